This is an optimization exercise on Yosys and OpenROAD, whose aim is small area, not a production implementation.
At most, simulation tests tie the RTL to the original design; equivalence was not proved.
The runs stand in the order in which they began. Some may have run side by side, so a run need not build on the results above it, and the first need not be the original design.
The series may have gaps, and a smaller design here may also do less where the tests do not look.
Function not checked in runs 10 to 12: the RTL went through the layout flow alone.
No driver is modelled on the clock port, so clocking that relies on it looks cheaper here than on a real chip.
Power is estimated from default activity; no workload was simulated.

===== design/flow/design.v =====
module ts_framer (
    input  wire        clk,
    input  wire        rst,
    input  wire        byte_valid,
    input  wire [7:0]  byte_data,
    input  wire        eos,
    input  wire        cfg_wr,
    input  wire        cfg_rd,
    input  wire [7:0]  cfg_addr,
    input  wire [15:0] cfg_wdata,
    output reg         frame_valid,
    output reg  [12:0] frame_pid,
    output reg         frame_pusi,
    output reg         frame_has_af,
    output reg         frame_has_payload,
    output reg  [3:0]  frame_cc,
    output reg  [7:0]  frame_af_len,
    output reg  [8:0]  frame_off,
    output reg  [7:0]  frame_n,
    output reg         frame_overrun,
    output reg         frame_deliver,
    output reg         frame_pcr_valid,
    output reg  [41:0] frame_pcr,
    output reg  [3:0]  frame_route,
    output reg  [3:0]  frame_cc_disc,
    output reg  [15:0] frame_cc_expected,
    output reg         rd_valid,
    output reg  [7:0]  rd_addr,
    output reg  [15:0] rd_data
);
    localparam N_SEC = 3;
    localparam N_CH  = N_SEC + 1;      
    localparam [1:0] MODE_RUN   = 2'd0;
    localparam [1:0] MODE_DONE  = 2'd1;
    localparam [1:0] MODE_FATAL = 2'd2;
    localparam [1:0] ERR_NONE  = 2'd0;
    localparam [1:0] ERR_SYNC  = 2'd1;
    localparam [1:0] ERR_TRUNC = 2'd2;
    reg [1:0]  mode;
    reg [1:0]  err;
    reg [7:0]  byte_idx;
    reg        flag_af_overrun;
    reg        flag_cc_disc;
    reg        route_en  [0:N_CH-1];
    reg [12:0] route_pid [0:N_CH-1];
    reg        cc_valid  [0:N_CH-1];
    reg [3:0]  cc_last   [0:N_CH-1];
    reg [7:0]  hdr [0:11];
    wire        running    = (mode == MODE_RUN);
    wire        last_byte  = byte_valid && running && (byte_idx == 8'd187);
    wire        sync_ok    = (hdr[0] == 8'h47);
    wire        frame_done = last_byte && sync_ok;
    wire [12:0] d_pid         = {hdr[1][4:0], hdr[2]};
    wire        d_pusi        = hdr[1][6];
    wire        d_has_af      = hdr[3][5];
    wire        d_has_payload = hdr[3][4];
    wire [3:0]  d_cc          = hdr[3][3:0];
    wire [7:0]  d_af_len      = d_has_af ? hdr[4] : 8'd0;
    wire [8:0]  d_off         = d_has_af ? (9'd5 + {1'b0, hdr[4]}) : 9'd4;
    wire        d_overrun     = (d_off > 9'd188);
    wire [8:0]  d_n_full      = 9'd188 - d_off;
    wire [7:0]  d_n           = d_overrun ? 8'd0 : d_n_full[7:0];
    wire        d_deliver     = d_has_payload && !d_overrun;
    wire        d_pcr_valid   = d_has_af && (hdr[4] >= 8'd7) && hdr[5][4];
    wire [32:0] d_pcr_base    = {hdr[6], hdr[7], hdr[8], hdr[9], hdr[10][7]};
    wire [8:0]  d_pcr_ext     = {hdr[10][0], hdr[11]};
    wire [41:0] d_pcr_full    = d_pcr_base * 42'd300 + {33'd0, d_pcr_ext};
    wire [41:0] d_pcr         = d_pcr_valid ? d_pcr_full : 42'd0;
    reg  [3:0]  d_route;
    reg  [3:0]  d_cc_disc;
    reg  [15:0] d_cc_expected;
    integer c;
    always @(*) begin
        for (c = 0; c < N_CH; c = c + 1) begin
            d_route[c]              = route_en[c] && (route_pid[c] == d_pid);
            d_cc_expected[4*c +: 4] = cc_last[c] + 4'd1;
            d_cc_disc[c]            = d_route[c] && d_has_payload && cc_valid[c] &&
                                      (d_cc != d_cc_expected[4*c +: 4]);
        end
    end
    reg [15:0] rd_value;
    always @(*) begin
        rd_value = 16'h0000;
        if (cfg_addr == 8'h00)
            rd_value = {byte_idx, 1'b0, flag_cc_disc, 1'b0, flag_af_overrun, err, mode};
        else if (cfg_addr == 8'h01)
            rd_value = {route_en[N_SEC], 2'b00, route_pid[N_SEC]};
        else if (cfg_addr >= 8'h10 && cfg_addr < 8'h10 + N_SEC)
            rd_value = {route_en[cfg_addr[1:0]], 2'b00, route_pid[cfg_addr[1:0]]};
    end
    wire       wr_route = cfg_wr && ((cfg_addr == 8'h01) ||
                                     (cfg_addr >= 8'h10 && cfg_addr < 8'h10 + N_SEC));
    wire [1:0] wr_ch    = (cfg_addr == 8'h01) ? N_SEC[1:0] : cfg_addr[1:0];
    integer k;
    always @(posedge clk) begin
        if (byte_valid && running && byte_idx < 8'd12)
            hdr[byte_idx[3:0]] <= byte_data;
    end
    always @(posedge clk) begin
        if (rst) begin
            mode            <= MODE_RUN;
            err             <= ERR_NONE;
            byte_idx        <= 8'd0;
            flag_af_overrun <= 1'b0;
            flag_cc_disc    <= 1'b0;
            for (k = 0; k < N_CH; k = k + 1) begin
                route_en[k]  <= 1'b0;
                route_pid[k] <= 13'd0;
                cc_valid[k]  <= 1'b0;
                cc_last[k]   <= 4'd0;
            end
            frame_valid <= 1'b0;
            rd_valid    <= 1'b0;
        end else begin
            frame_valid <= frame_done;
            rd_valid    <= cfg_rd;
            if (byte_valid && running) begin
                if (byte_idx == 8'd187) begin
                    byte_idx <= 8'd0;
                    if (!sync_ok) begin
                        mode <= MODE_FATAL;
                        err  <= ERR_SYNC;
                    end
                end else begin
                    byte_idx <= byte_idx + 8'd1;
                end
            end
            if (eos && running) begin
                if (byte_idx == 8'd0) begin
                    mode <= MODE_DONE;
                end else begin
                    mode <= MODE_FATAL;
                    err  <= ERR_TRUNC;
                end
            end
            if (frame_done) begin
                if (d_overrun)
                    flag_af_overrun <= 1'b1;
                if (|d_cc_disc)
                    flag_cc_disc <= 1'b1;
                for (k = 0; k < N_CH; k = k + 1) begin
                    if (d_route[k] && d_has_payload) begin
                        cc_valid[k] <= 1'b1;
                        cc_last[k]  <= d_cc;
                    end
                end
            end
            if (wr_route) begin
                route_en[wr_ch]  <= cfg_wdata[15];
                route_pid[wr_ch] <= cfg_wdata[12:0];
                cc_valid[wr_ch]  <= 1'b0;
            end
        end
    end
    always @(posedge clk) begin
        if (frame_done) begin
            frame_pid         <= d_pid;
            frame_pusi        <= d_pusi;
            frame_has_af      <= d_has_af;
            frame_has_payload <= d_has_payload;
            frame_cc          <= d_cc;
            frame_af_len      <= d_af_len;
            frame_off         <= d_off;
            frame_n           <= d_n;
            frame_overrun     <= d_overrun;
            frame_deliver     <= d_deliver;
            frame_pcr_valid   <= d_pcr_valid;
            frame_pcr         <= d_pcr;
            frame_route       <= d_route;
            frame_cc_disc     <= d_cc_disc;
            frame_cc_expected <= d_cc_expected;
        end
        if (cfg_rd) begin
            rd_addr <= cfg_addr;
            rd_data <= rd_value;
        end
    end
endmodule

===== design/flow/run.sh =====
#!/bin/bash
# synth_recipe.tcl (not shown) runs the flow's synth.tcl, then flattens the netlist and writes it again
# the make line also repeats each setting of config.mk as NAME=value (left out here)
make -C /OpenROAD-flow-scripts/flow DESIGN_CONFIG=/design/flow/config.mk WORK_HOME=/design/flow/orfs CLKGATE_MAP_FILE= SYNTH_SCRIPT=/design/flow/synth_recipe.tcl finish

===== design/flow/config.mk =====
export PLATFORM = sky130hd
export DESIGN_NAME = ts_framer
export DESIGN_NICKNAME = ts_framer
export VERILOG_FILES = /design/flow/design.v
export SDC_FILE = /design/flow/constraint.sdc
export NUM_CORES = 4
export LEC_CHECK = 0
export CAP_MARGIN = 20
export CORE_MARGIN = 2
export CORE_UTILIZATION = 40
export SLEW_MARGIN = 20

===== design/flow/constraint.sdc =====
create_clock -name core_clock -period 8.0 [get_ports {clk}]
set_input_delay 1.6000 -clock core_clock [delete_from_list [all_inputs] [get_ports {clk}]]
set_output_delay 1.6000 -clock core_clock [all_outputs]
set_load 0.01 [all_outputs]

==> out/summary.txt, run 1 <==
Status -> finished clean
Cell Rows -> 78
Critical path type -> reg2reg
Syn Nets -> 1,904
Max_slew headroom -> 0.331
Worst Clk Skew -> 33.1 ps
DRT Pass-1 Iters -> 6
Startpoint Class -> flip-flop
Unrepaired setup endpoints after global routing -> false
CTS root buf -> clkbuf_16
Total Wirelength -> 44,500 um
Crit-path slowest cell -> a2111oi_0
Fin cells -> 2,476
Post-DR vias/cell -> 5.16
Share of cells above drive strength 1 -> 0.0544
Top-Level Pins -> 178
Core area -> 0.0452 mm^2
Crit path DAT -> 6140 ps
TritonCTS clock tree -> done
H-Tree Depth -> 2
Remaining Overflow, GRT -> 0
Finished Core Util -> 0.486
Wire per inst -> 18.0 um
Largest net degree at the start of global routing -> 113
Starting density of the core -> 0.404
Dpl ws -> 2200 ps
Initial antenna violation count -> 1
Synth Flop Type -> edfxtp_1
End point of the worst hold path -> flag_cc_disc
Buffer count from post-CTS setup fixing -> 0
Actual slew at the worst max-slew pin -> 991 ps
Max-cap violations -> 0
Worst VDD drop -> 0.133 mV
Filler Cells Inserted -> 4,067
Syn_area_per_cell -> 10.9 um^2
DRC viols -> 0
Final period util -> 0.733
Hold Crit Class -> reg2reg
Synth Warn # -> 2
Die height -> 218 um
Crit. End Element -> flip-flop
Final nets -> 2,073
Setup_tns -> 0 ps
Area Growth Syn to Fin -> 20.2%
CP most frequent cell -> ha_1
Clock tree buffer depth -> 3
Netlist Area Pre-Place -> 0.0182 mm^2
Vias in the first global route -> 12,800
Post-synthesis sequential area ratio -> 0.489
Critical Path RT -> 8280 ps
Most frequent cells in the layout -> edfxtp_1 (273), inv_1 (188), clkdlybuf4s50_1 (175), nand2_1 (144), ha_1 (129)
FF-to-FF End -> frame_pcr[41]
Final setup violation count -> 0
Reg area -> 0.00892 mm^2
Dpl cells -> 2,410
Global-route wire length before repair -> 69,800 um
R2R Path Start -> hdr[8][0]
GPL Wtd Cong -> 0.872
# port buffers -> 175
#FFs+latches synth -> 309
Die X -> 218 um
Total routing usage reported by global routing -> 0.190
Die Area -> 0.0473 mm^2
Tmin final -> 5860 ps
Worst setup margin -> 2140 ps
Hold Path Stages -> 2
Final Power -> 3.69 mW
Clock Latency Late Sink -> 560 ps
Worst R2R Setup Slack -> 2140 ps
Total number of vias -> 12,800
Fin. Hold Viols -> 0
Leakage -> 8.46 nW
Critical Path, Cell by Cell -> ha_1 -> ha_1 -> fa_1 -> inv_1 -> fa_1 -> inv_1 -> ha_1 -> nand4_1 -> nor3_1 -> o211ai_1 -> a311o_1 -> a2111oi_0 -> or3_1 -> nand3_1 -> nor4_1 -> and4_1 -> nor3_1
Hold_buf cts -> 0
Cells after synthesis -> 1,679
PostCTS Resize Cnt -> 0
Initial DRC Count -> 728
Power density of the placed cells -> 168 mW/mm^2
R2R depth -> 17
Clock tree sinks -> 309
Post-synth EDFFs -> 273
Max stage delay on crit path -> 670 ps
Antenna cells -> 0
Area of the multi-input gates -> 0.00843 mm^2
Worst-path maximum fanout -> 11
TritonCTS Buffers -> 36
Fin. max-slew vios -> 0
Post-route antenna net violation count -> 0
Post-synth cell types -> 74
Async S/R FF share, synth -> 0
Max Freq -> 0.171 GHz
Commonest non-fill, non-tap cell in the layout -> edfxtp_1
Clock Pin Slew Worst Setup and Hold Paths -> 60 ps
HPWL after DPL -> 33,600 um
HP Start -> flag_cc_disc
[cells in the mapped netlist (all sizes together), types with 11 or more instances]
| master | instances | area (um^2) |
|---|---|---|
| nor3 | 39 | 195 |
| fa | 58 | 1160 |
| o21ai | 72 | 372 |
| nand2b | 15 | 93.8 |
| and3 | 11 | 68.8 |
| mux2i | 15 | 150 |
| a21oi | 86 | 434 |
| nor4 | 16 | 106 |
| nand3 | 45 | 225 |
| edfxtp | 273 | 8200 |
| dfxtp | 36 | 721 |
| and2 | 31 | 194 |
| xnor2 | 96 | 848 |
| nor2 | 119 | 447 |
| clkbuf | 51 | 191 |
| a22oi | 11 | 82.6 |
| nand2 | 144 | 541 |
| o21a | 11 | 82.6 |
| ha | 129 | 1610 |
| xor2 | 48 | 428 |
| nand4 | 48 | 300 |
| or3 | 16 | 105 |
| inv | 188 | 706 |
| nor2b | 11 | 68.8 |
[critical path, delay by kind of cell (launching register included)]
| family | cells | cell delay [ps] |
|---|---|---|
| simple gates | 7 | 1600 |
| compound gates | 3 | 1290 |
| flops | 1 | 460 |
| fa+ha+maj | 5 | 2130 |
| buf+inv | 2 | 90 |
[kinds of logic after synthesis]
| family | synth area share |
|---|---|
| AOI/OAI and AO/OA | 0.0863 |
| muxes | 0.00823 |
| and+or+nand+nor | 0.143 |
| DFF | 0.489 |
| adders and majority gates | 0.152 |
| xor gates and xnor gates | 0.0699 |
| buffers and inverters | 0.0516 |
[power breakdown]
part | internal (mW) | total, mW | switching, mW | leakage [nW]
logic | 0.0615 | 0.149 | 0.0873 | 5.02
clock network | 1.04 | 1.74 | 0.701 | 0.617
registers | 1.78 | 1.81 | 0.0285 | 2.82
[registers in the layout (all words and copies together) (netlist names), 9 cells and up]
signal and cells:
hdr 79, route_pid 52, frame_pcr 42, cc_last 16, frame_cc_expected 16, rd_data 16
frame_pid 13, frame_off 9
[worst max path at each step]
stage | startpoint | end | slack, ps | depth (start not counted)
floorplan | byte_valid | flag_cc_disc | 1550 | 6
global placement | hdr[8][0] | frame_pcr[41] | 2220 | 17
detailed placement | hdr[9][3] | frame_pcr[41] | 2200 | 17
CTS | hdr[8][0] | frame_pcr[41] | 2180 | 17
global route | hdr[7][1] | frame_pcr[41] | 1790 | 17
finish | hdr[8][0] | frame_pcr[41] | 2140 | 17
[area by class of cell]
| cell class | count | share of cell area |
|---|---|---|
| Tap cell | 600 | 0.0342 |
| Sequential cell | 309 | 0.407 |
| Clock buffer | 38 | 0.0414 |
| Multi-Input combinational cell | 1122 | 0.384 |
| Clock inverter | 28 | 0.0155 |
| Timing Repair Buffer | 191 | 0.0859 |
| Inverter | 188 | 0.0322 |
[stage by stage]
stage / hold WS, ps / cell area (um^2)
after floorplan: 400 / 18300
after global placement: 440 / 20700
after detailed placement: 444 / 20700
after CTS: 464 / 21900
after global routing: 476 / 21900
final: 459 / 21900
[metal layers]
metal,GRT usage,part of all wire,vias up
met5,0,0,-
met4,0.0667,0.032,0
met3,0.0303,0.047,76
met2,0.329,0.50,322
met1,0.239,0.43,6138
li1,-,-,6242
==> run 2: changes to the inputs <==
==> design/flow/design.v (replaced) <==
module ts_framer (
    input  wire        clk,
    input  wire        rst,
    input  wire        byte_valid,
    input  wire [7:0]  byte_data,
    input  wire        eos,
    input  wire        cfg_wr,
    input  wire        cfg_rd,
    input  wire [7:0]  cfg_addr,
    input  wire [15:0] cfg_wdata,
    output wire        frame_valid,
    output wire [12:0] frame_pid,
    output wire        frame_pusi,
    output wire        frame_has_af,
    output wire        frame_has_payload,
    output wire [3:0]  frame_cc,
    output wire [7:0]  frame_af_len,
    output wire [8:0]  frame_off,
    output wire [7:0]  frame_n,
    output wire        frame_overrun,
    output wire        frame_deliver,
    output wire        frame_pcr_valid,
    output wire [41:0] frame_pcr,
    output wire [3:0]  frame_route,
    output wire [3:0]  frame_cc_disc,
    output wire [15:0] frame_cc_expected,
    output wire        rd_valid,
    output wire [7:0]  rd_addr,
    output wire [15:0] rd_data
);
    reg [1:0]  st;
    reg [7:0]  byte_idx;
    reg        flag_af_overrun;
    reg        flag_cc_disc;
    reg [3:0]  route_en;
    reg [12:0] route_pid [0:3];
    reg [3:0]  cc_valid;
    reg [3:0]  cc_exp [0:3];           
    reg        h_sync;                 
    reg        h_pusi;
    reg [12:0] h_pid;
    reg        h_has_af;
    reg        h_has_pl;
    reg [3:0]  h_cc;
    reg [7:0]  h_af_len;               
    reg        h_pcr_valid;
    reg [41:0] pcr;
    reg        m3_d;                   
    reg        m3_c;
    reg [1:0]  m5a_d;                  
    reg        m5a_c;
    reg [1:0]  m5b_d;                  
    reg        m5b_c;
    reg        me_c;                   
    wire running = (st == 2'd0);
    wire byte_ev = byte_valid && running;
    wire last    = (byte_idx == 8'd187);
    wire [3:0] cc_inc = h_cc + 4'd1;
    wire       ovr    = h_af_len > 8'd183;
    wire [7:0] n_full = 8'd184 - h_af_len - {7'd0, h_has_af};
    reg [3:0] route, disc;
    integer c;
    always @(*) begin
        for (c = 0; c < 4; c = c + 1) begin
            route[c] = route_en[c] && (route_pid[c] == h_pid);
            disc[c]  = route[c] && h_has_pl && cc_valid[c] && (h_cc != cc_exp[c]);
        end
    end
    wire frame_done = byte_ev && last && h_sync;
    assign frame_valid       = frame_done;
    assign frame_pid         = h_pid;
    assign frame_pusi        = h_pusi;
    assign frame_has_af      = h_has_af;
    assign frame_has_payload = h_has_pl;
    assign frame_cc          = h_cc;
    assign frame_af_len      = h_af_len;
    assign frame_off         = {1'b0, h_af_len} + 9'd4 + {8'd0, h_has_af};
    assign frame_overrun     = ovr;
    assign frame_n           = ovr ? 8'd0 : n_full;
    assign frame_deliver     = h_has_pl && !ovr;
    assign frame_pcr_valid   = h_pcr_valid;
    assign frame_pcr         = pcr;
    assign frame_route       = route;
    assign frame_cc_disc     = disc;
    assign frame_cc_expected = {cc_exp[3], cc_exp[2], cc_exp[1], cc_exp[0]};
    wire [1:0] mode = {st[1], st[0] & ~st[1]};
    wire [1:0] err  = {st[1] & st[0], st[1] & ~st[0]};
    reg [15:0] rd_value;
    always @(*) begin
        rd_value = 16'h0000;
        if (cfg_addr == 8'h00)
            rd_value = {byte_idx, 1'b0, flag_cc_disc, 1'b0, flag_af_overrun, err, mode};
        else if (cfg_addr == 8'h01)
            rd_value = {route_en[3], 2'b00, route_pid[3]};
        else if (cfg_addr >= 8'h10 && cfg_addr < 8'h13)
            rd_value = {route_en[cfg_addr[1:0]], 2'b00, route_pid[cfg_addr[1:0]]};
    end
    assign rd_valid = cfg_rd;
    assign rd_addr  = cfg_addr;
    assign rd_data  = rd_value;
    wire       wr_route = cfg_wr && ((cfg_addr == 8'h01) ||
                                     (cfg_addr >= 8'h10 && cfg_addr < 8'h13));
    wire [1:0] wr_ch    = (cfg_addr == 8'h01) ? 2'd3 : cfg_addr[1:0];
    integer k;
    always @(posedge clk) begin
        if (rst) begin
            st              <= 2'd0;
            byte_idx        <= 8'd0;
            flag_af_overrun <= 1'b0;
            flag_cc_disc    <= 1'b0;
            route_en        <= 4'd0;
            cc_valid        <= 4'd0;
            for (k = 0; k < 4; k = k + 1)
                route_pid[k] <= 13'd0;
        end else begin
            if (byte_ev) begin
                if (last) begin
                    byte_idx <= 8'd0;
                    if (!h_sync)
                        st <= 2'd2;
                end else begin
                    byte_idx <= byte_idx + 8'd1;
                end
            end
            if (eos && running)
                st <= (byte_idx == 8'd0) ? 2'd1 : 2'd3;
            if (frame_done) begin
                if (ovr)
                    flag_af_overrun <= 1'b1;
                if (|disc)
                    flag_cc_disc <= 1'b1;
                for (k = 0; k < 4; k = k + 1)
                    if (route[k] && h_has_pl)
                        cc_valid[k] <= 1'b1;
            end
            if (wr_route) begin
                route_en[wr_ch]  <= cfg_wdata[15];
                route_pid[wr_ch] <= cfg_wdata[12:0];
                cc_valid[wr_ch]  <= 1'b0;
            end
        end
    end
    always @(posedge clk) begin
        if (frame_done)
            for (k = 0; k < 4; k = k + 1)
                if (route[k] && h_has_pl)
                    cc_exp[k] <= cc_inc;
    end
    wire step    = byte_valid && byte_idx >= 8'd12 && byte_idx < 8'd52;
    wire x_in    = pcr[0]  & (byte_idx < 8'd45);      
    wire e_in    = pcr[33] & (byte_idx < 8'd19);      
    wire [1:0] s3  = x_in + m3_d + m3_c;
    wire [1:0] s5a = s3[0] + m5a_d[1] + m5a_c;
    wire [1:0] s5b = s5a[0] + m5b_d[1] + m5b_c;
    wire [1:0] se  = s5b[0] + e_in + me_c;
    always @(posedge clk) begin
        if (byte_valid) begin
            case (byte_idx)
                8'd0: h_sync <= (byte_data == 8'h47);
                8'd1: begin h_pusi <= byte_data[6]; h_pid[12:8] <= byte_data[4:0]; end
                8'd2: h_pid[7:0] <= byte_data;
                8'd3: begin
                    h_has_af <= byte_data[5];
                    h_has_pl <= byte_data[4];
                    h_cc     <= byte_data[3:0];
                end
                8'd4: h_af_len <= h_has_af ? byte_data : 8'd0;
                8'd5: h_pcr_valid <= (h_af_len >= 8'd7) && byte_data[4];
                8'd6: pcr[32:25] <= byte_data;
                8'd7: pcr[24:17] <= byte_data;
                8'd8: pcr[16:9]  <= byte_data;
                8'd9: pcr[8:1]   <= byte_data;
                8'd10: begin pcr[0] <= byte_data[7]; pcr[39] <= byte_data[0]; end
                8'd11: begin
                    pcr[38:33] <= byte_data[7:2];
                    pcr[41:40] <= byte_data[1:0] & {2{h_pcr_valid}};
                end
                default: ;
            endcase
            if (step)
                pcr <= {se[0] & h_pcr_valid, pcr[41:1]};
            m3_d  <= step & x_in;
            m3_c  <= step & s3[1];
            m5a_d <= {m5a_d[0], s3[0]} & {2{step}};
            m5a_c <= step & s5a[1];
            m5b_d <= {m5b_d[0], s5a[0]} & {2{step}};
            m5b_c <= step & s5b[1];
            me_c  <= step & se[1];
        end
    end
endmodule
==> run 2 against run 1 <==
Against the previous run: cell count shrank 50%; non-clock buffer count shrank 5; critical path type is now in2out; still clean on timing, DRC and antenna; die area shrank 52%.
==> out/summary.txt, run 2 <==
# port buffers -> 173
DRT Pass-1 Iters -> 5
Clock Pin Slew Worst Setup and Hold Paths -> 70 ps
Final period util -> 0.742
Die Area -> 0.0228 mm^2
Share of cells above drive strength 1 -> 0.0599
Worst VDD drop -> 0.159 mV
Buffer count from post-CTS setup fixing -> 0
Die height -> 151 um
Fin. max-slew vios -> 0
WP buf/inv -> 3
TritonCTS Buffers -> 17
Die X -> 151 um
Dpl cells -> 1,194
Power density of the placed cells -> 174 mW/mm^2
Synth Flop Type -> edfxtp_1
Max stage delay on crit path -> 930 ps
Core area -> 0.0211 mm^2
Hold Crit Class -> reg2reg
Filler Cells Inserted -> 1,938
Clock tree sinks -> 169
Top-Level Pins -> 178
Global-route wire length before repair -> 36,600 um
Syn Nets -> 850
Fin. Hold Viols -> 0
Top cells by count, synth -> edfxtp_1 (149), nand2_1 (149), xnor2_1 (73), nor2_1 (47), and2_1 (41)
Dpl ws -> 2060 ps
Commonest non-fill, non-tap cell in the layout -> clkdlybuf4s50_1
Largest area contributor in the netlist -> edfxtp_1
Fin cells -> 1,226
Setup_tns -> 0 ps
Final instance area -> 0.0111 mm^2
Hold_buf cts -> 0
Syn_area_per_cell -> 11.0 um^2
Actual slew at the worst max-slew pin -> 1050 ps
HPWL after DPL -> 17,500 um
#FFs+latches synth -> 169
Critical Path RT -> 6400 ps
Cell Rows -> 53
Area of the multi-input gates -> 0.00340 mm^2
Max Freq -> 0.168 GHz
Worst Clk Skew -> 11.1 ps
Post-synth EDFFs -> 149
Post-DR vias/cell -> 5.20
Final setup violation count -> 0
CP top delay family -> buffers and inverters
Synth Warn # -> 2
Post-synth cell types -> 57
Crit-path slowest cell -> clkdlybuf4s50_1
Critical path type -> in2out
Worst setup margin -> 2060 ps
Total number of vias -> 6,376
Async S/R FF share, synth -> 0
Critical Path, Cell by Cell -> clkdlybuf4s50_1 -> nor2b_1 -> buf_4 -> nand2_1 -> o21ai_0 -> a22oi_1 -> nand2_1 -> clkdlybuf4s50_1
Remaining Overflow, GRT -> 0
Area Growth Syn to Fin -> 29.0%
Cells after synthesis -> 786
Max_slew headroom -> 0.291
Antenna cells -> 0
Starting density of the core -> 0.409
Synth area leaders -> edfxtp_1 (52%), xnor2_1 (7.4%), nand2_1 (6.5%)
Wire per inst -> 20.0 um
DRC viols -> 0
Largest net degree at the start of global routing -> 46
Leakage -> 4.18 nW
Netlist Area Pre-Place -> 0.00863 mm^2
Crit path DAT -> 4340 ps
Reg area -> 0.00487 mm^2
Total Wirelength -> 24,500 um
Initial DRC Count -> 469
Tmin final -> 5940 ps
Finished Core Util -> 0.528
Worst-path maximum fanout -> 26
Clock tree buffer depth -> 2
Most frequent cells in the layout -> clkdlybuf4s50_1 (173), nand2_1 (149), edfxtp_1 (149), xnor2_1 (73), nor2_1 (47)
H-Tree Depth -> 4
Post-route antenna net violation count -> 0
CTS root buf -> clkbuf_16
Initial antenna violation count -> 0
Max-cap violations -> 0
Total routing usage reported by global routing -> 0.218
Final nets -> 1,002
Clock Latency Late Sink -> 430 ps
Unrepaired setup endpoints after global routing -> false
Startpoint Class -> primary input
Max FFs per register -> 52
Status -> finished clean
Synth top area share -> 0.518
Crit. End Element -> output pin
TritonCTS clock tree -> done
GPL Wtd Cong -> 0.857
PostCTS Resize Cnt -> 0
Post-Place Cell Area -> 0.0106 mm^2
Post-synthesis sequential area ratio -> 0.565
Vias in the first global route -> 6,161
==> run 2: cell count changes in the layout (fill, tap and decap cells not counted), sizes merged, moves of 33 or more <==
cell	delta
inv	-154
edfxtp	-124
ha	-107
a21oi	-78
nor2	-71
fa	-54
o21ai	-45
nand3	-36
nor3	-34
xor2	-33
==> run 2: kinds of logic (layout without fill, tap and decap cells) <==
family	after synthesis	after routing	synth area share
AOI/OAI and AO/OA	68	68	0.0529
buffers and inverters	83	248	0.0425
and+or+nand+nor	337	337	0.192
adders and majority gates	26	26	0.0412
xor gates and xnor gates	88	88	0.0893
DFF	169	169	0.565
muxes	15	15	0.0175
==> run 2: worst reg2reg max path, stage by stage, from the launching register on <==
cell and delay, ps:
dfxtp_1 480, inv_1 150, ha_1 220, nor2_1 90
o21ai_0 90, nand3_1 150, fa_1 470, fa_1 510
fa_1 510, inv_1 60, fa_1 520, nand2_1 60
a21boi_0 240
==> run 2: final timing paths <==
check / startpoint / slack (ps) / end / depth (start not counted)
min: flag_af_overrun / 490 / flag_af_overrun / 2
max reg2reg: byte_idx[0] / 4280 / pcr[41] / 12
min reg2reg: flag_af_overrun / 490 / flag_af_overrun / 2
max: cfg_addr[1] / 2060 / rd_data[4] / 8
==> run 2: area by class of cell <==
type / count / area share
multi-input cells: 534 / 0.305
repair buffers: 186 / 0.164
inverters: 30 / 0.0101
flip-flops and latches: 169 / 0.438
well taps: 275 / 0.0309
clock buffers: 18 / 0.0385
clock inverters: 14 / 0.0131
==> run 2: stage by stage <==
step | total power [mW] | hold WS, ps
finish | 1.94 | 493
global route | 2.00 | 521
CTS | 1.95 | 496
detailed placement | 1.15 | 466
global placement | 1.15 | 453
floorplan | 1.08 | 437
==> run 2: power breakdown <==
group	switching (mW)	internal, mW	leakage [nW]
combinational	0.0722	0.0566	2.36
sequential	0.0221	0.977	1.54
clock	0.393	0.417	0.280
==> run 2: layer usage <==
layer / GRT usage / wire, um / up-vias
met2: 0.344 / 11400 / 225
met5: 0 / 0 / -
li1: - / - / 3026
met1: 0.309 / 11100 / 3096
met3: 0.0416 / 1560 / 29
met4: 0.0612 / 428 / 0
==> run 3: changes to the inputs <==
--- a/design/flow/design.v
+++ b/design/flow/design.v
@@ -58,5 +58,4 @@
     wire [3:0] cc_inc = h_cc + 4'd1;
     wire       ovr    = h_af_len > 8'd183;
-    wire [7:0] n_full = 8'd184 - h_af_len - {7'd0, h_has_af};
     reg [3:0] route, disc;
     integer c;
@@ -75,7 +74,7 @@
     assign frame_cc          = h_cc;
     assign frame_af_len      = h_af_len;
-    assign frame_off         = {1'b0, h_af_len} + 9'd4 + {8'd0, h_has_af};
+    assign frame_off         = h_has_af ? {1'b0, h_af_len} + 9'd5 : 9'd4;
     assign frame_overrun     = ovr;
-    assign frame_n           = ovr ? 8'd0 : n_full;
+    assign frame_n           = !h_has_af ? 8'd184 : ovr ? 8'd0 : ~h_af_len + 8'd184;
     assign frame_deliver     = h_has_pl && !ovr;
     assign frame_pcr_valid   = h_pcr_valid;
@@ -109,8 +108,5 @@
             flag_af_overrun <= 1'b0;
             flag_cc_disc    <= 1'b0;
-            route_en        <= 4'd0;
             cc_valid        <= 4'd0;
-            for (k = 0; k < 4; k = k + 1)
-                route_pid[k] <= 13'd0;
         end else begin
             if (byte_ev) begin
@@ -134,10 +130,13 @@
                         cc_valid[k] <= 1'b1;
             end
-            if (wr_route) begin
-                route_en[wr_ch]  <= cfg_wdata[15];
-                route_pid[wr_ch] <= cfg_wdata[12:0];
-                cc_valid[wr_ch]  <= 1'b0;
-            end
+            if (wr_route)
+                cc_valid[wr_ch] <= 1'b0;
         end
+    end
+    wire [13:0] route_wd = {cfg_wdata[15], cfg_wdata[12:0]} & {14{~rst}};
+    always @(posedge clk) begin
+        for (k = 0; k < 4; k = k + 1)
+            if (rst || (wr_route && wr_ch == k))
+                {route_en[k], route_pid[k]} <= route_wd;
     end
     always @(posedge clk) begin
==> design/flow/flow/run.sh (new file) <==
#!/bin/bash
# Own layout flow: the standard ORFS layout, with
#  - the port buffers made from the smallest buffer cell (every port still
#    gets its own buffer),
#  - a clock tree built from small clock buffers without dummy loads.
set -euo pipefail
export BUFFER_PORTS_ARGS="-buffer_cell sky130_fd_sc_hd__buf_1"
export CTS_ARGS="-sink_clustering_enable -repair_clock_nets -dont_use_dummy_load -buf_list {sky130_fd_sc_hd__clkbuf_4 sky130_fd_sc_hd__clkbuf_8} -sink_clustering_size 16 -sink_clustering_max_diameter 60"
bash standard.sh > standard_make.log 2>&1
==> design/flow/standard.sh (new file) <==
#!/bin/bash
# synth_recipe.tcl (not shown) runs the flow's synth.tcl, then flattens the netlist and writes it again
# the make line also repeats each setting of config.mk as NAME=value (left out here)
make -C /OpenROAD-flow-scripts/flow DESIGN_CONFIG=/design/flow/config.mk WORK_HOME=/design/flow/orfs CLKGATE_MAP_FILE= SYNTH_SCRIPT=/design/flow/synth_recipe.tcl "${@:-finish}"
--- a/design/flow/config.mk
+++ b/design/flow/config.mk
@@ -8,4 +8,4 @@
 export CAP_MARGIN = 20
 export CORE_MARGIN = 2
-export CORE_UTILIZATION = 40
+export CORE_UTILIZATION = 50
 export SLEW_MARGIN = 20
removed: design/flow/run.sh
==> run 3 against run 2 <==
Against the previous run: global-route usage rose by 2.7 points; clock power fell by 45%; largest cell class unchanged; sequential cell count did not move; clock-buffer cell count fell by 1; die area fell by 24%; final area fell by 18%; sequential share of layout area rose by 9.9 points.
==> out/summary.txt, run 3 <==
Status -> finished clean
Max-cap violations -> 0
Fin Hold WS -> 486 ps
Worst R2R Setup Slack -> 4370 ps
Net Sw Frac -> 0.225
Synth Flop Type -> edfxtp_1
Antenna cells -> 0
Post-route antenna net violation count -> 0
CTS root buf -> clkbuf_8
Critical Path RT -> 6400 ps
PostCTS Resize Cnt -> 0
Int Pwr -> 1.23 mW
Synth area leaders -> edfxtp_1 (56%), xnor2_1 (6.6%), nand2_1 (5.8%)
Mux cell area share after synthesis -> 0.0373
Initial DRC Count -> 516
Clock Pin Slew Worst Setup and Hold Paths -> 80 ps
Netlist Area Pre-Place -> 0.00814 mm^2
Cell Rows -> 46
Synth Warn # -> 3
Max_slew headroom -> 0.297
Synth top area share -> 0.564
Most instantiated library cell after synthesis -> edfxtp_1
DRC viols -> 0
Starting density of the core -> 0.513
Dpl cells -> 1,027
Post-synth EDFFs -> 153
Tmin final -> 5430 ps
Post-synth cell types -> 55
Die height -> 132 um
Simple-gate share of the synthesized area -> 0.162
Power density of the placed cells -> 174 mW/mm^2
Total number of vias -> 5,662
Post-Place Cell Area -> 0.00893 mm^2
Remaining Overflow, GRT -> 0
Critical Path, Cell by Cell -> buf_1 -> or4_4 -> nor2_2 -> and3_1 -> o221ai_2 -> o21a_1 -> a221oi_2 -> buf_1
H-Tree Depth -> 4
Adder-Cell Fraction of Synth Area -> 0.0221
Cells after synthesis -> 676
Top-Level Pins -> 178
CP most frequent cell -> buf_1
Max Freq -> 0.184 GHz
Total routing usage reported by global routing -> 0.245
Final instance area -> 0.00916 mm^2
Clock tree sinks -> 169
# port buffers -> 173
Actual slew at the worst max-slew pin -> 1040 ps
Die Area -> 0.0173 mm^2
DRT Pass-1 Iters -> 5
Startpoint Class -> primary input
Top cells by count, synth -> edfxtp_1 (153), nand2_1 (126), xnor2_1 (61), nor2_1 (44), clkbuf_1 (26)
Dpl ws -> 2590 ps
Final period util -> 0.679
Xor-xnor portion of the synthesized cell area -> 0.0903
CP top delay family -> simple AND/OR/NAND/NOR gates
Vias in the first global route -> 5,679
Commonest non-fill, non-tap cell in the layout -> buf_1
Main combinational cell family by area after synthesis -> simple AND/OR/NAND/NOR gates
Total Wirelength -> 20,900 um
Critical path type -> in2out
Unrepaired setup endpoints after global routing -> false
Max stage delay on crit path -> 650 ps
Fin. max-slew vios -> 0
Core area -> 0.0159 mm^2
Share of cells above drive strength 1 -> 0.0616
Crit. End Element -> output pin
Crit path depth -> 8
Global-route wire length before repair -> 32,100 um
Clock share of power -> 0.278
Async S/R FF share, synth -> 0
FF-to-FF End -> pcr[41]
Clock tree buffer depth -> 2
Buffer count from post-CTS setup fixing -> 0
Worst setup margin -> 2570 ps
Setup_tns -> 0 ps
Hold Crit Class -> reg2reg
R2R Path Start -> byte_idx[0]
Final Power -> 1.59 mW
Setup crit start -> cfg_addr[5]
Clock Latency Late Sink -> 470 ps
TritonCTS clock tree -> done
Final setup violation count -> 0
Most frequent cells in the layout -> buf_1 (173), edfxtp_1 (153), nand2_1 (126), xnor2_1 (61), nor2_1 (44)
Largest area contributor in the netlist -> edfxtp_1
TritonCTS Buffers -> 17
Largest net degree at the start of global routing -> 44
HPWL after DPL -> 15,300 um
Setup crit end -> rd_data[15]
Crit path DAT -> 3830 ps
Worst Clk Skew -> 32.2 ps
Hold_buf cts -> 0
Initial antenna violation count -> 0
Max FFs per register -> 52
Combinational fraction of design power -> 0.080
Part of the power in registers -> 0.642
R2R depth -> 11
WP buf/inv -> 2
Syn_area_per_cell -> 12.0 um^2
Area Growth Syn to Fin -> 12.5%
Wire per inst -> 20.0 um
GPL Wtd Cong -> 0.837
Leakage -> 3.16 nW
Worst VDD drop -> 0.104 mV
Die X -> 132 um
Syn Nets -> 726
Fin. Hold Viols -> 0
Finished Core Util -> 0.577
Post-synthesis sequential area ratio -> 0.603
Post-DR vias/cell -> 5.42
Crit-path slowest cell -> and3_1
NetSw -> 0.359 mW
Compound-Gate Fraction of Synth Area -> 0.0478
Final nets -> 880
Fin cells -> 1,044
Worst-path maximum fanout -> 14
#FFs+latches synth -> 169
## run 3: cells by family (layout without fill, tap and decap cells)
family                   Yosys count  after routing
AND/OR/NAND/NOR                  275            275
flip-flops                       169            169
XOR/XNOR                          84             84
buffers and inverters             67            219
AO/OA/AOI/OAI                     55             55
multiplexers                      14             14
adder cells (fa/ha/maj)           12             12
## run 3: worst register-to-register path: cells and delay by family, from the launching register on
family / cells / cell delay, ps
AND/OR/NAND/NOR: 3 / 420
AO/OA/AOI/OAI: 2 / 160
flip-flops: 1 / 430
buffers and inverters: 1 / 120
adder cells (fa/ha/maj): 5 / 2270
## run 3: per-layer routing
metal | part of all wire | vias up | track usage
met5 | 0 | - | 0
met4 | 0.013 | 0 | 0.0700
met3 | 0.074 | 20 | 0.0613
met2 | 0.51 | 229 | 0.413
met1 | 0.41 | 2758 | 0.314
li1 | - | 2655 | -
## run 3: layout make-up
class / instances / area [um^2]
well taps: 216 / 270
fillers: 1436 / 6720
clock buffers: 17 / 234
inverters: 23 / 86.3
multi-input cells: 440 / 2970
repair buffers: 179 / 692
flip-flops and latches: 169 / 4910
## run 3: worst min-delay path by stage
stage,end,startpoint,slack [ps],cells past startpoint
2_1_floorplan,flag_af_overrun,flag_af_overrun,440,2
3_3_place_gp,cc_valid[3],cc_valid[3],460,1
3_5_place_dp,cc_valid[2],cc_valid[2],470,1
4_1_cts,cc_valid[2],cc_valid[2],480,1
5_1_grt,cc_valid[2],cc_valid[2],500,1
6_report,cc_valid[2],cc_valid[2],490,1
## run 3: power groups by stage
stage                     clock (mW)  sequential (mW)  combinational [mW]
after CTS                      0.452             1.02               0.128
after floorplan                    0             1.03              0.0862
final                          0.443             1.02               0.127
after detailed placement           0             1.04               0.127
after global placement             0             1.04               0.125
after global routing           0.487             1.03               0.139
==> run 4: changes to the inputs <==
--- a/design/flow/design.v
+++ b/design/flow/design.v
@@ -85,14 +85,16 @@
     wire [1:0] mode = {st[1], st[0] & ~st[1]};
     wire [1:0] err  = {st[1] & st[0], st[1] & ~st[0]};
-    reg [15:0] rd_value;
-    always @(*) begin
-        rd_value = 16'h0000;
-        if (cfg_addr == 8'h00)
-            rd_value = {byte_idx, 1'b0, flag_cc_disc, 1'b0, flag_af_overrun, err, mode};
-        else if (cfg_addr == 8'h01)
-            rd_value = {route_en[3], 2'b00, route_pid[3]};
-        else if (cfg_addr >= 8'h10 && cfg_addr < 8'h13)
-            rd_value = {route_en[cfg_addr[1:0]], 2'b00, route_pid[cfg_addr[1:0]]};
-    end
+    wire a_hi0   = (cfg_addr[7:5] == 3'd0) && (cfg_addr[3:2] == 2'd0);
+    wire sel_st  = a_hi0 && !cfg_addr[4] && (cfg_addr[1:0] == 2'd0);
+    wire sel_r3  = a_hi0 && !cfg_addr[4] && (cfg_addr[1:0] == 2'd1);
+    wire sel_r0  = a_hi0 &&  cfg_addr[4] && (cfg_addr[1:0] == 2'd0);
+    wire sel_r1  = a_hi0 &&  cfg_addr[4] && (cfg_addr[1:0] == 2'd1);
+    wire sel_r2  = a_hi0 &&  cfg_addr[4] && (cfg_addr[1:0] == 2'd2);
+    wire [15:0] rd_value =
+        ({16{sel_st}} & {byte_idx, 1'b0, flag_cc_disc, 1'b0, flag_af_overrun, err, mode}) |
+        ({16{sel_r0}} & {route_en[0], 2'b00, route_pid[0]}) |
+        ({16{sel_r1}} & {route_en[1], 2'b00, route_pid[1]}) |
+        ({16{sel_r2}} & {route_en[2], 2'b00, route_pid[2]}) |
+        ({16{sel_r3}} & {route_en[3], 2'b00, route_pid[3]});
     assign rd_valid = cfg_rd;
     assign rd_addr  = cfg_addr;
==> run 4 against run 3 <==
Against the previous run: still clean; non-clock buffer count decreased by 3; clock power increased by 2%; utilization decreased by 1.2 points; synthesized cell count increased by 0.15%; first-iteration DRC count decreased by 16%; clock skew decreased by 10 ps; critical path depth unchanged; hold slack got worse by 12 ps; area after synthesis decreased by 2.0%; sequential share of layout area increased by 1.5 points; die area decreased by 1.9%; fmax decreased by 1.5%; critical endpoint is now rd_data[2]; largest cell class unchanged; largest power group unchanged; highest routed layer unchanged.
==> out/summary.txt, run 4 <==
Initial antenna violation count -> 0
Buffer count from post-CTS setup fixing -> 0
Initial DRC Count -> 433
Tmin final -> 5510 ps
#FFs+latches synth -> 169
Crit. End Element -> output pin
Post-route antenna net violation count -> 0
Net Sw Frac -> 0.224
Post-synthesis sequential area ratio -> 0.615
Hold Crit Class -> reg2reg
Critical Path RT -> 6400 ps
Die X -> 130 um
Worst-path maximum fanout -> 14
TritonCTS clock tree -> done
# port buffers -> 173
Top-Level Pins -> 178
Core area -> 0.0158 mm^2
Worst setup margin -> 2490 ps
Antenna cells -> 0
Final period util -> 0.689
Crit path DAT -> 3910 ps
H-Tree Depth -> 4
Actual slew at the worst max-slew pin -> 1160 ps
Max Freq -> 0.181 GHz
Int Pwr -> 1.22 mW
Worst Clk Skew -> 21.8 ps
Top cells by count, synth -> edfxtp_1 (153), nand2_1 (132), xnor2_1 (77), nor2_1 (44), clkbuf_1 (32)
Syn Nets -> 727
Setup_tns -> 0 ps
Max-cap violations -> 0
CTS root buf -> clkbuf_8
Die Area -> 0.0170 mm^2
Fin Hold WS -> 474 ps
NetSw -> 0.353 mW
Largest net degree at the start of global routing -> 44
Hold_buf cts -> 0
Max FFs per register -> 52
Total routing usage reported by global routing -> 0.235
Synth Flop Type -> edfxtp_1
Cells after synthesis -> 677
Final setup violation count -> 0
Fin. max-slew vios -> 0
Critical path type -> in2out
Finished Core Util -> 0.565
Vias in the first global route -> 5,147
HPWL after DPL -> 14,700 um
Remaining Overflow, GRT -> 0
Status -> finished clean
Wire per inst -> 19.6 um
PostCTS Resize Cnt -> 0
Syn_area_per_cell -> 11.8 um^2
DRT Pass-1 Iters -> 5
Most instantiated library cell after synthesis -> edfxtp_1
Die height -> 130 um
Clock Latency Late Sink -> 460 ps
Global-route wire length before repair -> 29,200 um
Clock Pin Slew Worst Setup and Hold Paths -> 60 ps
Cell Rows -> 46
Synth top area share -> 0.575
Clock share of power -> 0.286
Combinational fraction of design power -> 0.065
Netlist Area Pre-Place -> 0.00799 mm^2
Synth Warn # -> 3
Fin. Hold Viols -> 0
Post-DR vias/cell -> 5.36
Clock tree sinks -> 169
Startpoint Class -> primary input
Max_slew headroom -> 0.221
Filler Cells Inserted -> 1,432
Clock tree buffer depth -> 2
Commonest non-fill, non-tap cell in the layout -> buf_1
Largest area contributor in the netlist -> edfxtp_1
Dpl ws -> 2520 ps
Area Growth Syn to Fin -> 11.6%
DRC viols -> 0
Total number of vias -> 5,544
Part of the power in registers -> 0.649
GPL Wtd Cong -> 0.823
Worst VDD drop -> 0.105 mV
Most frequent cells in the layout -> buf_1 (173), edfxtp_1 (153), nand2_1 (132), xnor2_1 (77), nor2_1 (43)
Share of cells above drive strength 1 -> 0.0427
Leakage -> 3.02 nW
Async S/R FF share, synth -> 0
TritonCTS Buffers -> 17
Final nets -> 871
Post-synth cell types -> 49
Total Wirelength -> 20,200 um
Starting density of the core -> 0.506
Unrepaired setup endpoints after global routing -> false
Power density of the placed cells -> 177 mW/mm^2
Synth area leaders -> edfxtp_1 (58%), xnor2_1 (8.4%), nand2_1 (6.2%)
Post-synth EDFFs -> 153
==> run 4: cell count changes after synthesis, moves of 9 or more <==
cell | previous run | this run
and2_1 | 20 | 29
xnor2_1 | 61 | 77
o21ai_1 | 9 | 0
mux4_2 | 13 | 0
xor2_1 | 23 | 8
a222oi_1 | 0 | 10
==> run 4: through the flow <==
step	power (mW)	area [um^2]	std cells
floorplan	1.10	7990	677
global placement	1.14	8670	1018
detailed placement	1.14	8680	1018
CTS	1.59	8910	1035
global route	1.63	8910	1035
finish	1.58	8910	1035
==> run 4: logic make-up (layout without fill, tap and decap cells) <==
group,Yosys count,in the layout,share of synthesized area
fa+ha+maj,12,12,0.0226
simple gates,282,282,0.173
buf+inv,69,211,0.0401
compound gates,60,60,0.0559
flops,169,169,0.615
xor+xnor,85,85,0.0932
==> run 4: area by class of cell <==
cell class	instances	area (um^2)	share of cell area
Clock buffer	17	234	0.0263
Inverter	18	67.6	0.00758
Multi-Input combinational cell	439	2750	0.309
Sequential cell	169	4910	0.552
Tap cell	216	270	0.0303
Timing Repair Buffer	176	672	0.0754
==> run 4: path summary, 6_finish.rpt <==
check	startpoint	to	slack [ps]	cells after the start
max	cfg_addr[2]	rd_data[2]	2490	8
min	cc_valid[1]	cc_valid[1]	470	2
max reg2reg	byte_idx[0]	pcr[41]	4410	11
min reg2reg	cc_valid[1]	cc_valid[1]	470	2
==> run 4: worst max-delay path: stages <==
cell      delay (ps)
buf_1             80
or4_4            530
nor2_1           170
nand2_1          120
nor3_2           890
a22oi_1          180
o211ai_2         150
buf_1            180
==> run 4: layer usage <==
layer / up-vias / global-route usage / wire length, um
li1: 2625 / - / -
met1: 2676 / 0.325 / 9140
met2: 223 / 0.383 / 9540
met3: 20 / 0.0493 / 1370
met4: 0 / 0.0657 / 199
met5: - / 0 / 0
==> run 4: power by group through the flow <==
| stage | registers (mW) | logic (mW) | clock network (mW) |
|---|---|---|---|
| 2_1_floorplan | 1.03 | 0.0716 | 0 |
| 3_3_place_gp | 1.04 | 0.101 | 0 |
| 3_5_place_dp | 1.04 | 0.103 | 0 |
| 4_1_cts | 1.02 | 0.104 | 0.460 |
| 5_1_grt | 1.03 | 0.115 | 0.488 |
| 6_report | 1.02 | 0.103 | 0.451 |
==> run 5: changes to the inputs <==
==> design/flow/flow/run.sh (replaced) <==
#!/bin/bash
# Own layout flow: the standard ORFS layout (standard.sh), with
#  - the port buffers made from the smallest buffer cell (every port still
#    gets its own buffer),
#  - a clock tree built from clkbuf_8 cells without dummy loads,
#  - after placement, cells on paths with spare setup slack sized down
#    (repair_timing -recover_power), then re-legalised.
set -euo pipefail
export BUFFER_PORTS_ARGS="-buffer_cell sky130_fd_sc_hd__buf_1"
export CTS_ARGS="-sink_clustering_enable -repair_clock_nets -dont_use_dummy_load -buf_list {sky130_fd_sc_hd__clkbuf_8} -sink_clustering_size 16 -sink_clustering_max_diameter 60"
bash standard.sh place > standard_place.log 2>&1
RES=orfs/results/${FLOW_PLATFORM}/ts_framer/base
PLAT=${FLOW_HOME}/platforms/${FLOW_PLATFORM}
cat > downsize.tcl <<EOT
read_liberty ${PLAT}/lib/sky130_fd_sc_hd__tt_025C_1v80.lib
read_db ${RES}/3_place.odb
read_sdc ${RES}/3_place.sdc
source ${PLAT}/setRC.tcl
set_dont_use [get_lib_cells {*/sky130_fd_sc_hd__probe_p_8 */sky130_fd_sc_hd__probec_p_8 */sky130_fd_sc_hd__lpflow_*}]
estimate_parasitics -placement
report_design_area
repair_timing -recover_power 100
detailed_placement
check_placement
estimate_parasitics -placement
report_design_area
report_worst_slack -max
report_worst_slack -min
write_db ${RES}/3_place.odb
EOT
openroad -no_init -exit downsize.tcl > downsize.log 2>&1
bash standard.sh > standard_finish.log 2>&1
==> run 5 against run 4 <==
Against the previous run: via count is 0.18% higher; clock power is 1% lower; global-route usage is 0.079 points lower; critical path depth is 2 lower; sequential share of layout area is 0.18 points higher; cell count is 0.19% higher; utilization is 0.18 points lower; register-to-register slack worse by 20 ps; sequential cell count stayed put; final area is 0.32% lower; largest cell class unchanged.
==> out/summary.txt, run 5 <==
Fin. max-slew vios -> 0
Post-Place Cell Area -> 0.00868 mm^2
Met2 WL -> 9550 um
Global-route wire length before repair -> 29,200 um
Most instantiated library cell after synthesis -> edfxtp_1
Die height -> 130 um
Top cells by count, synth -> edfxtp_1 (153), nand2_1 (132), xnor2_1 (77), nor2_1 (44), clkbuf_1 (32)
H-Tree Depth -> 4
Critical path type -> in2out
#FFs+latches synth -> 169
Syn_area_per_cell -> 11.8 um^2
Antenna cells -> 0
Metal-1 WL -> 9210 um
Int Pwr -> 1.22 mW
Worst VDD drop -> 0.105 mV
Highest routing layer actually used -> met4
Async S/R FF share, synth -> 0
HP Start -> cc_valid[1]
Post-route antenna net violation count -> 0
Core area -> 0.0158 mm^2
Cells after synthesis -> 677
Final Power -> 1.57 mW
Synth Flop Type -> edfxtp_1
PostCTS Resize Cnt -> 0
Filler Cells Inserted -> 1,449
Max Freq -> 0.168 GHz
Unrepaired setup endpoints after global routing -> false
Status -> finished clean
Clock Latency Late Sink -> 450 ps
Remaining Overflow, GRT -> 0
Setup_tns -> 0 ps
Netlist Area Pre-Place -> 0.00799 mm^2
Commonest non-fill, non-tap cell in the layout -> buf_1
Post-synth cell types -> 49
Net Sw Frac -> 0.221
# port buffers -> 173
Initial DRC Count -> 541
Post-synth EDFFs -> 153
Share of cells above drive strength 1 -> 0.0317
Clock tree sinks -> 169
Final setup violation count -> 0
Top-Level Pins -> 178
Crit. End Element -> output pin
Die Area -> 0.0170 mm^2
DRC viols -> 0
TritonCTS Buffers -> 17
Total routing usage reported by global routing -> 0.234
Total Wirelength -> 20,300 um
Max FFs per register -> 52
Startpoint Class -> primary input
Die X -> 130 um
Critical Path RT -> 6400 ps
Part of the power in registers -> 0.651
CTS root buf -> clkbuf_8
Crit path DAT -> 4370 ps
Hold_buf cts -> 0
Initial antenna violation count -> 0
Leakage -> 2.99 nW
GPL Wtd Cong -> 0.823
Cell Rows -> 46
NetSw -> 0.348 mW
Total number of vias -> 5,554
R2R Path Start -> byte_idx[0]
Synth Warn # -> 3
Starting density of the core -> 0.506
Area Growth Syn to Fin -> 11.2%
Most frequent cells in the layout -> buf_1 (165), edfxtp_1 (153), nand2_1 (132), xnor2_1 (77), nor2_1 (43)
Clock Pin Slew Worst Setup and Hold Paths -> 70 ps
Clock share of power -> 0.284
Final nets -> 873
Synth top area share -> 0.575
Vias in the first global route -> 5,161
Largest area contributor in the netlist -> edfxtp_1
HPWL after DPL -> 14,700 um
Tmin final -> 5970 ps
Actual slew at the worst max-slew pin -> 1160 ps
Buffer count from post-CTS setup fixing -> 0
Worst-path maximum fanout -> 14
Max_slew headroom -> 0.223
Combinational fraction of design power -> 0.065
Routed wl met3 -> 1290 um
Synth area leaders -> edfxtp_1 (58%), xnor2_1 (8.4%), nand2_1 (6.2%)
Post-DR vias/cell -> 5.36
Max-cap violations -> 0
Fin. Hold Viols -> 0
Largest net degree at the start of global routing -> 44
Syn Nets -> 727
Wire per inst -> 19.5 um
Post-synthesis sequential area ratio -> 0.615
Worst Clk Skew -> 27.1 ps
Final instance area -> 0.00888 mm^2
DRT Pass-1 Iters -> 5
Setup crit start -> byte_valid
Final period util -> 0.746
Clock tree buffer depth -> 2
Hold Crit Class -> reg2reg
TritonCTS clock tree -> done
Power density of the placed cells -> 177 mW/mm^2
## run 5: cell counts after synthesis
Identical to the previous run, type by type.
## run 5: routing by layer
metal / global-route usage / vias up
li1: - / 2629
met1: 0.324 / 2698
met2: 0.383 / 211
met3: 0.0432 / 16
met4: 0.0695 / 0
met5: 0 / -
## run 5: kinds of logic (layout without fill, tap and decap cells)
logic type,count (synthesis),in the layout,synth area share
adders and majority gates,12,12,0.0226
buffers and inverters,69,213,0.0401
DFF,169,169,0.615
AOI/OAI and AO/OA,60,60,0.0559
xor gates and xnor gates,85,85,0.0932
and+or+nand+nor,282,282,0.173
## run 5: worst max-delay path, cell delays in order
cell	delay, ps
clkbuf_1	560
nor3b_1	600
nand2_1	230
nor4_1	850
and2_0	350
buf_1	180
## run 5: path summary, 6_finish.rpt
path                 endpoint  slack [ps]  depth (start not counted)
setup / recovery  frame_valid        2030                          6
hold / removal    cc_valid[1]         470                          2
setup reg to reg      pcr[41]        4390                         11
hold reg to reg   cc_valid[1]         470                          2
## run 5: power groups by stage
stage / Clock [mW] / Sequential, mW / Combinational [mW]
after floorplan: 0 / 1.03 / 0.0716
after global placement: 0 / 1.04 / 0.101
after detailed placement: 0 / 1.04 / 0.103
after CTS: 0.454 / 1.02 / 0.102
after global routing: 0.485 / 1.03 / 0.114
final: 0.446 / 1.02 / 0.102
## run 5: metrics by stage
stage / cells / setup slack (ps) / hold WS [ps] / utilization
global placement: 1018 / 2400 / 442 / 0.550
finish: 1037 / 2030 / 474 / 0.563
floorplan: 677 / 3350 / 429 / -
detailed placement: 1018 / 2520 / 457 / 0.550
CTS: 1035 / 1440 / 474 / 0.561
global route: 1037 / 1730 / 503 / 0.563
## run 5: cell type report
class	instances	area, um^2	share of cell area
sequential	169	4910	0.553
timing repair buffer	178	691	0.0778
inverter	18	67.6	0.00761
tap	216	270	0.0304
clock buffer	17	234	0.0263
multi-input combinational	439	2710	0.305
==> run 6: changes to the inputs <==
--- a/design/flow/flow/run.sh
+++ b/design/flow/flow/run.sh
@@ -1,4 +1,8 @@
 #!/bin/bash
 # Own layout flow: the standard ORFS layout (standard.sh), with
+#  - synthesis run by standard.sh with ORFS's own scripts, except that the
+#    ABC mapping script is an area-oriented variant (delay relaxation on
+#    &nf, no buffering/upsizing inside ABC); the flip-flops Yosys infers
+#    are unchanged, only the combinational mapping differs,
 #  - the port buffers made from the smallest buffer cell (every port still
 #    gets its own buffer),
@@ -6,7 +10,16 @@
 #  - after placement, cells on paths with spare setup slack sized down
 #    (repair_timing -recover_power), then re-legalised.
+# Each tool's output goes to a log file in this folder (ORFS's own logs are
+# under orfs/logs/).
 set -euo pipefail
 export BUFFER_PORTS_ARGS="-buffer_cell sky130_fd_sc_hd__buf_1"
 export CTS_ARGS="-sink_clustering_enable -repair_clock_nets -dont_use_dummy_load -buf_list {sky130_fd_sc_hd__clkbuf_8} -sink_clustering_size 16 -sink_clustering_max_diameter 60"
+
+# synthesis with the area-oriented ABC script
+rm -rf scripts_area
+cp -r "${FLOW_HOME}/scripts" scripts_area
+cp flow/abc_area_nf.script scripts_area/abc_speed.script
+SCRIPTS_DIR="$PWD/scripts_area" bash standard.sh synth > standard_synth.log 2>&1
+
 bash standard.sh place > standard_place.log 2>&1
 RES=orfs/results/${FLOW_PLATFORM}/ts_framer/base
==> design/flow/flow/abc_area_nf.script (new file) <==
&get -n
&st
&dch
&nf -R 1000 -p -F 8 -C 32
&st
&syn2
&if -g -K 6
&synch2
&nf -R 1000 -p -F 8 -C 32
&st
&syn2
&if -g -K 6
&synch2
&nf -R 1000 -p -F 8 -C 32
&put
topo
stime -c
dnsize -c
==> run 6 against run 5 <==
Against the previous run: synthesized cell count shrank 8.0%; clock-buffer cell count stayed put; routed wire length is 2.2% lower.
==> out/summary.txt, run 6 <==
Status -> finished clean
Dpl ws -> 2320 ps
Leakage -> 2.94 nW
Post-synth cell types -> 41
Max_slew headroom -> 0.370
Wire per inst -> 19.8 um
Critical Path, Cell by Cell -> clkbuf_1 -> nor3b_1 -> nand2_1 -> nor4_1 -> and2_0 -> buf_1
Clock share of power -> 0.282
Post-DR vias/cell -> 5.61
Top-Level Pins -> 178
Startpoint Class -> primary input
Top cells by count, synth -> edfxtp_1 (153), nand2_1 (119), xnor2_1 (65), nor2_1 (44), and2_0 (23)
Final instance area -> 0.00883 mm^2
Critical path type -> in2out
Antenna cells -> 0
TritonCTS clock tree -> done
Fin Hold WS -> 465 ps
Clock tree sinks -> 169
Hold_buf cts -> 0
Syn_area_per_cell -> 12.4 um^2
Cells after synthesis -> 623
Post-synthesis sequential area ratio -> 0.638
Fin. max-slew vios -> 0
Crit. End Element -> output pin
Worst R2R Setup Slack -> 4170 ps
Tmin final -> 5690 ps
Crit path depth -> 6
Max-cap violations -> 0
Core area -> 0.0151 mm^2
Initial DRC Count -> 520
CP top delay family -> simple AND/OR/NAND/NOR gates
Final nets -> 867
Unrepaired setup endpoints after global routing -> false
Hold Crit Class -> reg2reg
Post-route antenna net violation count -> 0
Buffer count from post-CTS setup fixing -> 0
Dpl cells -> 984
Total number of vias -> 5,628
Async S/R FF share, synth -> 0
WP buf/inv -> 2
Clock tree buffer depth -> 2
Int Pwr -> 1.22 mW
Actual slew at the worst max-slew pin -> 946 ps
Largest area contributor in the netlist -> edfxtp_1
HPWL after DPL -> 14,100 um
#FFs+latches synth -> 169
Worst VDD drop -> 0.0994 mV
Setup crit start -> byte_valid
Clock Pin Slew Worst Setup and Hold Paths -> 70 ps
Final setup violation count -> 0
Area Growth Syn to Fin -> 14.7%
FF-to-FF End -> pcr[41]
Power density of the placed cells -> 177 mW/mm^2
Total Wirelength -> 19,800 um
Part of the power in registers -> 0.652
Most instantiated library cell after synthesis -> edfxtp_1
Synth area leaders -> edfxtp_1 (60%), xnor2_1 (7.4%), nand2_1 (5.8%)
H-Tree Depth -> 4
Worst Clk Skew -> 16.0 ps
Setup crit end -> frame_valid
Largest net degree at the start of global routing -> 44
Post-Place Cell Area -> 0.00859 mm^2
R2R depth -> 11
Share of cells above drive strength 1 -> 0.0294
Net Sw Frac -> 0.221
Total routing usage reported by global routing -> 0.245
Fin. Hold Viols -> 0
Crit-path slowest cell -> nor3b_1
Die height -> 128 um
DRT Pass-1 Iters -> 5
NetSw -> 0.345 mW
Crit path DAT -> 4090 ps
Max Freq -> 0.176 GHz
Starting density of the core -> 0.508
Initial antenna violation count -> 1
Die X -> 128 um
Clock Latency Late Sink -> 450 ps
Netlist Area Pre-Place -> 0.00770 mm^2
Remaining Overflow, GRT -> 0
Cell Rows -> 45
Synth Warn # -> 3
# port buffers -> 173
Synth top area share -> 0.597
Critical Path RT -> 6400 ps
Post-synth EDFFs -> 153
DRC viols -> 0
Most frequent cells in the layout -> buf_1 (163), edfxtp_1 (153), nand2_1 (119), xnor2_1 (65), nor2_1 (44)
PostCTS Resize Cnt -> 0
Synth Flop Type -> edfxtp_1
Max FFs per register -> 52
CTS root buf -> clkbuf_8
Combinational fraction of design power -> 0.066
Max stage delay on crit path -> 580 ps
Worst setup margin -> 2310 ps
R2R Path Start -> byte_idx[0]
Worst-path maximum fanout -> 14
Global-route wire length before repair -> 29,700 um
Fin cells -> 1,003
TritonCTS Buffers -> 17
GPL Wtd Cong -> 0.830
Syn Nets -> 673
Die Area -> 0.0164 mm^2
Vias in the first global route -> 5,360
Commonest non-fill, non-tap cell in the layout -> buf_1
Setup_tns -> 0 ps
Final period util -> 0.711
run 6: cell count changes in the layout (fill, tap and decap cells not counted), moves of 6 or more:
cell      delta
a21oi_1      -6
xor2_1      +12
and2_1      -14
nand2_1     -13
clkinv_1    +14
xnor2_1     -12
clkbuf_1     +7
inv_1       -17
and2_0       +8
run 6: area by class of cell:
class / instances / area, um^2
Fill cell: 1330 / 6310
Sequential cell: 169 / 4910
Multi-Input combinational cell: 430 / 2670
Timing Repair Buffer: 184 / 721
Tap cell: 188 / 235
Clock buffer: 17 / 234
Inverter: 15 / 56.3
run 6: how the worst min path moves through the flow:
| stage | from | endpoint | slack (ps) | cells after the start |
|---|---|---|---|---|
| 2_1_floorplan | cc_valid[0] | cc_valid[0] | 430 | 2 |
| 3_3_place_gp | cc_valid[0] | cc_valid[0] | 450 | 2 |
| 3_5_place_dp | cc_valid[0] | cc_valid[0] | 450 | 2 |
| 4_1_cts | cc_valid[0] | cc_valid[0] | 470 | 2 |
| 5_1_grt | cc_valid[0] | cc_valid[0] | 480 | 2 |
| 6_report | cc_valid[0] | cc_valid[0] | 470 | 2 |
run 6: layer usage:
metal | vias to the layer above | wire (um) | track usage
li1 | 2626 | - | -
met1 | 2719 | 8590 | 0.342
met2 | 265 | 9320 | 0.381
met3 | 18 | 1630 | 0.0651
met4 | 0 | 272 | 0.0737
met5 | - | 0 | 0
run 6: power by group through the flow:
stage	clock (mW)	sequential, mW	combinational, mW
after floorplan	0	1.03	0.0633
after CTS	0.453	1.02	0.103
after global placement	0	1.04	0.102
after global routing	0.482	1.02	0.114
after detailed placement	0	1.04	0.104
final	0.442	1.02	0.103
run 6: worst min-delay path: cells and delay by family, from the launching register on:
family,cells,cell delay (ps)
and+or+nand+nor,2,110
DFF,1,320
run 6: logic make-up after synthesis:
kind of cell	Yosys count	synth area share
AND/OR/NAND/NOR	272	0.168
flip-flops	169	0.638
XOR/XNOR	85	0.0967
AO/OA/AOI/OAI	61	0.0574
buffers and inverters	24	0.0161
adder cells (fa/ha/maj)	12	0.0234
run 6: metrics by stage:
stage / util / power, mW
2_1_floorplan: - / 1.10
3_3_place_gp: 0.567 / 1.14
3_5_place_dp: 0.567 / 1.14
4_1_cts: 0.580 / 1.58
5_1_grt: 0.583 / 1.62
6_report: 0.583 / 1.57
==> run 7: changes to the inputs <==
--- a/design/flow/config.mk
+++ b/design/flow/config.mk
@@ -8,4 +8,4 @@
 export CAP_MARGIN = 20
 export CORE_MARGIN = 2
-export CORE_UTILIZATION = 50
+export CORE_UTILIZATION = 65
 export SLEW_MARGIN = 20
==> run 7 against run 6 <==
Against the previous run: hold slack improved by 4.8 ps; still clean; non-clock buffer count decreased by 3; clock-buffer cell count unchanged; register-to-register slack worse by 40 ps; critical path depth unchanged.
==> out/summary.txt, run 7 <==
FF-to-FF End -> pcr[41]
Setup crit end -> frame_valid
Final period util -> 0.720
WP buf/inv -> 2
Global-route wire length before repair -> 28,600 um
Initial antenna violation count -> 0
Post-synth cell types -> 41
Final nets -> 864
Cells after synthesis -> 623
DRT Pass-1 Iters -> 5
Commonest non-fill, non-tap cell in the layout -> buf_1
Clock tree sinks -> 169
Worst R2R Setup Slack -> 4130 ps
Clock tree buffer depth -> 2
Remaining Overflow, GRT -> 0
Largest area contributor in the netlist -> edfxtp_1
Dpl ws -> 2290 ps
Most instantiated library cell after synthesis -> edfxtp_1
Clock Latency Late Sink -> 460 ps
Max Freq -> 0.174 GHz
Setup_tns -> 0 ps
Antenna cells -> 0
Post-synthesis sequential area ratio -> 0.638
Max_slew headroom -> 0.212
Dpl cells -> 937
Final setup violation count -> 0
Critical path type -> in2out
R2R depth -> 11
Clock Pin Slew Worst Setup and Hold Paths -> 70 ps
# port buffers -> 173
Die X -> 113 um
Critical Path, Cell by Cell -> clkbuf_1 -> nor3b_1 -> nand2_1 -> nor4_1 -> and2_0 -> buf_1
Max stage delay on crit path -> 610 ps
Power density of the placed cells -> 180 mW/mm^2
Synth Flop Type -> edfxtp_1
Actual slew at the worst max-slew pin -> 1180 ps
#FFs+latches synth -> 169
Max FFs per register -> 52
R2R Path Start -> byte_idx[0]
Starting density of the core -> 0.671
Leakage -> 2.92 nW
Total Wirelength -> 19,000 um
Post-synth EDFFs -> 153
Crit path DAT -> 4160 ps
Crit-path slowest cell -> nor3b_1
Worst setup margin -> 2240 ps
Post-DR vias/cell -> 6.02
Fin. Hold Viols -> 0
Finished Core Util -> 0.762
Total number of vias -> 5,749
Fin Hold WS -> 470 ps
Crit path depth -> 6
Worst-path maximum fanout -> 14
Cell Rows -> 39
Unrepaired setup endpoints after global routing -> false
Hold Crit Class -> reg2reg
GPL Wtd Cong -> 0.908
DRC viols -> 0
Synth area leaders -> edfxtp_1 (60%), xnor2_1 (7.4%), nand2_1 (5.8%)
Post-route antenna net violation count -> 0
Syn Nets -> 673
Vias in the first global route -> 5,360
HPWL after DPL -> 13,400 um
Startpoint Class -> primary input
Share of cells above drive strength 1 -> 0.0283
Fin. max-slew vios -> 0
Worst VDD drop -> 0.153 mV
Area Growth Syn to Fin -> 13.5%
Core area -> 0.0115 mm^2
Hold_buf cts -> 0
Crit. End Element -> output pin
Wire per inst -> 19.9 um
Top cells by count, synth -> edfxtp_1 (153), nand2_1 (119), xnor2_1 (65), nor2_1 (44), and2_0 (23)
Synth top area share -> 0.597
Critical Path RT -> 6400 ps
TritonCTS clock tree -> done
Most frequent cells in the layout -> buf_1 (166), edfxtp_1 (153), nand2_1 (119), xnor2_1 (65), nor2_1 (42)
Syn_area_per_cell -> 12.4 um^2
CTS root buf -> clkbuf_8
Top-Level Pins -> 178
Setup crit start -> byte_valid
Max-cap violations -> 0
Die Area -> 0.0127 mm^2
Largest net degree at the start of global routing -> 44
Tmin final -> 5760 ps
Async S/R FF share, synth -> 0
Die height -> 113 um
Netlist Area Pre-Place -> 0.00770 mm^2
Fin cells -> 955
Buffer count from post-CTS setup fixing -> 0
PostCTS Resize Cnt -> 0
Synth Warn # -> 3
H-Tree Depth -> 4
Initial DRC Count -> 567
Total routing usage reported by global routing -> 0.299
Worst Clk Skew -> 23.2 ps
TritonCTS Buffers -> 17
CP top delay family -> simple AND/OR/NAND/NOR gates
Status -> finished clean
[run 7: worst min-delay path by stage]
| stage | from | end | slack [ps] | depth (start not counted) |
|---|---|---|---|---|
| floorplan | cc_valid[0] | cc_valid[0] | 430 | 2 |
| global placement | cc_valid[2] | cc_valid[2] | 450 | 2 |
| detailed placement | cc_valid[2] | cc_valid[2] | 460 | 2 |
| CTS | cc_valid[0] | cc_valid[0] | 480 | 2 |
| global route | cc_valid[1] | cc_valid[1] | 490 | 2 |
| finish | cc_valid[2] | cc_valid[2] | 470 | 2 |
[run 7: routing by layer]
layer  share of wire  GRT usage  routed length [um]  vias to the layer above
met4           0.022     0.0976                 414                        0
li1                -          -                   -                     2616
met1            0.40      0.407                7550                     2746
met5               0          0                   0                        -
met3            0.11     0.0766                2020                       39
met2            0.47      0.478                9000                      348
[run 7: per-stage QoR]
step                instance area [um^2]  power, mW
detailed placement                  8520       1.14
finish                              8740       1.57
global route                        8740       1.61
global placement                    8520       1.14
CTS                                 8720       1.57
floorplan                           7700       1.10
[run 7: worst reg2reg max path, delay by kind of cell, from the launching register on]
kind / cells / cell delay (ps)
compound gates: 2 / 170
simple gates: 3 / 440
flops: 1 / 500
fa+ha+maj: 5 / 2290
buf+inv: 1 / 190
[run 7: cells by family after synthesis]
| group | synth area share |
|---|---|
| compound gates | 0.0574 |
| xor+xnor | 0.0967 |
| fa+ha+maj | 0.0234 |
| buf+inv | 0.0161 |
| flops | 0.638 |
| simple gates | 0.168 |
[run 7: area by class of cell]
class / instances / area (um^2)
multi-input combinational: 430 / 2670
sequential: 169 / 4910
clock buffer: 17 / 234
tap: 143 / 179
fill: 802 / 2730
timing repair buffer: 181 / 683
inverter: 15 / 56.3
[run 7: power breakdown]
group	total, mW	switching [mW]	internal [mW]	leakage, nW
Combinational	0.103	0.0640	0.0387	1.24
Sequential	1.02	0.0275	0.995	1.56
Clock	0.446	0.259	0.188	0.122
==> run 8: changes to the inputs <==
--- a/design/flow/flow/run.sh
+++ b/design/flow/flow/run.sh
@@ -7,5 +7,4 @@
 #  - the port buffers made from the smallest buffer cell (every port still
 #    gets its own buffer),
-#  - a clock tree built from clkbuf_8 cells without dummy loads,
 #  - after placement, cells on paths with spare setup slack sized down
 #    (repair_timing -recover_power), then re-legalised.
@@ -14,4 +13,5 @@
 set -euo pipefail
 export BUFFER_PORTS_ARGS="-buffer_cell sky130_fd_sc_hd__buf_1"
+export POST_CTS_TCL="$PWD/flow/post_cts.tcl"
 export CTS_ARGS="-sink_clustering_enable -repair_clock_nets -dont_use_dummy_load -buf_list {sky130_fd_sc_hd__clkbuf_8} -sink_clustering_size 16 -sink_clustering_max_diameter 60"
 
==> design/flow/flow/post_cts.tcl (new file) <==
proc clk_sink_slew {net} {
  set mx 0
  foreach it [$net getITerms] {
    if {[$it isInputSignal] || [$it getIoType] == "INPUT"} {
      set pin [get_pins [$it getName]]
      foreach rf {rise fall} {
        set s [get_property $pin slew_max_$rf]
        if {$s ne "" && $s > $mx} { set mx $s }
      }
    }
  }
  return $mx
}
set lim 0.110
set block [ord::get_db_block]
set cands {}
foreach inst [$block getInsts] {
  set m [[$inst getMaster] getName]
  if {[string match "sky130_fd_sc_hd__clkbuf_*" $m] && [string match "clkbuf_*" [$inst getName]]} {
    lappend cands $inst
  }
}
puts "clock buffer downsizing: [llength $cands] candidates"
foreach inst $cands {
  set name [$inst getName]
  set orig [[$inst getMaster] getName]
  set onet [[$inst findITerm X] getNet]
  foreach try {sky130_fd_sc_hd__clkbuf_2 sky130_fd_sc_hd__clkbuf_4} {
    if {$try eq $orig} break
    replace_cell [get_cells $name] $try
    estimate_parasitics -placement
    set s [clk_sink_slew $onet]
    if {$s <= $lim} { puts "  $name: $orig -> $try (sink slew [format %.3f $s])"; set orig $try; break }
    replace_cell [get_cells $name] $orig
  }
}
estimate_parasitics -placement
--- a/design/flow/config.mk
+++ b/design/flow/config.mk
@@ -8,4 +8,4 @@
 export CAP_MARGIN = 20
 export CORE_MARGIN = 2
-export CORE_UTILIZATION = 65
+export CORE_UTILIZATION = 50
 export SLEW_MARGIN = 20
==> run 8 against run 7 <==
Against the previous run: critical path depth is the same; area after synthesis unchanged; clock-buffer cell count did not move; synthesized cell count stayed put; utilization fell by 18 points; final area increased by 0.50%; clock power shrank 11%; power fell by 3.3%; first-iteration DRC count is 18% lower; via count down 2.0%; critical endpoint unchanged; largest cell class unchanged; highest routed layer unchanged.
==> out/summary.txt, run 8 <==
Status -> finished clean
Crit path DAT -> 4090 ps
Syn_area_per_cell -> 12.4 um^2
Fin Hold WS -> 464 ps
Global-route wire length before repair -> 29,700 um
Netlist Area Pre-Place -> 0.00770 mm^2
Largest area contributor in the netlist -> edfxtp_1
Async S/R FF share, synth -> 0
#FFs+latches synth -> 169
Most frequent cells in the layout -> buf_1 (163), edfxtp_1 (153), nand2_1 (119), xnor2_1 (65), nor2_1 (44)
# port buffers -> 173
Leakage -> 2.92 nW
Critical Path RT -> 6400 ps
Filler Cells Inserted -> 1,339
Core area -> 0.0151 mm^2
Post-route antenna net violation count -> 0
Die Area -> 0.0164 mm^2
Antenna cells -> 0
Final nets -> 867
Startpoint Class -> primary input
Vias in the first global route -> 5,355
Cells after synthesis -> 623
Max-cap violations -> 0
Mux cell area share after synthesis -> 0
Commonest non-fill, non-tap cell in the layout -> buf_1
Synth Warn # -> 3
Initial antenna violation count -> 1
Synth area leaders -> edfxtp_1 (60%), xnor2_1 (7.4%), nand2_1 (5.8%)
Clock Pin Slew Worst Setup and Hold Paths -> 80 ps
Die height -> 128 um
HPWL after DPL -> 14,100 um
Post-synth cell types -> 41
DRC viols -> 0
Wire per inst -> 19.7 um
Fin. Hold Viols -> 0
Remaining Overflow, GRT -> 0
Adder-Cell Fraction of Synth Area -> 0.0234
Tmin final -> 5690 ps
Power density of the placed cells -> 173 mW/mm^2
Total Wirelength -> 19,800 um
Synth Flop Type -> edfxtp_1
Compound-Gate Fraction of Synth Area -> 0.0574
Cell Rows -> 45
Starting density of the core -> 0.508
Clock tree sinks -> 169
Xor-xnor portion of the synthesized cell area -> 0.0967
Worst VDD drop -> 0.0996 mV
Hold Crit Class -> reg2reg
Critical path type -> in2out
Fin. max-slew vios -> 0
Main combinational cell family by area after synthesis -> simple AND/OR/NAND/NOR gates
Actual slew at the worst max-slew pin -> 918 ps
Most instantiated library cell after synthesis -> edfxtp_1
Initial DRC Count -> 467
Top cells by count, synth -> edfxtp_1 (153), nand2_1 (119), xnor2_1 (65), nor2_1 (44), and2_0 (23)
Post-DR vias/cell -> 5.62
Max Freq -> 0.176 GHz
GPL Wtd Cong -> 0.830
Synth top area share -> 0.597
Syn Nets -> 673
Final period util -> 0.711
DRT Pass-1 Iters -> 5
Simple-gate share of the synthesized area -> 0.168
Share of cells above drive strength 1 -> 0.0294
Crit. End Element -> output pin
Die X -> 128 um
Unrepaired setup endpoints after global routing -> false
Largest net degree at the start of global routing -> 44
Total number of vias -> 5,632
Final setup violation count -> 0
Clock Latency Late Sink -> 450 ps
Worst-path maximum fanout -> 14
Post-synth EDFFs -> 153
Total routing usage reported by global routing -> 0.246
Max_slew headroom -> 0.388
Area Growth Syn to Fin -> 14.1%
Post-synthesis sequential area ratio -> 0.638
Worst Clk Skew -> 33.4 ps
Setup_tns -> 0 ps
Max FFs per register -> 52
Top-Level Pins -> 178
TritonCTS clock tree -> done
-- run 8: cell counts after synthesis --
No cell type changed its count.
-- run 8: worst paths after layout --
kind                    start     endpoint  slack, ps  cells past startpoint
setup / recovery   byte_valid  frame_valid       2310                      6
setup reg to reg  byte_idx[0]      pcr[41]       4180                     11
hold reg to reg   cc_valid[0]  cc_valid[0]        460                      2
hold / removal    cc_valid[0]  cc_valid[0]        460                      2
-- run 8: layer usage --
layer,global-route usage,share of wire,vias to the layer above
li1,-,-,2629
met1,0.343,0.44,2740
met2,0.380,0.47,242
met3,0.0651,0.072,21
met4,0.0737,0.015,0
met5,0,0,-
-- run 8: layout make-up --
| cell class | count | area (um^2) | share of cell area |
|---|---|---|---|
| sequential | 169 | 4910 | 0.560 |
| multi-input combinational | 430 | 2670 | 0.304 |
| timing repair buffer | 184 | 721 | 0.0821 |
| tap | 188 | 235 | 0.0268 |
| clock buffer | 17 | 184 | 0.0209 |
| inverter | 15 | 56.3 | 0.00641 |
-- run 8: stage by stage --
step / utilization / power, mW / cell area [um^2] / std cells / setup slack (ps)
after floorplan: - / 1.10 / 7700 / 623 / 2830
after global placement: 0.567 / 1.14 / 8590 / 984 / 2300
after detailed placement: 0.567 / 1.14 / 8590 / 984 / 2320
after global routing: 0.580 / 1.57 / 8780 / 1003 / 2060
final: 0.580 / 1.52 / 8780 / 1003 / 2310
-- run 8: worst max-delay path, stage by stage --
cell      delay [ps]
clkbuf_1         480
nor3b_1          580
nand2_1          240
nor4_1           460
and2_0           510
buf_1            200
-- run 8: kinds of logic after synthesis --
kind of cell               count (synthesis)
and+or+nand+nor                          272
DFF                                      169
xor gates and xnor gates                  85
AOI/OAI and AO/OA                         61
buffers and inverters                     24
adders and majority gates                 12
-- run 8: where the power goes --
group | switching (mW) | internal (mW)
Sequential | 0.0267 | 0.994
Combinational | 0.0642 | 0.0386
Clock | 0.249 | 0.146
==> run 9: changes to the inputs <==
--- a/design/flow/flow/run.sh
+++ b/design/flow/flow/run.sh
@@ -7,4 +7,5 @@
 #  - the port buffers made from the smallest buffer cell (every port still
 #    gets its own buffer),
+#  - a clock tree built from clkbuf_8 cells without dummy loads,
 #  - after placement, cells on paths with spare setup slack sized down
 #    (repair_timing -recover_power), then re-legalised.
@@ -13,5 +14,4 @@
 set -euo pipefail
 export BUFFER_PORTS_ARGS="-buffer_cell sky130_fd_sc_hd__buf_1"
-export POST_CTS_TCL="$PWD/flow/post_cts.tcl"
 export CTS_ARGS="-sink_clustering_enable -repair_clock_nets -dont_use_dummy_load -buf_list {sky130_fd_sc_hd__clkbuf_8} -sink_clustering_size 16 -sink_clustering_max_diameter 60"
 
--- a/design/flow/config.mk
+++ b/design/flow/config.mk
@@ -8,4 +8,4 @@
 export CAP_MARGIN = 20
 export CORE_MARGIN = 2
-export CORE_UTILIZATION = 50
+export CORE_UTILIZATION = 78
 export SLEW_MARGIN = 20
removed: design/flow/flow/post_cts.tcl
==> run 9 against run 8 <==
Against the previous run: largest cell class unchanged; clock skew is 13 ps lower; worst setup slack worse by 410 ps; register-to-register slack worse by 140 ps; critical endpoint unchanged; sequential cell count stayed put; synthesized cell count stayed put; critical path depth stayed put; via count is 8.0% higher; cell count is 5.8% lower.
==> out/summary.txt, run 9 <==
Largest net degree at the start of global routing -> 44
Clock tree buffer depth -> 2
Final Power -> 1.57 mW
Post-synthesis sequential area ratio -> 0.638
PostCTS Resize Cnt -> 0
Most frequent cells in the layout -> buf_1 (166), edfxtp_1 (153), nand2_1 (119), xnor2_1 (65), nor2_1 (43)
# port buffers -> 173
Clock share of power -> 0.281
Final nets -> 864
Dpl cells -> 927
Area Growth Syn to Fin -> 13.5%
TritonCTS Buffers -> 17
Async S/R FF share, synth -> 0
Int Pwr -> 1.22 mW
Part of the power in registers -> 0.651
Max_slew headroom -> 0.213
Filler Cells Inserted -> 403
Initial antenna violation count -> 0
Critical Path RT -> 6400 ps
Total number of vias -> 6,083
Netlist Area Pre-Place -> 0.00770 mm^2
Crit. End Element -> output pin
Combinational fraction of design power -> 0.069
Synth area leaders -> edfxtp_1 (60%), xnor2_1 (7.4%), nand2_1 (5.8%)
DRT Pass-1 Iters -> 9
Post-Place Cell Area -> 0.00851 mm^2
Largest area contributor in the netlist -> edfxtp_1
Share of cells above drive strength 1 -> 0.0283
Post-route antenna net violation count -> 0
Clock tree sinks -> 169
Power density of the placed cells -> 180 mW/mm^2
Antenna cells -> 0
Hold_buf cts -> 0
Worst VDD drop -> 0.132 mV
Crit path DAT -> 4500 ps
Top-Level Pins -> 178
Leakage -> 2.93 nW
Top cells by count, synth -> edfxtp_1 (153), nand2_1 (119), xnor2_1 (65), nor2_1 (44), and2_0 (23)
Commonest non-fill, non-tap cell in the layout -> buf_1
Fin. Hold Viols -> 0
Global-route wire length before repair -> 30,600 um
NetSw -> 0.350 mW
Remaining Overflow, GRT -> 0
Total Wirelength -> 20,900 um
Hold Crit Class -> reg2reg
#FFs+latches synth -> 169
Post-synth EDFFs -> 153
Initial DRC Count -> 723
Die Area -> 0.0107 mm^2
GPL Wtd Cong -> 0.916
Worst-path maximum fanout -> 14
Die X -> 103 um
Fin. max-slew vios -> 0
Starting density of the core -> 0.795
TritonCTS clock tree -> done
Net Sw Frac -> 0.223
Clock Pin Slew Worst Setup and Hold Paths -> 90 ps
Synth Warn # -> 3
Cells after synthesis -> 623
Fin cells -> 945
Synth Flop Type -> edfxtp_1
Total routing usage reported by global routing -> 0.400
Tmin final -> 6100 ps
Critical path type -> in2out
Max Freq -> 0.164 GHz
Post-synth cell types -> 41
Final period util -> 0.762
Vias in the first global route -> 5,784
Critical Path, Cell by Cell -> clkbuf_1 -> nor3b_1 -> nand2_1 -> nor4_1 -> and2_0 -> buf_1
Final setup violation count -> 0
Clock Latency Late Sink -> 440 ps
Hold Path Stages -> 2
Final instance area -> 0.00874 mm^2
Unrepaired setup endpoints after global routing -> false
Setup_tns -> 0 ps
Syn Nets -> 673
Buffer count from post-CTS setup fixing -> 0
HPWL after DPL -> 14,700 um
Max stage delay on crit path -> 700 ps
Core area -> 0.00968 mm^2
Most instantiated library cell after synthesis -> edfxtp_1
Max FFs per register -> 52
CTS root buf -> clkbuf_8
H-Tree Depth -> 4
Startpoint Class -> primary input
Finished Core Util -> 0.903
Max-cap violations -> 0
Syn_area_per_cell -> 12.4 um^2
Post-DR vias/cell -> 6.44
Synth top area share -> 0.597
Cell Rows -> 36
DRC viols -> 0
Worst Clk Skew -> 20.1 ps
Die height -> 103 um
Wire per inst -> 22.1 um
Crit-path slowest cell -> nor3b_1
Actual slew at the worst max-slew pin -> 1170 ps
R2R depth -> 11
Status -> finished clean
-- run 9: cell type report --
type	count	area, um^2	area share
multi-input combinational	430	2670	0.305
timing repair buffer	181	702	0.0803
inverter	15	56.3	0.00644
clock buffer	17	234	0.0268
sequential	169	4910	0.562
tap	133	166	0.0190
-- run 9: final timing paths --
check,from,endpoint,slack (ps)
worst min-delay path,cc_valid[0],cc_valid[0],480
worst max register to register,byte_idx[0],pcr[41],4040
worst min register to register,cc_valid[0],cc_valid[0],480
worst max-delay path,byte_valid,frame_valid,1900
-- run 9: routing by layer --
| layer | part of all wire | global-route usage | routed length [um] |
|---|---|---|---|
| met1 | 0.33 | 0.491 | 6870 |
| met3 | 0.13 | 0.100 | 2640 |
| met5 | 0 | 0 | 0 |
| met4 | 0.034 | 0.163 | 702 |
| met2 | 0.51 | 0.683 | 10700 |
-- run 9: critical path, delay by kind of cell --
family,cells,cell delay [ps]
buffers and inverters,2,750
and+or+nand+nor,4,2150
-- run 9: logic make-up (layout without fill, tap and decap cells) --
family	count (synthesis)	after routing	share of synthesized area
and+or+nand+nor	272	272	0.168
xor gates and xnor gates	85	85	0.0967
DFF	169	169	0.638
AOI/OAI and AO/OA	61	61	0.0574
buffers and inverters	24	213	0.0161
adders and majority gates	12	12	0.0234
-- run 9: power groups by stage --
stage	Sequential [mW]	Combinational, mW	Clock [mW]
2_1_floorplan	1.03	0.0633	0
3_3_place_gp	1.04	0.0972	0
3_5_place_dp	1.04	0.105	0
4_1_cts	1.02	0.105	0.436
5_1_grt	1.03	0.116	0.465
6_report	1.02	0.108	0.441
-- run 9: per-stage QoR --
stage	worst slack (ps)	hold WS, ps
floorplan	2830	432
global placement	2210	446
detailed placement	1970	457
CTS	2020	476
global route	1780	524
finish	1900	476
==> run 10: changes to the inputs <==
--- a/design/flow/design.v
+++ b/design/flow/design.v
@@ -155,4 +155,18 @@
     wire [1:0] s5b = s5a[0] + m5b_d[1] + m5b_c;
     wire [1:0] se  = s5b[0] + e_in + me_c;
+    wire ld6  = byte_valid && byte_idx == 8'd6;
+    wire ld7  = byte_valid && byte_idx == 8'd7;
+    wire ld8  = byte_valid && byte_idx == 8'd8;
+    wire ld9  = byte_valid && byte_idx == 8'd9;
+    wire ld10 = byte_valid && byte_idx == 8'd10;
+    wire ld11 = byte_valid && byte_idx == 8'd11;
+    wire [41:0] pcr_le = {{2{ld11}}, ld10, {6{ld11}}, {8{ld6}}, {8{ld7}}, {8{ld8}}, {8{ld9}}, ld10};
+    wire [41:0] pcr_lv = {byte_data[1:0] & {2{h_pcr_valid}}, byte_data[0], byte_data[7:2],
+                          byte_data, byte_data, byte_data, byte_data, byte_data[7]};
+    wire [41:0] pcr_sh = {se[0] & h_pcr_valid, pcr[41:1]};
+    wire [41:0] pcr_hold = ~(pcr_le | {42{step}});
+    wire [41:0] pcr_next = (pcr & pcr_hold) | (pcr_lv & pcr_le) | (pcr_sh & {42{step}});
+    always @(posedge clk)
+        pcr <= pcr_next;
     always @(posedge clk) begin
         if (byte_valid) begin
@@ -166,27 +180,20 @@
                     h_cc     <= byte_data[3:0];
                 end
-                8'd4: h_af_len <= h_has_af ? byte_data : 8'd0;
                 8'd5: h_pcr_valid <= (h_af_len >= 8'd7) && byte_data[4];
-                8'd6: pcr[32:25] <= byte_data;
-                8'd7: pcr[24:17] <= byte_data;
-                8'd8: pcr[16:9]  <= byte_data;
-                8'd9: pcr[8:1]   <= byte_data;
-                8'd10: begin pcr[0] <= byte_data[7]; pcr[39] <= byte_data[0]; end
-                8'd11: begin
-                    pcr[38:33] <= byte_data[7:2];
-                    pcr[41:40] <= byte_data[1:0] & {2{h_pcr_valid}};
-                end
                 default: ;
             endcase
-            if (step)
-                pcr <= {se[0] & h_pcr_valid, pcr[41:1]};
-            m3_d  <= step & x_in;
-            m3_c  <= step & s3[1];
-            m5a_d <= {m5a_d[0], s3[0]} & {2{step}};
-            m5a_c <= step & s5a[1];
-            m5b_d <= {m5b_d[0], s5a[0]} & {2{step}};
-            m5b_c <= step & s5b[1];
-            me_c  <= step & se[1];
         end
     end
+    wire ld4 = byte_valid && byte_idx == 8'd4;
+    wire nbv = ~byte_valid;
+    always @(posedge clk) begin
+        h_af_len <= (h_af_len & {8{~ld4}}) | (byte_data & {8{ld4 & h_has_af}});
+        m3_d  <= (m3_d  & nbv) | (step & x_in);
+        m3_c  <= (m3_c  & nbv) | (step & s3[1]);
+        m5a_d <= (m5a_d & {2{nbv}}) | ({m5a_d[0], s3[0]} & {2{step}});
+        m5a_c <= (m5a_c & nbv) | (step & s5a[1]);
+        m5b_d <= (m5b_d & {2{nbv}}) | ({m5b_d[0], s5a[0]} & {2{step}});
+        m5b_c <= (m5b_c & nbv) | (step & s5b[1]);
+        me_c  <= (me_c  & nbv) | (step & se[1]);
+    end
 endmodule
--- a/design/flow/flow/run.sh
+++ b/design/flow/flow/run.sh
@@ -7,5 +7,4 @@
 #  - the port buffers made from the smallest buffer cell (every port still
 #    gets its own buffer),
-#  - a clock tree built from clkbuf_8 cells without dummy loads,
 #  - after placement, cells on paths with spare setup slack sized down
 #    (repair_timing -recover_power), then re-legalised.
@@ -14,4 +13,5 @@
 set -euo pipefail
 export BUFFER_PORTS_ARGS="-buffer_cell sky130_fd_sc_hd__buf_1"
+export POST_CTS_TCL="$PWD/flow/post_cts.tcl"
 export CTS_ARGS="-sink_clustering_enable -repair_clock_nets -dont_use_dummy_load -buf_list {sky130_fd_sc_hd__clkbuf_8} -sink_clustering_size 16 -sink_clustering_max_diameter 60"
 
==> design/flow/flow/post_cts.tcl (new file) <==
proc clk_sink_slew {net} {
  set mx 0
  foreach it [$net getITerms] {
    if {[$it isInputSignal] || [$it getIoType] == "INPUT"} {
      set pin [get_pins [$it getName]]
      foreach rf {rise fall} {
        set s [get_property $pin slew_max_$rf]
        if {$s ne "" && $s > $mx} { set mx $s }
      }
    }
  }
  return $mx
}
set lim 0.110
set block [ord::get_db_block]
set cands {}
foreach inst [$block getInsts] {
  set m [[$inst getMaster] getName]
  if {[string match "sky130_fd_sc_hd__clkbuf_*" $m] && [string match "clkbuf_*" [$inst getName]]} {
    lappend cands $inst
  }
}
puts "clock buffer downsizing: [llength $cands] candidates"
foreach inst $cands {
  set name [$inst getName]
  set orig [[$inst getMaster] getName]
  set onet [[$inst findITerm X] getNet]
  foreach try {sky130_fd_sc_hd__clkbuf_2 sky130_fd_sc_hd__clkbuf_4} {
    if {$try eq $orig} break
    replace_cell [get_cells $name] $try
    estimate_parasitics -placement
    set s [clk_sink_slew $onet]
    if {$s <= $lim} { puts "  $name: $orig -> $try (sink slew [format %.3f $s])"; set orig $try; break }
    replace_cell [get_cells $name] $orig
  }
}
estimate_parasitics -placement
--- a/design/flow/config.mk
+++ b/design/flow/config.mk
@@ -8,4 +8,4 @@
 export CAP_MARGIN = 20
 export CORE_MARGIN = 2
-export CORE_UTILIZATION = 78
+export CORE_UTILIZATION = 65
 export SLEW_MARGIN = 20
==> run 10 against run 9 <==
Against the previous run: largest power group unchanged; utilization fell by 15 points; still clean on timing, DRC and antenna; sequential power fell by 4%; sequential cell count did not move; clock-buffer cell count did not move; clock power fell by 11%; cell count rose by 8.6%; combinational power fell by 5%; sequential share of layout area fell by 5.8 points.
==> out/summary.txt, run 10 <==
Global-route wire length before repair -> 30,200 um
Clock tree sinks -> 169
R2R Path Start -> byte_idx[0]
Max_slew headroom -> 0.289
Worst Clk Skew -> 32.9 ps
Initial DRC Count -> 535
TritonCTS clock tree -> done
FF-to-FF End -> pcr[41]
Critical path type -> in2out
HPWL after DPL -> 14,100 um
Worst-path maximum fanout -> 8
Post-synth cell types -> 46
Post-Place Cell Area -> 0.00837 mm^2
Netlist Area Pre-Place -> 0.00757 mm^2
Most instantiated library cell after synthesis -> nand2_1
Tmin final -> 5790 ps
Final instance area -> 0.00857 mm^2
Power density of the placed cells -> 172 mW/mm^2
Adder-Cell Fraction of Synth Area -> 0.0238
End point of the worst hold path -> pcr[36]
Starting density of the core -> 0.663
Final period util -> 0.724
Die height -> 112 um
Syn Nets -> 746
Vias in the first global route -> 5,696
# port buffers -> 173
Crit. End Element -> output pin
Commonest non-fill, non-tap cell in the layout -> buf_1
Clock Latency Late Sink -> 450 ps
Worst R2R Setup Slack -> 4280 ps
Total number of vias -> 6,212
Wire per inst -> 19.1 um
Setup_tns -> 0 ps
Post-DR vias/cell -> 6.05
DRT Pass-1 Iters -> 7
Mux cell area share after synthesis -> 0.00793
Syn_area_per_cell -> 10.9 um^2
Filler Cells Inserted -> 849
Post-route antenna net violation count -> 0
Area Growth Syn to Fin -> 13.2%
Leakage -> 3.02 nW
Die X -> 112 um
Antenna cells -> 0
Core area -> 0.0114 mm^2
Total routing usage reported by global routing -> 0.314
Remaining Overflow, GRT -> 0
Crit path DAT -> 4190 ps
Total Wirelength -> 19,600 um
Final Power -> 1.47 mW
Hold Crit Class -> reg2reg
GPL Wtd Cong -> 0.911
Compound-Gate Fraction of Synth Area -> 0.118
Cell Rows -> 39
Top-Level Pins -> 178
R2R depth -> 12
Synth Flop Type -> edfxtp_1
Die Area -> 0.0125 mm^2
Final nets -> 935
Async S/R FF share, synth -> 0
Max FFs per register -> 52
#FFs+latches synth -> 169
Synth top area share -> 0.373
Initial antenna violation count -> 0
Worst VDD drop -> 0.124 mV
Synth area leaders -> edfxtp_1 (37%), dfxtp_1 (20%), nand2_1 (5.7%)
Status -> finished clean
Final setup violation count -> 0
Largest area contributor in the netlist -> edfxtp_1
Share of cells above drive strength 1 -> 0.0238
Actual slew at the worst max-slew pin -> 1060 ps
Synth Warn # -> 3
Top cells by count, synth -> nand2_1 (116), edfxtp_1 (94), dfxtp_1 (75), nor2_1 (50), a22oi_1 (49)
Clock Pin Slew Worst Setup and Hold Paths -> 70 ps
Critical Path RT -> 6400 ps
Post-synth EDFFs -> 94
Main combinational cell family by area after synthesis -> simple AND/OR/NAND/NOR gates
DRC viols -> 0
Unrepaired setup endpoints after global routing -> false
Startpoint Class -> primary input
Max Freq -> 0.173 GHz
Max-cap violations -> 0
Most frequent cells in the layout -> buf_1 (162), nand2_1 (116), edfxtp_1 (94), dfxtp_1 (75), nor2_1 (50)
Post-synthesis sequential area ratio -> 0.571
Xor-xnor portion of the synthesized cell area -> 0.0914
Fin. Hold Viols -> 0
Fin. max-slew vios -> 0
Cells after synthesis -> 696
Simple-gate share of the synthesized area -> 0.166
HP Start -> pcr[36]
Hold Path Stages -> 2
Largest net degree at the start of global routing -> 50
run 10: cell families (layout without fill, tap and decap cells):
group / count (synthesis) / after routing
AOI/OAI and AO/OA: 130 / 130
xor gates and xnor gates: 79 / 79
adders and majority gates: 12 / 12
buffers and inverters: 34 / 221
DFF: 169 / 169
muxes: 6 / 6
and+or+nand+nor: 266 / 266
run 10: area by class of cell:
cell class | instances | area, um^2 | share of cell area
flip-flops and latches | 169 | 4320 | 0.505
multi-input cells | 493 | 3090 | 0.360
repair buffers | 179 | 702 | 0.0819
clock buffers | 17 | 184 | 0.0215
well taps | 143 | 179 | 0.0209
inverters | 25 | 93.8 | 0.0109
run 10: critical path, cell delays in order:
cell      delay, ps
buf_1            80
or4_1           550
nor2_1          210
nand2_1         260
nor3_1          880
a221oi_1        270
o21ai_0         170
buf_1           180
run 10: per-layer routing:
layer	track usage	wire, um	share of wire	vias up
li1	-	-	-	2881
met1	0.414	7770	0.40	2965
met2	0.520	9830	0.50	325
met3	0.0577	1580	0.081	41
met4	0.124	405	0.021	0
met5	0	0	0	-
run 10: how the worst max path moves through the flow:
stage	start	to	cells past startpoint
after global routing	cfg_addr[3]	rd_data[2]	8
after global placement	cfg_addr[3]	rd_data[2]	8
after floorplan	cfg_addr[3]	rd_data[2]	5
final	cfg_addr[3]	rd_data[2]	8
after detailed placement	cfg_addr[3]	rd_data[2]	8
run 10: metrics by stage:
stage	utilization	hold WS, ps	std cells	setup WS, ps
finish	0.751	456	1026	2210
global route	0.751	482	1026	2060
detailed placement	0.733	443	1008	2290
global placement	0.733	430	1007	2220
floorplan	-	424	696	2820
run 10: power by group:
part           internal (mW)  switching [mW]  total (mW)  leakage [nW]
registers              0.949          0.0300       0.979          1.49
logic                 0.0373          0.0657       0.103          1.43
clock network          0.146           0.245       0.391         0.102
==> run 11: changes to the inputs <==
==> design/flow/flow/run.sh (replaced) <==
#!/bin/bash
# Own layout flow: the standard ORFS layout (standard.sh), with
#  - synthesis run by standard.sh with ORFS's own scripts, except that the
#    ABC mapping script is an area-oriented variant (delay relaxation on
#    &nf, no buffering/upsizing inside ABC); the flip-flops Yosys infers
#    are unchanged, only the combinational mapping differs,
#  - the port buffers made from the smallest buffer cell (every port still
#    gets its own buffer),
#  - after placement and again after clock tree synthesis, cells on paths
#    with spare setup slack sized down (repair_timing -recover_power), then
#    re-legalised (flow/downsize.tcl).
# Each tool's output goes to a log file in this folder (ORFS's own logs are
# under orfs/logs/).
set -euo pipefail
export BUFFER_PORTS_ARGS="-buffer_cell sky130_fd_sc_hd__buf_1"
export POST_CTS_TCL="$PWD/flow/post_cts.tcl"
export CTS_ARGS="-sink_clustering_enable -repair_clock_nets -dont_use_dummy_load -buf_list {sky130_fd_sc_hd__clkbuf_8} -sink_clustering_size 16 -sink_clustering_max_diameter 60"
RES=orfs/results/${FLOW_PLATFORM}/ts_framer/base
export DS_LIB=${FLOW_HOME}/platforms/${FLOW_PLATFORM}/lib/sky130_fd_sc_hd__tt_025C_1v80.lib
export DS_RC=${FLOW_HOME}/platforms/${FLOW_PLATFORM}/setRC.tcl

# synthesis with the area-oriented ABC script
rm -rf scripts_area
cp -r "${FLOW_HOME}/scripts" scripts_area
cp flow/abc_area_nf.script scripts_area/abc_speed.script
SCRIPTS_DIR="$PWD/scripts_area" bash standard.sh synth > standard_synth.log 2>&1

bash standard.sh place > standard_place.log 2>&1
DS_DB=${RES}/3_place.odb DS_SDC=${RES}/3_place.sdc DS_PROP=0 \
  openroad -no_init -exit flow/downsize.tcl > downsize_place.log 2>&1

bash standard.sh cts > standard_cts.log 2>&1
DS_DB=${RES}/4_cts.odb DS_SDC=${RES}/4_cts.sdc DS_PROP=1 \
  openroad -no_init -exit flow/downsize.tcl > downsize_cts.log 2>&1

bash standard.sh > standard_finish.log 2>&1
==> design/flow/flow/downsize.tcl (new file) <==
# Size down cells on paths with spare setup slack, keep hold met, then
# re-legalise. Reads and rewrites $DS_DB.
read_liberty $::env(DS_LIB)
read_db $::env(DS_DB)
read_sdc $::env(DS_SDC)
source $::env(DS_RC)
set_dont_use [get_lib_cells {*/sky130_fd_sc_hd__probe_p_8 */sky130_fd_sc_hd__probec_p_8 */sky130_fd_sc_hd__lpflow_*}]
if {$::env(DS_PROP)} { set_propagated_clock [all_clocks] }
estimate_parasitics -placement
report_design_area
repair_timing -recover_power 100
estimate_parasitics -placement
repair_timing -hold
detailed_placement
check_placement
estimate_parasitics -placement
report_design_area
report_worst_slack -max
report_worst_slack -min
write_db $::env(DS_DB)
==> run 11 against run 10 <==
Against the previous run: still clean; clock skew stayed put; die area stayed put; cell count is the same; power stayed put; sequential power hardly changed; utilization unchanged; combinational power barely moved; clock power barely moved; clock-buffer cell count unchanged; worst setup slack is the same.
==> out/summary.txt, run 11 <==
R2R Path Start -> byte_idx[0]
Setup_tns -> 0 ps
Clock Pin Slew Worst Setup and Hold Paths -> 70 ps
Worst R2R Setup Slack -> 4280 ps
Hold Path Stages -> 2
HP Start -> pcr[36]
Leakage -> 3.02 nW
GPL Wtd Cong -> 0.911
Final instance area -> 0.00857 mm^2
#FFs+latches synth -> 169
Hold Crit Class -> reg2reg
Dpl ws -> 2290 ps
Syn Nets -> 746
Synth Flop Type -> edfxtp_1
Area Growth Syn to Fin -> 13.2%
Critical path type -> in2out
Syn_area_per_cell -> 10.9 um^2
Final Power -> 1.47 mW
Async S/R FF share, synth -> 0
Initial antenna violation count -> 0
Clock tree sinks -> 169
Max Freq -> 0.173 GHz
Main combinational cell family by area after synthesis -> simple AND/OR/NAND/NOR gates
Starting density of the core -> 0.663
Worst-path maximum fanout -> 8
Startpoint Class -> primary input
Worst Clk Skew -> 32.9 ps
DRC viols -> 0
DRT Pass-1 Iters -> 7
Unrepaired setup endpoints after global routing -> false
Initial DRC Count -> 535
Die Area -> 0.0125 mm^2
R2R depth -> 12
Post-synthesis sequential area ratio -> 0.571
Routed wl met3 -> 1580 um
Crit path DAT -> 4190 ps
Global-route wire length before repair -> 30,200 um
Fin. max-slew vios -> 0
Post-synth cell types -> 46
Max_slew headroom -> 0.289
Synth area leaders -> edfxtp_1 (37%), dfxtp_1 (20%), nand2_1 (5.7%)
Crit. End Element -> output pin
Top-Level Pins -> 178
Post-route antenna net violation count -> 0
Final setup violation count -> 0
Most frequent cells in the layout -> buf_1 (162), nand2_1 (116), edfxtp_1 (94), dfxtp_1 (75), nor2_1 (50)
HPWL after DPL -> 14,100 um
End point of the worst hold path -> pcr[36]
Largest area contributor in the netlist -> edfxtp_1
Metal-1 WL -> 7770 um
Post-Place Cell Area -> 0.00837 mm^2
Final period util -> 0.724
Highest routing layer actually used -> met4
Fin. Hold Viols -> 0
# port buffers -> 173
Total Wirelength -> 19,600 um
Commonest non-fill, non-tap cell in the layout -> buf_1
Synth top area share -> 0.373
Max-cap violations -> 0
Simple-gate share of the synthesized area -> 0.166
FF-to-FF End -> pcr[41]
Final nets -> 935
Most instantiated library cell after synthesis -> nand2_1
Post-DR vias/cell -> 6.05
Die X -> 112 um
Worst VDD drop -> 0.124 mV
Critical Path RT -> 6400 ps
Compound-Gate Fraction of Synth Area -> 0.118
Max FFs per register -> 52
Tmin final -> 5790 ps
Filler Cells Inserted -> 849
Xor-xnor portion of the synthesized cell area -> 0.0914
Vias in the first global route -> 5,696
Adder-Cell Fraction of Synth Area -> 0.0238
Worst setup margin -> 2210 ps
Share of cells above drive strength 1 -> 0.0238
Top cells by count, synth -> nand2_1 (116), edfxtp_1 (94), dfxtp_1 (75), nor2_1 (50), a22oi_1 (49)
Actual slew at the worst max-slew pin -> 1060 ps
Post-synth EDFFs -> 94
Die height -> 112 um
Cells after synthesis -> 696
Mux cell area share after synthesis -> 0.00793
TritonCTS clock tree -> done
Remaining Overflow, GRT -> 0
Met2 WL -> 9830 um
Largest net degree at the start of global routing -> 50
Total routing usage reported by global routing -> 0.314
Cell Rows -> 39
Wire per inst -> 19.1 um
Antenna cells -> 0
Core area -> 0.0114 mm^2
Synth Warn # -> 3
Total number of vias -> 6,212
Netlist Area Pre-Place -> 0.00757 mm^2
Status -> finished clean
Clock Latency Late Sink -> 450 ps
Power density of the placed cells -> 172 mW/mm^2
==> run 11: cell counts after synthesis <==
Identical to the previous run, type by type.
==> run 11: area by class of cell <==
cell class,count,area [um^2],area share
well taps,143,179,0.0209
multi-input cells,493,3090,0.360
repair buffers,179,702,0.0819
inverters,25,93.8,0.0109
flip-flops and latches,169,4320,0.505
clock buffers,17,184,0.0215
==> run 11: metrics by stage <==
stage               utilization  std cells  hold WS, ps
detailed placement        0.733       1008          443
global route              0.751       1026          482
global placement          0.733       1007          430
finish                    0.751       1026          456
floorplan                     -        696          424
==> run 11: worst max-delay path: stages <==
cell	delay, ps
buf_1	80
or4_1	550
nor2_1	210
nand2_1	260
nor3_1	880
a221oi_1	270
o21ai_0	170
buf_1	180
==> run 11: layer usage <==
metal  GRT usage  up-vias
met2       0.520      325
met3      0.0577       41
li1            -     2881
met4       0.124        0
met1       0.414     2965
met5           0        -
==> run 11: cells by family (layout without fill, tap and decap cells) <==
logic type / after synthesis / count (layout)
adder cells (fa/ha/maj): 12 / 12
buffers and inverters: 34 / 221
multiplexers: 6 / 6
AO/OA/AOI/OAI: 130 / 130
XOR/XNOR: 79 / 79
flip-flops: 169 / 169
AND/OR/NAND/NOR: 266 / 266
==> run 11: worst max path at each step <==
stage | to | cells past startpoint | startpoint
after global routing | rd_data[2] | 8 | cfg_addr[3]
after global placement | rd_data[2] | 8 | cfg_addr[3]
after detailed placement | rd_data[2] | 8 | cfg_addr[3]
final | rd_data[2] | 8 | cfg_addr[3]
after floorplan | rd_data[2] | 5 | cfg_addr[3]
==> run 11: where the power goes <==
group	internal, mW	total, mW	leakage [nW]	switching, mW
combinational	0.0373	0.103	1.43	0.0657
clock	0.146	0.391	0.102	0.245
sequential	0.949	0.979	1.49	0.0300
total	1.13	1.47	3.02	0.341
==> run 12: changes to the inputs <==
==> design/flow/flow/abc_area_nf.script (replaced) <==
&get -n
&st
&dch
&nf -R 1000 -p -F 8 -C 32 -E 100
&put
topo
stime -c
dnsize -c
==> run 12 against run 11 <==
Against the previous run: power increased by 2.9%; clock skew is 1.0 ps higher; critical path depth is the same; still clean; clock-buffer cell count unchanged; area after synthesis is 1.5% lower; sequential share of layout area rose by 0.14 points; first-iteration DRC count is 59% higher; global-route usage increased by 2.3 points; sequential cell count unchanged; largest power group unchanged; utilization grew 0.44 points.
==> out/summary.txt, run 12 <==
Final setup violation count -> 0
Die Area -> 0.0124 mm^2
Die X -> 111 um
Worst-path maximum fanout -> 14
Unrepaired setup endpoints after global routing -> false
Cells after synthesis -> 686
Area Growth Syn to Fin -> 14.6%
Most frequent cells in the layout -> buf_1 (163), nand2_1 (116), edfxtp_1 (94), dfxtp_1 (75), a22oi_1 (49)
Post-synthesis sequential area ratio -> 0.580
TritonCTS clock tree -> done
Actual slew at the worst max-slew pin -> 1130 ps
Clock Latency Late Sink -> 440 ps
Total Wirelength -> 21,100 um
Synth Warn # -> 3
Finished Core Util -> 0.755
Worst Clk Skew -> 33.9 ps
Core area -> 0.0113 mm^2
#FFs+latches synth -> 169
Largest area contributor in the netlist -> edfxtp_1
Vias in the first global route -> 6,235
Max FFs per register -> 52
Fin. Hold Viols -> 0
Int Pwr -> 1.14 mW
Final period util -> 0.690
Syn_area_per_cell -> 10.9 um^2
Cell Rows -> 39
Max Freq -> 0.181 GHz
Fin. max-slew vios -> 0
Global-route wire length before repair -> 32,500 um
Largest net degree at the start of global routing -> 51
Crit. End Element -> output pin
Critical Path RT -> 6400 ps
Commonest non-fill, non-tap cell in the layout -> buf_1
Synth top area share -> 0.378
Total routing usage reported by global routing -> 0.337
WP buf/inv -> 2
DRT Pass-1 Iters -> 6
Max-cap violations -> 0
Total number of vias -> 6,584
Part of the power in registers -> 0.663
Netlist Area Pre-Place -> 0.00746 mm^2
Share of cells above drive strength 1 -> 0.0387
Startpoint Class -> primary input
Tmin final -> 5520 ps
Post-route antenna net violation count -> 0
Net Sw Frac -> 0.249
Top-Level Pins -> 178
Status -> finished clean
HPWL after DPL -> 15,100 um
DRC viols -> 0
Crit path DAT -> 3920 ps
NetSw -> 0.377 mW
Clock share of power -> 0.247
Max_slew headroom -> 0.247
Remaining Overflow, GRT -> 0
CP most frequent cell -> buf_1
Critical path type -> in2out
Leakage -> 3.00 nW
Max stage delay on crit path -> 840 ps
Antenna cells -> 0
Hold Crit Class -> reg2reg
# port buffers -> 173
Synth Flop Type -> edfxtp_1
Initial antenna violation count -> 0
Async S/R FF share, synth -> 0
Post-DR vias/cell -> 6.45
Most instantiated library cell after synthesis -> nand2_1
Clock Pin Slew Worst Setup and Hold Paths -> 80 ps
Final nets -> 930
Wire per inst -> 20.7 um
Clock tree sinks -> 169
Syn Nets -> 736
Post-synth cell types -> 48
Filler Cells Inserted -> 790
Combinational fraction of design power -> 0.090
Synth area leaders -> edfxtp_1 (38%), dfxtp_1 (20%), nand2_1 (5.8%)
GPL Wtd Cong -> 0.943
Critical Path, Cell by Cell -> buf_1 -> or3_1 -> nor3_1 -> nand2_1 -> nor3_2 -> a222oi_1 -> o211ai_1 -> buf_1
Die height -> 111 um
Setup_tns -> 0 ps
Starting density of the core -> 0.659
Power density of the placed cells -> 177 mW/mm^2
CP top delay family -> simple AND/OR/NAND/NOR gates
Initial DRC Count -> 851
Post-synth EDFFs -> 94
Top cells by count, synth -> nand2_1 (116), edfxtp_1 (94), dfxtp_1 (75), a22oi_1 (49), nor2_1 (49)
Crit-path slowest cell -> nor3_2
Worst VDD drop -> 0.134 mV
[run 12: cell count changes after synthesis, moves of 5 or more]
cell       previous run  this run
o21ai_0              26        17
xnor2_1              45        10
nand4_1              12         4
o41ai_1               0         5
o22ai_1              10        16
mux2i_1               6         0
clkinv_1             25        38
and2_0               14         5
a221oi_1              2         7
a222oi_1              4        16
o2bb2ai_1             0         6
nor3_1                5        16
[run 12: metrics by stage]
| step | cell area [um^2] | hold WS, ps | std cells | total power [mW] | setup slack, ps |
|---|---|---|---|---|---|
| after global placement | 8300 | 431 | 997 | 1.15 | 2540 |
| after global routing | 8550 | 484 | 1021 | 1.57 | 2270 |
| after detailed placement | 8300 | 445 | 997 | 1.15 | 2470 |
| final | 8550 | 456 | 1021 | 1.52 | 2480 |
| after floorplan | 7460 | 415 | 686 | 1.09 | 3000 |
[run 12: final cells by class]
class	count	area [um^2]	share of cell area
clock buffer	17	165	0.0193
tap	143	179	0.0209
multi-input combinational	470	2980	0.349
sequential	169	4320	0.506
timing repair buffer	184	757	0.0886
inverter	38	143	0.0167
[run 12: worst register-to-register path, delay by kind of cell (launching register included)]
family,cells,cell delay (ps)
adders and majority gates,5,2160
buffers and inverters,2,260
DFF,1,490
and+or+nand+nor,4,510
[run 12: power groups by stage]
stage                     sequential [mW]  combinational, mW  clock (mW)
after detailed placement             1.02              0.132           0
after global routing                 1.01              0.149       0.412
after floorplan                      1.01             0.0758           0
final                                1.00              0.137       0.374
after global placement               1.02              0.128           0
[run 12: per-layer routing]
metal / global-route usage / part of all wire / vias up
met5: 0 / 0 / -
met4: 0.123 / 0.026 / 0
met3: 0.0858 / 0.10 / 59
met2: 0.559 / 0.49 / 448
met1: 0.432 / 0.38 / 3129
li1: - / - / 2948
[run 12: worst paths after layout]
path | depth (start not counted) | to | slack, ps | start
hold / removal | 2 | pcr[10] | 460 | pcr[10]
setup / recovery | 8 | rd_data[3] | 2480 | cfg_addr[5]
setup reg to reg | 11 | pcr[41] | 4500 | byte_idx[0]
hold reg to reg | 2 | pcr[10] | 460 | pcr[10]
[run 12: kinds of logic (layout without fill, tap and decap cells)]
family,count (synthesis),after routing,synth area share
flip-flops,169,169,0.580
AO/OA/AOI/OAI,165,165,0.166
buffers and inverters,47,239,0.0282
AND/OR/NAND/NOR,252,252,0.154
XOR/XNOR,41,41,0.0481
adder cells (fa/ha/maj),12,12,0.0241
==> run 13: changes to the inputs <==
--- a/design/flow/design.v
+++ b/design/flow/design.v
@@ -46,11 +46,5 @@
     reg        h_pcr_valid;
     reg [41:0] pcr;
-    reg        m3_d;                   
-    reg        m3_c;
-    reg [1:0]  m5a_d;                  
-    reg        m5a_c;
-    reg [1:0]  m5b_d;                  
-    reg        m5b_c;
-    reg        me_c;                   
+    reg [2:0]  mc;                     
     wire running = (st == 2'd0);
     wire byte_ev = byte_valid && running;
@@ -149,10 +143,10 @@
     end
     wire step    = byte_valid && byte_idx >= 8'd12 && byte_idx < 8'd52;
-    wire x_in    = pcr[0]  & (byte_idx < 8'd45);      
-    wire e_in    = pcr[33] & (byte_idx < 8'd19);      
-    wire [1:0] s3  = x_in + m3_d + m3_c;
-    wire [1:0] s5a = s3[0] + m5a_d[1] + m5a_c;
-    wire [1:0] s5b = s5a[0] + m5b_d[1] + m5b_c;
-    wire [1:0] se  = s5b[0] + e_in + me_c;
+    wire t6 = pcr[6]  & (byte_idx < 8'd45);                            
+    wire t5 = pcr[5]  & (byte_idx >= 8'd13) & (byte_idx < 8'd46);      
+    wire t3 = pcr[3]  & (byte_idx >= 8'd15) & (byte_idx < 8'd48);      
+    wire t0 = pcr[0]  & (byte_idx < 8'd51);                            
+    wire t8 = pcr[33] & (byte_idx == 8'd18);                           
+    wire [3:0] msum = t6 + t5 + t3 + t0 + t8 + mc;
     wire ld6  = byte_valid && byte_idx == 8'd6;
     wire ld7  = byte_valid && byte_idx == 8'd7;
@@ -161,8 +155,8 @@
     wire ld10 = byte_valid && byte_idx == 8'd10;
     wire ld11 = byte_valid && byte_idx == 8'd11;
-    wire [41:0] pcr_le = {{2{ld11}}, ld10, {6{ld11}}, {8{ld6}}, {8{ld7}}, {8{ld8}}, {8{ld9}}, ld10};
-    wire [41:0] pcr_lv = {byte_data[1:0] & {2{h_pcr_valid}}, byte_data[0], byte_data[7:2],
-                          byte_data, byte_data, byte_data, byte_data, byte_data[7]};
-    wire [41:0] pcr_sh = {se[0] & h_pcr_valid, pcr[41:1]};
+    wire [41:0] pcr_le = {{2{ld11}}, ld10, {8{ld6}}, {8{ld7}}, {8{ld8}}, {8{ld9}}, ld10, {6{ld11}}};
+    wire [41:0] pcr_lv = {byte_data[1:0] & {2{h_pcr_valid}}, byte_data[0],
+                          byte_data, byte_data, byte_data, byte_data, byte_data[7], byte_data[7:2]};
+    wire [41:0] pcr_sh = {msum[0] & h_pcr_valid, pcr[41:1]};
     wire [41:0] pcr_hold = ~(pcr_le | {42{step}});
     wire [41:0] pcr_next = (pcr & pcr_hold) | (pcr_lv & pcr_le) | (pcr_sh & {42{step}});
@@ -189,11 +183,5 @@
     always @(posedge clk) begin
         h_af_len <= (h_af_len & {8{~ld4}}) | (byte_data & {8{ld4 & h_has_af}});
-        m3_d  <= (m3_d  & nbv) | (step & x_in);
-        m3_c  <= (m3_c  & nbv) | (step & s3[1]);
-        m5a_d <= (m5a_d & {2{nbv}}) | ({m5a_d[0], s3[0]} & {2{step}});
-        m5a_c <= (m5a_c & nbv) | (step & s5a[1]);
-        m5b_d <= (m5b_d & {2{nbv}}) | ({m5b_d[0], s5a[0]} & {2{step}});
-        m5b_c <= (m5b_c & nbv) | (step & s5b[1]);
-        me_c  <= (me_c  & nbv) | (step & se[1]);
+        mc    <= (mc & {3{nbv}}) | (msum[3:1] & {3{step}});
     end
 endmodule
==> run 13 against run 12 <==
Against the previous run: critical endpoint is now rd_data[12]; non-clock buffer count down 2; clock-buffer cell count is the same; fmax is 0.91% lower; critical path depth did not move.
==> out/summary.txt, run 13 <==
Top-Level Pins -> 178
Fin. max-slew vios -> 0
Main combinational cell family by area after synthesis -> simple AND/OR/NAND/NOR gates
Synth top area share -> 0.382
Tmin final -> 5570 ps
Antenna cells -> 0
Crit. End Element -> output pin
Critical Path, Cell by Cell -> buf_1 -> or3_1 -> nor3_1 -> nand2_1 -> nor3_2 -> a222oi_1 -> nand3_1 -> buf_1
Remaining Overflow, GRT -> 0
Synth area leaders -> edfxtp_1 (38%), dfxtp_1 (19%), nand2_1 (6.1%)
Post-route antenna net violation count -> 0
CP most frequent cell -> buf_1
Max Freq -> 0.179 GHz
Cells after synthesis -> 690
Global-route wire length before repair -> 32,000 um
Largest area contributor in the netlist -> edfxtp_1
Post-synthesis sequential area ratio -> 0.569
R2R Path Start -> byte_idx[4]
Critical path type -> in2out
Vias in the first global route -> 6,106
Starting density of the core -> 0.673
GPL Wtd Cong -> 0.932
#FFs+latches synth -> 163
Post-DR vias/cell -> 6.31
Synth Flop Type -> edfxtp_1
Cell Rows -> 38
Fin. Hold Viols -> 0
Final Power -> 1.47 mW
DRT Pass-1 Iters -> 6
Actual slew at the worst max-slew pin -> 1160 ps
TritonCTS clock tree -> done
Total routing usage reported by global routing -> 0.332
Startpoint Class -> primary input
End point of the worst hold path -> pcr[32]
Mux cell area share after synthesis -> 0
Final period util -> 0.697
Most instantiated library cell after synthesis -> nand2_1
Total Wirelength -> 20,400 um
Worst Clk Skew -> 30.0 ps
Critical Path RT -> 6400 ps
Hold Path Stages -> 2
Core area -> 0.0110 mm^2
Die height -> 111 um
Initial DRC Count -> 861
Leakage -> 3.00 nW
Final nets -> 936
Worst R2R Setup Slack -> 4190 ps
Post-synth cell types -> 47
Setup_tns -> 0 ps
Largest net degree at the start of global routing -> 52
Worst-path maximum fanout -> 14
Max FFs per register -> 52
Clock Pin Slew Worst Setup and Hold Paths -> 80 ps
Area Growth Syn to Fin -> 14.5%
Most frequent cells in the layout -> buf_1 (161), nand2_1 (121), edfxtp_1 (94), dfxtp_1 (69), nor2_1 (54)
Final setup violation count -> 0
Crit-path slowest cell -> nor3_2
Top cells by count, synth -> nand2_1 (121), edfxtp_1 (94), dfxtp_1 (69), nor2_1 (55), a22oi_1 (48)
Total number of vias -> 6,433
HP Start -> pcr[32]
Netlist Area Pre-Place -> 0.00739 mm^2
# port buffers -> 173
HPWL after DPL -> 14,500 um
Clock Latency Late Sink -> 440 ps
Initial antenna violation count -> 0
R2R depth -> 11
Status -> finished clean
Adder-Cell Fraction of Synth Area -> 0.0301
Power density of the placed cells -> 174 mW/mm^2
Max-cap violations -> 0
Share of cells above drive strength 1 -> 0.0375
Wire per inst -> 20.0 um
Unrepaired setup endpoints after global routing -> false
Hold Crit Class -> reg2reg
Max_slew headroom -> 0.225
Simple-gate share of the synthesized area -> 0.159
Clock tree sinks -> 163
Async S/R FF share, synth -> 0
Xor-xnor portion of the synthesized cell area -> 0.0569
Crit path DAT -> 3970 ps
Die X -> 111 um
Compound-Gate Fraction of Synth Area -> 0.159
Max stage delay on crit path -> 900 ps
Worst VDD drop -> 0.161 mV
Syn Nets -> 744
FF-to-FF End -> mc[1]
Post-synth EDFFs -> 94
Commonest non-fill, non-tap cell in the layout -> buf_1
DRC viols -> 0
Synth Warn # -> 3
Die Area -> 0.0122 mm^2
Syn_area_per_cell -> 10.7 um^2
run 13: cell types whose count changed after synthesis, moves of 4 or more:
| cell | change |
|---|---|
| o21ai_0 | +6 |
| dfxtp_1 | -6 |
| xor2_1 | +7 |
| nor2_1 | +6 |
| o22ai_1 | -12 |
| ha_1 | +5 |
| nand2_1 | +5 |
| o221ai_1 | +4 |
run 13: through the flow:
stage | hold WS [ps] | instances | worst slack [ps] | cell area [um^2] | utilization
2_1_floorplan | 431 | 690 | 3010 | 7390 | -
3_3_place_gp | 440 | 997 | 2480 | 8220 | 0.749
3_5_place_dp | 445 | 998 | 2470 | 8240 | 0.750
5_1_grt | 473 | 1020 | 2360 | 8460 | 0.771
6_report | 457 | 1020 | 2430 | 8460 | 0.771
run 13: area by class of cell:
cell class | instances | area [um^2]
Fill cell | 744 | 2520
Inverter | 35 | 131
Timing Repair Buffer | 182 | 749
Clock buffer | 17 | 159
Sequential cell | 163 | 4200
Multi-Input combinational cell | 483 | 3040
Tap cell | 140 | 175
run 13: worst max-delay path by stage:
stage,startpoint,endpoint,slack (ps)
floorplan,cfg_addr[5],rd_data[12],3010
global placement,cfg_addr[5],rd_data[12],2480
detailed placement,cfg_addr[5],rd_data[12],2470
global route,cfg_addr[5],rd_data[8],2360
finish,cfg_addr[5],rd_data[12],2430
run 13: metal layers:
layer	track usage	wire length, um	vias to the layer above
met5	0	0	-
met4	0.135	593	0
met3	0.0755	2040	51
met2	0.544	9770	377
met1	0.431	8000	3060
li1	-	-	2945
run 13: kinds of logic (layout without fill, tap and decap cells):
| group | Yosys count | after routing |
|---|---|---|
| compound gates | 157 | 157 |
| xor+xnor | 48 | 48 |
| fa+ha+maj | 16 | 16 |
| buf+inv | 44 | 234 |
| flops | 163 | 163 |
| simple gates | 262 | 262 |
run 13: power by group:
group / internal (mW) / switching (mW)
combinational: 0.0488 / 0.0858
clock: 0.125 / 0.240
sequential: 0.927 / 0.0443
total: 1.10 / 0.370
run 13: critical path: cells and delay by family:
family / cells / cell delay (ps)
buffers and inverters: 2 / 270
AO/OA/AOI/OAI: 1 / 230
AND/OR/NAND/NOR: 5 / 1880
==> run 14: changes to the inputs <==
--- a/design/flow/design.v
+++ b/design/flow/design.v
@@ -46,5 +46,10 @@
     reg        h_pcr_valid;
     reg [41:0] pcr;
-    reg [2:0]  mc;                     
+    reg        m5a_c;                  
+    reg [1:0]  m5b_d;                  
+    reg        m5b_c;
+    reg        m3_d;                   
+    reg        m3_c;
+    reg        me_c;                   
     wire running = (st == 2'd0);
     wire byte_ev = byte_valid && running;
@@ -143,10 +148,11 @@
     end
     wire step    = byte_valid && byte_idx >= 8'd12 && byte_idx < 8'd52;
-    wire t6 = pcr[6]  & (byte_idx < 8'd45);                            
-    wire t5 = pcr[5]  & (byte_idx >= 8'd13) & (byte_idx < 8'd46);      
-    wire t3 = pcr[3]  & (byte_idx >= 8'd15) & (byte_idx < 8'd48);      
-    wire t0 = pcr[0]  & (byte_idx < 8'd51);                            
-    wire t8 = pcr[33] & (byte_idx == 8'd18);                           
-    wire [3:0] msum = t6 + t5 + t3 + t0 + t8 + mc;
+    wire xa      = pcr[2] & (byte_idx < 8'd45);                           
+    wire xb      = pcr[0] & (byte_idx >= 8'd14) & (byte_idx < 8'd47);     
+    wire e_in    = (byte_idx < 8'd14) ? pcr[0] : (pcr[33] & (byte_idx < 8'd19));  
+    wire [1:0] s5a = xa + xb + m5a_c;
+    wire [1:0] s5b = s5a[0] + m5b_d[1] + m5b_c;
+    wire [1:0] s3  = s5b[0] + m3_d + m3_c;
+    wire [1:0] se  = s3[0] + e_in + me_c;
     wire ld6  = byte_valid && byte_idx == 8'd6;
     wire ld7  = byte_valid && byte_idx == 8'd7;
@@ -155,8 +161,8 @@
     wire ld10 = byte_valid && byte_idx == 8'd10;
     wire ld11 = byte_valid && byte_idx == 8'd11;
-    wire [41:0] pcr_le = {{2{ld11}}, ld10, {8{ld6}}, {8{ld7}}, {8{ld8}}, {8{ld9}}, ld10, {6{ld11}}};
-    wire [41:0] pcr_lv = {byte_data[1:0] & {2{h_pcr_valid}}, byte_data[0],
-                          byte_data, byte_data, byte_data, byte_data, byte_data[7], byte_data[7:2]};
-    wire [41:0] pcr_sh = {msum[0] & h_pcr_valid, pcr[41:1]};
+    wire [41:0] pcr_le = {{2{ld11}}, ld10, {4{ld11}}, {8{ld6}}, {8{ld7}}, {8{ld8}}, {8{ld9}}, ld10, {2{ld11}}};
+    wire [41:0] pcr_lv = {byte_data[1:0] & {2{h_pcr_valid}}, byte_data[0], byte_data[7:4],
+                          byte_data, byte_data, byte_data, byte_data, byte_data[7], byte_data[3:2]};
+    wire [41:0] pcr_sh = {se[0] & h_pcr_valid, pcr[41:1]};
     wire [41:0] pcr_hold = ~(pcr_le | {42{step}});
     wire [41:0] pcr_next = (pcr & pcr_hold) | (pcr_lv & pcr_le) | (pcr_sh & {42{step}});
@@ -183,5 +189,10 @@
     always @(posedge clk) begin
         h_af_len <= (h_af_len & {8{~ld4}}) | (byte_data & {8{ld4 & h_has_af}});
-        mc    <= (mc & {3{nbv}}) | (msum[3:1] & {3{step}});
+        m5a_c <= (m5a_c & nbv) | (step & s5a[1]);
+        m3_d  <= (m3_d  & nbv) | (step & s5b[0]);
+        m3_c  <= (m3_c  & nbv) | (step & s3[1]);
+        m5b_d <= (m5b_d & {2{nbv}}) | ({m5b_d[0], s5a[0]} & {2{step}});
+        m5b_c <= (m5b_c & nbv) | (step & s5b[1]);
+        me_c  <= (me_c  & nbv) | (step & se[1]);
     end
 endmodule
==> run 14 against run 13 <==
Against the previous run: final area shrank 0.31%; sequential power grew 0.6%; critical endpoint is now rd_data[2]; worst setup slack gained 52 ps; hold slack is essentially flat; still clean on timing, DRC and antenna; sequential cell count grew 4.
==> out/summary.txt, run 14 <==
Wire per inst -> 20.0 um
Vias in the first global route -> 6,096
HPWL after DPL -> 14,500 um
Actual slew at the worst max-slew pin -> 1080 ps
Critical path type -> in2out
Largest area contributor in the netlist -> edfxtp_1
Starting density of the core -> 0.658
Critical Path RT -> 6400 ps
Global-route wire length before repair -> 31,900 um
Total number of vias -> 6,422
Most instantiated library cell after synthesis -> nand2_1
Max FFs per register -> 52
Tmin final -> 5520 ps
Total routing usage reported by global routing -> 0.332
Fin. max-slew vios -> 0
DRT Pass-1 Iters -> 7
Commonest non-fill, non-tap cell in the layout -> buf_1
Core area -> 0.0113 mm^2
# port buffers -> 173
#FFs+latches synth -> 167
Syn_area_per_cell -> 10.8 um^2
Synth Warn # -> 3
Netlist Area Pre-Place -> 0.00742 mm^2
Total Wirelength -> 20,400 um
Largest net degree at the start of global routing -> 50
GPL Wtd Cong -> 0.940
Hold Crit Class -> reg2reg
Die X -> 111 um
Final nets -> 928
Antenna cells -> 0
Clock Latency Late Sink -> 440 ps
Max_slew headroom -> 0.276
Share of cells above drive strength 1 -> 0.0297
TritonCTS clock tree -> done
Crit. End Element -> output pin
Fin. Hold Viols -> 0
Die Area -> 0.0123 mm^2
Worst-path maximum fanout -> 14
Synth top area share -> 0.381
Final period util -> 0.690
Post-synth cell types -> 47
Hold Path Stages -> 2
Syn Nets -> 737
Worst Clk Skew -> 31.5 ps
Final setup violation count -> 0
Cells after synthesis -> 687
Worst R2R Setup Slack -> 4110 ps
Leakage -> 2.96 nW
Synth Flop Type -> edfxtp_1
Startpoint Class -> primary input
Top-Level Pins -> 178
Post-DR vias/cell -> 6.30
Fin cells -> 1,019
Most frequent cells in the layout -> buf_1 (162), nand2_1 (117), edfxtp_1 (94), dfxtp_1 (73), nor2_1 (60)
Worst VDD drop -> 0.140 mV
Status -> finished clean
Post-synth EDFFs -> 94
Power density of the placed cells -> 174 mW/mm^2
Crit path DAT -> 3920 ps
R2R depth -> 11
Dpl ws -> 2440 ps
Worst setup margin -> 2480 ps
DRC viols -> 0
Max Freq -> 0.181 GHz
Cell Rows -> 39
Synth area leaders -> edfxtp_1 (38%), dfxtp_1 (20%), nand2_1 (5.9%)
Post-synthesis sequential area ratio -> 0.578
Setup_tns -> 0 ps
Clock Pin Slew Worst Setup and Hold Paths -> 100 ps
Max-cap violations -> 0
Unrepaired setup endpoints after global routing -> false
Remaining Overflow, GRT -> 0
Dpl cells -> 1,000
Initial antenna violation count -> 0
Async S/R FF share, synth -> 0
Clock tree sinks -> 167
Initial DRC Count -> 868
Area Growth Syn to Fin -> 13.7%
Die height -> 111 um
Top cells by count, synth -> nand2_1 (117), edfxtp_1 (94), dfxtp_1 (73), nor2_1 (60), a22oi_1 (48)
Post-route antenna net violation count -> 0
run 14: cell families after synthesis:
kind of cell / Yosys count / share of synthesized area
AND/OR/NAND/NOR: 264 / 0.160
flip-flops: 167 / 0.578
AO/OA/AOI/OAI: 158 / 0.160
XOR/XNOR: 44 / 0.0519
buffers and inverters: 41 / 0.0253
adder cells (fa/ha/maj): 12 / 0.0243
multiplexers: 1 / 0.00135
run 14: critical path, cell delays in order:
cell and delay (ps):
buf_1 80, or3_1 370, nor3_1 240, nand2_1 190, nor3_2 840, a22o_1 240, a221oi_1 50, o21ai_0 120
buf_1 190
run 14: final timing paths:
check / from / end
setup reg to reg: byte_idx[1] / pcr[41]
hold reg to reg: m5b_d[0] / m5b_d[1]
hold / removal: m5b_d[0] / m5b_d[1]
setup / recovery: cfg_addr[5] / rd_data[2]
run 14: per-stage QoR:
stage,instance area [um^2],util,hold WS (ps),total power [mW]
6_report,8440,0.748,457,1.47
3_3_place_gp,8230,0.730,432,1.10
3_5_place_dp,8240,0.731,438,1.10
5_1_grt,8440,0.748,480,1.52
2_1_floorplan,7420,-,424,1.05
run 14: layout make-up:
class	count	area, um^2
tap	143	179
multi-input combinational	479	2960
inverter	32	120
timing repair buffer	181	713
sequential	167	4280
clock buffer	17	178
fill	816	2840
run 14: power breakdown:
group	internal (mW)	switching, mW
clock	0.141	0.246
combinational	0.0367	0.0715
sequential	0.941	0.0353
total	1.12	0.352
run 14: layer usage:
layer  up-vias  part of all wire  GRT usage
li1       2950                 -          -
met1      3035              0.38      0.429
met2       393              0.49      0.556
met3        44              0.10     0.0782
met4         0             0.020      0.110
met5         -                 0          0
==> run 15: changes to the inputs <==
--- a/design/flow/config.mk
+++ b/design/flow/config.mk
@@ -6,6 +6,6 @@
 export NUM_CORES = 4
 export LEC_CHECK = 0
-export CAP_MARGIN = 20
+export CAP_MARGIN = 0
 export CORE_MARGIN = 2
 export CORE_UTILIZATION = 65
-export SLEW_MARGIN = 20
+export SLEW_MARGIN = 0
==> run 15 against run 14 <==
Against the previous run: hold slack worse by 2.9 ps; cell count down 0.29%; sequential share of layout area increased by 0.32 points; non-clock buffer count decreased by 3; utilization decreased by 0.47 points; highest routed layer unchanged.
==> out/summary.txt, run 15 <==
Fin. max-slew vios -> 0
Wire per inst -> 20.0 um
Fin cells -> 1,016
Largest area contributor in the netlist -> edfxtp_1
Core area -> 0.0113 mm^2
Post-DR vias/cell -> 6.34
Crit path DAT -> 4080 ps
Setup_tns -> 0 ps
Commonest non-fill, non-tap cell in the layout -> buf_1
Synth top area share -> 0.381
DRT Pass-1 Iters -> 6
Async S/R FF share, synth -> 0
Post-synth EDFFs -> 94
Final nets -> 925
Unrepaired setup endpoints after global routing -> false
Post-synthesis sequential area ratio -> 0.578
Initial antenna violation count -> 0
Post-synth cell types -> 47
Top cells by count, synth -> nand2_1 (117), edfxtp_1 (94), dfxtp_1 (73), nor2_1 (60), a22oi_1 (48)
Max Freq -> 0.176 GHz
Max FFs per register -> 52
Reg area -> 0.00428 mm^2
Final Power -> 1.46 mW
Area of the multi-input gates -> 0.00296 mm^2
Post-route antenna net violation count -> 0
HPWL after DPL -> 14,300 um
Power density of the placed cells -> 175 mW/mm^2
Antenna cells -> 0
Initial DRC Count -> 738
Area Growth Syn to Fin -> 13.0%
Met2 Use GR -> 0.549
GPL Wtd Cong -> 0.940
Global-route wire length before repair -> 31,700 um
Most frequent cells in the layout -> buf_1 (162), nand2_1 (117), edfxtp_1 (94), dfxtp_1 (73), nor2_1 (60)
Synth Flop Type -> edfxtp_1
Met3 Resource Use GR -> 0.0776
Worst setup margin -> 2320 ps
Remaining Overflow, GRT -> 0
Worst Clk Skew -> 34.4 ps
#FFs+latches synth -> 167
Most instantiated library cell after synthesis -> nand2_1
Critical Path RT -> 6400 ps
Status -> finished clean
Finished Core Util -> 0.744
Die X -> 111 um
Top-Level Pins -> 178
Clock tree sinks -> 167
Starting density of the core -> 0.658
Total routing usage reported by global routing -> 0.330
Clock Latency Late Sink -> 450 ps
Startpoint Class -> primary input
Critical path type -> in2out
Clock Pin Slew Worst Setup and Hold Paths -> 80 ps
Tmin final -> 5680 ps
TritonCTS clock tree -> done
Actual slew at the worst max-slew pin -> 1370 ps
Vias in the first global route -> 6,049
Dpl ws -> 2360 ps
Leakage -> 2.93 nW
M1 GR Usage -> 0.424
Cells after synthesis -> 687
Gr busiest metal -> met2
Largest net degree at the start of global routing -> 50
Fin. Hold Viols -> 0
Syn_area_per_cell -> 10.8 um^2
Die height -> 111 um
Cell Rows -> 39
Hold Crit Class -> reg2reg
Worst VDD drop -> 0.129 mV
Total number of vias -> 6,444
# port buffers -> 173
Synth area leaders -> edfxtp_1 (38%), dfxtp_1 (20%), nand2_1 (5.9%)
Max-cap violations -> 0
Die Area -> 0.0123 mm^2
Max_slew headroom -> 0.0848
Crit. End Element -> output pin
Netlist Area Pre-Place -> 0.00742 mm^2
DRC viols -> 0
Final period util -> 0.710
Filler Cells Inserted -> 814
Dpl cells -> 999
Syn Nets -> 737
Final setup violation count -> 0
Total Wirelength -> 20,300 um
Worst-path maximum fanout -> 14
Share of cells above drive strength 1 -> 0.0241
Synth Warn # -> 3
-- run 15: stage by stage --
step / hold WS (ps) / cell area (um^2)
final: 454 / 8380
after global routing: 480 / 8380
after detailed placement: 438 / 8230
after global placement: 432 / 8230
after floorplan: 424 / 7420
-- run 15: worst max-delay path, cell delays in order --
cell	delay [ps]
buf_1	80
or3_1	360
nor3_1	240
nand2_1	190
nor2_1	960
a22o_1	280
a221oi_1	50
o21ai_0	160
buf_1	170
-- run 15: area by class of cell --
cell class | instances | share of cell area
well taps | 143 | 0.0213
repair buffers | 178 | 0.0803
flip-flops and latches | 167 | 0.511
clock buffers | 17 | 0.0204
inverters | 32 | 0.0143
multi-input cells | 479 | 0.353
-- run 15: kinds of logic after synthesis --
family / after synthesis / share of synthesized area
xor gates and xnor gates: 44 / 0.0519
muxes: 1 / 0.00135
buffers and inverters: 41 / 0.0253
and+or+nand+nor: 264 / 0.160
DFF: 167 / 0.578
AOI/OAI and AO/OA: 158 / 0.160
adders and majority gates: 12 / 0.0243
-- run 15: worst paths after layout --
path	from	endpoint	slack [ps]	depth (start not counted)
max reg2reg	byte_idx[1]	pcr[41]	4200	11
max	cfg_addr[5]	rd_data[2]	2320	9
min	m5b_d[0]	m5b_d[1]	450	2
min reg2reg	m5b_d[0]	m5b_d[1]	450	2
-- run 15: per-layer routing --
layer  wire length [um]  vias up
met5                  0        -
met4                474        0
met3               1990       44
met2               9850      372
met1               8020     3102
li1                   -     2926
-- run 15: where the power goes --
part	internal (mW)	switching [mW]	total (mW)
clock network	0.136	0.244	0.380
registers	0.941	0.0352	0.977
logic	0.0366	0.0700	0.107
total	1.11	0.349	1.46
==> run 16: changes to the inputs <==
--- a/design/flow/config.mk
+++ b/design/flow/config.mk
@@ -9,3 +9,4 @@
 export CORE_MARGIN = 2
 export CORE_UTILIZATION = 65
+export GPL_TIMING_DRIVEN = 0
 export SLEW_MARGIN = 0
==> run 16 against run 15 <==
Against the previous run: clock skew up 7.0 ps; critical path depth unchanged; clock-buffer cell count is the same; die area unchanged; register-to-register slack got worse by 490 ps; routed wire length increased by 1.6%; via count rose by 0.47%; utilization increased by 0.55 points; critical path type unchanged.
==> out/summary.txt, run 16 <==
Critical path type -> in2out
Final setup violation count -> 0
Unrepaired setup endpoints after global routing -> false
R2R Path Start -> byte_idx[4]
Post-DR vias/cell -> 6.32
Final nets -> 933
Worst Clk Skew -> 41.4 ps
Clock Latency Late Sink -> 440 ps
Worst VDD drop -> 0.149 mV
HPWL after DPL -> 14,900 um
Worst-path maximum fanout -> 14
#FFs+latches synth -> 167
Part of the power in registers -> 0.673
Max_slew headroom -> 0.0750
Post-synthesis sequential area ratio -> 0.578
GPL Wtd Cong -> 0.901
Max-cap violations -> 0
Synth Warn # -> 3
Status -> finished clean
Cells after synthesis -> 687
Most instantiated library cell after synthesis -> nand2_1
Syn_area_per_cell -> 10.8 um^2
Total routing usage reported by global routing -> 0.335
Syn Nets -> 737
Clock Pin Slew Worst Setup and Hold Paths -> 100 ps
FF-to-FF End -> pcr[41]
Tmin final -> 5810 ps
Worst setup margin -> 2190 ps
Wire per inst -> 20.2 um
Commonest non-fill, non-tap cell in the layout -> buf_1
Die X -> 111 um
Total Wirelength -> 20,600 um
Clock share of power -> 0.251
Worst R2R Setup Slack -> 3710 ps
Fin. max-slew vios -> 0
Dpl ws -> 2290 ps
R2R depth -> 10
Combinational fraction of design power -> 0.076
Critical Path RT -> 6400 ps
Largest area contributor in the netlist -> edfxtp_1
Cell Rows -> 39
Largest net degree at the start of global routing -> 50
Net Sw Frac -> 0.238
Remaining Overflow, GRT -> 0
Starting density of the core -> 0.658
Clock tree sinks -> 167
Max FFs per register -> 52
# port buffers -> 174
Synth area leaders -> edfxtp_1 (38%), dfxtp_1 (20%), nand2_1 (5.9%)
Setup_tns -> 0 ps
Post-synth EDFFs -> 94
Post-synth cell types -> 47
Die Area -> 0.0123 mm^2
Finished Core Util -> 0.749
TritonCTS clock tree -> done
Power density of the placed cells -> 172 mW/mm^2
Filler Cells Inserted -> 820
Netlist Area Pre-Place -> 0.00742 mm^2
Antenna cells -> 0
Max Freq -> 0.172 GHz
Startpoint Class -> primary input
End point of the worst hold path -> pcr[31]
Initial antenna violation count -> 0
Post-route antenna net violation count -> 0
Initial DRC Count -> 776
Top-Level Pins -> 178
Total number of vias -> 6,474
Most frequent cells in the layout -> buf_1 (162), nand2_1 (117), edfxtp_1 (94), dfxtp_1 (73), nor2_1 (60)
Fin. Hold Viols -> 0
Int Pwr -> 1.11 mW
Synth top area share -> 0.381
Area Growth Syn to Fin -> 13.9%
HP Start -> pcr[31]
Global-route wire length before repair -> 32,100 um
Crit. End Element -> output pin
Hold Crit Class -> reg2reg
Core area -> 0.0113 mm^2
Crit path DAT -> 4210 ps
Share of cells above drive strength 1 -> 0.0352
Hold Path Stages -> 2
Actual slew at the worst max-slew pin -> 1380 ps
DRC viols -> 0
DRT Pass-1 Iters -> 8
Async S/R FF share, synth -> 0
Final period util -> 0.726
NetSw -> 0.345 mW
Top cells by count, synth -> nand2_1 (117), edfxtp_1 (94), dfxtp_1 (73), nor2_1 (60), a22oi_1 (48)
Vias in the first global route -> 6,086
Die height -> 111 um
Synth Flop Type -> edfxtp_1
Leakage -> 2.97 nW
run 16: cell counts after synthesis:
Identical to the previous run, type by type.
run 16: cell families after synthesis:
family / Yosys count / synth area share
compound gates: 158 / 0.160
xor+xnor: 44 / 0.0519
fa+ha+maj: 12 / 0.0243
buf+inv: 41 / 0.0253
flops: 167 / 0.578
mux: 1 / 0.00135
simple gates: 264 / 0.160
run 16: stage by stage:
stage | hold WS (ps) | power, mW | instance area [um^2] | cells
finish | 461 | 1.45 | 8450 | 1024
global route | 480 | 1.50 | 8450 | 1024
detailed placement | 445 | 1.10 | 8300 | 1007
global placement | 432 | 1.10 | 8250 | 1004
floorplan | 424 | 1.05 | 7420 | 687
run 16: area by class of cell:
type                            instances  area, um^2  area share
Clock buffer                           17         159      0.0188
Timing Repair Buffer                  177         679      0.0804
Buffer                                  9        67.6     0.00800
Multi-Input combinational cell        479        2960       0.350
Sequential cell                       167        4280       0.507
Tap cell                              143         179      0.0212
Inverter                               32         120      0.0142
run 16: power groups by stage:
| stage | clock (mW) | combinational [mW] | sequential, mW |
|---|---|---|---|
| after floorplan | 0 | 0.0617 | 0.984 |
| after global placement | 0 | 0.106 | 0.993 |
| after detailed placement | 0 | 0.110 | 0.994 |
| after global routing | 0.398 | 0.120 | 0.979 |
| final | 0.364 | 0.110 | 0.976 |
run 16: worst max path at each step:
stage	slack, ps	endpoint	startpoint	cells past startpoint
2_1_floorplan	2880	rd_data[12]	cfg_addr[5]	6
3_3_place_gp	1710	rd_data[12]	cfg_addr[5]	8
3_5_place_dp	2290	rd_data[2]	cfg_addr[5]	9
5_1_grt	2050	rd_data[2]	cfg_addr[5]	9
6_report	2190	rd_data[2]	cfg_addr[5]	9
run 16: routing by layer:
layer  wire length, um  global-route usage
met5                 0                   0
met4               435               0.111
met3              2030              0.0776
met2             10200               0.570
met1              8010               0.425
run 16: critical path, stage by stage:
cell,delay (ps)
buf_1,80
or3_1,380
nor3_1,270
nand2_1,190
nor2_1,1010
a22o_1,280
a221oi_1,40
o21ai_0,160
buf_1,180
==> run 17: changes to the inputs <==
==> design/flow/design.v: back to that of run 13 <==
--- a/design/flow/config.mk
+++ b/design/flow/config.mk
@@ -8,5 +8,4 @@
 export CAP_MARGIN = 0
 export CORE_MARGIN = 2
-export CORE_UTILIZATION = 65
-export GPL_TIMING_DRIVEN = 0
+export CORE_UTILIZATION = 70
 export SLEW_MARGIN = 0
==> run 17 against run 16 <==
Against the previous run: critical path depth fell by 1; global-route usage rose by 2.7 points; routed wire length fell by 0.88%; via count rose by 0.77%; clock power barely moved; clock skew rose by 5.4 ps; sequential power fell by 0.5%; combinational power rose by 21%; non-clock buffer count fell by 11; fmax rose by 1.9%.
==> out/summary.txt, run 17 <==
Part of the power in registers -> 0.661
Clock Pin Slew Worst Setup and Hold Paths -> 70 ps
Setup_tns -> 0 ps
Initial antenna violation count -> 0
Worst-path maximum fanout -> 15
Critical path type -> in2out
Fin. max-slew vios -> 0
Die Area -> 0.0114 mm^2
#FFs+latches synth -> 163
Critical Path RT -> 6400 ps
Die X -> 107 um
Initial DRC Count -> 792
Final nets -> 929
HP Start -> pcr[0]
Startpoint Class -> primary input
Status -> finished clean
Power density of the placed cells -> 175 mW/mm^2
TritonCTS clock tree -> done
Combinational fraction of design power -> 0.090
Total Wirelength -> 20,500 um
Post-route antenna net violation count -> 0
Post-synthesis sequential area ratio -> 0.569
Max_slew headroom -> 0.0896
Final period util -> 0.712
Cell Rows -> 37
Crit path DAT -> 4100 ps
Global-route wire length before repair -> 31,300 um
Net Sw Frac -> 0.250
Synth top area share -> 0.382
Fin Hold WS -> 455 ps
Crit-path slowest cell -> nor2_1
Most instantiated library cell after synthesis -> nand2_1
Syn_area_per_cell -> 10.7 um^2
Worst Clk Skew -> 46.7 ps
Finished Core Util -> 0.815
Commonest non-fill, non-tap cell in the layout -> buf_1
Max Freq -> 0.175 GHz
Post-DR vias/cell -> 6.47
Async S/R FF share, synth -> 0
R2R Path Start -> byte_idx[4]
Starting density of the core -> 0.719
Final setup violation count -> 0
Filler Cells Inserted -> 662
Share of cells above drive strength 1 -> 0.0298
GPL Wtd Cong -> 0.976
Tmin final -> 5700 ps
Total number of vias -> 6,524
Synth area leaders -> edfxtp_1 (38%), dfxtp_1 (19%), nand2_1 (6.1%)
# port buffers -> 173
Largest net degree at the start of global routing -> 52
Remaining Overflow, GRT -> 0
Crit. End Element -> output pin
Max FFs per register -> 52
Leakage -> 2.96 nW
Final instance area -> 0.00838 mm^2
Fin. Hold Viols -> 0
Synth Warn # -> 3
Most frequent cells in the layout -> buf_1 (161), nand2_1 (121), edfxtp_1 (94), dfxtp_1 (69), nor2_1 (55)
Post-synth cell types -> 47
Hold Crit Class -> reg2reg
Setup crit start -> cfg_addr[5]
WP buf/inv -> 2
Hold Path Stages -> 2
Clock tree sinks -> 163
Total routing usage reported by global routing -> 0.361
Top-Level Pins -> 178
Core area -> 0.0103 mm^2
Syn Nets -> 744
Post-Place Cell Area -> 0.00822 mm^2
HPWL after DPL -> 14,400 um
Max stage delay on crit path -> 980 ps
Final Power -> 1.47 mW
Worst VDD drop -> 0.110 mV
DRC viols -> 0
Actual slew at the worst max-slew pin -> 1360 ps
Clock share of power -> 0.249
Antenna cells -> 0
Netlist Area Pre-Place -> 0.00739 mm^2
Unrepaired setup endpoints after global routing -> false
Cells after synthesis -> 690
Area Growth Syn to Fin -> 13.3%
Int Pwr -> 1.10 mW
Post-synth EDFFs -> 94
NetSw -> 0.368 mW
Synth Flop Type -> edfxtp_1
Largest area contributor in the netlist -> edfxtp_1
Clock Latency Late Sink -> 430 ps
R2R depth -> 11
CP most frequent cell -> buf_1
Die height -> 107 um
Max-cap violations -> 0
CP top delay family -> simple AND/OR/NAND/NOR gates
Top cells by count, synth -> nand2_1 (121), edfxtp_1 (94), dfxtp_1 (69), nor2_1 (55), a22oi_1 (48)
Crit path depth -> 8
Vias in the first global route -> 6,102
Critical Path, Cell by Cell -> buf_1 -> or3_1 -> nor3_1 -> nand2b_1 -> nor2_1 -> a222oi_1 -> nand3_1 -> buf_1
Wire per inst -> 20.3 um
DRT Pass-1 Iters -> 8
## run 17: cell types whose count changed after synthesis, moves of 5 or more
cell / previous run / this run
ha_1: 8 / 13
o21ai_0: 15 / 23
nor2_1: 60 / 55
a221oi_1: 9 / 4
o22ai_1: 14 / 4
## run 17: metal layers
metal  GRT usage  vias to the layer above  share of wire
li1            -                     2929              -
met1       0.462                     3074           0.37
met2       0.589                      456           0.49
met3      0.0881                       65           0.11
met4       0.159                        0          0.031
met5           0                        -              0
## run 17: worst paths after layout
path                end  slack, ps
min              pcr[0]        460
min reg2reg      pcr[0]        460
max          rd_data[9]       2300
max reg2reg       mc[1]       4170
## run 17: cell type report
class,instances,area [um^2],share of cell area
Multi-Input combinational cell,483,3050,0.364
Clock buffer,17,163,0.0194
Sequential cell,163,4200,0.502
Inverter,35,131,0.0157
Timing Repair Buffer,175,662,0.0790
Tap cell,136,170,0.0203
## run 17: power groups by stage
| stage | Clock [mW] | Sequential [mW] | Combinational (mW) |
|---|---|---|---|
| floorplan | 0 | 0.979 | 0.0756 |
| global placement | 0 | 0.986 | 0.126 |
| detailed placement | 0 | 0.988 | 0.129 |
| global route | 0.396 | 0.975 | 0.145 |
| finish | 0.366 | 0.971 | 0.133 |
## run 17: worst min-delay path, delay by kind of cell (launching register included)
kind / cells / cell delay (ps)
flip-flops: 1 / 320
AND/OR/NAND/NOR: 2 / 90
## run 17: logic make-up after synthesis
family	count (synthesis)	share of synthesized area
AND/OR/NAND/NOR	262	0.159
buffers and inverters	44	0.0269
flip-flops	163	0.569
adder cells (fa/ha/maj)	16	0.0301
AO/OA/AOI/OAI	157	0.159
XOR/XNOR	48	0.0569
## run 17: per-stage QoR
step                instances  setup slack (ps)
floorplan                 690              3010
global placement          992              2460
finish                   1009              2300
detailed placement        992              2380
global route             1009              2150
==> run 18: changes to the inputs <==
--- a/design/flow/config.mk
+++ b/design/flow/config.mk
@@ -8,4 +8,4 @@
 export CAP_MARGIN = 0
 export CORE_MARGIN = 2
-export CORE_UTILIZATION = 70
+export CORE_UTILIZATION = 65
 export SLEW_MARGIN = 0
==> run 18 against run 17 <==
Against the previous run: fmax decreased by 0.31%; critical endpoint is now rd_data[12]; sequential cell count stayed put; non-clock buffer count up 1; routed wire length fell by 0.62%; still clean; area after synthesis stayed put; die area up 7.4%; worst setup slack worse by 18 ps; critical path type unchanged; clock-buffer cell count unchanged; clock power is 1% lower; largest power group unchanged.
==> out/summary.txt, run 18 <==
NetSw -> 0.370 mW
Critical Path, Cell by Cell -> buf_1 -> or3_1 -> nor3_1 -> nand2b_1 -> nor2_1 -> a222oi_1 -> nand3_1 -> buf_1
Startpoint Class -> primary input
Fin Hold WS -> 460 ps
Vias in the first global route -> 6,090
Post-DR vias/cell -> 6.34
Combinational fraction of design power -> 0.090
Remaining Overflow, GRT -> 0
Max stage delay on crit path -> 1020 ps
Fin. Hold Viols -> 0
Synth top area share -> 0.382
Core area -> 0.0110 mm^2
TritonCTS clock tree -> done
Post-synth EDFFs -> 94
Clock tree sinks -> 163
Final setup violation count -> 0
Commonest non-fill, non-tap cell in the layout -> buf_1
Clock share of power -> 0.247
Total Wirelength -> 20,300 um
Post-synthesis sequential area ratio -> 0.569
Netlist Area Pre-Place -> 0.00739 mm^2
Part of the power in registers -> 0.663
Critical path type -> in2out
Reg area -> 0.00420 mm^2
Setup_tns -> 0 ps
Net Sw Frac -> 0.253
Die height -> 111 um
Area of the multi-input gates -> 0.00304 mm^2
#FFs+latches synth -> 163
# port buffers -> 173
Starting density of the core -> 0.673
Initial antenna violation count -> 0
Cells after synthesis -> 690
Total routing usage reported by global routing -> 0.330
Max FFs per register -> 52
Initial DRC Count -> 910
Crit. End Element -> output pin
Top-Level Pins -> 178
Worst VDD drop -> 0.154 mV
Synth Warn # -> 3
Die Area -> 0.0122 mm^2
Most instantiated library cell after synthesis -> nand2_1
Setup crit start -> cfg_addr[5]
Tmin final -> 5720 ps
Int Pwr -> 1.09 mW
Unrepaired setup endpoints after global routing -> false
Final instance area -> 0.00837 mm^2
HPWL after DPL -> 14,500 um
Filler Cells Inserted -> 784
Area Growth Syn to Fin -> 13.3%
Crit path DAT -> 4120 ps
Max_slew headroom -> 0.108
Actual slew at the worst max-slew pin -> 1330 ps
CP top delay family -> simple AND/OR/NAND/NOR gates
Post-route antenna net violation count -> 0
DRC viols -> 0
Wire per inst -> 20.1 um
Share of cells above drive strength 1 -> 0.0297
Die X -> 111 um
Cell Rows -> 38
HP Start -> pcr[28]
Leakage -> 2.96 nW
Final period util -> 0.715
Largest net degree at the start of global routing -> 52
WP buf/inv -> 2
R2R Path Start -> byte_idx[4]
Post-Place Cell Area -> 0.00822 mm^2
GPL Wtd Cong -> 0.932
Global-route wire length before repair -> 31,800 um
Clock Pin Slew Worst Setup and Hold Paths -> 90 ps
Synth Flop Type -> edfxtp_1
Syn_area_per_cell -> 10.7 um^2
Fin. max-slew vios -> 0
Hold Crit Class -> reg2reg
Most frequent cells in the layout -> buf_1 (161), nand2_1 (121), edfxtp_1 (94), dfxtp_1 (69), nor2_1 (55)
Crit-path slowest cell -> nor2_1
Top cells by count, synth -> nand2_1 (121), edfxtp_1 (94), dfxtp_1 (69), nor2_1 (55), a22oi_1 (48)
Power density of the placed cells -> 175 mW/mm^2
Worst Clk Skew -> 36.7 ps
Async S/R FF share, synth -> 0
Worst-path maximum fanout -> 15
Status -> finished clean
Final nets -> 930
Post-synth cell types -> 47
Syn Nets -> 744
Synth area leaders -> edfxtp_1 (38%), dfxtp_1 (19%), nand2_1 (6.1%)
Clock Latency Late Sink -> 440 ps
Fin cells -> 1,014
Dpl cells -> 997
Total number of vias -> 6,428
Critical Path RT -> 6400 ps
Finished Core Util -> 0.762
Max Freq -> 0.175 GHz
CP most frequent cell -> buf_1
Max-cap violations -> 0
Largest area contributor in the netlist -> edfxtp_1
DRT Pass-1 Iters -> 6
Antenna cells -> 0
## run 18: tightest hold or removal path: cells and delay by family (launching register included)
family / cells / cell delay (ps)
DFF: 1 / 330
and+or+nand+nor: 2 / 90
## run 18: final cells by class
class,instances,area share
Timing Repair Buffer,176,0.0799
Tap cell,140,0.0209
Multi-Input combinational cell,483,0.363
Clock buffer,17,0.0182
Sequential cell,163,0.502
Inverter,35,0.0157
## run 18: logic make-up after synthesis
kind of cell,after synthesis,share of synthesized area
buffers and inverters,44,0.0269
AO/OA/AOI/OAI,157,0.159
flip-flops,163,0.569
AND/OR/NAND/NOR,262,0.159
adder cells (fa/ha/maj),16,0.0301
XOR/XNOR,48,0.0569
## run 18: per-stage QoR
stage	setup slack [ps]	power, mW
after floorplan	3010	1.05
after global placement	2480	1.11
after detailed placement	2390	1.12
after global routing	2160	1.51
final	2280	1.46
## run 18: final timing paths
| kind | cells past startpoint | to | slack (ps) |
|---|---|---|---|
| min | 2 | pcr[28] | 460 |
| min reg2reg | 2 | pcr[28] | 460 |
| max | 8 | rd_data[12] | 2280 |
| max reg2reg | 11 | mc[1] | 4180 |
## run 18: routing by layer
layer	up-vias	routed length [um]	GRT usage
met5	-	0	0
met4	0	498	0.140
met3	48	2260	0.0694
met2	433	9690	0.540
met1	3009	7890	0.431
li1	2938	-	-
## run 18: power by group through the flow
stage	combinational, mW	sequential (mW)	clock (mW)
finish	0.131	0.972	0.362
global route	0.144	0.976	0.395
detailed placement	0.129	0.989	0
global placement	0.125	0.987	0
floorplan	0.0756	0.979	0

static timing again, ports no longer ideal:
In the flow no input, the clock included, has a driving cell. The finished layouts below were timed again as built, in two steps.
Step 1 assumes that a clkbuf_16 drives the clock port and a buf_2 every other input.
Step 2 adds t to the input delays and takes it off the output delays; t is the mean of the earliest and latest rising clock arrival at the registers after step 1. Input paths then give back, and output paths get back, about the clock's delay inside the block.
Slacks: no drivers / after step 1 / after step 2; pairs: no drivers / after step 1.
| run | t, ns | setup slack, ns | worst slew at a driven data input, ns |
|---|---|---|---|
| run 1 | 0.604 | 2.135 / 2.135 / 2.135 | 0.05 |
| run 2 | 0.471 | 2.062 / 2.036 / 2.036 | 0.07 |
| run 3 | 0.485 | 2.572 / 2.548 / 2.548 | 0.06 |
| run 4 | 0.482 | 2.489 / 2.466 / 2.466 | 0.07 |
| run 5 | 0.476 | 2.033 / 2.009 / 2.009 | 0.07 |
| run 6 | 0.480 | 2.311 / 2.286 / 2.286 | 0.06 |
| run 7 | 0.481 | 2.243 / 2.218 / 2.218 | 0.06 |
| run 8 | 0.469 | 2.314 / 2.289 / 2.289 | 0.06 |
| run 9 | 0.469 | 1.901 / 1.864 / 1.864 | 0.07 |
| run 10 | 0.475 | 2.209 / 2.186 / 2.186 | 0.06 |
| run 11 | 0.475 | 2.209 / 2.186 / 2.186 | 0.06 |
| run 12 | 0.465 | 2.479 / 2.459 / 2.459 | 0.06 |
| run 13 | 0.457 | 2.428 / 2.407 / 2.407 | 0.06 |
| run 14 | 0.461 | 2.480 / 2.459 / 2.459 | 0.06 |
| run 15 | 0.464 | 2.319 / 2.297 / 2.297 | 0.06 |
| run 16 | 0.455 | 2.190 / 2.167 / 2.167 | 0.05 |
| run 17 | 0.442 | 2.301 / 2.281 / 2.281 | 0.06 |
| run 18 | 0.453 | 2.283 / 2.262 / 2.262 | 0.07 |
After both steps every run listed still meets setup and hold. For run 9, which loses most, drivers alone change the setup slack by -0.037 ns; drivers and shift together by -0.037 ns.
